This is an optimization exercise on Yosys and OpenROAD, whose aim is small area, a short achievable clock period and few clock cycles per item, not a production implementation. Where RTL was checked, it was by simulation tests only, not by an equivalence proof against the original. The runs stand in the order in which they began. Some may have run side by side, so a run need not build on the results above it, and the first need not be the original design. Some runs may be left out. An edit can pass the tests and still lose a function that they never use. Only the layout flow was run in runs 2 to 4, 7 and 9 to 11; the RTL was not checked for function there. Power figures rest on the tool's default switching activity, not on a simulated workload.

<file path="design/flow/design.v">
module logp_power (
    input  wire        clk,
    input  wire        rst,
    input  wire        in_valid,
    output wire        in_ready,
    input  wire [63:0] re,
    input  wire [63:0] im,
    output reg         out_valid,
    output reg  [63:0] p
);
    assign in_ready = 1'b1;
    reg        v1;
    reg [63:0] re1, im1;
    always @(posedge clk) begin
        if (rst) v1 <= 1'b0;
        else     v1 <= in_valid;
        if (in_valid) begin
            re1 <= re;
            im1 <= im;
        end
    end
    wire [63:0] sq_re, sq_im;
    fp64_square u_sq_re (.x(re1), .y(sq_re));
    fp64_square u_sq_im (.x(im1), .y(sq_im));
    reg        v2;
    reg [63:0] a2, b2;
    always @(posedge clk) begin
        if (rst) v2 <= 1'b0;
        else     v2 <= v1;
        if (v1) begin
            a2 <= sq_re;
            b2 <= sq_im;
        end
    end
    wire [63:0] sum;
    fp64_add_pos u_add (.a(a2), .b(b2), .y(sum));
    always @(posedge clk) begin
        if (rst) out_valid <= 1'b0;
        else     out_valid <= v2;
        if (v2) p <= sum;
    end
endmodule
module fp64_square (
    input  wire [63:0] x,
    output reg  [63:0] y
);
    localparam [63:0] QNAN = 64'h7FF8000000000000;
    localparam [63:0] PINF = 64'h7FF0000000000000;
    wire [10:0]  e = x[62:52];
    wire [51:0]  f = x[51:0];
    wire [52:0]  m = {1'b1, f};           
    wire [105:0] prod = m * m;            
    wire         top = prod[105];
    wire signed [13:0] eb = $signed({2'b00, e, 1'b0}) - 14'sd1023 + $signed({13'd0, top});
    reg  [7:0]   sh;
    reg  [11:0]  sh12;
    reg  [12:0]  base;                    
    reg  [213:0] wide;
    reg  [105:0] q;
    reg          g, st, rnd;
    reg  [65:0]  pat;
    always @(*) begin
        sh12 = 12'd0;
        if (eb >= 14'sd1) begin
            sh   = top ? 8'd53 : 8'd52;
            base = eb[12:0] - 13'd1;
        end else begin
            sh12 = 12'd1076 - {e, 1'b0};
            sh   = (sh12 > 12'd127) ? 8'd127 : sh12[7:0];
            base = 13'd0;
        end
        wide = {prod, 108'b0} >> sh;
        q    = wide[213:108];
        g    = wide[107];
        st   = |wide[106:0];
        rnd  = g & (st | q[0]);
        pat  = {1'b0, base, 52'b0} + {13'b0, q[52:0]} + {65'b0, rnd};
        if (e == 11'h7FF)
            y = (f != 52'd0) ? QNAN : PINF;
        else if (e == 11'd0)
            y = 64'd0;                    
        else if (pat >= {2'b00, PINF})
            y = PINF;
        else
            y = pat[63:0];
    end
endmodule
module fp64_add_pos (
    input  wire [63:0] a,
    input  wire [63:0] b,
    output reg  [63:0] y
);
    localparam [63:0] QNAN = 64'h7FF8000000000000;
    localparam [63:0] PINF = 64'h7FF0000000000000;
    wire a_nan = (a[62:52] == 11'h7FF) && (a[51:0] != 52'd0);
    wire b_nan = (b[62:52] == 11'h7FF) && (b[51:0] != 52'd0);
    wire a_inf = (a[62:52] == 11'h7FF) && (a[51:0] == 52'd0);
    wire b_inf = (b[62:52] == 11'h7FF) && (b[51:0] == 52'd0);
    wire        swap  = b[62:0] > a[62:0];
    wire [62:0] hi_op   = swap ? b[62:0] : a[62:0];
    wire [62:0] lo_op = swap ? a[62:0] : b[62:0];
    wire [10:0] eb_hi   = (hi_op[62:52]   == 11'd0) ? 11'd1 : hi_op[62:52];
    wire [10:0] eb_lo = (lo_op[62:52] == 11'd0) ? 11'd1 : lo_op[62:52];
    wire [52:0] m_hi    = {hi_op[62:52]   != 11'd0, hi_op[51:0]};
    wire [52:0] m_lo  = {lo_op[62:52] != 11'd0, lo_op[51:0]};
    wire [10:0] d        = eb_hi - eb_lo;
    reg  [111:0] wide;
    reg  [55:0]  al;
    reg  [56:0]  s;
    reg  [55:0]  sn;
    reg  [11:0]  ex;
    reg  [52:0]  q;
    reg          g, st, rnd;
    reg  [65:0]  pat;
    always @(*) begin
        wide = {m_lo, 3'b000, 56'd0} >> ((d > 11'd63) ? 6'd63 : d[5:0]);
        al   = wide[111:56];
        al[0] = al[0] | (|wide[55:0]);
        s    = {1'b0, m_hi, 3'b000} + {1'b0, al};
        if (s[56]) begin
            sn = s[56:1];
            sn[0] = sn[0] | s[0];
            ex = {1'b0, eb_hi} + 12'd1;
        end else begin
            sn = s[55:0];
            ex = {1'b0, eb_hi};
        end
        q   = sn[55:3];
        g   = sn[2];
        st  = sn[1] | sn[0];
        rnd = g & (st | q[0]);
        pat = {ex - 12'd1, 52'b0} + {13'b0, q} + {65'b0, rnd};
        if (a_nan || b_nan)
            y = QNAN;
        else if (a_inf || b_inf)
            y = PINF;
        else if (pat >= {2'b00, PINF})
            y = PINF;
        else
            y = pat[63:0];
    end
endmodule
</file>
<file path="design/flow/run.sh">
#!/bin/bash
# synth_recipe.tcl (not shown) runs the flow's synth.tcl, then flattens the netlist and writes it again
# the make line also repeats each setting of config.mk as NAME=value (left out here)
make -C /OpenROAD-flow-scripts/flow DESIGN_CONFIG=/design/flow/config.mk WORK_HOME=/design/flow/orfs CLKGATE_MAP_FILE= SYNTH_SCRIPT=/design/flow/synth_recipe.tcl finish
</file>
<file path="design/flow/config.mk">
export PLATFORM = sky130hd
export DESIGN_NAME = logp_power
export DESIGN_NICKNAME = logp_power
export VERILOG_FILES = /design/flow/design.v
export SDC_FILE = /design/flow/constraint.sdc
export NUM_CORES = 4
export LEC_CHECK = 0
export CAP_MARGIN = 20
export CORE_MARGIN = 2
export CORE_UTILIZATION = 40
export SETUP_SLACK_MARGIN = 0.3
export SLEW_MARGIN = 20
</file>
<file path="design/flow/constraint.sdc">
create_clock -name core_clock -period 18.5 [get_ports {clk}]
set_input_delay 3.7000 -clock core_clock [delete_from_list [all_inputs] [get_ports {clk}]]
set_output_delay 3.7000 -clock core_clock [all_outputs]
set_load 0.01 [all_outputs]
</file>
==> impl_results.md, run 1 <==
* Root Buffer: clkbuf_16
* Syn_area_per_cell at 8.49 um2
* Worst setup path end: b2[49]$_SDFFCE_PP0P_
* Main flop type after synthesis: edfxtp_1
* Startpoint Class: flop
* Reg2reg path depth at 57
* Fmax at 55.8 MHz
* Layout Skew at 88.3 ps
* Detailed Route Iter0 Violations at 19700
* Drt first pass iters at 6
* Die Wd at 737 um
* WP data required at 18970 ps
* Largest net degree at the start of global routing at 92
* R2R Setup Slk at 580 ps
* CP Max Fanout at 18
* Rows at 269
* Worst Hold Class: reg2reg
* Synth-to-layout area growth at 7.92%
* CTS tree: done
* Clock Path Buffers at 3
* GRT Residual Overflow at 0
* Tcrit/Tclk final at 96.9%
* Post-synth ARST share at 0%
* CTS Hold Bufs at 0
* Fin. Hold Viols at 0
* Crit path max-delay cell type: a211oi_1
* Final Slew Violations at 0
* Fillcell total at 53900
* Worst-path clk slew at 60 ps
* Synth unique cells at 134
* Critical path class: reg2reg
* Worst R2R Start: im1[18]$_DFFE_PP_
* Hold slack at 600 ps
* Initial Util at 40.1%
* Post-DR vias/cell at 5.78
* Core area at 0.536 mm2
* Critical Path Source: im1[18]$_DFFE_PP_
* Clk Latency, worst-skew pair at 860 ps
* WL per Instance at 28.4 um
* Final WL at 928000 um
* Reg-to-reg endpoint: b2[49]$_SDFFCE_PP0P_
* Outcome: complete, no violations
* Sink Count at 319
* DR vias at 189000
* Post-synthesis sequential element count at 319
* Die height at 737 um
* Final WS setup at 576 ps
* RD Place Congestion at 1.04
* CTS buffer count at 46
* Final #Nets at 31500
* Vias in the first global route at 197000
* RSZ-0062 raised after global routing: false
* MaxCap Viol Count at 0
* GR Util All Layers at 33.9%
* Most frequent CP cell: fa_1
* Minimum clock period at 17920 ps
* CP arrival at 18400 ps
* CP endpoint kind: flop
* Number of I/O port buffers at 193
* Final TNS setup at 0 ps
* Worst slack, placed at 731 ps
* Syn Std Cell Area at 0.215 mm2
* Post-route DRC violation count at 0
* Measured slew at the worst slew-check pin at 1230 ps
* Setup-failing EPs final at 0
* Area of the die at 0.543 mm2
* Mapped Cells at 25300
* Relative slew slack at 17.8%
* Hpwl dp at 756000 um
* Seq/Total Area, Yosys at 4.45%
* Slowest stage delay, CP at 870 ps
* Share of cells above drive strength 1 at 6.47%
* Initial antenna violation count at 51
* H-Tree Depth at 2
* Ports at 197
* Yosys warns at 3
* Final ANT Viol Nets at 0
* Post-synth EDFFs at 316
* Final Util at 43.3%
* First-pass GRT wire length at 1350000 um
[flip-flops by register name (all words and copies together), names as in the netlist]
| name | count |
|---|---|
| im1 | 63 |
| out_valid | 1 |
| v1 | 1 |
| v2 | 1 |
| b2 | 63 |
| a2 | 63 |
| re1 | 63 |
| p | 64 |
[metal layers]
layer | vias to the layer above | global-route usage, % | part of all wire [%]
met1 | 96200 | 44.6 | 40
met2 | 10300 | 52.2 | 44
li1 | 79900 | - | -
met4 | 34 | 17.6 | 6.5
met3 | 2396 | 8.00 | 10
met5 | - | 0 | 0.030
[stage by stage]
stage	area, um2	std cells
global route	232000	32600
finish	232000	32700
global placement	230000	32500
CTS	232000	32600
floorplan	215000	25300
detailed placement	230000	32500
[worst min-delay path by stage]
stage	end	depth (start not counted)	start	slack, ps
floorplan	b2[51]$_DFFE_PP_	4	im1[38]$_DFFE_PP_	710
global placement	p[55]$_SDFFCE_PP1P_	0	v2$_SDFF_PP0_	600
detailed placement	out_valid$_SDFF_PP0_	1	v2$_SDFF_PP0_	600
CTS	p[60]$_SDFFCE_PP1P_	0	v2$_SDFF_PP0_	610
global route	p[60]$_SDFFCE_PP1P_	0	v2$_SDFF_PP0_	620
finish	out_valid$_SDFF_PP0_	1	v2$_SDFF_PP0_	600
[cells by family (layout without fill, tap and decap cells)]
family	after synthesis	in the layout	synth area share, %
buffers and inverters	7205	7346	12.8
flip-flops	319	319	4.45
AO/OA/AOI/OAI	3932	3932	12.3
XOR/XNOR	547	547	2.23
other	2	34	0.00350
adder cells (fa/ha/maj)	5957	5957	51.4
multiplexers	394	394	1.90
AND/OR/NAND/NOR	6958	6958	14.8
[final cells by class]
class | count | area (um2) | share of cell area [%]
Tap cell | 7181 | 8980 | 3.88
Antenna cell | 32 | 80.1 | 0.0345
Inverter | 5898 | 22200 | 9.56
Clock buffer | 50 | 1170 | 0.503
Timing Repair Buffer | 1364 | 11400 | 4.90
Clock inverter | 34 | 344 | 0.148
Sequential cell | 319 | 9560 | 4.12
Multi-Input combinational cell | 17800 | 178000 | 76.9
[critical path, delay by kind of cell (launching register included)]
family | cells | cell delay (ps)
AO/OA/AOI/OAI | 9 | 3210
XOR/XNOR | 1 | 160
adder cells (fa/ha/maj) | 12 | 5770
buffers and inverters | 14 | 2730
flip-flops | 1 | 380
AND/OR/NAND/NOR | 21 | 5330
[cell usage after synthesis (36+ instances only)]
library cell | number | area (um2)
or3_1 | 101 | 632
a221o_1 | 36 | 360
o2111ai_1 | 41 | 359
a221oi_1 | 77 | 674
o211a_1 | 45 | 450
or2_2 | 88 | 551
a211oi_1 | 240 | 1800
or4_1 | 50 | 375
ha_1 | 1165 | 14600
buf_1 | 151 | 567
edfxtp_1 | 316 | 9490
o21ai_0 | 764 | 3820
a21oi_1 | 939 | 4700
buf_2 | 150 | 751
nand2b_1 | 78 | 488
a21boi_0 | 50 | 375
a31oi_1 | 121 | 757
fa_1 | 4792 | 95900
nand2_1 | 2843 | 10700
nor4_1 | 159 | 995
o22ai_1 | 149 | 932
inv_1 | 5867 | 22000
a211o_1 | 67 | 587
xor2_1 | 199 | 1740
nand3_1 | 345 | 1730
o31ai_1 | 71 | 533
and3_1 | 123 | 769
xnor2_1 | 348 | 3050
nor2_1 | 1697 | 6370
mux2_2 | 66 | 743
o21a_1 | 99 | 743
a22o_1 | 50 | 438
clkbuf_1 | 917 | 3440
o211ai_1 | 211 | 1580
o221ai_1 | 65 | 569
nor3_1 | 435 | 2180
buf_4 | 74 | 556
nand4_1 | 234 | 1460
mux2i_1 | 321 | 3210
and2_1 | 570 | 3570
o21bai_1 | 63 | 473
a21o_1 | 192 | 1440
nor2b_1 | 60 | 375
a22oi_1 | 133 | 998
[layout by cell type, fill, tap and decap left out, types with 237 or more instances in the layout]
cell type	instances
inv_1	5859
fa_1	4792
nand2_1	2834
nor2_1	1677
ha_1	1164
buf_4	1117
a21oi_1	929
o21ai_0	762
and2_1	570
nor3_1	429
nand3_1	345
xnor2_1	344
edfxtp_1	316
mux2i_1	315
a211oi_1	237
[what timing repair did]
action	in CTS	in global routing
setup buffers	0	6
resized for setup	0	20
endpoints found under the setup margin	0	183
hold endpoints to repair	0	0
Testbench counts, summed over its fixed seeds: cycles 24,032, items 24,000.
Power of run 1 is not shown: default switching activity piles up to over one toggle a cycle in this logic, so the estimate is an artifact.
--- run 2: outline of the changes from run 1 ---
design/flow/design.v: 142 -> 2886 lines; modules unchanged: 0
  logp_power: edited, 42 -> 94 lines
  low_carry: new, 8 lines
  fp64_sq_tree: new, 2683 lines, shown in part
  exp_diff: new, 18 lines
  fp64_sq_pack: new, 35 lines
  fp64_add_align: new, 25 lines
  fp64_add_round: new, 23 lines
  removed: fp64_square, fp64_add_pos
==> module logp_power as of run 2 <==
module logp_power (
    input  wire        clk,
    input  wire        rst,
    input  wire        in_valid,
    output wire        in_ready,
    input  wire [63:0] re,
    input  wire [63:0] im,
    output reg         out_valid,
    output reg  [63:0] p
);
    assign in_ready = 1'b1;
    reg [5:0] v;
    always @(posedge clk) begin
        if (rst) begin
            v <= 6'd0;
            out_valid <= 1'b0;
        end else begin
            v <= {v[4:0], in_valid};
            out_valid <= v[5];
        end
    end
    reg [62:0] xa0, xb0;
    always @(posedge clk) begin
        xa0 <= re[62:0];
        xb0 <= im[62:0];
    end
    wire [106:0] ta_a, ta_b, tb_a, tb_b;
    wire [23:0]  ia_, ib_;
    fp64_sq_tree u_ta (.x(xa0), .ra(ta_a), .rb(ta_b), .info(ia_));
    fp64_sq_tree u_tb (.x(xb0), .ra(tb_a), .rb(tb_b), .info(ib_));
    reg [106:0] ta1a, ta1b, tb1a, tb1b;
    reg [23:0]  ia1, ib1;
    always @(posedge clk) begin
        ta1a <= ta_a; ta1b <= ta_b; tb1a <= tb_a; tb1b <= tb_b;
        ia1 <= ia_; ib1 <= ib_;
    end
    wire        ca_, cb_;
    wire [55:0] sa_ = ta1a[106:51] + ta1b[106:51] + {55'd0, ca_};
    wire [55:0] sb_ = tb1a[106:51] + tb1b[106:51] + {55'd0, cb_};
    low_carry u_ca (.a(ta1a[50:0]), .b(ta1b[50:0]), .c(ca_));
    low_carry u_cb (.a(tb1a[50:0]), .b(tb1b[50:0]), .c(cb_));
    wire [20:0] dc_;
    exp_diff u_ed (.ia(ia1), .ib(ib1), .dc(dc_));
    reg [55:0] sa2, sb2;
    reg [23:0] ia2, ib2;
    reg [20:0] dc2;
    always @(posedge clk) begin
        sa2 <= sa_; sb2 <= sb_;
        ia2 <= ia1; ib2 <= ib1;
        dc2 <= dc_;
    end
    wire [62:0] pa_, pb_;
    wire        ra53_, rb53_;
    fp64_sq_pack u_pa (.s(sa2), .info(ia2), .y(pa_), .r53(ra53_));
    fp64_sq_pack u_pb (.s(sb2), .info(ib2), .y(pb_), .r53(rb53_));
    reg [6:0] dsel_;
    always @(*) begin
        case ({ra53_, rb53_})
            2'b10:   dsel_ = dc2[20:14];
            2'b01:   dsel_ = dc2[6:0];
            default: dsel_ = dc2[13:7];
        endcase
    end
    reg [62:0] a3, b3;
    reg [6:0]  d3;
    always @(posedge clk) begin
        a3 <= pa_; b3 <= pb_; d3 <= dsel_;
    end
    wire [52:0] mh_;
    wire [55:0] al_;
    wire [10:0] eh_;
    wire [1:0]  sp_;
    fp64_add_align u_al (.a(a3), .b(b3), .swap(d3[6]), .d(d3[5:0]),
                         .mh(mh_), .al(al_), .eh(eh_), .sp(sp_));
    reg [52:0] mh4;
    reg [55:0] al4;
    reg [10:0] eh4;
    reg [1:0]  sp4;
    always @(posedge clk) begin
        mh4 <= mh_; al4 <= al_; eh4 <= eh_; sp4 <= sp_;
    end
    wire [53:0] y_ = {1'b0, mh4} + {1'b0, al4[55:3]};
    reg  [53:0] y5;
    reg  [2:0]  lo5;
    reg  [10:0] eh5;
    reg  [1:0]  sp5;
    always @(posedge clk) begin
        y5 <= y_; lo5 <= al4[2:0]; eh5 <= eh4; sp5 <= sp4;
    end
    wire [62:0] sum_;
    fp64_add_round u_ar (.y(y5), .lo(lo5), .eh(eh5), .sp(sp5), .p(sum_));
    always @(posedge clk)
        p <= {1'b0, sum_};
endmodule
==> module low_carry as of run 2 <==
module low_carry (
    input  wire [50:0] a,
    input  wire [50:0] b,
    output wire        c
);
    wire [51:0] s = {1'b0, a} + {1'b0, b};
    assign c = s[51];
endmodule
==> module fp64_sq_tree as of run 2, first 40 of 2683 lines <==
module fp64_sq_tree (
    input  wire [62:0]  x,
    output wire [106:0] ra,
    output wire [106:0] rb,
    output wire [23:0]  info
);
    wire [10:0] e = x[62:52];
    wire [51:0] t_m = x[51:0];
    wire e_max = (e == 11'h7FF);
    wire f_nz  = (t_m != 52'd0);
    wire zero  = (e <= 11'd484);           
    wire sub   = ~zero & (e <= 11'd511);   
    wire top   = ({1'b1, t_m} >= 53'd6369051672525773);
    wire [4:0] u = 5'd0 - e[4:0];           
    wire [12:0] eb = {1'b0, e, 1'b0} - 13'd1023 + {12'd0, top};
    wire ge47 = ~eb[12] & (eb[11:0] >= 12'd2047);
    wire eq46 = (eb == 13'd2046);
    reg [26:0] msk;
    integer i;
    always @(*)
        for (i = 0; i < 27; i = i + 1)
            msk[i] = sub && (i + 1 <= u);
    wire stk = (t_m[25:0] != 26'd0) | ((t_m[51:26] & msk[25:0]) != 26'd0) | msk[26];
    reg [106:0] inj;
    always @(*) begin
        inj = 107'd0;
        if (!zero && !sub) inj[51 + top] = 1'b1;
        if (sub) inj[51 + 2 * u] = 1'b1;
    end
    assign info = {zero, e_max, f_nz, sub, top, stk, eb[10:0], u, ge47, eq46};
    wire t_s0 = t_m[19] ^ (t_m[0] & t_m[37]);
    wire t_c0 = t_m[19] & (t_m[0] & t_m[37]);
    wire t_s1 = (t_m[0] & t_m[38]) ^ (t_m[1] & t_m[37]);
    wire t_c1 = (t_m[0] & t_m[38]) & (t_m[1] & t_m[37]);
    wire t_s2 = t_m[20] ^ (t_m[0] & t_m[39]) ^ (t_m[1] & t_m[38]);
    wire t_c2 = (t_m[20] & (t_m[0] & t_m[39])) | (t_m[20] & (t_m[1] & t_m[38])) | ((t_m[0] & t_m[39]) & (t_m[1] & t_m[38]));
    wire t_s3 = (t_m[2] & t_m[37]) ^ (t_m[3] & t_m[36]);
    wire t_c3 = (t_m[2] & t_m[37]) & (t_m[3] & t_m[36]);
    wire t_s4 = (t_m[0] & t_m[40]) ^ (t_m[1] & t_m[39]) ^ (t_m[2] & t_m[38]);
    wire t_c4 = ((t_m[0] & t_m[40]) & (t_m[1] & t_m[39])) | ((t_m[0] & t_m[40]) & (t_m[2] & t_m[38])) | ((t_m[1] & t_m[39]) & (t_m[2] & t_m[38]));
==> module exp_diff as of run 2 <==
module exp_diff (
    input  wire [23:0] ia,
    input  wire [23:0] ib,
    output wire [20:0] dc
);
    wire [10:0] ea = (ia[23] | ia[20]) ? 11'd1 : ia[17:7];
    wire [10:0] eb = (ib[23] | ib[20]) ? 11'd1 : ib[17:7];
    wire [12:0] d0 = {2'b00, ea} - {2'b00, eb};
    function [6:0] mag;
        input [12:0] d;
        reg   [12:0] a;
        begin
            a = d[12] ? 13'd0 - d : d;
            mag = {d[12], (a[12:6] != 7'd0) ? 6'd63 : a[5:0]};
        end
    endfunction
    assign dc = {mag(d0 + 13'd1), mag(d0), mag(d0 - 13'd1)};
endmodule
==> module fp64_sq_pack as of run 2 <==
module fp64_sq_pack (
    input  wire [55:0] s,
    input  wire [23:0] info,
    output reg  [62:0] y,
    output wire        r53
);
    wire        zero = info[23];
    wire        emax = info[22];
    wire        fnz  = info[21];
    wire        sub  = info[20];
    wire        top  = info[19];
    wire        stk  = info[18];
    wire [10:0] ex   = info[17:7];
    wire [4:0]  u    = info[6:2];
    wire        ge47 = info[1];
    wire        eq46 = info[0];
    wire [5:0]  w    = sub ? {u, 1'b0} : {5'd0, top};
    wire [55:0] v    = s >> w;
    wire        tie  = ~v[0] & ~stk;
    wire [53:0] r    = {v[54:2], v[1] & ~tie};
    assign r53 = r[53] & ~sub & ~zero;
    wire [10:0] exr  = ex + {10'd0, r[53]};
    always @(*) begin
        if (zero)
            y = 63'd0;
        else if (emax)
            y = {11'h7FF, fnz, 51'd0};
        else if (sub)
            y = {10'd0, r[52:0]};
        else if (ge47 | (eq46 & r[53]))
            y = {11'h7FF, 52'd0};
        else
            y = {exr, r[51:0]};
    end
endmodule
==> module fp64_add_align as of run 2 <==
module fp64_add_align (
    input  wire [62:0] a,
    input  wire [62:0] b,
    input  wire        swap,
    input  wire [5:0]  d,
    output wire [52:0] mh,
    output wire [55:0] al,
    output wire [10:0] eh,
    output wire [1:0]  sp
);
    wire a_max = (a[62:52] == 11'h7FF);
    wire b_max = (b[62:52] == 11'h7FF);
    wire a_nz  = (a[51:0] != 52'd0);
    wire b_nz  = (b[51:0] != 52'd0);
    assign sp = {(a_max & a_nz) | (b_max & b_nz), a_max | b_max};
    wire ha = (a[62:52] != 11'd0);
    wire hb = (b[62:52] != 11'd0);
    wire [10:0] ea = {a[62:53], a[52] | ~ha};
    wire [10:0] eb = {b[62:53], b[52] | ~hb};
    assign mh = swap ? {hb, b[51:0]} : {ha, a[51:0]};
    wire [52:0] ml = swap ? {ha, a[51:0]} : {hb, b[51:0]};
    assign eh = swap ? eb : ea;
    wire [111:0] wide = {ml, 3'b000, 56'd0} >> d;
    assign al = {wide[111:57], wide[56] | (wide[55:0] != 56'd0)};
endmodule
==> module fp64_add_round as of run 2 <==
module fp64_add_round (
    input  wire [53:0] y,
    input  wire [2:0]  lo,
    input  wire [10:0] eh,
    input  wire [1:0]  sp,
    output reg  [62:0] p
);
    wire        c   = y[53];
    wire [52:0] z   = c ? y[53:1] : y[52:0];
    wire        g   = c ? y[0] : lo[2];
    wire        st  = c ? (lo != 3'd0) : (lo[1] | lo[0]);
    wire        rnd = g & (st | z[0]);
    wire [53:0] r   = {1'b0, z} + {53'd0, rnd};
    wire [11:0] ex  = {1'b0, eh} + {11'd0, c} - 12'd1 + {10'd0, r[53:52]};
    always @(*) begin
        if (sp[1])
            p = {11'h7FF, 1'b1, 51'd0};
        else if (sp[0] || ex >= 12'h7FF)
            p = {11'h7FF, 52'd0};
        else
            p = {ex[10:0], r[51:0]};
    end
endmodule
==> impl_results.md, run 2 <==
* Worst slack, placed at 10340 ps
* Post-synthesis sequential element count at 1164
* Outcome: complete, no violations
* Top cells by area, synth: fa_1 (38%), dfxtp_1 (18%), inv_1 (8.2%), nor2_1 (5.9%), ha_1 (4.7%)
* Post-synth EDFFs at 0
* Final ANT Viol Nets at 0
* RSZ-0062 raised after global routing: false
* Synth-to-layout area growth at 8.64%
* Main flop type after synthesis: dfxtp_1
* Mapped Cells at 14600
* Post-CTS sizing at 0
* Setup-failing EPs final at 0
* CTS buffer count at 148
* Delay-heaviest family, CP: simple AND/OR/NAND/NOR gates
* MaxCap Viol Count at 0
* Initial antenna violation count at 23
* Core area at 0.327 mm2
* Commonest cells post-synth: inv_1 (2879), fa_1 (2511), nor2_1 (2077)
* Crit path buf inv count at 2
* Post-route DRC violation count at 0
* RD Place Congestion at 0.950
* Commonest non-fill, non-tap cell in the layout: inv_1
* Tcrit/Tclk final at 43.9%
* CP endpoint kind: flop
* Worst ir drop on vdd at 0.138 mV
* Fin. Hold Viols at 0
* Area of the die at 0.333 mm2
* Worst-path clk slew at 60 ps
* WP data required at 19230 ps
* Fmax at 123 MHz
* Post-DR vias/cell at 5.41
* Seq/Total Area, Yosys at 17.7%
* Worst Hold Class: reg2reg
* Final #Nets at 17500
* Regs by FF count: ta1a x104, tb1a x104
* Clock Path Buffers at 4
* Synth unique cells at 97
* Final Util at 43.7%
* Largest net degree at the start of global routing at 74
* Met1 Track Usage GR at 35.1%
* WL per Instance at 23.2 um
* M2 GR Usage at 40.9%
* Setup bufs post-CTS at 0
* Slowest stage delay, CP at 810 ps
* Syn_area_per_cell at 9.03 um2
* Crit path max-delay cell type: or3_2
* GRT Residual Overflow at 0
* Critical path class: reg2reg
* Die height at 577 um
* Vias in the first global route at 106000
* Clk Latency, worst-skew pair at 900 ps
* First-pass GRT wire length at 662000 um
* Most frequent cells in the layout: inv_1 (2869), fa_1 (2511), nor2_1 (2077)
* Count leader, synth: inv_1
* Ports at 197
* Detailed Route Iter0 Violations at 9950
* Final Slew Violations at 0
* Final WS setup at 10380 ps
* Final TNS setup at 0 ps
* Die Wd at 577 um
* Relative slew slack at 23.6%
* Rows at 210
* Yosys warns at 5
* Final WL at 436000 um
* Worst path cell trace: buf_4, nand2_1, a2111oi_2, nand4_2, nor4_1, nand4_1, nor3_1, o211ai_1, ha_1, inv_1, fa_1, a21o_1, a21oi_1, o21bai_1, a21oi_1, o21a_1, nor4_1, a311o_1, and4_1, or3_2, a2111oi_0
* Measured slew at the worst slew-check pin at 1140 ps
* Hpwl dp at 305000 um
* Yosys top cell area share at 38.2%
* Pwr Total at 21.5 mW
* P per Cell Area at 150 mW/mm2
* CTS tree: done
* CTS Hold Bufs at 0
* Post-synth ARST share at 0%
* Layout Skew at 100 ps
* Number of I/O port buffers at 192
* Leading area contributor after synthesis: fa_1
* Initial Util at 40.2%
* GR Util All Layers at 26.4%
* Minimum clock period at 8120 ps
* Leakage at 66.7 nW
* CP Max Fanout at 70
* H-Tree Depth at 4
* CP arrival at 8850 ps
* Startpoint Class: flop
* Global route hottest layer: met2
* Met3 GRT Util at 6.53%
* Sink Count at 1164
* DR vias at 102000
* Syn Std Cell Area at 0.131 mm2
* Share of cells above drive strength 1 at 5.78%
* Drt first pass iters at 8
* Root Buffer: clkbuf_16
-- run 2: cell count changes in the layout (fill, tap and decap cells not counted), moves of 522 or more --
cell	previous run	this run
nand2_1	2834	1252
a21oi_1	929	407
ha_1	1164	491
fa_1	4792	2511
inv_1	5859	2869
buf_4	1117	243
dfxtp_1	1	1140
-- run 2: report_power, final --
part	internal (mW)	switching, mW	total (mW)
Clock	1.83	1.26	3.09
Sequential	3.67	0.708	4.38
Combinational	5.67	8.33	14.0
-- run 2: cells by family after synthesis --
family          share of synthesized area (%)
simple gates                             14.8
buf+inv                                  10.7
fa+ha+maj                                42.9
compound gates                           6.82
flops                                    17.7
mux                                      5.28
xor+xnor                                 1.70
other cells                           0.00571
-- run 2: per-layer routing --
layer	up-vias	part of all wire [%]
met2	5549	44
met4	18	5.2
met5	-	0.029
met1	51100	40
li1	43900	-
met3	1222	11
-- run 2: path summary, 6_finish.rpt --
check | start | end | slack, ps | cells past startpoint
min | ia1[2]$_DFF_P_ | ia2[2]$_DFF_P_ | 330 | 0
min reg2reg | ia1[2]$_DFF_P_ | ia2[2]$_DFF_P_ | 330 | 0
max reg2reg | y5[53]$_DFF_P_ | p[43]$_SDFF_PP0_ | 10380 | 21
max | y5[53]$_DFF_P_ | p[43]$_SDFF_PP0_ | 10380 | 21
-- run 2: area by class of cell --
class / count / area (um2)
repair buffers: 435 / 3750
well taps: 4346 / 5440
inverters: 2932 / 11000
diodes: 11 / 27.5
flip-flops and latches: 1164 / 23300
clock buffers: 180 / 3990
clock inverters: 86 / 1170
fillers: 32100 / 184000
multi-input cells: 9658 / 94100
-- run 2: metrics by stage --
stage | instances | hold WS [ps] | area (um2)
6_report | 18800 | 325 | 143000
3_3_place_gp | 18500 | 310 | 138000
5_1_grt | 18800 | 331 | 143000
2_1_floorplan | 14600 | 310 | 131000
4_1_cts | 18800 | 325 | 143000
3_5_place_dp | 18500 | 312 | 138000
--- run 3: outline of the changes from run 2 ---
design/flow/design.v: 2886 -> 4239 lines; modules unchanged: 3
  logp_power: edited, 94 -> 91 lines
  fp64_sq_tree: edited, 2683 -> 4009 lines, shown in part
  fa: new, 10 lines
  ha: new, 9 lines
  fp64_add_round: edited, 23 -> 42 lines
  removed: low_carry
==> module logp_power, changes in run 3 <==
@@ -34,18 +34,15 @@
         ta1a <= ta_a; ta1b <= ta_b; tb1a <= tb_a; tb1b <= tb_b;
         ia1 <= ia_; ib1 <= ib_;
     end
-    wire        ca_, cb_;
-    wire [55:0] sa_ = ta1a[106:51] + ta1b[106:51] + {55'd0, ca_};
-    wire [55:0] sb_ = tb1a[106:51] + tb1b[106:51] + {55'd0, cb_};
-    low_carry u_ca (.a(ta1a[50:0]), .b(ta1b[50:0]), .c(ca_));
-    low_carry u_cb (.a(tb1a[50:0]), .b(tb1b[50:0]), .c(cb_));
+    wire [106:0] sa_ = ta1a + ta1b;
+    wire [106:0] sb_ = tb1a + tb1b;
     wire [20:0] dc_;
     exp_diff u_ed (.ia(ia1), .ib(ib1), .dc(dc_));
     reg [55:0] sa2, sb2;
     reg [23:0] ia2, ib2;
     reg [20:0] dc2;
     always @(posedge clk) begin
-        sa2 <= sa_; sb2 <= sb_;
+        sa2 <= sa_[106:51]; sb2 <= sb_[106:51];
         ia2 <= ia1; ib2 <= ib1;
         dc2 <= dc_;
     end
==> module fp64_sq_tree as of run 3, first 49 of 4009 lines <==
module fp64_sq_tree (
    input  wire [62:0]  x,
    output wire [106:0] ra,
    output wire [106:0] rb,
    output wire [23:0]  info
);
    wire [10:0] e = x[62:52];
    wire [51:0] t_m = x[51:0];
    wire e_max = (e == 11'h7FF);
    wire f_nz  = (t_m != 52'd0);
    wire zero  = (e <= 11'd484);           
    wire sub   = ~zero & (e <= 11'd511);   
    wire top   = ({1'b1, t_m} >= 53'd6369051672525773);
    wire [4:0] u = 5'd0 - e[4:0];           
    wire [12:0] eb = {1'b0, e, 1'b0} - 13'd1023 + {12'd0, top};
    wire ge47 = ~eb[12] & (eb[11:0] >= 12'd2047);
    wire eq46 = (eb == 13'd2046);
    reg [26:0] msk;
    integer i;
    always @(*)
        for (i = 0; i < 27; i = i + 1)
            msk[i] = sub && (i + 1 <= u);
    wire stk = (t_m[25:0] != 26'd0) | ((t_m[51:26] & msk[25:0]) != 26'd0) | msk[26];
    reg [106:0] inj;
    always @(*) begin
        inj = 107'd0;
        if (!zero && !sub) inj[51 + top] = 1'b1;
        if (sub) inj[51 + 2 * u] = 1'b1;
    end
    assign info = {zero, e_max, f_nz, sub, top, stk, eb[10:0], u, ge47, eq46};
    wire t_w0 = ~(t_m[0] & t_m[1]);
    wire t_w1 = ~(t_m[0] & t_m[2]);
    wire t_w2 = ~(t_m[0] & t_m[3]);
    wire t_w3 = ~(t_m[0] & t_m[4]);
    wire t_w4 = ~(t_m[0] & t_m[5]);
    wire t_w5 = ~(t_m[0] & t_m[6]);
    wire t_w6 = ~(t_m[0] & t_m[7]);
    wire t_w7 = ~(t_m[0] & t_m[8]);
    wire t_w8 = ~(t_m[0] & t_m[9]);
    wire t_w9 = ~(t_m[0] & t_m[10]);
    wire t_w10 = ~(t_m[0] & t_m[11]);
    wire t_w11 = ~(t_m[0] & t_m[12]);
    wire t_w12 = ~(t_m[0] & t_m[13]);
    wire t_w13 = ~(t_m[0] & t_m[14]);
    wire t_w14 = ~(t_m[0] & t_m[15]);
    wire t_w15 = ~(t_m[0] & t_m[16]);
    wire t_w16 = ~(t_m[0] & t_m[17]);
    wire t_w17 = ~(t_m[0] & t_m[18]);
    wire t_w18 = ~(t_m[0] & t_m[19]);
==> module fa as of run 3 <==
module fa (
    input  wire a,
    input  wire b,
    input  wire c,
    output wire s,
    output wire co
);
    assign s  = a ^ b ^ c;
    assign co = (a & b) | (a & c) | (b & c);
endmodule
==> module ha as of run 3 <==
module ha (
    input  wire a,
    input  wire b,
    output wire s,
    output wire co
);
    assign s  = a ^ b;
    assign co = a & b;
endmodule
==> module fp64_add_round as of run 3 <==
module fp64_add_round (
    input  wire [53:0] y,
    input  wire [2:0]  lo,
    input  wire [10:0] eh,
    input  wire [1:0]  sp,
    output reg  [62:0] p
);
    wire        c   = y[53];
    wire [54:0] y1  = {1'b0, y} + 55'd1;
    wire        rn0 = lo[2] & (lo[1] | lo[0] | y[0]);
    wire        rn1 = y[0] & ((lo != 3'd0) | y[1]);
    wire [51:0] f   = c ? (rn1 ? y1[52:1] : y[52:1]) : (rn0 ? y1[51:0] : y[51:0]);
    wire        ov  = c ? (rn1 & (&y[52:1])) : (rn0 & (&y[52:0]));
    wire        hid = c | y[52] | (rn0 & (&y[51:0]));
    wire [10:0] em1 = eh - 11'd1;
    wire [10:0] ep1 = eh + 11'd1;
    wire [10:0] ep2 = eh + 11'd2;
    wire        ok1 = (eh != 11'd2046);             
    wire        ok2 = (eh < 11'd2045);              
    reg  [10:0] ex;
    reg         inf;
    always @(*) begin
        if (ov) begin
            ex  = c ? ep2 : ep1;
            inf = c ? ~ok2 : ~ok1;
        end else if (hid) begin
            ex  = c ? ep1 : eh;
            inf = c & ~ok1;
        end else begin
            ex  = em1;
            inf = 1'b0;
        end
    end
    always @(*) begin
        if (sp[1])
            p = {11'h7FF, 1'b1, 51'd0};
        else if (sp[0] || inf)
            p = {11'h7FF, 52'd0};
        else
            p = {ex, f};
    end
endmodule
removed: design/flow/run.sh
==> design/flow/flow/run.sh (new file) <==
#!/bin/bash
# The standard layout, with timing repair aimed well below the clock period:
# repair_timing works until the setup slack reaches SETUP_SLACK_MARGIN, so the
# layout meets timing at the design's period with that much slack to spare.
set -euo pipefail
export SETUP_SLACK_MARGIN=${REPAIR_MARGIN:-13.0}
bash standard.sh > standard.log 2>&1
==> design/flow/standard.sh (new file) <==
#!/bin/bash
# synth_recipe.tcl (not shown) runs the flow's synth.tcl, then flattens the netlist and writes it again
# the make line also repeats each setting of config.mk as NAME=value (left out here)
make -C /OpenROAD-flow-scripts/flow DESIGN_CONFIG=/design/flow/config.mk WORK_HOME=/design/flow/orfs CLKGATE_MAP_FILE= SYNTH_SCRIPT=/design/flow/synth_recipe.tcl "${@:-finish}"
--- a/design/flow/config.mk
+++ b/design/flow/config.mk
@@ -7,6 +7,8 @@
 export LEC_CHECK = 0
 export CAP_MARGIN = 20
 export CORE_MARGIN = 2
-export CORE_UTILIZATION = 40
-export SETUP_SLACK_MARGIN = 0.3
+export CORE_UTILIZATION = 60
+export PLACE_DENSITY = 0.7
 export SLEW_MARGIN = 20
+export SYNTH_HIERARCHICAL = 1
+export SYNTH_MINIMUM_KEEP_SIZE = 0
==> impl_results.md, run 3 <==
* Outcome: complete, no violations
* Area of the die at 0.220 mm2
* Post-synthesis compound-gate area fraction at 8.76%
* P per Cell Area at 172 mW/mm2
* Clock power frac at 13.2%
* Critical path class: reg2reg
* Synth-to-layout area growth at 6.22%
* Fillcell total at 17200
* Sequential power share at 19.2%
* Final #Nets at 16000
* Core area at 0.215 mm2
* Detailed Route Iter0 Violations at 12200
* CTS tree: done
* Share of cells above drive strength 1 at 7.19%
* Worst ir drop on vdd at 0.103 mV
* Commonest non-fill, non-tap cell in the layout: nand2_1
* Die height at 469 um
* CP endpoint kind: flop
* Rows at 170
* Vias in the first global route at 111000
* Final WL at 438000 um
* Worst-path clk slew at 60 ps
* GR Util All Layers at 40.0%
* Worst R2R Start: xa0[15]$_DFF_P_
* Die Wd at 469 um
* Count leader, synth: nand2_1
* Worst Hold Class: reg2reg
* Setup bufs post-CTS at 0
* MaxCap Viol Count at 0
* Most frequent cells in the layout: nand2_1 (2970), fa_1 (2506), dfxtp_1 (1060)
* Critical Path Source: xa0[15]$_DFF_P_
* Syn_area_per_cell at 9.65 um2
* Fmax at 181 MHz
* Initial Util at 60.3%
* Leakage at 54.3 nW
* Post-route DRC violation count at 0
* RSZ-0062 raised after global routing: false
* CP arrival at 6250 ps
* Initial antenna violation count at 20
* Measured slew at the worst slew-check pin at 1220 ps
* Root Buffer: clkbuf_16
* Post-synth EDFFs at 0
* Final ANT Viol Nets at 0
* Clk Latency, worst-skew pair at 860 ps
* Psw at 11.5 mW
* WL per Instance at 27.6 um
* Hpwl dp at 312000 um
* Post-synthesis sequential element count at 1178
* Number of I/O port buffers at 192
* Relative slew slack at 18.1%
* Post-DR vias/cell at 6.52
* RD Place Congestion at 1.01
* CP Max Fanout at 29
* Fin. Hold Viols at 0
* Switching part of the total at 48.5%
* Ports at 197
* Yosys warns at 11
* Largest net degree at the start of global routing at 108
* P_int at 12.2 mW
* Xor/xnor share of the synthesized area at 2.33%
* Main combinational cell family by area after synthesis: adder cells
* Yosys top cell area share at 38.7%
* Final Slew Violations at 0
* Commonest cells post-synth: nand2_1 (2971), fa_1 (2506), dfxtp_1 (1178)
* Startpoint Class: flop
* First-pass GRT wire length at 663000 um
* Minimum clock period at 5520 ps
* Clock Path Buffers at 3
* Mux cell area share after synthesis at 5.19%
* Layout Skew at 61.3 ps
* Tcrit/Tclk final at 29.8%
* Final TNS setup at 0 ps
* Seq/Total Area, Yosys at 18.2%
* Leading area contributor after synthesis: fa_1
* Comb power frac at 67.6%
* Sink Count at 1178
* GRT Residual Overflow at 0
* Post-synthesis adder-cell area fraction at 43.2%
* Drt first pass iters at 8
* WP data required at 19230 ps
* Final Util at 64.1%
* CTS buffer count at 140
* Post-synth ARST share at 0%
* DR vias at 104000
* Worst Min Path Start: ia1[22]$_DFF_P_
* Top cells by area, synth: fa_1 (39%), dfxtp_1 (18%), nand2_1 (8.6%), ha_1 (4.4%), inv_1 (2.7%)
* H-Tree Depth at 4
* Synth unique cells at 125
* Setup-failing EPs final at 0
* Post-synthesis simple-gate area fraction at 16.2%
* Mapped Cells at 13400
* Syn Std Cell Area at 0.129 mm2
* Main flop type after synthesis: dfxtp_1
==> run 3: cell types whose count changed after synthesis, sizes merged, moves of 44 or more <==
cell / delta
nor3: +50
a211oi: +76
and2: -109
xor2: +44
buf: +89
nand2: +1718
inv: -1954
nor2: -1520
nand4: +50
clkbuf: +132
==> run 3: modules after synthesis (local to each module, per instance), excerpt <==
module / cell area, um2 / flops+latches / times used / cells inside
exp_diff: 2310 / 0 / 1 / 352
fp64_sq_tree: 10400 / 0 / 2 / 2383
ha: 12.5 / 0 / 50 / 1
fp64_add_round: 3800 / 0 / 1 / 624
logp_power: 37400 / 1178 / 1 / 3253
fp64_add_align: 5760 / 0 / 1 / 624
==> run 3: cells by family after synthesis <==
family | Yosys count
buffers and inverters | 1960
AOI/OAI and AO/OA | 1729
and+or+nand+nor | 4742
muxes | 509
DFF | 1178
other | 6
adders and majority gates | 2963
xor gates and xnor gates | 338
==> run 3: path summary, 6_finish.rpt <==
check | endpoint | slack (ps) | cells past startpoint
setup / recovery | ta1b[52]$_DFF_P_ | 12980 | 13
hold / removal | ia2[22]$_DFF_P_ | 300 | 0
setup reg to reg | ta1b[52]$_DFF_P_ | 12980 | 13
hold reg to reg | ia2[22]$_DFF_P_ | 300 | 0
==> run 3: through the flow <==
stage | total power [mW] | hold slack, ps | std cells | cell area (um2) | setup WS, ps
2_1_floorplan | 15.0 | 310 | 13400 | 130000 | 13710
3_3_place_gp | 19.7 | 311 | 15600 | 132000 | 12250
3_5_place_dp | 20.1 | 312 | 15600 | 132000 | 12190
4_1_cts | 23.3 | 293 | 15900 | 137000 | 13020
5_1_grt | 25.4 | 304 | 15900 | 138000 | 13020
6_report | 23.6 | 296 | 15900 | 138000 | 12980
==> run 3: worst max-delay path, cell delays in order (launching register included) <==
cell,delay [ps]
dfxtp_2,960
buf_4,530
or3_1,180
a31oi_1,130
o22ai_2,510
nand4_2,320
nand2_2,280
inv_1,130
a2bb2oi_2,450
fa_1,530
fa_1,400
fa_1,460
fa_1,490
inv_1,40
==> run 3: area by class of cell <==
type	instances	area [um2]	share of cell area, %
clock inverters	79	1410	1.02
well taps	2838	3550	2.58
multi-input cells	10300	98000	71.3
repair buffers	376	3350	2.44
inverters	935	3510	2.55
clock buffers	181	3910	2.84
diodes	9	22.5	0.0164
flip-flops and latches	1178	23800	17.3
==> run 3: repair_timing <==
| item | CTS | global route |
|---|---|---|
| cloned | 0 | 0 |
| resized for setup | 11 | 16 |
| setup endpoints to repair | 26 | 42 |
| hold endpoints to repair | 0 | 0 |
| hold buffers | 0 | 0 |
==> run 3: power by group through the flow <==
stage	Clock (mW)	Sequential, mW	Combinational (mW)
CTS	3.17	4.51	15.6
global route	3.27	4.62	17.6
global placement	0	4.53	15.2
detailed placement	0	4.56	15.5
finish	3.13	4.55	16.0
floorplan	0	4.16	10.9
==> run 3: routing by layer <==
metal | wire length (um) | GRT usage [%] | up-vias
met2 | 196000 | 61.5 | 7365
met4 | 27500 | 21.7 | 24
met5 | 193 | 0 | -
li1 | - | - | 42500
met3 | 52000 | 11.1 | 1851
met1 | 163000 | 51.5 | 51900
==> inputs of run 4 (changes only) <==
==> design/flow/flow/run.sh (replaced) <==
#!/bin/bash
# The standard layout, with timing repair aimed well below the clock period:
# repair_timing works until the setup slack reaches SETUP_SLACK_MARGIN, so the
# layout meets timing at the design's period with that much slack to spare.
set -euo pipefail
export SETUP_SLACK_MARGIN=${REPAIR_MARGIN:-12.0}
bash standard.sh > standard.log 2>&1
==> impl_results.md, run 4 <==
* GRT Residual Overflow at 0
* Area of the die at 0.220 mm2
* CTS buffer count at 140
* Initial Util at 60.3%
* Number of I/O port buffers at 192
* Post-synth ARST share at 0%
* Initial antenna violation count at 21
* Yosys top cell area share at 38.7%
* Final Slew Violations at 0
* Slowest stage delay, CP at 860 ps
* Post-route DRC violation count at 0
* Setup bufs post-CTS at 0
* Syn Std Cell Area at 0.129 mm2
* Post-synthesis sequential element count at 1178
* Post-synth EDFFs at 0
* Main flop type after synthesis: dfxtp_1
* Crit path max-delay cell type: dfxtp_2
* Setup-failing EPs final at 0
* CP Max Fanout at 28
* Syn_area_per_cell at 9.65 um2
* Core area at 0.215 mm2
* Clk Latency, worst-skew pair at 850 ps
* GR Util All Layers at 40.0%
* First-pass GRT wire length at 663000 um
* Most frequent cells in the layout: nand2_1 (2971), fa_1 (2506), dfxtp_1 (1062)
* Critical path class: reg2reg
* Outcome: complete, no violations
* Leading area contributor after synthesis: fa_1
* Detailed Route Iter0 Violations at 12100
* Synth unique cells at 125
* Yosys warns at 11
* Measured slew at the worst slew-check pin at 1290 ps
* Hpwl dp at 312000 um
* Top cells by area, synth: fa_1 (39%), dfxtp_1 (18%), nand2_1 (8.6%), ha_1 (4.4%), inv_1 (2.7%)
* Share of cells above drive strength 1 at 7.11%
* RSZ-0062 raised after global routing: false
* CTS tree: done
* CP endpoint kind: flop
* Relative slew slack at 14.0%
* Mapped Cells at 13400
* Layout Skew at 61.0 ps
* Vias in the first global route at 111000
* Final TNS setup at 0 ps
* Count leader, synth: nand2_1
* Commonest cells post-synth: nand2_1 (2971), fa_1 (2506), dfxtp_1 (1178)
* Startpoint Class: flop
* CP arrival at 7200 ps
* WP data required at 19230 ps
* Largest net degree at the start of global routing at 108
* Most frequent CP cell: fa_1
* CTS Hold Bufs at 0
* P per Cell Area at 172 mW/mm2
* Post-DR vias/cell at 6.51
* Fin. Hold Viols at 0
* Sink Count at 1178
* Clock Path Buffers at 3
* Rows at 170
* Seq/Total Area, Yosys at 18.2%
* Synth-to-layout area growth at 6.13%
* Minimum clock period at 6480 ps
* Ports at 197
* Post-CTS sizing at 0
* Root Buffer: clkbuf_16
* DR vias at 103000
* Final WL at 438000 um
* Commonest non-fill, non-tap cell in the layout: nand2_1
* Leakage at 54.3 nW
* Drt first pass iters at 10
* MaxCap Viol Count at 0
* Tcrit/Tclk final at 35.0%
* Worst Hold Class: reg2reg
* Die Wd at 469 um
* WL per Instance at 27.6 um
* Worst ir drop on vdd at 0.106 mV
* Die height at 469 um
* Hold slack at 294 ps
* Final #Nets at 16000
* Final ANT Viol Nets at 0
* H-Tree Depth at 4
* RD Place Congestion at 1.01
* Fmax at 154 MHz
* Worst-path clk slew at 60 ps
* Worst path cell trace: buf_4, nand4_1, or4_1, o22ai_1, nand4_2, nand2_1, inv_1, a2bb2oi_1, fa_1, fa_1, fa_1, fa_1, inv_1
run 4: report_power, final:
group	internal [mW]	switching, mW
combinational	6.56	9.40
sequential	3.73	0.822
clock	1.88	1.25
total	12.2	11.5
run 4: area by class of cell:
cell class,count,area (um2)
fillers,17200,77200
flip-flops and latches,1178,23800
well taps,2838,3550
repair buffers,375,3300
clock inverters,79,1410
inverters,935,3510
clock buffers,181,3910
multi-input cells,10300,98000
diodes,6,15.0
run 4: logic make-up after synthesis:
kind of cell             synth area share (%)
AND/OR/NAND/NOR                          16.2
adder cells (fa/ha/maj)                  43.2
buffers and inverters                    6.17
AO/OA/AOI/OAI                            8.76
flip-flops                               18.2
multiplexers                             5.19
XOR/XNOR                                 2.33
other                                  0.0174
run 4: per-module statistics from Yosys, one instance, submodules excluded:
module          flip-flops and latches  cells  times used
fp64_add_align                       0    624           1
exp_diff                             0    352           1
logp_power                        1178   3253           1
fp64_sq_tree                         0   2383           2
ha                                   0      1          50
fp64_add_round                       0    624           1
fp64_sq_pack                         0    626           2
fa                                   0      1        2504
run 4: path summary, 6_finish.rpt:
kind                   startpoint                to  slack (ps)  cells past startpoint
setup / recovery   xa0[7]$_DFF_P_  ta1b[52]$_DFF_P_       12020                     13
hold / removal    ia1[22]$_DFF_P_   ia2[22]$_DFF_P_         290                      0
setup reg to reg   xa0[7]$_DFF_P_  ta1b[52]$_DFF_P_       12020                     13
hold reg to reg   ia1[22]$_DFF_P_   ia2[22]$_DFF_P_         290                      0
run 4: worst max-delay path, delay by kind of cell, from the launching register on:
family | cells | cell delay (ps)
adders and majority gates | 4 | 1910
AOI/OAI and AO/OA | 2 | 1400
DFF | 1 | 860
buffers and inverters | 3 | 720
and+or+nand+nor | 4 | 1510
run 4: routing by layer:
metal / share of wire (%) / vias up / routed length, um / global-route usage (%)
met5: 0.038 / - / 167 / 0
met4: 6.3 / 22 / 27800 / 21.7
met3: 12 / 1879 / 52300 / 11.1
met2: 45 / 7379 / 195000 / 61.5
met1: 37 / 51600 / 162000 / 51.4
li1: - / 42500 / - / -
run 4: through the flow:
| stage | instance area (um2) | worst slack [ps] | util (%) | total power [mW] | std cells |
|---|---|---|---|---|---|
| 6_report | 137000 | 12020 | 64.0 | 23.6 | 15900 |
| 4_1_cts | 137000 | 12230 | 64.0 | 23.3 | 15900 |
| 3_5_place_dp | 132000 | 12190 | 61.5 | 20.1 | 15600 |
| 3_3_place_gp | 132000 | 12250 | 61.5 | 19.7 | 15600 |
| 2_1_floorplan | 130000 | 13710 | - | 15.0 | 13400 |
| 5_1_grt | 137000 | 12200 | 64.0 | 25.4 | 15900 |
--- run 5: outline of the changes from run 4 ---
design/flow/design.v: 4239 -> 2603 lines; modules unchanged: 7
  fp64_sq_tree: edited, 4009 -> 2373 lines, shown in part
==> module fp64_sq_tree as of run 5, first 42 of 2373 lines <==
module fp64_sq_tree (
    input  wire [62:0]  x,
    output wire [106:0] ra,
    output wire [106:0] rb,
    output wire [23:0]  info
);
    wire [10:0] e = x[62:52];
    wire [51:0] t_m = x[51:0];
    wire e_max = (e == 11'h7FF);
    wire f_nz  = (t_m != 52'd0);
    wire zero  = (e <= 11'd484);           
    wire sub   = ~zero & (e <= 11'd511);   
    wire top   = ({1'b1, t_m} >= 53'd6369051672525773);
    wire [4:0] u = 5'd0 - e[4:0];           
    wire [12:0] eb = {1'b0, e, 1'b0} - 13'd1023 + {12'd0, top};
    wire ge47 = ~eb[12] & (eb[11:0] >= 12'd2047);
    wire eq46 = (eb == 13'd2046);
    reg [26:0] msk;
    integer i;
    always @(*)
        for (i = 0; i < 27; i = i + 1)
            msk[i] = sub && (i + 1 <= u);
    wire stk = (t_m[25:0] != 26'd0) | ((t_m[51:26] & msk[25:0]) != 26'd0) | msk[26];
    reg [106:0] inj;
    always @(*) begin
        inj = 107'd0;
        if (!zero && !sub) inj[51 + top] = 1'b1;
        if (sub) inj[51 + 2 * u] = 1'b1;
    end
    assign info = {zero, e_max, f_nz, sub, top, stk, eb[10:0], u, ge47, eq46};
    wire t_ng0 = t_m[1];
    wire t_on0 = t_m[0] ^ 1'b0;
    wire t_tw0 = (t_m[1] & ~t_m[0] & ~1'b0) | (~t_m[1] & t_m[0] & 1'b0);
    wire t_b0_0 = ((t_on0 & t_m[2])) ^ t_ng0;
    wire t_b0_1 = ((t_on0 & t_m[3]) | (t_tw0 & t_m[2])) ^ t_ng0;
    wire t_b0_2 = ((t_on0 & t_m[4]) | (t_tw0 & t_m[3])) ^ t_ng0;
    wire t_b0_3 = ((t_on0 & t_m[5]) | (t_tw0 & t_m[4])) ^ t_ng0;
    wire t_b0_4 = ((t_on0 & t_m[6]) | (t_tw0 & t_m[5])) ^ t_ng0;
    wire t_b0_5 = ((t_on0 & t_m[7]) | (t_tw0 & t_m[6])) ^ t_ng0;
    wire t_b0_6 = ((t_on0 & t_m[8]) | (t_tw0 & t_m[7])) ^ t_ng0;
    wire t_b0_7 = ((t_on0 & t_m[9]) | (t_tw0 & t_m[8])) ^ t_ng0;
    wire t_b0_8 = ((t_on0 & t_m[10]) | (t_tw0 & t_m[9])) ^ t_ng0;
==> design/flow/flow/run.sh (replaced) <==
#!/bin/bash
# The standard layout, with timing repair aimed well below the clock period:
# repair_timing works until the setup slack reaches SETUP_SLACK_MARGIN, so the
# layout meets timing at the design's period with that much slack to spare.
set -euo pipefail
export SETUP_SLACK_MARGIN=${REPAIR_MARGIN:-13.0}
bash standard.sh > standard.log 2>&1
==> impl_results.md, run 5 <==
* Outcome: complete, no violations
* Seq/Total Area, Yosys at 19.1%
* Worst slack, placed at 12230 ps
* Main flop type after synthesis: dfxtp_1
* Count leader, synth: xnor2_1
* Drt first pass iters at 17
* Detailed Route Iter0 Violations at 14200
* Vias in the first global route at 105000
* Initial antenna violation count at 25
* Commonest cells post-synth: xnor2_1 (1445), fa_1 (1364), dfxtp_1 (1178)
* Share of cells above drive strength 1 at 8.99%
* Syn Std Cell Area at 0.123 mm2
* Final WL at 468000 um
* Worst-path clk slew at 70 ps
* Final #Nets at 14300
* Final TNS setup at 0 ps
* Final Slew Violations at 0
* Die height at 457 um
* Mapped Cells at 13100
* Commonest non-fill, non-tap cell in the layout: xnor2_1
* Worst ir drop on vdd at 0.133 mV
* CP endpoint kind: flop
* GRT Residual Overflow at 0
* P per Cell Area at 194 mW/mm2
* First-pass GRT wire length at 682000 um
* Final Util at 63.3%
* Setup-failing EPs final at 0
* Pwr Total at 25.2 mW
* Post-synth EDFFs at 0
* Syn_area_per_cell at 9.42 um2
* Minimum clock period at 5610 ps
* MaxCap Viol Count at 0
* Post-route DRC violation count at 0
* Yosys warns at 11
* Reg2reg path depth at 16
* Fin. Hold Viols at 0
* Layout Skew at 52.1 ps
* Synth unique cells at 131
* Ports at 197
* Final ANT Viol Nets at 0
* RD Place Congestion at 1.03
* Hold Crit Depth at 0
* H-Tree Depth at 4
* CTS buffer count at 141
* Tcrit/Tclk final at 30.3%
* Initial Util at 60.3%
* Clk Latency, worst-skew pair at 840 ps
* Fmax at 178 MHz
* WP data required at 19190 ps
* Hpwl dp at 328000 um
* Critical path class: reg2reg
* Top cells by area, synth: fa_1 (22%), dfxtp_1 (19%), xnor2_1 (10%), a22oi_1 (6.6%), ha_1 (6.0%)
* RSZ-0062 raised after global routing: true
* Die Wd at 457 um
* CP Max Fanout at 26
* Post-synth ARST share at 0%
* Leading area contributor after synthesis: fa_1
* DR vias at 105000
* Worst Hold Class: reg2reg
* Area of the die at 0.209 mm2
* Largest net degree at the start of global routing at 96
* Root Buffer: clkbuf_16
* Post-DR vias/cell at 6.98
* Relative slew slack at 10.5%
* Startpoint Class: flop
* Number of I/O port buffers at 192
* Leakage at 50.3 nW
* Post-synthesis sequential element count at 1178
* WL per Instance at 31.0 um
* Core area at 0.204 mm2
* Sink Count at 1178
* Final WS setup at 12890 ps
* Most frequent cells in the layout: xnor2_1 (1445), fa_1 (1364), dfxtp_1 (1091)
* Rows at 166
* Fillcell total at 17000
* Clock Path Buffers at 3
* CP arrival at 6290 ps
* CTS tree: done
* Measured slew at the worst slew-check pin at 1340 ps
* Synth-to-layout area growth at 4.97%
* Yosys top cell area share at 22.1%
* GR Util All Layers at 43.3%
run 5: changes by cell type after synthesis, moves of 107 or more:
cell	before	now
nand2_1	2971	742
xnor2_1	201	1445
fa_1	2506	1364
a22oi_1	28	1085
buf_4	97	467
inv_1	918	548
and2_1	261	84
o21ai_0	324	463
ha_1	457	587
a21oi_1	448	562
buf_1	61	168
run 5: what timing repair did:
action / in CTS / in global routing
setup buffers: 16 / 30
pin swaps: 4 / 6
setup endpoints to repair: 135 / 101
gates resized for setup: 62 / 56
hold buffers: 0 / 0
gates cloned: 1 / 2
run 5: cells by family (layout without fill, tap and decap cells):
group	Yosys count	in the layout	share of synthesized area, %
adder cells (fa/ha/maj)	1959	1959	28.2
buffers and inverters	2098	1351	8.03
XOR/XNOR	1592	1592	11.4
flip-flops	1178	1178	19.1
multiplexers	514	514	5.49
AND/OR/NAND/NOR	2529	2529	10.1
other	4	38	0.0122
AO/OA/AOI/OAI	3224	3226	17.7
run 5: worst paths after layout:
path | slack (ps) | from | endpoint
min | 320 | ia1[5]$_DFF_P_ | ia2[5]$_DFF_P_
min reg2reg | 320 | ia1[5]$_DFF_P_ | ia2[5]$_DFF_P_
max | 12890 | xb0[43]$_DFF_P_ | tb1b[53]$_DFF_P_
max reg2reg | 12890 | xb0[43]$_DFF_P_ | tb1b[53]$_DFF_P_
run 5: layout make-up:
type / count / area (um2) / area share, %
multi-input cells: 9830 / 90300 / 69.8
flip-flops and latches: 1178 / 23700 / 18.3
repair buffers: 503 / 4600 / 3.55
clock buffers: 175 / 3840 / 2.96
well taps: 2688 / 3360 / 2.60
inverters: 587 / 2270 / 1.75
clock inverters: 86 / 1260 / 0.975
diodes: 28 / 70.1 / 0.0541
run 5: through the flow:
stage / std cells / instance area, um2 / hold WS [ps]
finish: 15100 / 129000 / 323
global route: 15100 / 129000 / 331
CTS: 15000 / 129000 / 324
detailed placement: 14700 / 123000 / 312
global placement: 14700 / 123000 / 310
floorplan: 13100 / 123000 / 310
run 5: Yosys stat by module, one instance, submodules excluded:
| module | copies in the design | flip-flops and latches | cells | area [um2] |
|---|---|---|---|---|
| ha | 94 | 0 | 1 | 12.5 |
| fp64_add_round | 1 | 0 | 624 | 3800 |
| fp64_sq_pack | 2 | 0 | 626 | 4280 |
| exp_diff | 1 | 0 | 352 | 2310 |
| fp64_add_align | 1 | 0 | 624 | 5760 |
| logp_power | 1 | 1178 | 3236 | 37600 |
| fp64_sq_tree | 2 | 0 | 2777 | 18400 |
| fa | 1362 | 0 | 1 | 20.0 |
run 5: metal layers:
| metal | wire length, um | up-vias | global-route usage (%) | part of all wire (%) |
|---|---|---|---|---|
| li1 | - | 43600 | - | - |
| met1 | 171000 | 51600 | 54.0 | 37 |
| met2 | 197000 | 8009 | 63.4 | 42 |
| met3 | 62300 | 2105 | 15.4 | 13 |
| met4 | 36300 | 20 | 28.0 | 7.8 |
| met5 | 378 | - | 0 | 0.081 |
run 5: worst max-delay path, stage by stage, from the launching register on:
cell and delay (ps):
dfxtp_4 520, inv_1 580, ha_1 350, nand4_1 110
nor2_1 340, nand2_1 320, a211oi_4 480, nor3_4 160
nand2_1 110, o21ai_1 100, fa_1 500, inv_1 40
ha_1 360, inv_1 80, fa_1 390, fa_1 480
fa_1 500
run 5: power breakdown:
| part | switching (mW) | leakage [nW] | internal, mW |
|---|---|---|---|
| Sequential | 0.890 | 9.89 | 3.82 |
| Combinational | 10.2 | 37.9 | 7.21 |
| Clock | 1.28 | 2.42 | 1.73 |
Testbench counts for the RTL of run 5, summed over its fixed seeds: cycles 24,064, items 24,000.
==> inputs of run 6 (changes only) <==
==> design/flow/flow/run.sh (replaced) <==
#!/bin/bash
# The standard layout (standard.sh, ORFS from synthesis to the final
# layout), with two settings it leaves open:
# - timing repair aimed well below the clock period: repair_timing works until
#   the setup slack reaches SETUP_SLACK_MARGIN, so the layout meets timing at
#   the design's period with that much slack to spare;
# - the ports buffered with buf_4 cells (buffer_ports' default picks a slow
#   delay buffer).
# make's full output goes to standard.log; ORFS keeps each step's log under
# orfs/logs/.
set -euo pipefail
export SETUP_SLACK_MARGIN=13.6
export BUFFER_PORTS_ARGS="-buffer_cell sky130_fd_sc_hd__buf_4"
bash standard.sh > standard.log 2>&1
--- a/design/flow/config.mk
+++ b/design/flow/config.mk
@@ -8,6 +8,8 @@
 export CAP_MARGIN = 20
 export CORE_MARGIN = 2
 export CORE_UTILIZATION = 60
+export CTS_CLUSTER_DIAMETER = 80
+export CTS_CLUSTER_SIZE = 30
 export PLACE_DENSITY = 0.7
 export SLEW_MARGIN = 20
 export SYNTH_HIERARCHICAL = 1
==> impl_results.md, run 6 <==
* Outcome: complete, no violations
* Yosys warns at 11
* Fillcell total at 16500
* Final TNS setup at 0 ps
* Clock Path Buffers at 3
* Setup-failing EPs final at 0
* Worst-path clk slew at 110 ps
* Commonest cells post-synth: xnor2_1 (1445), fa_1 (1364), dfxtp_1 (1178)
* Pwr Total at 24.6 mW
* GRT Residual Overflow at 0
* Die height at 457 um
* DR vias at 107000
* P per Cell Area at 187 mW/mm2
* Rows at 166
* Top cells by area, synth: fa_1 (22%), dfxtp_1 (19%), xnor2_1 (10%), a22oi_1 (6.6%), ha_1 (6.0%)
* WL per Instance at 31.9 um
* Vias in the first global route at 106000
* Hpwl dp at 329000 um
* Layout Skew at 54.6 ps
* Final ANT Viol Nets at 0
* Xor/xnor share of the synthesized area at 11.4%
* CP endpoint kind: flop
* CTS Hold Bufs at 0
* Register Area at 0.0239 mm2
* First-pass GRT wire length at 697000 um
* Detailed Route Iter0 Violations at 15600
* Worst ir drop on vdd at 0.127 mV
* Post-synth EDFFs at 0
* CTS buffer count at 89
* Startpoint Class: flop
* MaxCap Viol Count at 0
* Tcrit/Tclk final at 27.3%
* Multi-input logic area at 0.0909 mm2
* Count leader, synth: xnor2_1
* Mux cell area share after synthesis at 5.49%
* Initial antenna violation count at 24
* H-Tree Depth at 3
* Post-synthesis adder-cell area fraction at 28.2%
* Worst Hold Class: reg2reg
* Initial Util at 60.3%
* Measured slew at the worst slew-check pin at 1340 ps
* WP data required at 19170 ps
* Commonest non-fill, non-tap cell in the layout: xnor2_1
* Critical path class: reg2reg
* Post-route DRC violation count at 0
* CP arrival at 5710 ps
* Most frequent cells in the layout: xnor2_1 (1440), fa_1 (1359), a22oi_1 (1080)
* Leading area contributor after synthesis: fa_1
* Layout Cells excl Fill at 15200
* Minimum clock period at 5040 ps
* Clk Latency, worst-skew pair at 820 ps
* Number of I/O port buffers at 192
* GR Util All Layers at 44.4%
* Final WL at 484000 um
* Core area at 0.204 mm2
* RSZ-0062 raised after global routing: true
* Final #Nets at 14500
* Main flop type after synthesis: dfxtp_1
* Post-synthesis simple-gate area fraction at 10.1%
* CP Max Fanout at 6
* Synth unique cells at 131
* Fin. Hold Viols at 0
* Post-synthesis sequential element count at 1178
* Fmax at 198 MHz
* Syn Std Cell Area at 0.123 mm2
* Post-synthesis compound-gate area fraction at 17.7%
* Area of the die at 0.209 mm2
* Syn_area_per_cell at 9.42 um2
* Final Slew Violations at 0
* Yosys top cell area share at 22.1%
* Share of cells above drive strength 1 at 12.7%
* Relative slew slack at 9.99%
* CTS tree: done
* Root Buffer: clkbuf_16
* Leakage at 51.5 nW
* Sink Count at 1178
* Mapped Cells at 13100
* Seq/Total Area, Yosys at 19.1%
* Largest net degree at the start of global routing at 100
* Die Wd at 457 um
* Post-synth ARST share at 0%
* RD Place Congestion at 1.03
* Final Util at 64.4%
* Drt first pass iters at 13
* Post-DR vias/cell at 7.06
* Synth-to-layout area growth at 6.74%
* Main combinational cell family by area after synthesis: adder cells
* Ports at 197
* Placed Cells at 14700
-- run 6: changes by cell type in the layout (fill, tap and decap cells not counted), sizes merged --
cell,before,now
bufbuf,0,17
inv,579,575
clkbuf,179,123
clkinv,46,45
buf,307,653
bufinv,15,2
o22ai,106,109
clkinvlp,33,32
clkdlybuf4s50,192,0
-- run 6: what timing repair did --
action / in CTS / in global routing
gates resized for setup: 432 / 202
setup buffers: 111 / 98
cloned: 23 / 18
setup endpoints to repair: 297 / 212
pin swaps: 30 / 32
-- run 6: worst paths after layout --
check	depth (start not counted)	startpoint	slack (ps)	end
worst max-delay path	17	xa0[42]$_DFF_P_	13460	ta1b[52]$_DFF_P_
worst min-delay path	0	eh4[0]$_DFF_P_	310	eh5[0]$_DFF_P_
worst max register to register	17	xa0[42]$_DFF_P_	13460	ta1b[52]$_DFF_P_
worst min register to register	0	eh4[0]$_DFF_P_	310	eh5[0]$_DFF_P_
-- run 6: metrics by stage --
step / worst slack (ps) / hold WS (ps) / cell area, um2
final: 13460 / 309 / 132000
after global routing: 13500 / 319 / 132000
after CTS: 13490 / 325 / 130000
after detailed placement: 12160 / 312 / 123000
after global placement: 12150 / 310 / 123000
after floorplan: 13600 / 310 / 123000
-- run 6: kinds of logic after synthesis --
family	after synthesis
xor gates and xnor gates	1592
DFF	1178
AOI/OAI and AO/OA	3224
buffers and inverters	2098
other	4
muxes	514
and+or+nand+nor	2529
adders and majority gates	1959
-- run 6: worst max-delay path, stage by stage, from the launching register on --
cell      delay, ps
dfxtp_2         390
inv_1           470
ha_1            300
nand2_1         110
nor2_4          270
nand2_2         240
a211oi_4        320
buf_12          200
nor3_4           70
nand2_2          90
o21ai_4         120
fa_2            550
inv_1            50
ha_1            270
inv_1            50
fa_1            410
fa_2            550
fa_1            410
-- run 6: final cells by class --
type	instances	area share, %
sequential	1178	18.1
timing repair inverter	1	0.00285
timing repair buffer	692	5.79
multi-input combinational	9833	69.0
clock inverter	66	0.810
clock buffer	101	1.78
antenna	28	0.0532
inverter	587	1.83
tap	2688	2.55
-- run 6: layer usage --
metal	share of wire (%)	wire, um	up-vias	GRT usage (%)
met5	0.14	659	-	0.597
met1	35	172000	52100	54.1
li1	-	-	43900	-
met3	14	68100	2441	17.4
met2	42	204000	8624	65.4
met4	8.1	39400	22	28.3
-- run 6: where the power goes --
group          switching, mW  internal [mW]  total (mW)  leakage, nW
registers              0.894           3.82        4.72         9.91
clock network           1.21           1.04        2.25         1.63
logic                   10.3           7.31        17.6         39.9
-- run 6: modules after synthesis (local to each module, per instance) --
| module | area (um2) | times used |
|---|---|---|
| fa | 20.0 | 1362 |
| fp64_add_round | 3800 | 1 |
| fp64_sq_pack | 4280 | 2 |
| fp64_add_align | 5760 | 1 |
| exp_diff | 2310 | 1 |
| ha | 12.5 | 94 |
| logp_power | 37600 | 1 |
| fp64_sq_tree | 18400 | 2 |
==> run 7: too many edits to list; what changed since run 6 <==
design/flow/design.v: 2603 -> 3214 lines; modules unchanged: 6
  logp_power: edited, 91 -> 100 lines
  fp64_sq_tree: edited, 2373 -> 2951 lines, shown in part
  booth_sel: new, 10 lines
  fp64_sq_info: new, 14 lines
==> module logp_power, changes in run 7 <==
@@ -20,30 +20,39 @@
         end
     end
     reg [62:0] xa0, xb0;
+    reg        topa0, topb0;
     always @(posedge clk) begin
         xa0 <= re[62:0];
         xb0 <= im[62:0];
+        topa0 <= ({1'b1, re[51:0]} >= 53'd6369051672525773);
+        topb0 <= ({1'b1, im[51:0]} >= 53'd6369051672525773);
     end
-    wire [106:0] ta_a, ta_b, tb_a, tb_b;
-    wire [23:0]  ia_, ib_;
-    fp64_sq_tree u_ta (.x(xa0), .ra(ta_a), .rb(ta_b), .info(ia_));
-    fp64_sq_tree u_tb (.x(xb0), .ra(tb_a), .rb(tb_b), .info(ib_));
-    reg [106:0] ta1a, ta1b, tb1a, tb1b;
-    reg [23:0]  ia1, ib1;
+    wire [86:0] ta_a, ta_b, tb_a, tb_b;
+    wire        ta_c, tb_c;
+    wire [13:0] ia_, ib_;
+    fp64_sq_tree u_ta (.x(xa0), .top(topa0), .ra(ta_a), .rb(ta_b), .cl(ta_c), .info(ia_));
+    fp64_sq_tree u_tb (.x(xb0), .top(topb0), .ra(tb_a), .rb(tb_b), .cl(tb_c), .info(ib_));
+    reg [86:0] ta1a, ta1b, tb1a, tb1b;
+    reg        ta1c, tb1c;
+    reg [13:0] ia1, ib1;
     always @(posedge clk) begin
         ta1a <= ta_a; ta1b <= ta_b; tb1a <= tb_a; tb1b <= tb_b;
+        ta1c <= ta_c; tb1c <= tb_c;
         ia1 <= ia_; ib1 <= ib_;
     end
-    wire [106:0] sa_ = ta1a + ta1b;
-    wire [106:0] sb_ = tb1a + tb1b;
+    wire [87:0] sa_ = {ta1a, ta1c} + {ta1b, ta1c};
+    wire [87:0] sb_ = {tb1a, tb1c} + {tb1b, tb1c};
+    wire [23:0] ia_f, ib_f;
+    fp64_sq_info u_ia (.i(ia1), .info(ia_f));
+    fp64_sq_info u_ib (.i(ib1), .info(ib_f));
     wire [20:0] dc_;
-    exp_diff u_ed (.ia(ia1), .ib(ib1), .dc(dc_));
+    exp_diff u_ed (.ia(ia_f), .ib(ib_f), .dc(dc_));
     reg [55:0] sa2, sb2;
     reg [23:0] ia2, ib2;
     reg [20:0] dc2;
     always @(posedge clk) begin
-        sa2 <= sa_[106:51]; sb2 <= sb_[106:51];
-        ia2 <= ia1; ib2 <= ib1;
+        sa2 <= sa_[87:32]; sb2 <= sb_[87:32];
+        ia2 <= ia_f; ib2 <= ib_f;
         dc2 <= dc_;
     end
     wire [62:0] pa_, pb_;
==> module fp64_sq_tree, changes in run 7, first 44 of 4502 lines <==
@@ -1,20 +1,17 @@
 module fp64_sq_tree (
     input  wire [62:0]  x,
-    output wire [106:0] ra,
-    output wire [106:0] rb,
-    output wire [23:0]  info
+    input  wire         top,     
+    output wire [86:0] ra,
+    output wire [86:0] rb,
+    output wire         cl,
+    output wire [13:0]  info     
 );
     wire [10:0] e = x[62:52];
     wire [51:0] t_m = x[51:0];
-    wire e_max = (e == 11'h7FF);
     wire f_nz  = (t_m != 52'd0);
     wire zero  = (e <= 11'd484);           
     wire sub   = ~zero & (e <= 11'd511);   
-    wire top   = ({1'b1, t_m} >= 53'd6369051672525773);
     wire [4:0] u = 5'd0 - e[4:0];           
-    wire [12:0] eb = {1'b0, e, 1'b0} - 13'd1023 + {12'd0, top};
-    wire ge47 = ~eb[12] & (eb[11:0] >= 12'd2047);
-    wire eq46 = (eb == 13'd2046);
     reg [26:0] msk;
     integer i;
     always @(*)
@@ -27,780 +24,1405 @@
         if (!zero && !sub) inj[51 + top] = 1'b1;
         if (sub) inj[51 + 2 * u] = 1'b1;
     end
-    assign info = {zero, e_max, f_nz, sub, top, stk, eb[10:0], u, ge47, eq46};
+    assign info = {e, top, stk, f_nz};
     wire t_ng0 = t_m[1];
     wire t_on0 = t_m[0] ^ 1'b0;
     wire t_tw0 = (t_m[1] & ~t_m[0] & ~1'b0) | (~t_m[1] & t_m[0] & 1'b0);
     wire t_b0_0 = ((t_on0 & t_m[2])) ^ t_ng0;
-    wire t_b0_1 = ((t_on0 & t_m[3]) | (t_tw0 & t_m[2])) ^ t_ng0;
-    wire t_b0_2 = ((t_on0 & t_m[4]) | (t_tw0 & t_m[3])) ^ t_ng0;
-    wire t_b0_3 = ((t_on0 & t_m[5]) | (t_tw0 & t_m[4])) ^ t_ng0;
-    wire t_b0_4 = ((t_on0 & t_m[6]) | (t_tw0 & t_m[5])) ^ t_ng0;
-    wire t_b0_5 = ((t_on0 & t_m[7]) | (t_tw0 & t_m[6])) ^ t_ng0;
-    wire t_b0_6 = ((t_on0 & t_m[8]) | (t_tw0 & t_m[7])) ^ t_ng0;
-    wire t_b0_7 = ((t_on0 & t_m[9]) | (t_tw0 & t_m[8])) ^ t_ng0;
-    wire t_b0_8 = ((t_on0 & t_m[10]) | (t_tw0 & t_m[9])) ^ t_ng0;
==> module booth_sel as of run 7 <==
module booth_sel (
    input  wire one,
    input  wire two,
    input  wire neg,
    input  wire h1,
    input  wire h0,
    output wire b
);
    assign b = ((one & h1) | (two & h0)) ^ neg;
endmodule
==> module fp64_sq_info as of run 7 <==
module fp64_sq_info (
    input  wire [13:0] i,
    output wire [23:0] info
);
    wire [10:0] e    = i[13:3];
    wire        top  = i[2];
    wire        zero = (e <= 11'd484);           
    wire        sub  = ~zero & (e <= 11'd511);   
    wire [4:0]  u    = 5'd0 - e[4:0];            
    wire [12:0] eb   = {1'b0, e, 1'b0} - 13'd1023 + {12'd0, top};
    wire        ge47 = ~eb[12] & (eb[11:0] >= 12'd2047);
    wire        eq46 = (eb == 13'd2046);
    assign info = {zero, e == 11'h7FF, i[0], sub, top, i[1], eb[10:0], u, ge47, eq46};
endmodule
--- a/design/flow/config.mk
+++ b/design/flow/config.mk
@@ -7,10 +7,10 @@
 export LEC_CHECK = 0
 export CAP_MARGIN = 20
 export CORE_MARGIN = 2
-export CORE_UTILIZATION = 60
+export CORE_UTILIZATION = 70
 export CTS_CLUSTER_DIAMETER = 80
 export CTS_CLUSTER_SIZE = 30
-export PLACE_DENSITY = 0.7
+export PLACE_DENSITY = 0.8
 export SLEW_MARGIN = 20
 export SYNTH_HIERARCHICAL = 1
 export SYNTH_MINIMUM_KEEP_SIZE = 0
==> impl_results.md, run 7 <==
* Outcome: stopped before the end
* Halt Stage: global routing (5_1_grt)
* Stop Error: [ERROR GRT-0232] Routing congestion too high. Check the congestion heatmap in the GUI.
* Ports at 197
* Initial Util at 70.4%
* CTS buffer count at 75
* Leading area contributor after synthesis: fa_1
* H-Tree Depth at 3
* Commonest cells post-synth: xnor2_1 (1513), fa_1 (1318), a22oi_2 (1252)
* Mapped Cells at 11900
* Syn_area_per_cell at 10.3 um2
* Clock Path Buffers at 3
* Root Buffer: clkbuf_16
* Worst endpoint type: sequential cell input
* Yosys warns at 11
* CTS Hold Bufs at 0
* Die height at 422 um
* Die Wd at 422 um
* Post-synth EDFFs at 0
* Post-synth ARST share at 0%
* Syn Std Cell Area at 0.122 mm2
* Worst EP post-GRT repair: topa0$_DFF_P_/D
* Largest net degree at the start of global routing at 78
* Main flop type after synthesis: dfxtp_1
* Seq/Total Area, Yosys at 17.7%
* Placed Cells at 13900
* Yosys top cell area share at 21.6%
* Rows at 153
* Count leader, synth: xnor2_1
* Synth unique cells at 132
* Placed Area at 0.126 mm2
* Number of I/O port buffers at 192
* Post-synthesis sequential element count at 1082
* RD Place Congestion at 1.06
* Hpwl dp at 315000 um
* Top cells by area, synth: fa_1 (22%), dfxtp_1 (18%), a22oi_2 (13%), xnor2_1 (11%), ha_1 (5.6%)
* Sink Count at 1082
run 7: changes by cell type after synthesis, moves of 62 or more:
| cell | before | now |
|---|---|---|
| dfxtp_1 | 1178 | 1082 |
| buf_1 | 168 | 30 |
| a21o_1 | 183 | 119 |
| a21oi_1 | 562 | 437 |
| nand2_1 | 742 | 619 |
| xnor2_1 | 1445 | 1513 |
| a22oi_2 | 1 | 1252 |
| o211ai_1 | 103 | 41 |
| clkbuf_1 | 775 | 228 |
| a22oi_1 | 1085 | 26 |
run 7: cell families after synthesis:
kind of cell | share of synthesized area [%]
AOI/OAI and AO/OA | 22.5
xor gates and xnor gates | 12.2
adders and majority gates | 27.2
buffers and inverters | 5.68
DFF | 17.7
muxes | 5.72
other | 0.00614
and+or+nand+nor | 8.98
run 7: modules after synthesis, one instance, submodules excluded:
module          flip-flops and latches  cells  copies in the design  cell area [um2]
booth_sel                            0      2                  1250             21.3
exp_diff                             0    352                     1             2310
fa                                   0      1                  1316             20.0
fp64_add_align                       0    624                     1             5760
fp64_add_round                       0    620                     1             3830
fp64_sq_info                         0     79                     2              534
fp64_sq_pack                         0    626                     2             4280
fp64_sq_tree                         0   1027                     2             6370
ha                                   0      1                    96             12.5
logp_power                        1082   2912                     1            34000
run 7: how the worst min path moves through the flow:
stage                   start         endpoint  slack, ps  cells after the start
2_1_floorplan  eh4[0]$_DFF_P_   eh5[0]$_DFF_P_        310                      0
3_3_place_gp   ib1[1]$_DFF_P_  ib2[18]$_DFF_P_        310                      0
3_5_place_dp   sp4[1]$_DFF_P_   sp5[1]$_DFF_P_        310                      0
4_1_cts        eh4[1]$_DFF_P_   eh5[1]$_DFF_P_        330                      0
run 7: timing repair:
action | in CTS
pin swaps | 34
endpoints found under the hold margin | 0
setup endpoints to repair | 354
setup buffers | 100
cloned | 10
gates resized for setup | 348
run 7: through the flow:
step / util [%] / hold slack [ps] / setup WS, ps
after floorplan: - / 310 / 12730
after detailed placement: 72.2 / 312 / 12270
after CTS: 75.5 / 327 / 13090
after global placement: 72.2 / 312 / 12440
## Run 8: large edit since run 7, in outline
design/flow/design.v: 3214 -> 2563 lines; modules unchanged: 6
  logp_power: edited, 100 -> 94 lines
  fp64_sq_tree: edited, 2951 -> 2330 lines, shown in part
  removed: booth_sel, fp64_sq_info
==> module logp_power, changes in run 8 <==
@@ -20,39 +20,33 @@
         end
     end
     reg [62:0] xa0, xb0;
-    reg        topa0, topb0;
     always @(posedge clk) begin
         xa0 <= re[62:0];
         xb0 <= im[62:0];
-        topa0 <= ({1'b1, re[51:0]} >= 53'd6369051672525773);
-        topb0 <= ({1'b1, im[51:0]} >= 53'd6369051672525773);
     end
-    wire [86:0] ta_a, ta_b, tb_a, tb_b;
+    wire [91:0] ta_a, ta_b, tb_a, tb_b;
     wire        ta_c, tb_c;
-    wire [13:0] ia_, ib_;
-    fp64_sq_tree u_ta (.x(xa0), .top(topa0), .ra(ta_a), .rb(ta_b), .cl(ta_c), .info(ia_));
-    fp64_sq_tree u_tb (.x(xb0), .top(topb0), .ra(tb_a), .rb(tb_b), .cl(tb_c), .info(ib_));
-    reg [86:0] ta1a, ta1b, tb1a, tb1b;
+    wire [23:0] ia_, ib_;
+    fp64_sq_tree u_ta (.x(xa0), .ra(ta_a), .rb(ta_b), .cl(ta_c), .info(ia_));
+    fp64_sq_tree u_tb (.x(xb0), .ra(tb_a), .rb(tb_b), .cl(tb_c), .info(ib_));
+    reg [91:0] ta1a, ta1b, tb1a, tb1b;
     reg        ta1c, tb1c;
-    reg [13:0] ia1, ib1;
+    reg [23:0] ia1, ib1;
     always @(posedge clk) begin
         ta1a <= ta_a; ta1b <= ta_b; tb1a <= tb_a; tb1b <= tb_b;
         ta1c <= ta_c; tb1c <= tb_c;
         ia1 <= ia_; ib1 <= ib_;
     end
-    wire [87:0] sa_ = {ta1a, ta1c} + {ta1b, ta1c};
-    wire [87:0] sb_ = {tb1a, tb1c} + {tb1b, tb1c};
-    wire [23:0] ia_f, ib_f;
-    fp64_sq_info u_ia (.i(ia1), .info(ia_f));
-    fp64_sq_info u_ib (.i(ib1), .info(ib_f));
+    wire [92:0] sa_ = {ta1a, ta1c} + {ta1b, ta1c};
+    wire [92:0] sb_ = {tb1a, tb1c} + {tb1b, tb1c};
     wire [20:0] dc_;
-    exp_diff u_ed (.ia(ia_f), .ib(ib_f), .dc(dc_));
+    exp_diff u_ed (.ia(ia1), .ib(ib1), .dc(dc_));
     reg [55:0] sa2, sb2;
     reg [23:0] ia2, ib2;
     reg [20:0] dc2;
     always @(posedge clk) begin
-        sa2 <= sa_[87:32]; sb2 <= sb_[87:32];
-        ia2 <= ia_f; ib2 <= ib_f;
+        sa2 <= sa_[92:37]; sb2 <= sb_[92:37];
+        ia2 <= ia1; ib2 <= ib1;
         dc2 <= dc_;
     end
     wire [62:0] pa_, pb_;
==> module fp64_sq_tree, changes in run 8, first 45 of 2639 lines <==
@@ -1,17 +1,21 @@
 module fp64_sq_tree (
     input  wire [62:0]  x,
-    input  wire         top,     
-    output wire [86:0] ra,
-    output wire [86:0] rb,
+    output wire [91:0] ra,
+    output wire [91:0] rb,
     output wire         cl,
-    output wire [13:0]  info     
+    output wire [23:0]  info
 );
     wire [10:0] e = x[62:52];
     wire [51:0] t_m = x[51:0];
+    wire e_max = (e == 11'h7FF);
     wire f_nz  = (t_m != 52'd0);
     wire zero  = (e <= 11'd484);           
     wire sub   = ~zero & (e <= 11'd511);   
+    wire top   = ({1'b1, t_m} >= 53'd6369051672525773);
     wire [4:0] u = 5'd0 - e[4:0];           
+    wire [12:0] eb = {1'b0, e, 1'b0} - 13'd1023 + {12'd0, top};
+    wire ge47 = ~eb[12] & (eb[11:0] >= 12'd2047);
+    wire eq46 = (eb == 13'd2046);
     reg [26:0] msk;
     integer i;
     always @(*)
@@ -24,1405 +28,780 @@
         if (!zero && !sub) inj[51 + top] = 1'b1;
         if (sub) inj[51 + 2 * u] = 1'b1;
     end
-    assign info = {e, top, stk, f_nz};
+    assign info = {zero, e_max, f_nz, sub, top, stk, eb[10:0], u, ge47, eq46};
     wire t_ng0 = t_m[1];
     wire t_on0 = t_m[0] ^ 1'b0;
     wire t_tw0 = (t_m[1] & ~t_m[0] & ~1'b0) | (~t_m[1] & t_m[0] & 1'b0);
     wire t_b0_0 = ((t_on0 & t_m[2])) ^ t_ng0;
-    wire t_b0_1;
-    booth_sel s0_1 (.one(t_on0), .two(t_tw0), .neg(t_ng0), .h1(t_m[3]), .h0(t_m[2]), .b(t_b0_1));
-    wire t_b0_2;
-    booth_sel s0_2 (.one(t_on0), .two(t_tw0), .neg(t_ng0), .h1(t_m[4]), .h0(t_m[3]), .b(t_b0_2));
-    wire t_b0_3;
-    booth_sel s0_3 (.one(t_on0), .two(t_tw0), .neg(t_ng0), .h1(t_m[5]), .h0(t_m[4]), .b(t_b0_3));
-    wire t_b0_4;
-    booth_sel s0_4 (.one(t_on0), .two(t_tw0), .neg(t_ng0), .h1(t_m[6]), .h0(t_m[5]), .b(t_b0_4));
-    wire t_b0_5;
--- a/design/flow/config.mk
+++ b/design/flow/config.mk
@@ -7,10 +7,10 @@
 export LEC_CHECK = 0
 export CAP_MARGIN = 20
 export CORE_MARGIN = 2
-export CORE_UTILIZATION = 70
+export CORE_UTILIZATION = 60
 export CTS_CLUSTER_DIAMETER = 80
 export CTS_CLUSTER_SIZE = 30
-export PLACE_DENSITY = 0.8
+export PLACE_DENSITY = 0.7
 export SLEW_MARGIN = 20
 export SYNTH_HIERARCHICAL = 1
 export SYNTH_MINIMUM_KEEP_SIZE = 0
==> impl_results.md, run 8 <==
* Outcome: complete, no violations
* RSZ-0062 raised after global routing: true
* Clock Path Buffers at 3
* Mapped Cells at 12700
* Post-route DRC violation count at 0
* Number of I/O port buffers at 192
* Slowest stage delay, CP at 580 ps
* Main combinational cell family by area after synthesis: adder cells
* Die Wd at 450 um
* Post-synth EDFFs at 0
* Yosys warns at 11
* Ports at 197
* Startpoint Class: flop
* Post-DR vias/cell at 7.06
* P per Cell Area at 186 mW/mm2
* Vias in the first global route at 103000
* Area of the die at 0.203 mm2
* Die height at 450 um
* Clk Latency, worst-skew pair at 810 ps
* Detailed Route Iter0 Violations at 16000
* WL per Instance at 31.6 um
* Post-route cell area at 0.127 mm2
* Count leader, synth: xnor2_1
* Yosys top cell area share at 22.1%
* Fin. Hold Viols at 0
* Leading area contributor after synthesis: fa_1
* First-pass GRT wire length at 672000 um
* Post-synthesis sequential element count at 1120
* CTS Hold Bufs at 0
* Placed Cells at 14300
* Root Buffer: clkbuf_16
* Final WL at 463000 um
* Leakage at 49.5 nW
* Final Util at 64.3%
* Largest net degree at the start of global routing at 87
* CTS tree: done
* Most frequent cells in the layout: xnor2_1 (1449), fa_1 (1313), a22oi_1 (1171)
* RD Place Congestion at 1.01
* Fillcell total at 15900
* Crit path max-delay cell type: fa_1
* Minimum clock period at 4980 ps
* CTS buffer count at 87
* Hold slack at 293 ps
* Commonest cells post-synth: xnor2_1 (1451), fa_1 (1318), a22oi_1 (1174)
* Drt first pass iters at 12
* Sink Count at 1120
* Synth unique cells at 119
* Rows at 163
* Post-synthesis simple-gate area fraction at 9.58%
* Core area at 0.198 mm2
* CP arrival at 5630 ps
* Worst ir drop on vdd at 0.164 mV
* Synth-to-layout area growth at 6.25%
* DR vias at 104000
* Measured slew at the worst slew-check pin at 1170 ps
* CP endpoint kind: flop
* Layout Skew at 57.5 ps
* Placed Area at 0.119 mm2
* MaxCap Viol Count at 0
* Initial antenna violation count at 17
* Post-synthesis adder-cell area fraction at 28.4%
* Final ANT Viol Nets at 0
* Post-synth ARST share at 0%
* Syn Std Cell Area at 0.120 mm2
* Relative slew slack at 22.2%
* GRT Residual Overflow at 0
* Worst path cell trace: buf_12, inv_1, nand3_1, o21ai_4, buf_6, ha_1, fa_1, fa_1, fa_1, fa_1, fa_1
* Share of cells above drive strength 1 at 12.3%
* Top cells by area, synth: fa_1 (22%), dfxtp_1 (19%), xnor2_1 (11%), a22oi_1 (7.4%), ha_1 (6.3%)
* Most frequent CP cell: fa_1
* Tcrit/Tclk final at 26.9%
* Worst Hold Class: reg2reg
* Xor/xnor share of the synthesized area at 11.7%
* Final Slew Violations at 0
* Final #Nets at 14000
* Initial Util at 60.5%
* Mux cell area share after synthesis at 5.75%
* WP data required at 19160 ps
* H-Tree Depth at 3
* Fmax at 201 MHz
* Setup-failing EPs final at 0
* Syn_area_per_cell at 9.43 um2
* Layout Cells excl Fill at 14700
* GR Util All Layers at 44.0%
* Critical path class: reg2reg
* Post-synthesis compound-gate area fraction at 17.9%
* Seq/Total Area, Yosys at 18.8%
* CP Max Fanout at 20
* Main flop type after synthesis: dfxtp_1
* Worst-path clk slew at 110 ps
* Final TNS setup at 0 ps
* Hpwl dp at 319000 um
* Commonest non-fill, non-tap cell in the layout: xnor2_1
run 8: cell families (layout without fill, tap and decap cells):
family	count (synthesis)	in the layout
simple gates	2345	2345
fa+ha+maj	1921	1921
xor+xnor	1590	1590
mux	524	524
flops	1120	1120
buf+inv	2069	1397
other cells	2	23
compound gates	3098	3104
run 8: power by group:
group | switching [mW] | leakage [nW] | internal, mW
clock | 1.21 | 1.64 | 1.02
sequential | 0.900 | 9.42 | 3.67
combinational | 9.76 | 38.5 | 7.05
run 8: worst paths after layout:
check        slack, ps  depth (start not counted)            start          endpoint
min reg2reg        290                          0   ia1[7]$_DFF_P_    ia2[7]$_DFF_P_
min                290                          0   ia1[7]$_DFF_P_    ia2[7]$_DFF_P_
max reg2reg      13520                         11  xa0[21]$_DFF_P_  ta1b[61]$_DFF_P_
max              13520                         11  xa0[21]$_DFF_P_  ta1b[61]$_DFF_P_
run 8: layout make-up:
class,count,area (um2),share of cell area [%]
clock inverters,68,1240,0.974
clock buffers,94,2220,1.75
repair inverters,2,12.5,0.00985
well taps,2640,3300,2.60
multi-input cells,9486,88600,69.8
inverters,620,2490,1.96
repair buffers,613,6350,5.00
diodes,21,52.6,0.0414
flip-flops and latches,1120,22700,17.9
run 8: per-layer routing:
metal / vias up / global-route usage (%) / wire length [um]
met3: 2192 / 16.4 / 66300
li1: 42500 / - / -
met5: - / 1.30 / 465
met1: 50500 / 55.3 / 167000
met2: 8374 / 63.7 / 191000
met4: 22 / 27.6 / 38400
run 8: critical path: cells and delay by family (launching register included):
family                   cells  cell delay (ps)
buffers and inverters        3             1000
AO/OA/AOI/OAI                1              260
flip-flops                   1              360
AND/OR/NAND/NOR              1              230
adder cells (fa/ha/maj)      6             2960
run 8: per-module statistics from Yosys, one instance, submodules excluded:
module / cells inside / copies in the design / cell area, um2
logp_power: 3007 / 1 / 35300
fp64_sq_pack: 626 / 2 / 4280
fp64_add_align: 624 / 1 / 5760
fa: 1 / 1316 / 20.0
fp64_add_round: 624 / 1 / 3800
ha: 1 / 96 / 12.5
exp_diff: 352 / 1 / 2310
fp64_sq_tree: 2699 / 2 / 18100
run 8: through the flow:
step	total power, mW	setup slack [ps]
6_report	23.6	13520
5_1_grt	25.1	13480
4_1_cts	22.8	13480
3_5_place_dp	20.4	12310
3_3_place_gp	20.0	12360
2_1_floorplan	18.9	13650
run 8: what timing repair did:
item,4_1_cts,5_1_grt
setup endpoints to repair,293,252
setup buffers,75,81
pin swaps,14,21
cloned,9,15
resized for setup,382,223
Testbench counts for the RTL of run 8, summed over its fixed seeds: cycles 24,064, items 24,000.
==> inputs of run 9 (changes only) <==
==> design/flow/design.v: back to that of run 7 <==
==> design/flow/flow/run.sh (replaced) <==
#!/bin/bash
# The standard layout (standard.sh: ORFS from synthesis to the final
# layout) with three changes in how it is made:
# - after the standard synthesis, each logic cell is set to the smallest drive
#   strength of its kind (downsize.py); the timing repair below upsizes only
#   the cells on paths that need it;
# - timing repair aimed well below the clock period: repair_timing works until
#   the setup slack reaches SETUP_SLACK_MARGIN, so the layout meets timing at
#   the design's period with that much slack to spare;
# - the ports buffered with buf_4 cells (buffer_ports' default picks a slow
#   delay buffer).
# Each make run's full output goes to a log here; ORFS keeps each step's log
# under orfs/logs/.
set -euo pipefail
export SETUP_SLACK_MARGIN=13.6
export BUFFER_PORTS_ARGS="-buffer_cell sky130_fd_sc_hd__buf_4"
res=orfs/results/$FLOW_PLATFORM/logp_power/base
bash standard.sh "$PWD/$res/1_2_yosys.v" > synth.log 2>&1
python3 flow/downsize.py "$FLOW_HOME/platforms/$FLOW_PLATFORM/lib/sky130_fd_sc_hd__tt_025C_1v80.lib" \
    "$res/1_2_yosys.v" > downsize.log 2>&1
bash standard.sh > standard.log 2>&1
==> design/flow/flow/downsize.py (new file) <==
#!/usr/bin/env python3
"""Set every combinational logic cell of a synthesized netlist to the smallest
cell of its footprint (same function and pins, least drive), so that the
timing repair later in the flow upsizes only the cells that need it.
Flip-flops, buffers, clock cells and tie cells are left as they are.

usage: downsize.py LIBERTY NETLIST   (rewrites NETLIST in place)
"""
import re
import sys
from collections import Counter

lib, netlist = sys.argv[1], sys.argv[2]
text = open(lib).read()
area, foot = {}, {}
for m in re.finditer(r'cell \("?(sky130_fd_sc_hd__\w+)"?\)', text):
    seg = text[m.end():m.end() + 200000]
    area[m.group(1)] = float(re.search(r"area\s*:\s*([\d.]+)", seg).group(1))
    f = re.search(r'cell_footprint\s*:\s*"?(\w+)"?', seg)
    foot[m.group(1)] = f.group(1) if f else None
smallest = {}
for cell, a in area.items():
    f = foot[cell]
    if "lpflow" in cell or "probe" in cell:
        continue
    if f and (f not in smallest or a < area[smallest[f]]):
        smallest[f] = cell
keep = ("sky130_fd_sc_hd__df", "sky130_fd_sc_hd__dl", "sky130_fd_sc_hd__buf",
        "sky130_fd_sc_hd__clk", "sky130_fd_sc_hd__conb", "sky130_fd_sc_hd__dly")
swaps = Counter()


def swap(m):
    cell = m.group(1)
    if cell.startswith(keep) or cell not in foot or not foot[cell]:
        return m.group(0)
    small = smallest[foot[cell]]
    if small == cell:
        return m.group(0)
    swaps[(cell, small)] += 1
    return small + m.group(2)


net = open(netlist).read()
net = re.sub(r"\b(sky130_fd_sc_hd__\w+)(\s+\S+\s*\()", swap, net)
open(netlist, "w").write(net)
for (a, b), n in sorted(swaps.items()):
    print(f"{n:6d} {a} -> {b}")
print(f"saved {sum((area[a] - area[b]) * n for (a, b), n in swaps.items()):.0f} um2")
==> impl_results.md, run 9 <==
* CP Max Fanout at 2
* Leakage at 48.1 nW
* Post-route DRC violation count at 0
* Final Util at 65.6%
* Worst Hold Class: reg2reg
* Clock Path Buffers at 3
* Worst ir drop on vdd at 0.138 mV
* Number of I/O port buffers at 192
* First-pass GRT wire length at 649000 um
* Post-route cell area at 0.126 mm2
* DR vias at 103000
* Die height at 443 um
* Commonest non-fill, non-tap cell in the layout: xnor2_1
* Synth-to-layout area growth at 8.96%
* GRT Residual Overflow at 0
* Largest net degree at the start of global routing at 111
* Clk Latency, worst-skew pair at 800 ps
* Worst path cell trace: buf_6, o211ai_1, a21oi_2, o2111ai_2, a211oi_2, o311a_1, o311ai_4, a21oi_2, o31ai_2, nand3_1, a21oi_2, o21ai_1
* Slowest stage delay, CP at 360 ps
* GR Util All Layers at 43.5%
* Met1 Track Usage GR at 55.8%
* Crit path max-delay cell type: o311a_1
* Final Slew Violations at 0
* M2 GR Usage at 63.8%
* CTS buffer count at 79
* Critical path class: in2reg
* Yosys warns at 11
* Outcome: complete, no violations
* Measured slew at the worst slew-check pin at 1260 ps
* Root Buffer: clkbuf_16
* Minimum clock period at 5150 ps
* P per Cell Area at 184 mW/mm2
* CTS Hold Bufs at 0
* Fin. Hold Viols at 0
* Mapped Cells at 11900
* Area of the die at 0.196 mm2
* RSZ-0062 raised after global routing: true
* Final ANT Viol Nets at 0
* Tcrit/Tclk final at 27.9%
* CTS tree: done
* Syn Std Cell Area at 0.115 mm2
* Core area at 0.192 mm2
* Most frequent CP cell: a21oi_2
* CP endpoint kind: flop
* Placed Area at 0.119 mm2
* Syn_area_per_cell at 9.72 um2
* Detailed Route Iter0 Violations at 14500
* Rows at 161
* Final TNS setup at 0 ps
* Final #Nets at 13800
* RD Place Congestion at 1.03
* Initial Util at 60.2%
* Hold slack at 302 ps
* Hpwl dp at 299000 um
* Vias in the first global route at 102000
* Sink Count at 1082
* CP arrival at 5800 ps
* MaxCap Viol Count at 0
* Fmax at 194 MHz
* Met3 GRT Util at 15.8%
* Startpoint Class: input pin
* Share of cells above drive strength 1 at 11.4%
* Most frequent cells in the layout: xnor2_1 (1504), fa_1 (1255), a22oi_1 (1253)
* WL per Instance at 30.7 um
* Setup-failing EPs final at 0
* Global route hottest layer: met2
* Relative slew slack at 15.6%
* H-Tree Depth at 3
* Fillcell total at 15500
* Initial antenna violation count at 18
* Die Wd at 443 um
* Layout Skew at 70.0 ps
* Worst-path clk slew at 90 ps
* Final WL at 443000 um
* Drt first pass iters at 10
* Pwr Total at 23.1 mW
* WP data required at 19150 ps
* Post-DR vias/cell at 7.11
* Ports at 197
-- run 9: cell types whose count changed in the layout (fill, tap and decap cells not counted), moves of 55 or more --
cell,change
a22oi_1,+82
mux2_1,+145
o211ai_1,-61
a21o_1,-64
o21ai_0,+123
fa_1,-58
fa_2,+58
and2_1,-57
o21ai_1,-64
mux2_2,-143
xnor2_1,+55
-- run 9: through the flow --
stage,cells,setup slack (ps)
global route,14400,13270
CTS,14300,13330
floorplan,11900,13140
global placement,14100,12330
detailed placement,14100,12340
finish,14400,13350
-- run 9: per-layer routing --
metal  wire [um]  vias to the layer above
met2      187000                     8281
li1            -                    42000
met5         420                        -
met4       30400                       16
met3       63400                     2057
met1      162000                    50200
-- run 9: where the power goes --
group          internal (mW)  leakage, nW  switching (mW)
registers               3.56         9.11           0.861
clock network          0.945         1.50            1.13
logic                   6.99         37.5            9.63
-- run 9: area by class of cell --
cell class | instances | area, um2 | area share [%]
Inverter | 602 | 2370 | 1.88
Tap cell | 2526 | 3160 | 2.51
Clock inverter | 60 | 1140 | 0.904
Antenna cell | 12 | 30.0 | 0.0239
Timing Repair Buffer | 598 | 5910 | 4.69
Sequential cell | 1082 | 22000 | 17.5
Clock buffer | 86 | 2050 | 1.63
Timing Repair inverter | 1 | 7.51 | 0.00597
Multi-Input combinational cell | 9446 | 89200 | 70.9
-- run 9: repair_timing --
action | CTS | global route
endpoints found under the setup margin | 362 | 254
cloned | 14 | 12
pin swaps | 29 | 45
setup buffers | 79 | 82
resized for setup | 330 | 165
-- run 9: worst max-delay path, delay by kind of cell --
kind | cells | cell delay (ps)
compound gates | 10 | 1870
buf+inv | 1 | 90
simple gates | 1 | 130
-- run 9: path summary, 6_finish.rpt --
| path | startpoint | endpoint | slack, ps | cells past startpoint |
|---|---|---|---|---|
| setup / recovery | im[0] | topb0$_DFF_P_ | 13350 | 12 |
| hold / removal | ia1[1]$_DFF_P_ | ia2[18]$_DFF_P_ | 300 | 0 |
| setup reg to reg | xa0[19]$_DFF_P_ | ta1b[52]$_DFF_P_ | 13510 | 10 |
| hold reg to reg | ia1[1]$_DFF_P_ | ia2[18]$_DFF_P_ | 300 | 0 |
==> inputs of run 10 (changes only) <==
--- a/design/flow/design.v
+++ b/design/flow/design.v
@@ -21,11 +21,14 @@
     end
     reg [62:0] xa0, xb0;
     reg        topa0, topb0;
+    wire       topa_, topb_;
+    sq_top u_tpa (.f(re[51:0]), .top(topa_));
+    sq_top u_tpb (.f(im[51:0]), .top(topb_));
     always @(posedge clk) begin
         xa0 <= re[62:0];
         xb0 <= im[62:0];
-        topa0 <= ({1'b1, re[51:0]} >= 53'd6369051672525773);
-        topb0 <= ({1'b1, im[51:0]} >= 53'd6369051672525773);
+        topa0 <= topa_;
+        topb0 <= topb_;
     end
     wire [86:0] ta_a, ta_b, tb_a, tb_b;
     wire        ta_c, tb_c;
@@ -3049,6 +3052,42 @@
     assign ra = ra_[106:20];
     assign rb = rb_[106:20];
 endmodule
+module sq_top (
+    input  wire [51:0] f,
+    output wire        top
+);
+    localparam [51:0] T = 52'd1865452045155277;
+    wire [12:0] gt0, eq0;
+    genvar g;
+    generate
+        for (g = 0; g < 13; g = g + 1) begin : grp
+            assign gt0[g] = f[4 * g +: 4] > T[4 * g +: 4];
+            assign eq0[g] = f[4 * g +: 4] == T[4 * g +: 4];
+        end
+    endgenerate
+    wire [6:0] gt1, eq1;
+    wire [3:0] gt2, eq2;
+    wire [1:0] gt3, eq3;
+    generate
+        for (g = 0; g < 6; g = g + 1) begin : l1
+            assign gt1[g] = gt0[2 * g + 1] | (eq0[2 * g + 1] & gt0[2 * g]);
+            assign eq1[g] = eq0[2 * g + 1] & eq0[2 * g];
+        end
+        for (g = 0; g < 3; g = g + 1) begin : l2
+            assign gt2[g] = gt1[2 * g + 1] | (eq1[2 * g + 1] & gt1[2 * g]);
+            assign eq2[g] = eq1[2 * g + 1] & eq1[2 * g];
+        end
+    endgenerate
+    assign gt1[6] = gt0[12];
+    assign eq1[6] = eq0[12];
+    assign gt2[3] = gt1[6];
+    assign eq2[3] = eq1[6];
+    assign gt3[0] = gt2[1] | (eq2[1] & gt2[0]);
+    assign eq3[0] = eq2[1] & eq2[0];
+    assign gt3[1] = gt2[3] | (eq2[3] & gt2[2]);
+    assign eq3[1] = eq2[3] & eq2[2];
+    assign top = gt3[1] | (eq3[1] & (gt3[0] | eq3[0]));
+endmodule
 module booth_sel (
     input  wire one,
     input  wire two,
==> impl_results.md, run 10 <==
* Minimum clock period at 5110 ps
* Area of the die at 0.197 mm2
* WP data required at 19130 ps
* CP arrival at 5740 ps
* Post-route cell area at 0.126 mm2
* Final #Nets at 13900
* Layout Skew at 65.8 ps
* Met1 Track Usage GR at 54.2%
* Fin. Hold Viols at 0
* Mapped Cells at 12000
* Placed Cells at 14100
* Drt first pass iters at 12
* Final Slew Violations at 0
* Outcome: complete, no violations
* Most frequent CP cell: fa_1
* Met3 GRT Util at 16.7%
* P per Cell Area at 188 mW/mm2
* Hold slack at 298 ps
* MaxCap Viol Count at 0
* Vias in the first global route at 101000
* Tcrit/Tclk final at 27.6%
* Hold Crit Depth at 0
* Crit path max-delay cell type: xor2_2
* Worst ir drop on vdd at 0.219 mV
* Die Wd at 444 um
* Worst slack, placed at 12220 ps
* GRT Residual Overflow at 0
* Clock Path Buffers at 3
* M2 GR Usage at 63.4%
* CTS tree: done
* Setup-failing EPs final at 0
* GR Util All Layers at 43.2%
* Syn_area_per_cell at 9.70 um2
* Worst path cell trace: buf_6, xor2_2, nor2_1, fa_1, fa_1, fa_1, fa_1, fa_2
* CTS buffer count at 72
* Delay-heaviest family, CP: adder cells
* Syn Std Cell Area at 0.116 mm2
* First-pass GRT wire length at 644000 um
* H-Tree Depth at 3
* Yosys warns at 11
* Initial antenna violation count at 25
* CP endpoint kind: flop
* CP Max Fanout at 37
* Share of cells above drive strength 1 at 10.9%
* Final ANT Viol Nets at 0
* Most frequent cells in the layout: xnor2_1 (1497), fa_1 (1286), a22oi_1 (1261)
* DR vias at 103000
* Worst-path clk slew at 100 ps
* Rows at 161
* Hpwl dp at 301000 um
* Fmax at 196 MHz
* Final WS setup at 13390 ps
* Leakage at 48.3 nW
* Clk Latency, worst-skew pair at 770 ps
* Largest net degree at the start of global routing at 111
* Ports at 197
* Layout Cells excl Fill at 14500
* Die height at 444 um
* Worst Hold Class: reg2reg
* RD Place Congestion at 1.02
* Placed Area at 0.119 mm2
* Final TNS setup at 0 ps
* Post-DR vias/cell at 7.08
* Reg2reg path depth at 8
* Pwr Total at 23.6 mW
* Crit path buf inv count at 1
* Final WL at 443000 um
* Detailed Route Iter0 Violations at 14900
* Synth-to-layout area growth at 8.45%
* Final Util at 65.4%
* Number of I/O port buffers at 192
* Core area at 0.192 mm2
* Relative slew slack at 9.90%
* Post-route DRC violation count at 0
* Initial Util at 60.3%
* WL per Instance at 30.6 um
* Sink Count at 1082
* Startpoint Class: flop
* Global route hottest layer: met2
* RSZ-0062 raised after global routing: true
* WP depth at 8
* Slowest stage delay, CP at 1080 ps
* Commonest non-fill, non-tap cell in the layout: xnor2_1
* Measured slew at the worst slew-check pin at 1350 ps
* Critical path class: reg2reg
* Root Buffer: clkbuf_16
[run 10: changes by cell type in the layout (fill, tap and decap cells not counted), moves of 22 or more]
cell	delta
nor2_1	-36
fa_1	+31
fa_2	-31
nand2_1	+28
buf_4	+26
a21o_1	+22
a21oi_1	+22
[run 10: per-layer routing]
layer / part of all wire, % / vias up
met5: 0.069 / -
met4: 6.9 / 24
met3: 15 / 2096
met2: 42 / 8186
met1: 36 / 50000
li1: - / 42300
[run 10: final timing paths]
kind                                          to            start  slack (ps)
worst min-delay path             ib2[21]$_DFF_P_   ib1[0]$_DFF_P_         300
worst max-delay path            ta1b[36]$_DFF_P_  xa0[26]$_DFF_P_       13390
worst max register to register  ta1b[36]$_DFF_P_  xa0[26]$_DFF_P_       13390
worst min register to register   ib2[21]$_DFF_P_   ib1[0]$_DFF_P_         300
[run 10: worst reg2reg max path: stages, from the launching register on]
cell     delay [ps]
dfxtp_1         350
buf_6           460
xor2_2         1100
nor2_1          430
fa_1            620
fa_1            540
fa_1            440
fa_1            550
fa_2            490
[run 10: final cells by class]
type	count	area, um2
Multi-Input combinational cell	9516	89500
Fill cell	15600	66500
Sequential cell	1082	22000
Timing Repair Buffer	623	6000
Tap cell	2526	3160
Inverter	597	2360
Clock buffer	76	1860
Clock inverter	56	941
Antenna cell	9	22.5
[run 10: what timing repair did]
item / in CTS / in global routing
resized for setup: 298 / 193
setup endpoints to repair: 294 / 225
pin swaps: 19 / 40
setup buffers: 61 / 135
hold endpoints to repair: 0 / 0
cloned: 15 / 11
hold buffers: 0 / 0
[run 10: power breakdown]
part,switching [mW],total (mW),internal (mW)
clock,1.05,1.89,0.846
combinational,10.1,17.3,7.21
sequential,0.876,4.44,3.56
total,12.0,23.6,11.6
==> inputs of run 11 (changes only) <==
==> design/flow/flow/run.sh (replaced) <==
#!/bin/bash
# The standard layout (standard.sh, ORFS from synthesis to the final
# layout), with two settings it leaves open:
# - timing repair aimed well below the clock period: repair_timing works until
#   the setup slack reaches SETUP_SLACK_MARGIN, so the layout meets timing at
#   the design's period with that much slack to spare;
# - the ports buffered with buf_4 cells (buffer_ports' default picks a slow
#   delay buffer).
# make's full output goes to standard.log; ORFS keeps each step's log under
# orfs/logs/.
set -euo pipefail
export SETUP_SLACK_MARGIN=13.6
export BUFFER_PORTS_ARGS="-buffer_cell sky130_fd_sc_hd__buf_4"
bash standard.sh > standard.log 2>&1
removed: design/flow/flow/downsize.py
==> impl_results.md, run 11 <==
* Outcome: complete, no violations
* Top cells by area, synth: fa_1 (21%), dfxtp_1 (18%), a22oi_2 (13%), xnor2_1 (11%), ha_1 (5.6%)
* Xor/xnor share of the synthesized area at 12.2%
* Leading area contributor after synthesis: fa_1
* Measured slew at the worst slew-check pin at 1210 ps
* MaxCap Viol Count at 0
* Ports at 197
* Count leader, synth: xnor2_1
* Reg2reg path depth at 10
* CTS tree: done
* Seq/Total Area, Yosys at 17.6%
* Worst R2R Start: xa0[21]$_DFF_P_
* Largest net degree at the start of global routing at 95
* Root Buffer: clkbuf_16
* Sink Count at 1082
* RD Place Congestion at 0.996
* Reg-to-reg endpoint: ta1b[54]$_DFF_P_
* Rows at 166
* H-Tree Depth at 3
* Worst path cell trace: buf_8, clkinvlp_4, nand2_1, o21ai_0, o21ai_0, fa_1, fa_1, fa_1, fa_1, fa_1
* Clk Latency, worst-skew pair at 840 ps
* Commonest non-fill, non-tap cell in the layout: xnor2_1
* Syn_area_per_cell at 10.3 um2
* Final WS setup at 13490 ps
* Met1 Track Usage GR at 52.3%
* Most frequent CP cell: fa_1
* Synth unique cells at 130
* Final #Nets at 13900
* Mapped Cells at 12000
* Hpwl dp at 309000 um
* Fin. Hold Viols at 0
* Most frequent cells in the layout: xnor2_1 (1487), a22oi_2 (1251), fa_1 (1190)
* CTS buffer count at 80
* Vias in the first global route at 103000
* Final WL at 445000 um
* Sequential power share at 18.7%
* DR vias at 101000
* Initial antenna violation count at 22
* Worst Min Path Start: al4[0]$_DFF_P_
* Crit path max-delay cell type: o21ai_0
* Pwr Total at 23.7 mW
* Final Slew Violations at 0
* Switching part of the total at 50.0%
* Startpoint Class: flop
* Yosys warns at 11
* CP endpoint kind: flop
* Worst Hold Class: reg2reg
* Global route hottest layer: met2
* Number of I/O port buffers at 192
* Worst-path clk slew at 100 ps
* WL per Instance at 30.4 um
* Clock Path Buffers at 3
* Post-synthesis compound-gate area fraction at 22.5%
* Detailed Route Iter0 Violations at 11100
* Critical Path Source: xa0[21]$_DFF_P_
* Synth-to-layout area growth at 8.69%
* Layout Skew at 94.4 ps
* Final ANT Viol Nets at 0
* Main flop type after synthesis: dfxtp_1
* Post-synth ARST share at 0%
* Crit path buf inv count at 2
* Post-synthesis adder-cell area fraction at 27.0%
* M2 GR Usage at 63.0%
* Core area at 0.204 mm2
* Slowest stage delay, CP at 660 ps
* Post-synthesis sequential element count at 1082
* Clock power frac at 8.8%
* Worst ir drop on vdd at 0.154 mV
* Area of the die at 0.208 mm2
* RSZ-0062 raised after global routing: true
* WP data required at 19180 ps
* Post-synth EDFFs at 0
* R2R Setup Slk at 13490 ps
* Post-synthesis simple-gate area fraction at 9.22%
* First-pass GRT wire length at 658000 um
* CP Max Fanout at 26
* Critical path class: reg2reg
* Mux cell area share after synthesis at 5.72%
* Initial Util at 60.2%
* GRT Residual Overflow at 0
* Die Wd at 457 um
* Tcrit/Tclk final at 27.1%
* Post-route DRC violation count at 0
* Syn Std Cell Area at 0.123 mm2
* Leakage at 49.0 nW
* Fmax at 200 MHz
* Relative slew slack at 19.6%
* Setup-failing EPs final at 0
* Comb power frac at 72.5%
* Post-DR vias/cell at 6.89
* Final TNS setup at 0 ps
* Share of cells above drive strength 1 at 24.4%
* Worst slack, placed at 12280 ps
* CP arrival at 5690 ps
* Endpoint, Worst Hold: lo5[0]$_DFF_P_
* P_int at 11.9 mW
* Psw at 11.9 mW
* GR Util All Layers at 41.5%
* Yosys top cell area share at 21.5%
* Delay-heaviest family, CP: adder cells
* Drt first pass iters at 6
* Met3 GRT Util at 10.8%
* Minimum clock period at 5010 ps
* P per Cell Area at 178 mW/mm2
* Commonest cells post-synth: xnor2_1 (1506), fa_1 (1318), a22oi_2 (1251)
* Main combinational cell family by area after synthesis: adder cells
* Hold Crit Depth at 0
* Die height at 457 um
-- run 11: cell count changes in the layout (fill, tap and decap cells not counted), sizes merged, moves of 3 or more --
cell      previous run  this run
inv                597       588
xor2               204       199
clkinvlp            19        24
o21ai              505       500
bufbuf               6         9
clkbuf              81        93
buf                612       573
clkinv              36        52
-- run 11: worst reg2reg max path, stage by stage (launching register included) --
cell	delay, ps
dfxtp_4	380
buf_8	300
clkinvlp_4	470
nand2_1	240
o21ai_0	90
o21ai_0	660
fa_1	640
fa_1	590
fa_1	420
fa_1	620
fa_1	490
-- run 11: cells by family (layout without fill, tap and decap cells) --
| logic type | Yosys count | in the layout |
|---|---|---|
| AO/OA/AOI/OAI | 3102 | 3102 |
| other | 2 | 13 |
| multiplexers | 540 | 540 |
| adder cells (fa/ha/maj) | 1865 | 1865 |
| flip-flops | 1082 | 1082 |
| AND/OR/NAND/NOR | 2288 | 2288 |
| buffers and inverters | 1383 | 1340 |
| XOR/XNOR | 1703 | 1706 |
-- run 11: layout make-up --
type                            count  area (um2)
Multi-Input combinational cell   9503       96400
Fill cell                       16100       70600
Sequential cell                  1082       22100
Timing Repair Buffer              592        6050
Tap cell                         2688        3360
Inverter                          597        2380
Clock buffer                       83        2010
Clock inverter                     67        1260
Antenna cell                       11        27.5
Timing Repair inverter              1        7.51
-- run 11: per-stage QoR --
stage                     hold slack, ps  cells  cell area [um2]  utilization, %
after detailed placement             312  14300           126000            61.9
after global placement               313  14300           126000            61.9
after floorplan                      310  12000           125000               -
final                                329  14600           134000            65.4
after CTS                            327  14500           132000            64.7
after global routing                 341  14600           134000            65.4
-- run 11: worst max-delay path by stage --
stage | slack, ps | depth (start not counted) | to
after floorplan | 12730 | 10 | ta1b[42]$_DFF_P_
after CTS | 13500 | 1 | p[54]
final | 13490 | 10 | ta1b[54]$_DFF_P_
after global placement | 12370 | 11 | ta1b[21]$_DFF_P_
after global routing | 13520 | 1 | p[58]
after detailed placement | 12280 | 11 | ta1b[21]$_DFF_P_
-- run 11: what timing repair did --
item	in CTS	in global routing
setup endpoints to repair	363	183
setup buffers	88	66
pin swaps	32	26
hold buffers	0	0
resized for setup	295	178
gates cloned	14	8
-- run 11: per-module statistics from Yosys, one instance, submodules excluded, excerpt --
module          cells inside  flip-flops and latches
booth_sel                  2                       0
fp64_sq_tree            1027                       0
sq_top                    35                       0
fp64_add_round           624                       0
fp64_sq_info              81                       0
exp_diff                 352                       0
-- run 11: layer usage --
metal	wire (um)	up-vias	part of all wire, %
met4	34500	14	7.8
met5	93	-	0.021
li1	-	42200	-
met3	49300	1741	11
met1	168000	50100	38
met2	193000	6704	43
-- run 11: power by group through the flow --
stage          combinational (mW)  sequential (mW)  clock, mW
6_report                     17.2             4.44       2.08
5_1_grt                      18.6             4.51       2.21
4_1_cts                      16.7             4.40       2.12
3_5_place_dp                 16.4             4.46          0
3_3_place_gp                 16.1             4.44          0
2_1_floorplan                15.1             4.16          0
==> inputs of run 12 (changes only) <==
==> design/flow/design.v: back to that of run 8 <==
==> design/flow/flow/run.sh (replaced) <==
#!/bin/bash
# The standard layout (standard.sh: ORFS from synthesis to the final
# layout) with three changes in how it is made:
# - after the standard synthesis, each logic cell is set to the smallest drive
#   strength of its kind (downsize.py); the timing repair below upsizes only
#   the cells on paths that need it;
# - timing repair aimed well below the clock period: repair_timing works until
#   the setup slack reaches SETUP_SLACK_MARGIN, so the layout meets timing at
#   the design's period with that much slack to spare;
# - the ports buffered with buf_4 cells (buffer_ports' default picks a slow
#   delay buffer).
# Each make run's full output goes to a log here; ORFS keeps each step's log
# under orfs/logs/.
set -euo pipefail
export SETUP_SLACK_MARGIN=13.6
export BUFFER_PORTS_ARGS="-buffer_cell sky130_fd_sc_hd__buf_4"
res=orfs/results/$FLOW_PLATFORM/logp_power/base
bash standard.sh "$PWD/$res/1_2_yosys.v" > synth.log 2>&1
python3 flow/downsize.py "$FLOW_HOME/platforms/$FLOW_PLATFORM/lib/sky130_fd_sc_hd__tt_025C_1v80.lib" \
    "$res/1_2_yosys.v" > downsize.log 2>&1
bash standard.sh > standard.log 2>&1
==> design/flow/flow/downsize.py (new file) <==
#!/usr/bin/env python3
"""Set every combinational logic cell of a synthesized netlist to the smallest
cell of its footprint (same function and pins, least drive), so that the
timing repair later in the flow upsizes only the cells that need it.
Flip-flops, buffers, clock cells and tie cells are left as they are.

usage: downsize.py LIBERTY NETLIST   (rewrites NETLIST in place)
"""
import re
import sys
from collections import Counter

lib, netlist = sys.argv[1], sys.argv[2]
text = open(lib).read()
area, foot = {}, {}
for m in re.finditer(r'cell \("?(sky130_fd_sc_hd__\w+)"?\)', text):
    seg = text[m.end():m.end() + 200000]
    area[m.group(1)] = float(re.search(r"area\s*:\s*([\d.]+)", seg).group(1))
    f = re.search(r'cell_footprint\s*:\s*"?(\w+)"?', seg)
    foot[m.group(1)] = f.group(1) if f else None
smallest = {}
for cell, a in area.items():
    f = foot[cell]
    if "lpflow" in cell or "probe" in cell:
        continue
    if f and (f not in smallest or a < area[smallest[f]]):
        smallest[f] = cell
keep = ("sky130_fd_sc_hd__df", "sky130_fd_sc_hd__dl", "sky130_fd_sc_hd__buf",
        "sky130_fd_sc_hd__clk", "sky130_fd_sc_hd__conb", "sky130_fd_sc_hd__dly")
swaps = Counter()


def swap(m):
    cell = m.group(1)
    if cell.startswith(keep) or cell not in foot or not foot[cell]:
        return m.group(0)
    small = smallest[foot[cell]]
    if small == cell:
        return m.group(0)
    swaps[(cell, small)] += 1
    return small + m.group(2)


net = open(netlist).read()
net = re.sub(r"\b(sky130_fd_sc_hd__\w+)(\s+\S+\s*\()", swap, net)
open(netlist, "w").write(net)
for (a, b), n in sorted(swaps.items()):
    print(f"{n:6d} {a} -> {b}")
print(f"saved {sum((area[a] - area[b]) * n for (a, b), n in swaps.items()):.0f} um2")
==> impl_results.md, run 12 <==
* Outcome: complete, no violations
* RD Place Congestion at 1.07
* GR Util All Layers at 43.0%
* Sequential power share at 19.4%
* P_int at 11.5 mW
* Largest net degree at the start of global routing at 108
* Measured slew at the worst slew-check pin at 1230 ps
* P per Cell Area at 185 mW/mm2
* Setup-failing EPs final at 0
* Global route hottest layer: met2
* Leakage at 49.3 nW
* Ports at 197
* Worst path cell trace: buf_12, inv_1, nand3_1, o21ai_4, a22oi_1, xnor2_1, fa_1, fa_1, fa_1, fa_1, fa_1, fa_1
* Yosys stat area at 0.120 mm2
* First-pass GRT wire length at 659000 um
* Mapped Cells at 12700
* Main flop type after synthesis: dfxtp_1
* Area of the die at 0.202 mm2
* MaxCap Viol Count at 0
* Syn_area_per_cell at 9.40 um2
* Register Area at 0.0227 mm2
* Clk Latency, worst-skew pair at 780 ps
* Final TNS setup at 0 ps
* Clock Path Buffers at 3
* Number of I/O port buffers at 192
* CP Max Fanout at 13
* Most frequent cells in the layout: xnor2_1 (1448), fa_1 (1316), a22oi_1 (1174)
* CTS tree: done
* Post-DR vias/cell at 7.01
* Startpoint Class: flop
* Final WL at 452000 um
* Minimum clock period at 4930 ps
* Sink Count at 1120
* GRT Residual Overflow at 0
* Post-synthesis sequential element count at 1120
* Count leader, synth: xnor2_1
* CP endpoint kind: flop
* Crit path max-delay cell type: fa_1
* M2 GR Usage at 60.5%
* WP data required at 19130 ps
* Comb power frac at 71.4%
* Root Buffer: clkbuf_16
* Pwr Total at 23.4 mW
* Share of cells above drive strength 1 at 10.4%
* Fillcell total at 16300
* Fin. Hold Viols at 0
* Yosys warns at 11
* Core area at 0.197 mm2
* Yosys top cell area share at 22.1%
* CTS buffer count at 84
* Layout Skew at 46.6 ps
* RSZ-0062 raised after global routing: true
* Multi-input logic area at 0.0882 mm2
* Fmax at 203 MHz
* Psw at 11.8 mW
* Worst ir drop on vdd at 0.141 mV
* Post-route DRC violation count at 0
* Worst Hold Class: reg2reg
* Top cells by area, synth: fa_1 (22%), dfxtp_1 (19%), xnor2_1 (11%), a22oi_1 (7.4%), ha_1 (6.3%)
* Synth-to-layout area growth at 6.11%
* Final ANT Viol Nets at 0
* Final #Nets at 14000
* Switching part of the total at 50.6%
* Drt first pass iters at 8
* Hpwl dp at 318000 um
* Die Wd at 450 um
* Leading area contributor after synthesis: fa_1
* Clock power frac at 9.2%
* Slowest stage delay, CP at 520 ps
* Met1 Track Usage GR at 56.8%
* CP arrival at 5560 ps
* Met3 GRT Util at 16.5%
* Post-synth ARST share at 0%
* Worst-path clk slew at 100 ps
* Critical path class: reg2reg
* Syn Std Cell Area at 0.119 mm2
* Initial antenna violation count at 10
* Synth unique cells at 119
* Most frequent CP cell: fa_1
* CTS Hold Bufs at 0
* Relative slew slack at 16.8%
* WL per Instance at 30.8 um
* DR vias at 103000
* Die height at 450 um
* Seq/Total Area, Yosys at 18.8%
* Vias in the first global route at 101000
* H-Tree Depth at 3
* Rows at 163
* Commonest cells post-synth: xnor2_1 (1451), fa_1 (1318), a22oi_1 (1174)
* Commonest non-fill, non-tap cell in the layout: xnor2_1
* Detailed Route Iter0 Violations at 15000
* Initial Util at 60.4%
* Tcrit/Tclk final at 26.7%
* Final Slew Violations at 0
* Post-synth EDFFs at 0
run 12: Yosys stat by module (local to each module, per instance), a selection:
module	cells	times used	flip-flops and latches
logp_power	3007	1	1120
fp64_add_align	624	1	0
ha	1	96	0
fp64_sq_pack	626	2	0
exp_diff	352	1	0
fa	1	1316	0
fp64_add_round	624	1	0
run 12: area by class of cell:
| cell class | count | area share [%] |
|---|---|---|
| Sequential cell | 1120 | 18.0 |
| Antenna cell | 3 | 0.00594 |
| Timing Repair inverter | 3 | 0.0158 |
| Clock inverter | 64 | 0.958 |
| Timing Repair Buffer | 647 | 4.97 |
| Multi-Input combinational cell | 9484 | 69.8 |
| Inverter | 620 | 1.97 |
| Clock buffer | 87 | 1.69 |
| Tap cell | 2640 | 2.61 |
run 12: repair_timing:
item | in CTS | in global routing
endpoints found under the hold margin | 0 | 0
gates resized for setup | 351 | 203
endpoints found under the setup margin | 293 | 232
cloned | 6 | 9
pin swaps | 14 | 22
setup buffers | 85 | 100
run 12: cell families (layout without fill, tap and decap cells):
group           Yosys count  in the layout  share of synthesized area (%)
compound gates         3098           3102                           17.9
xor+xnor               1590           1590                           11.7
fa+ha+maj              1921           1921                           28.4
buf+inv                2069           1421                           7.96
flops                  1120           1120                           18.8
mux                     524            524                           5.75
other cells               2              5                        0.00628
simple gates           2345           2345                           9.58
run 12: power groups by stage:
stage          registers [mW]  logic, mW  clock network, mW
2_1_floorplan            4.11       14.7                  0
3_3_place_gp             4.51       15.4                  0
3_5_place_dp             4.54       15.8                  0
4_1_cts                  4.49       16.0               2.18
5_1_grt                  4.59       17.9               2.27
6_report                 4.53       16.7               2.15
run 12: final timing paths:
path                   start          endpoint  slack [ps]  cells past startpoint
min           eh4[3]$_DFF_P_    eh5[3]$_DFF_P_         310                      0
max          xb0[13]$_DFF_P_  tb1b[43]$_DFF_P_       13570                     12
max reg2reg  xb0[13]$_DFF_P_  tb1b[43]$_DFF_P_       13570                     12
min reg2reg   eh4[3]$_DFF_P_    eh5[3]$_DFF_P_         310                      0
run 12: critical path, delay by kind of cell, from the launching register on:
kind	cells	cell delay (ps)
adders and majority gates	6	2870
buffers and inverters	2	600
and+or+nand+nor	1	220
DFF	1	360
xor gates and xnor gates	1	250
AOI/OAI and AO/OA	2	470
run 12: stage by stage:
stage / util (%) / area (um2) / hold WS [ps] / setup WS, ps / std cells
2_1_floorplan: - / 119000 / 310 / 13600 / 12700
3_3_place_gp: 60.4 / 119000 / 311 / 12290 / 14300
3_5_place_dp: 60.4 / 119000 / 312 / 12230 / 14300
4_1_cts: 63.1 / 124000 / 319 / 13540 / 14600
5_1_grt: 64.1 / 126000 / 328 / 13550 / 14700
6_report: 64.1 / 126000 / 310 / 13570 / 14700
run 12: layer usage:
layer	up-vias	share of wire, %
li1	42400	-
met1	50400	38
met2	8156	41
met3	1757	15
met4	14	6.5
met5	-	0.050
Testbench counts for the RTL of run 12, summed over its fixed seeds: cycles 24,064, items 24,000.
==> run 13: too many edits to list; what changed since run 12 <==
design/flow/design.v: 2563 -> 3278 lines; modules unchanged: 6
  logp_power: edited, 94 -> 109 lines
  fp64_sq_tree: edited, 2330 -> 2953 lines, shown in part
  booth_enc: new, 17 lines
  sq_top: new, 36 lines
  booth_sel: new, 10 lines
  fp64_sq_info: new, 14 lines
==> module logp_power, changes in run 13 <==
@@ -20,33 +20,48 @@
         end
     end
     reg [62:0] xa0, xb0;
+    reg        topa0, topb0;
+    reg [26:0] onea0, twoa0, oneb0, twob0;
+    wire       topa_, topb_;
+    wire [26:0] onea_, twoa_, oneb_, twob_;
+    sq_top u_tpa (.f(re[51:0]), .top(topa_));
+    sq_top u_tpb (.f(im[51:0]), .top(topb_));
+    booth_enc u_bea (.f(re[51:0]), .one(onea_), .two(twoa_));
+    booth_enc u_beb (.f(im[51:0]), .one(oneb_), .two(twob_));
     always @(posedge clk) begin
         xa0 <= re[62:0];
         xb0 <= im[62:0];
+        topa0 <= topa_;
+        topb0 <= topb_;
+        onea0 <= onea_; twoa0 <= twoa_;
+        oneb0 <= oneb_; twob0 <= twob_;
     end
-    wire [91:0] ta_a, ta_b, tb_a, tb_b;
+    wire [86:0] ta_a, ta_b, tb_a, tb_b;
     wire        ta_c, tb_c;
-    wire [23:0] ia_, ib_;
-    fp64_sq_tree u_ta (.x(xa0), .ra(ta_a), .rb(ta_b), .cl(ta_c), .info(ia_));
-    fp64_sq_tree u_tb (.x(xb0), .ra(tb_a), .rb(tb_b), .cl(tb_c), .info(ib_));
-    reg [91:0] ta1a, ta1b, tb1a, tb1b;
+    wire [13:0] ia_, ib_;
+    fp64_sq_tree u_ta (.x(xa0), .top(topa0), .bone(onea0), .btwo(twoa0), .ra(ta_a), .rb(ta_b), .cl(ta_c), .info(ia_));
+    fp64_sq_tree u_tb (.x(xb0), .top(topb0), .bone(oneb0), .btwo(twob0), .ra(tb_a), .rb(tb_b), .cl(tb_c), .info(ib_));
+    reg [86:0] ta1a, ta1b, tb1a, tb1b;
     reg        ta1c, tb1c;
-    reg [23:0] ia1, ib1;
+    reg [13:0] ia1, ib1;
     always @(posedge clk) begin
         ta1a <= ta_a; ta1b <= ta_b; tb1a <= tb_a; tb1b <= tb_b;
         ta1c <= ta_c; tb1c <= tb_c;
         ia1 <= ia_; ib1 <= ib_;
     end
-    wire [92:0] sa_ = {ta1a, ta1c} + {ta1b, ta1c};
-    wire [92:0] sb_ = {tb1a, tb1c} + {tb1b, tb1c};
+    wire [87:0] sa_ = {ta1a, ta1c} + {ta1b, ta1c};
+    wire [87:0] sb_ = {tb1a, tb1c} + {tb1b, tb1c};
+    wire [23:0] ia_f, ib_f;
+    fp64_sq_info u_ia (.i(ia1), .info(ia_f));
+    fp64_sq_info u_ib (.i(ib1), .info(ib_f));
     wire [20:0] dc_;
-    exp_diff u_ed (.ia(ia1), .ib(ib1), .dc(dc_));
+    exp_diff u_ed (.ia(ia_f), .ib(ib_f), .dc(dc_));
     reg [55:0] sa2, sb2;
     reg [23:0] ia2, ib2;
     reg [20:0] dc2;
     always @(posedge clk) begin
-        sa2 <= sa_[92:37]; sb2 <= sb_[92:37];
-        ia2 <= ia1; ib2 <= ib1;
+        sa2 <= sa_[87:32]; sb2 <= sb_[87:32];
+        ia2 <= ia_f; ib2 <= ib_f;
         dc2 <= dc_;
     end
     wire [62:0] pa_, pb_;
==> module fp64_sq_tree, changes in run 13, first 46 of 2705 lines <==
@@ -1,21 +1,19 @@
 module fp64_sq_tree (
     input  wire [62:0]  x,
-    output wire [91:0] ra,
-    output wire [91:0] rb,
+    input  wire         top,     
+    input  wire [26:0]  bone,    
+    input  wire [26:0]  btwo,    
+    output wire [86:0] ra,
+    output wire [86:0] rb,
     output wire         cl,
-    output wire [23:0]  info
+    output wire [13:0]  info     
 );
     wire [10:0] e = x[62:52];
     wire [51:0] t_m = x[51:0];
-    wire e_max = (e == 11'h7FF);
     wire f_nz  = (t_m != 52'd0);
     wire zero  = (e <= 11'd484);           
     wire sub   = ~zero & (e <= 11'd511);   
-    wire top   = ({1'b1, t_m} >= 53'd6369051672525773);
     wire [4:0] u = 5'd0 - e[4:0];           
-    wire [12:0] eb = {1'b0, e, 1'b0} - 13'd1023 + {12'd0, top};
-    wire ge47 = ~eb[12] & (eb[11:0] >= 12'd2047);
-    wire eq46 = (eb == 13'd2046);
     reg [26:0] msk;
     integer i;
     always @(*)
@@ -28,790 +26,1415 @@
         if (!zero && !sub) inj[51 + top] = 1'b1;
         if (sub) inj[51 + 2 * u] = 1'b1;
     end
-    assign info = {zero, e_max, f_nz, sub, top, stk, eb[10:0], u, ge47, eq46};
+    assign info = {e, top, stk, f_nz};
     wire t_ng0 = t_m[1];
-    wire t_on0 = t_m[0] ^ 1'b0;
-    wire t_tw0 = (t_m[1] & ~t_m[0] & ~1'b0) | (~t_m[1] & t_m[0] & 1'b0);
+    wire t_on0 = bone[0];
+    wire t_tw0 = btwo[0];
     wire t_b0_0 = ((t_on0 & t_m[2])) ^ t_ng0;
-    wire t_b0_1 = ((t_on0 & t_m[3]) | (t_tw0 & t_m[2])) ^ t_ng0;
-    wire t_b0_2 = ((t_on0 & t_m[4]) | (t_tw0 & t_m[3])) ^ t_ng0;
-    wire t_b0_3 = ((t_on0 & t_m[5]) | (t_tw0 & t_m[4])) ^ t_ng0;
-    wire t_b0_4 = ((t_on0 & t_m[6]) | (t_tw0 & t_m[5])) ^ t_ng0;
-    wire t_b0_5 = ((t_on0 & t_m[7]) | (t_tw0 & t_m[6])) ^ t_ng0;
-    wire t_b0_6 = ((t_on0 & t_m[8]) | (t_tw0 & t_m[7])) ^ t_ng0;
==> module booth_enc as of run 13 <==
module booth_enc (
    input  wire [51:0] f,
    output wire [26:0] one,
    output wire [26:0] two
);
    wire [54:0] m = {1'b0, 1'b1, f, 1'b0};    
    genvar k;
    generate
        for (k = 0; k < 27; k = k + 1) begin : dig
            wire b1 = m[2 * k + 2];
            wire b0 = m[2 * k + 1];
            wire bm = m[2 * k];
            assign one[k] = b0 ^ bm;
            assign two[k] = (b1 & ~b0 & ~bm) | (~b1 & b0 & bm);
        end
    endgenerate
endmodule
==> module sq_top as of run 13 <==
module sq_top (
    input  wire [51:0] f,
    output wire        top
);
    localparam [51:0] T = 52'd1865452045155277;
    wire [12:0] gt0, eq0;
    genvar g;
    generate
        for (g = 0; g < 13; g = g + 1) begin : grp
            assign gt0[g] = f[4 * g +: 4] > T[4 * g +: 4];
            assign eq0[g] = f[4 * g +: 4] == T[4 * g +: 4];
        end
    endgenerate
    wire [6:0] gt1, eq1;
    wire [3:0] gt2, eq2;
    wire [1:0] gt3, eq3;
    generate
        for (g = 0; g < 6; g = g + 1) begin : l1
            assign gt1[g] = gt0[2 * g + 1] | (eq0[2 * g + 1] & gt0[2 * g]);
            assign eq1[g] = eq0[2 * g + 1] & eq0[2 * g];
        end
        for (g = 0; g < 3; g = g + 1) begin : l2
            assign gt2[g] = gt1[2 * g + 1] | (eq1[2 * g + 1] & gt1[2 * g]);
            assign eq2[g] = eq1[2 * g + 1] & eq1[2 * g];
        end
    endgenerate
    assign gt1[6] = gt0[12];
    assign eq1[6] = eq0[12];
    assign gt2[3] = gt1[6];
    assign eq2[3] = eq1[6];
    assign gt3[0] = gt2[1] | (eq2[1] & gt2[0]);
    assign eq3[0] = eq2[1] & eq2[0];
    assign gt3[1] = gt2[3] | (eq2[3] & gt2[2]);
    assign eq3[1] = eq2[3] & eq2[2];
    assign top = gt3[1] | (eq3[1] & (gt3[0] | eq3[0]));
endmodule
==> module booth_sel as of run 13 <==
module booth_sel (
    input  wire one,
    input  wire two,
    input  wire neg,
    input  wire h1,
    input  wire h0,
    output wire b
);
    assign b = ((one & h1) | (two & h0)) ^ neg;
endmodule
==> module fp64_sq_info as of run 13 <==
module fp64_sq_info (
    input  wire [13:0] i,
    output wire [23:0] info
);
    wire [10:0] e    = i[13:3];
    wire        top  = i[2];
    wire        zero = (e <= 11'd484);           
    wire        sub  = ~zero & (e <= 11'd511);   
    wire [4:0]  u    = 5'd0 - e[4:0];            
    wire [12:0] eb   = {1'b0, e, 1'b0} - 13'd1023 + {12'd0, top};
    wire        ge47 = ~eb[12] & (eb[11:0] >= 12'd2047);
    wire        eq46 = (eb == 13'd2046);
    assign info = {zero, e == 11'h7FF, i[0], sub, top, i[1], eb[10:0], u, ge47, eq46};
endmodule
==> impl_results.md, run 13 <==
* Outcome: complete, no violations
* WP data required at 14800 ps
* Initial antenna violation count at 10
* Drt first pass iters at 10
* Final WL at 422000 um
* WL per Instance at 29.3 um
* Relative slew slack at 12.1%
* Worst ir drop on vdd at 0.121 mV
* Endpoint, Worst Hold: sp5[0]$_DFF_P_
* Met1 Track Usage GR at 54.8%
* Initial Util at 60.4%
* GR Util All Layers at 41.0%
* Sink Count at 1190
* CP Max Fanout at 1
* Syn_area_per_cell at 9.87 um2
* Ports at 197
* Worst R2R Start: xa0[17]$_DFF_P_
* Pwr Total at 23.2 mW
* RSZ-0062 raised after global routing: true
* H-Tree Depth at 3
* Minimum clock period at 4930 ps
* Measured slew at the worst slew-check pin at 1320 ps
* Hpwl dp at 292000 um
* Slowest stage delay, CP at 330 ps
* Layout Skew at 65.7 ps
* Crit path buf inv count at 1
* Reg2reg path depth at 8
* Post-route DRC violation count at 0
* Global route hottest layer: met2
* Post-DR vias/cell at 6.96
* DR vias at 100000
* Tcrit/Tclk final at 26.7%
* Worst path cell trace: buf_6
* RD Place Congestion at 1.00
* Clk Latency, worst-skew pair at 800 ps
* Worst-path clk slew at 100 ps
* Mapped Cells at 11900
* First-pass GRT wire length at 623000 um
* Fin. Hold Viols at 0
* CTS tree: done
* Largest net degree at the start of global routing at 73
* GRT Residual Overflow at 0
* Met3 GRT Util at 14.1%
* Die Wd at 447 um
* Root Buffer: clkbuf_16
* Area of the die at 0.200 mm2
* Core area at 0.195 mm2
* Syn Std Cell Area at 0.118 mm2
* Hold Crit Depth at 0
* Final Slew Violations at 0
* Critical path class: reg2out
* Crit path max-delay cell type: dfxtp_2
* Final TNS setup at 0 ps
* Delay-heaviest family, CP: flip-flops
* Vias in the first global route at 99600
* Setup-failing EPs final at 0
* M2 GR Usage at 58.8%
* R2R Setup Slk at 13630 ps
* Worst Hold Class: reg2reg
* Synth-to-layout area growth at 5.45%
* Post-route cell area at 0.124 mm2
* CTS buffer count at 84
* MaxCap Viol Count at 0
* Yosys warns at 11
* P per Cell Area at 187 mW/mm2
* Clock Path Buffers at 3
* Final ANT Viol Nets at 0
* Fmax at 203 MHz
* CTS Hold Bufs at 0
* Worst Min Path Start: sp4[0]$_DFF_P_
* CP endpoint kind: primary output
* Leakage at 47.8 nW
* Commonest non-fill, non-tap cell in the layout: xnor2_1
* Detailed Route Iter0 Violations at 13500
* Rows at 162
* Share of cells above drive strength 1 at 8.14%
* Number of I/O port buffers at 192
* Final #Nets at 13700
* Most frequent cells in the layout: xnor2_1 (1549), fa_1 (1317), a22oi_1 (1278)
* Reg-to-reg endpoint: ta1b[36]$_DFF_P_
* Die height at 447 um
* CP arrival at 1230 ps
* Startpoint Class: flop
* Placed Area at 0.120 mm2
## run 13: timing repair
item	CTS	global route
endpoints found under the hold margin	0	0
pin swaps	10	17
endpoints found under the setup margin	215	133
setup buffers	16	18
gates cloned	0	0
gates resized for setup	174	97
## run 13: cell type report
cell class	count	area [um2]
repair buffers	429	3540
inverters	603	2270
multi-input cells	9396	87600
clock inverters	66	1170
diodes	8	20.0
fillers	16100	70800
flip-flops and latches	1190	24100
clock buffers	92	2200
well taps	2624	3280
## run 13: layer usage
metal	share of wire [%]	vias to the layer above
met3	13	1596
met2	42	7583
met1	39	49300
met5	0.033	-
li1	-	41800
met4	5.7	8
## run 13: per-stage QoR
step                      std cells  setup WS (ps)  utilization (%)  hold slack, ps
after floorplan               11900          13590                -             310
after global placement        14200          12470             61.3             314
after detailed placement      14200          12350             61.3             313
after CTS                     14400          13510             63.4             336
after global routing          14400          13520             63.7             345
final                         14400          13570             63.7             331
## run 13: worst max path at each step
stage	slack, ps	endpoint	cells past startpoint	start
after floorplan	13590	ta1b[37]$_DFF_P_	8	xa0[15]$_DFF_P_
after global placement	12470	dc2[17]$_DFF_P_	16	ia1[5]$_DFF_P_
after detailed placement	12350	dc2[19]$_DFF_P_	16	ib1[5]$_DFF_P_
after CTS	13510	out_valid	1	out_valid$_SDFF_PP0_
after global routing	13520	p[54]	1	p[54]$_DFF_P_
final	13570	out_valid	1	out_valid$_SDFF_PP0_
## run 13: worst reg2reg max path: stages (launching register included)
cell	delay [ps]
dfxtp_2	1040
buf_4	640
xnor2_1	200
fa_1	560
fa_1	440
fa_1	490
fa_1	420
fa_1	550
fa_1	420
## run 13: power by group
part           internal, mW  switching [mW]
clock                  1.03            1.19
combinational          6.86            9.31
sequential             3.82           0.998
total                  11.7            11.5
Testbench counts for the RTL of run 13, summed over its fixed seeds: cycles 24,064, items 24,000.
==> inputs of run 14 (changes only) <==
--- a/design/flow/flow/run.sh
+++ b/design/flow/flow/run.sh
@@ -12,7 +12,7 @@
 # Each make run's full output goes to a log here; ORFS keeps each step's log
 # under orfs/logs/.
 set -euo pipefail
-export SETUP_SLACK_MARGIN=13.6
+export SETUP_SLACK_MARGIN=13.75
 export BUFFER_PORTS_ARGS="-buffer_cell sky130_fd_sc_hd__buf_4"
 res=orfs/results/$FLOW_PLATFORM/logp_power/base
 bash standard.sh "$PWD/$res/1_2_yosys.v" > synth.log 2>&1
==> impl_results.md, run 14 <==
* Most frequent cells in the layout: xnor2_1 (1550), fa_1 (1317), a22oi_1 (1278)
* Worst-path clk slew at 100 ps
* Final ANT Viol Nets at 0
* Yosys warns at 11
* Detailed Route Iter0 Violations at 13300
* Layout Skew at 62.5 ps
* Syn_area_per_cell at 9.87 um2
* Drt first pass iters at 11
* WP data required at 14800 ps
* CTS tree: done
* Worst path cell trace: buf_6
* Post-route cell area at 0.124 mm2
* Die Wd at 447 um
* Post-DR vias/cell at 6.97
* Synth-to-layout area growth at 5.55%
* Worst ir drop on vdd at 0.136 mV
* CTS buffer count at 81
* Largest net degree at the start of global routing at 73
* Root Buffer: clkbuf_16
* Final WL at 422000 um
* Measured slew at the worst slew-check pin at 1310 ps
* Share of cells above drive strength 1 at 8.26%
* Number of I/O port buffers at 192
* DR vias at 100000
* Placed Area at 0.119 mm2
* Startpoint Class: flop
* GRT Residual Overflow at 0
* Syn Std Cell Area at 0.118 mm2
* CP endpoint kind: primary output
* WL per Instance at 29.3 um
* RD Place Congestion at 1.01
* CP Max Fanout at 1
* Pwr Total at 23.4 mW
* Final WS setup at 13570 ps
* Ports at 197
* Outcome: complete, no violations
* Initial Util at 60.4%
* Initial antenna violation count at 19
* Layout Cells excl Fill at 14400
* Rows at 162
* Post-route DRC violation count at 0
* Worst Hold Class: reg2reg
* Relative slew slack at 12.9%
* RSZ-0062 raised after global routing: true
* Tcrit/Tclk final at 26.6%
* Mapped Cells at 11900
* Core area at 0.195 mm2
* Crit path max-delay cell type: dfxtp_2
* Multi-input logic area at 0.0877 mm2
* Fin. Hold Viols at 0
* Worst slack, placed at 12680 ps
* Hpwl dp at 294000 um
* P per Cell Area at 188 mW/mm2
* Crit path buf inv count at 1
* Critical path class: reg2out
* Minimum clock period at 4930 ps
* Fillcell total at 16100
* Commonest non-fill, non-tap cell in the layout: xnor2_1
* Setup-failing EPs final at 0
* Slowest stage delay, CP at 330 ps
* MaxCap Viol Count at 0
* H-Tree Depth at 3
* Sink Count at 1190
* Delay-heaviest family, CP: flip-flops
* Clk Latency, worst-skew pair at 810 ps
* Die height at 447 um
* Clock Path Buffers at 3
* CP arrival at 1230 ps
* GR Util All Layers at 41.0%
* Register Area at 0.0241 mm2
* Leakage at 47.8 nW
* Placed Cells at 14200
* Vias in the first global route at 100000
* First-pass GRT wire length at 624000 um
* Area of the die at 0.200 mm2
* Final #Nets at 13700
* Final TNS setup at 0 ps
* Final Slew Violations at 0
* Fmax at 203 MHz
==> run 14: worst paths after layout <==
check                  startpoint                to  slack [ps]  cells past startpoint
min reg2reg       eh4[10]$_DFF_P_   eh5[10]$_DFF_P_         340                      0
min               eh4[10]$_DFF_P_   eh5[10]$_DFF_P_         340                      0
max          out_valid$_SDFF_PP0_         out_valid       13570                      1
max reg2reg       xa0[15]$_DFF_P_  ta1a[49]$_DFF_P_       13770                      7
==> run 14: area by class of cell <==
type	count	area share (%)
Multi-Input combinational cell	9396	70.6
Clock buffer	86	1.67
Sequential cell	1190	19.4
Clock inverter	64	0.961
Antenna cell	5	0.0101
Tap cell	2624	2.64
Inverter	603	1.82
Timing Repair Buffer	430	2.91
==> run 14: metrics by stage <==
| stage | utilization, % | hold slack [ps] |
|---|---|---|
| finish | 63.7 | 335 |
| global route | 63.7 | 341 |
| CTS | 63.4 | 338 |
| detailed placement | 61.3 | 314 |
| global placement | 61.3 | 316 |
| floorplan | - | 310 |
==> run 14: per-layer routing <==
metal  share of wire, %  global-route usage [%]  up-vias
met2                 42                    59.4     7509
met1                 38                    54.8    49500
met4                5.5                    19.5       14
met5              0.022                  0.0244        -
li1                   -                       -    41800
met3                 14                    14.0     1583
==> run 14: what timing repair did <==
item | in CTS | in global routing
cloned | 0 | 1
setup endpoints to repair | 221 | 140
pin swaps | 9 | 18
resized for setup | 212 | 105
setup buffers | 11 | 29
hold endpoints to repair | 0 | 0
hold buffers | 0 | 0
==> run 14: where the power goes <==
part	internal [mW]	switching, mW
combinational	6.94	9.46
sequential	3.82	0.996
clock	0.970	1.19
==> inputs of run 15 (changes only) <==
--- a/design/flow/flow/run.sh
+++ b/design/flow/flow/run.sh
@@ -12,7 +12,7 @@
 # Each make run's full output goes to a log here; ORFS keeps each step's log
 # under orfs/logs/.
 set -euo pipefail
-export SETUP_SLACK_MARGIN=13.75
+export SETUP_SLACK_MARGIN=13.9
 export BUFFER_PORTS_ARGS="-buffer_cell sky130_fd_sc_hd__buf_4"
 res=orfs/results/$FLOW_PLATFORM/logp_power/base
 bash standard.sh "$PWD/$res/1_2_yosys.v" > synth.log 2>&1
==> impl_results.md, run 15 <==
* Psw at 11.5 mW
* Setup-failing EPs final at 0
* Root Buffer: clkbuf_16
* Initial antenna violation count at 17
* CTS tree: done
* Critical path class: reg2out
* Worst path cell trace: buf_6
* R2R Setup Slk at 13910 ps
* Slowest stage delay, CP at 330 ps
* CTS Hold Bufs at 0
* H-Tree Depth at 3
* Post-DR vias/cell at 6.95
* Yosys warns at 11
* GRT Residual Overflow at 0
* Worst R2R Start: xb0[27]$_DFF_P_
* Delay-heaviest family, CP: flip-flops
* Final TNS setup at 0 ps
* Core area at 0.195 mm2
* Minimum clock period at 4930 ps
* Number of I/O port buffers at 192
* CP Max Fanout at 1
* Switching part of the total at 49.7%
* Final Slew Violations at 0
* Worst Min Path Start: eh4[5]$_DFF_P_
* Leakage at 48.1 nW
* Clk Latency, worst-skew pair at 790 ps
* RD Place Congestion at 1.00
* Detailed Route Iter0 Violations at 13000
* P_int at 11.7 mW
* Share of cells above drive strength 1 at 8.85%
* Layout Skew at 46.5 ps
* Final ANT Viol Nets at 0
* Worst Hold Class: reg2reg
* Clock Path Buffers at 3
* Syn Std Cell Area at 0.118 mm2
* Worst-path clk slew at 100 ps
* Sequential power share at 20.7%
* Most frequent cells in the layout: xnor2_1 (1547), fa_1 (1317), a22oi_1 (1278)
* Largest net degree at the start of global routing at 73
* Area of the die at 0.200 mm2
* Tcrit/Tclk final at 26.6%
* Post-route DRC violation count at 0
* Outcome: complete, no violations
* GR Util All Layers at 41.0%
* P per Cell Area at 186 mW/mm2
* Die height at 447 um
* Rows at 162
* WP data required at 14800 ps
* Crit path max-delay cell type: dfxtp_2
* Vias in the first global route at 100000
* Worst ir drop on vdd at 0.137 mV
* Crit path buf inv count at 1
* First-pass GRT wire length at 626000 um
* CTS buffer count at 82
* CP endpoint kind: primary output
* Reg-to-reg endpoint: tb1b[36]$_DFF_P_
* Final #Nets at 13700
* Commonest non-fill, non-tap cell in the layout: xnor2_1
* Relative slew slack at 13.2%
* MaxCap Viol Count at 0
* Fin. Hold Viols at 0
* Clock power frac at 9.4%
* Final WL at 423000 um
* Comb power frac at 70.0%
* Synth-to-layout area growth at 6.05%
* Hpwl dp at 292000 um
* Endpoint, Worst Hold: eh5[5]$_DFF_P_
* Hold Crit Depth at 0
* Drt first pass iters at 10
* Pwr Total at 23.2 mW
* Measured slew at the worst slew-check pin at 1300 ps
* Ports at 197
* Syn_area_per_cell at 9.87 um2
* Startpoint Class: flop
* WL per Instance at 29.3 um
* Mapped Cells at 11900
* Fmax at 203 MHz
* RSZ-0062 raised after global routing: true
* CP arrival at 1230 ps
* Reg2reg path depth at 8
* Sink Count at 1190
* Initial Util at 60.4%
* Die Wd at 447 um
* DR vias at 100000
## run 15: layout make-up
type / count / area [um2]
multi-input cells: 9397 / 88000
diodes: 6 / 15.0
clock inverters: 67 / 1180
well taps: 2624 / 3280
repair buffers: 463 / 3910
clock buffers: 84 / 2060
flip-flops and latches: 1190 / 24100
inverters: 603 / 2280
fillers: 16200 / 70100
## run 15: stage by stage
| stage | std cells | hold WS [ps] | area, um2 | util (%) | setup slack, ps |
|---|---|---|---|---|---|
| 5_1_grt | 14400 | 342 | 125000 | 64.0 | 13520 |
| 4_1_cts | 14400 | 335 | 124000 | 63.5 | 13510 |
| 2_1_floorplan | 11900 | 310 | 118000 | - | 13900 |
| 6_report | 14400 | 320 | 125000 | 64.0 | 13570 |
| 3_5_place_dp | 14200 | 314 | 120000 | 61.3 | 12690 |
| 3_3_place_gp | 14200 | 314 | 120000 | 61.3 | 12690 |
## run 15: how the worst max path moves through the flow
stage | start | to | depth (start not counted)
global placement | im[1] | topb0$_DFF_P_ | 6
CTS | p[38]$_DFF_P_ | p[38] | 1
floorplan | xa0[23]$_DFF_P_ | ta1b[26]$_DFF_P_ | 8
detailed placement | im[1] | topb0$_DFF_P_ | 6
global route | p[45]$_DFF_P_ | p[45] | 1
finish | p[45]$_DFF_P_ | p[45] | 1
## run 15: routing by layer
metal | share of wire (%) | vias up | track usage (%)
met2 | 43 | 7370 | 59.8
met5 | 0.016 | - | 0.0488
met1 | 39 | 49600 | 54.7
met4 | 5.5 | 10 | 19.9
met3 | 13 | 1536 | 13.6
li1 | - | 41900 | -
## run 15: repair_timing
item,in CTS,in global routing
resized for setup,247,152
cloned,1,1
setup endpoints to repair,242,202
setup buffers,30,43
pin swaps,22,44
## run 15: power by group through the flow
stage	registers [mW]	clock network (mW)	logic, mW
final	4.80	2.18	16.3
after global routing	4.86	2.31	17.7
after CTS	4.75	2.22	15.7
after detailed placement	4.80	0	15.5
after global placement	4.77	0	15.1
after floorplan	4.48	0	14.5
==> inputs of run 16 (changes only) <==
--- a/design/flow/flow/run.sh
+++ b/design/flow/flow/run.sh
@@ -12,7 +12,7 @@
 # Each make run's full output goes to a log here; ORFS keeps each step's log
 # under orfs/logs/.
 set -euo pipefail
-export SETUP_SLACK_MARGIN=13.9
+export SETUP_SLACK_MARGIN=13.75
 export BUFFER_PORTS_ARGS="-buffer_cell sky130_fd_sc_hd__buf_4"
 res=orfs/results/$FLOW_PLATFORM/logp_power/base
 bash standard.sh "$PWD/$res/1_2_yosys.v" > synth.log 2>&1
--- a/design/flow/config.mk
+++ b/design/flow/config.mk
@@ -7,10 +7,10 @@
 export LEC_CHECK = 0
 export CAP_MARGIN = 20
 export CORE_MARGIN = 2
-export CORE_UTILIZATION = 60
+export CORE_UTILIZATION = 65
 export CTS_CLUSTER_DIAMETER = 80
 export CTS_CLUSTER_SIZE = 30
-export PLACE_DENSITY = 0.7
+export PLACE_DENSITY = 0.75
 export SLEW_MARGIN = 20
 export SYNTH_HIERARCHICAL = 1
 export SYNTH_MINIMUM_KEEP_SIZE = 0
==> impl_results.md, run 16 <==
* Commonest non-fill, non-tap cell in the layout: xnor2_1
* Placed Area at 0.119 mm2
* Slowest stage delay, CP at 340 ps
* Outcome: complete, no violations
* MaxCap Viol Count at 0
* Area of the die at 0.185 mm2
* M2 GR Usage at 63.4%
* Number of I/O port buffers at 192
* CTS Hold Bufs at 0
* Largest net degree at the start of global routing at 94
* H-Tree Depth at 3
* CP endpoint kind: primary output
* Leakage at 47.8 nW
* Final Slew Violations at 0
* CTS buffer count at 84
* Pwr Total at 23.4 mW
* Endpoint, Worst Hold: eh5[5]$_DFF_P_
* Crit path max-delay cell type: dfxtp_2
* DR vias at 102000
* Final WL at 418000 um
* GRT Residual Overflow at 0
* Drt first pass iters at 14
* Critical path class: reg2out
* Most frequent cells in the layout: xnor2_1 (1548), fa_1 (1317), a22oi_1 (1278)
* R2R Setup Slk at 13710 ps
* Synth-to-layout area growth at 5.37%
* Die height at 430 um
* Layout Skew at 68.9 ps
* Sink Count at 1190
* Final #Nets at 13700
* Mapped Cells at 11900
* Hpwl dp at 289000 um
* Reg-to-reg endpoint: tb1b[41]$_DFF_P_
* Yosys warns at 11
* RD Place Congestion at 1.01
* Syn Std Cell Area at 0.118 mm2
* Hold Crit Depth at 0
* Ports at 197
* P per Cell Area at 189 mW/mm2
* WL per Instance at 29.5 um
* Initial Util at 65.3%
* Die Wd at 430 um
* Met1 Track Usage GR at 57.3%
* Clk Latency, worst-skew pair at 790 ps
* Global route hottest layer: met2
* WP data required at 14800 ps
* Initial antenna violation count at 8
* Syn_area_per_cell at 9.87 um2
* Startpoint Class: flop
* Vias in the first global route at 102000
* First-pass GRT wire length at 620000 um
* Reg2reg path depth at 8
* RSZ-0062 raised after global routing: true
* Setup-failing EPs final at 0
* Post-route cell area at 0.124 mm2
* Final ANT Viol Nets at 0
* Rows at 156
* Crit path buf inv count at 1
* Clock Path Buffers at 3
* Fmax at 203 MHz
* Worst R2R Start: xb0[5]$_DFF_P_
* Post-route DRC violation count at 0
* Post-DR vias/cell at 7.21
* GR Util All Layers at 43.5%
* CP Max Fanout at 1
* Worst ir drop on vdd at 0.165 mV
* Fillcell total at 13800
* Worst Hold Class: reg2reg
* Worst-path clk slew at 100 ps
* CTS tree: done
* Minimum clock period at 4920 ps
* Register Area at 0.0241 mm2
* Tcrit/Tclk final at 26.6%
* CP arrival at 1220 ps
* Final TNS setup at 0 ps
* Worst Min Path Start: eh4[5]$_DFF_P_
* Delay-heaviest family, CP: flip-flops
* Core area at 0.180 mm2
* Root Buffer: clkbuf_16
* Measured slew at the worst slew-check pin at 1310 ps
* Detailed Route Iter0 Violations at 15800
* Worst path cell trace: buf_6
* Fin. Hold Viols at 0
* Relative slew slack at 12.5%
* Multi-input logic area at 0.0878 mm2
* Met3 GRT Util at 15.3%
* Share of cells above drive strength 1 at 8.21%
==> run 16: repair_timing <==
item,CTS,global route
gates resized for setup,202,101
setup buffers,16,17
pin swaps,11,27
endpoints found under the setup margin,227,155
==> run 16: worst max-delay path by stage <==
| stage | startpoint | cells past startpoint | to |
|---|---|---|---|
| after floorplan | ia1[3]$_DFF_P_ | 20 | dc2[1]$_DFF_P_ |
| after global placement | ia1[5]$_DFF_P_ | 16 | dc2[17]$_DFF_P_ |
| after detailed placement | ia1[5]$_DFF_P_ | 16 | dc2[14]$_DFF_P_ |
| after CTS | p[2]$_DFF_P_ | 1 | p[2] |
| after global routing | p[25]$_DFF_P_ | 1 | p[25] |
| final | p[55]$_DFF_P_ | 1 | p[55] |
==> run 16: cell type report <==
| cell class | count | area share [%] |
|---|---|---|
| multi-input combinational | 9396 | 70.7 |
| sequential | 1190 | 19.4 |
| timing repair buffer | 427 | 2.87 |
| tap | 2370 | 2.39 |
| inverter | 603 | 1.83 |
| clock buffer | 88 | 1.73 |
| clock inverter | 68 | 1.02 |
| antenna | 6 | 0.0121 |
==> run 16: where the power goes <==
| part | switching, mW | internal (mW) |
|---|---|---|
| Sequential | 0.963 | 3.82 |
| Clock | 1.20 | 1.02 |
| Combinational | 9.47 | 6.93 |
==> run 16: layer usage <==
| metal | vias up | wire, um |
|---|---|---|
| li1 | 41800 | - |
| met1 | 49400 | 155000 |
| met2 | 8581 | 175000 |
| met3 | 2224 | 59800 |
| met4 | 8 | 27100 |
| met5 | - | 126 |
==> run 16: through the flow <==
step                util [%]  cells  worst slack, ps  hold slack, ps
detailed placement      66.1  14000            12580             314
floorplan                  -  11900            13760             310
CTS                     68.5  14100            13530             329
global route            68.8  14100            13530             337
global placement        66.1  14000            12630             314
finish                  68.8  14100            13580             327

port drivers added, routing unchanged:
Ports are ideal in the flow. The routed layouts listed here were re-timed in OpenROAD. Step 1: set_driving_cell puts a clkbuf_16 on clk and a buf_2 on each other input, an assumption about the parent block. Step 2 also shifts input and output timing later by t, the mid clock arrival at the registers, as if the neighbouring blocks saw the same clock. a / b / c = no drivers / after step 1 / after step 2; a / b = the first two.
| run | t (ns) | slack for setup (ns) | clock arrival spread, ns | worst register clock-pin slew, ns | worst slew at a driven data input, ns |
|---|---|---|---|---|---|
| run 1 | 0.905 | 0.576 / 0.576 / 0.576 | 0.130 / 0.129 | 0.09 / 0.09 | 0.14 |
| run 2 | 0.940 | 10.385 / 10.385 / 10.385 | 0.129 / 0.129 | 0.08 / 0.08 | 0.13 |
| run 3 | 0.911 | 12.985 / 12.985 / 12.985 | 0.072 / 0.072 | 0.07 / 0.07 | 0.05 |
| run 4 | 0.909 | 12.023 / 12.023 / 12.023 | 0.074 / 0.073 | 0.07 / 0.07 | 0.05 |
| run 5 | 0.926 | 12.893 / 12.893 / 12.893 | 0.061 / 0.061 | 0.07 / 0.07 | 0.17 |
| run 6 | 0.893 | 13.456 / 13.451 / 13.456 | 0.055 / 0.056 | 0.11 / 0.11 | 0.18 |
| run 8 | 0.881 | 13.521 / 13.424 / 13.521 | 0.065 / 0.066 | 0.11 / 0.11 | 0.14 |
| run 9 | 0.867 | 13.347 / 13.417 / 12.549 | 0.077 / 0.077 | 0.11 / 0.11 | 0.08 |
| run 10 | 0.839 | 13.388 / 13.388 / 13.193 | 0.071 / 0.071 | 0.11 / 0.11 | 0.06 |
| run 11 | 0.881 | 13.488 / 13.464 / 13.457 | 0.096 / 0.096 | 0.11 / 0.11 | 0.08 |
| run 12 | 0.844 | 13.566 / 13.494 / 13.566 | 0.054 / 0.054 | 0.11 / 0.11 | 0.05 |
| run 13 | 0.865 | 13.567 / 13.469 / 13.108 | 0.071 / 0.070 | 0.11 / 0.11 | 0.05 |
| run 14 | 0.861 | 13.572 / 13.481 / 13.042 | 0.073 / 0.073 | 0.11 / 0.11 | 0.05 |
| run 15 | 0.860 | 13.574 / 13.485 / 13.218 | 0.050 / 0.050 | 0.11 / 0.11 | 0.05 |
| run 16 | 0.848 | 13.581 / 13.491 / 12.939 | 0.072 / 0.072 | 0.11 / 0.11 | 0.05 |
After both steps setup and hold are still met in every run listed. For run 9, which loses most, drivers alone change the setup slack by +0.070 ns; drivers and shift together by -0.798 ns.
